What follows belongs to an exercise in optimizing a design on an open flow for small area, a short achievable clock period and few clock cycles; a production flow would make more cautious choices.
Where RTL was checked, it was by simulation tests only, not by an equivalence proof against the original.
Runs are listed by start time; runs that overlapped did not see each other's results, and the first one shown may already differ from the original design.
Some runs may be left out. An edit can pass the tests and still lose a function that they never use.
Function not checked in runs 6 to 10, 15, 17 to 19 and 21: the RTL went through the layout flow alone.
Power is estimated from default activity; no workload was simulated.

==> flow/design.v <==
module cfe_rx (
    input  wire       clk,
    input  wire       rst,
    input  wire       in_valid,
    input  wire [7:0] in_data,
    output wire       in_ready,
    output wire       out_valid,
    output wire [7:0] out_data,
    output wire       out_last,
    input  wire       clr_ovf,
    output reg        ovf,
    output wire       idle
);
    localparam [7:0] START = 8'h05;
    localparam [7:0] END   = 8'h04;
    localparam [1:0] S_EMPTY = 2'd0;   
    localparam [1:0] S_OPEN  = 2'd1;   
    localparam [1:0] S_END   = 2'd2;   
    reg [7:0] mem [0:127];
    reg [6:0] head;
    reg [7:0] plen;       
    reg [7:0] qlen;       
    reg [1:0] st;
    reg [7:0] acc;        
    reg       emit;       
    reg [7:0] ecnt;       
    wire [6:0] scan  = head + plen[6:0];
    wire       full  = plen[7];                       
    wire [6:0] raddr = emit ? head + ecnt[6:0] : scan;
    wire [7:0] rbyte = mem[raddr];
    wire   last_byte = ecnt == plen - 8'd1;
    assign out_valid = emit;
    assign out_data  = rbyte;
    assign out_last  = emit && last_byte;
    assign in_ready = !emit && qlen == 8'd0 && !full;
    assign idle     = in_ready;
    wire       take   = in_valid && in_ready;         
    wire       replay = !emit && !full && qlen != 8'd0;
    wire       step   = take || replay;
    wire [7:0] b      = replay ? rbyte : in_data;
    wire [7:0] qeff   = qlen + {7'd0, take};          
    always @(posedge clk) begin
        if (take)
            mem[scan] <= in_data;
    end
    always @(posedge clk) begin
        if (rst) begin
            head <= 7'd0;
            plen <= 8'd0;
            qlen <= 8'd0;
            st   <= S_EMPTY;
            acc  <= 8'd0;
            emit <= 1'b0;
            ecnt <= 8'd0;
            ovf  <= 1'b0;
        end else begin
            if (clr_ovf)
                ovf <= 1'b0;
            if (emit) begin
                if (last_byte) begin
                    emit <= 1'b0;
                    head <= head + plen[6:0];
                    plen <= 8'd0;
                    st   <= S_EMPTY;
                end else begin
                    ecnt <= ecnt + 8'd1;
                end
            end else if (full) begin
                ovf  <= 1'b1;
                head <= head + 7'd1;
                qlen <= plen - 8'd1;
                plen <= 8'd0;
                st   <= S_EMPTY;
            end else if (step) begin
                case (st)
                    S_EMPTY: begin
                        qlen <= qeff - 8'd1;
                        if (b == START) begin
                            plen <= 8'd1;
                            acc  <= b;
                            st   <= S_OPEN;
                        end else begin
                            head <= head + 7'd1;      
                        end
                    end
                    S_OPEN: begin
                        qlen <= qeff - 8'd1;
                        plen <= plen + 8'd1;
                        acc  <= acc ^ b;
                        if (b == END)
                            st <= S_END;
                    end
                    default: begin  
                        if (b == acc) begin
                            qlen <= qeff - 8'd1;
                            plen <= plen + 8'd1;
                            emit <= 1'b1;
                            ecnt <= 8'd0;
                        end else begin
                            head <= head + 7'd1;
                            qlen <= qeff + plen - 8'd1;
                            plen <= 8'd0;
                            st   <= S_EMPTY;
                        end
                    end
                endcase
            end
        end
    end
endmodule
==> flow/run.sh <==
#!/bin/bash
# synth_recipe.tcl (not shown) runs the flow's synth.tcl, then flattens the netlist and writes it again
# the make line also repeats each setting of config.mk as NAME=value (left out here)
make -C /OpenROAD-flow-scripts/flow DESIGN_CONFIG=/design/flow/config.mk WORK_HOME=/design/flow/orfs CLKGATE_MAP_FILE= SYNTH_SCRIPT=/design/flow/synth_recipe.tcl finish
==> flow/config.mk <==
export PLATFORM = sky130hd
export DESIGN_NAME = cfe_rx
export DESIGN_NICKNAME = cfe_rx
export VERILOG_FILES = /design/flow/design.v
export SDC_FILE = /design/flow/constraint.sdc
export NUM_CORES = 4
export LEC_CHECK = 0
export CAP_MARGIN = 20
export CORE_MARGIN = 2
export CORE_UTILIZATION = 40
export SLEW_MARGIN = 20
==> flow/constraint.sdc <==
create_clock -name core_clock -period 9.0 [get_ports {clk}]
set_input_delay 1.8000 -clock core_clock [delete_from_list [all_inputs] [get_ports {clk}]]
set_output_delay 1.8000 -clock core_clock [all_outputs]
set_load 0.01 [all_outputs]
==> results.cfg, run 1 <==
[status]
status = finished clean

[clock_tree]
holdBufCountCts = 0
clockBufferDepth = 3
cts_tree = built
path_clk_slew_ps = 60
h-tree-depth = 3
ctsResizeCount = 0
cts_sinks = 1067
root_buffer = clkbuf_16
postCtsSetupBuffers = 0
clock_latency_ps = 730
numCtsBuffers = 114

[worst_setup_path]
critPathMaxStageDelay_ps = 1060
cpMostUsedCell = inv_1
cp_data_required_time_ps = 7200
path_max_fanout = 43
crit_chain = ha_4, inv_1, fa_4, clkinv_2, buf_12, o21ai_0, o21a_1, o221ai_1, a221oi_1, a31oi_1, a22o_1, o31ai_1, inv_1, clkdlybuf4s50_1
crit_family = compound AO/OA/AOI/OAI gates
crit_buf_inv = 5
cp.arrival_ps = 6470
crit_slowest_cell = fa_4
startpoint_type = register
end_kind = primary output
crit_type = register to primary output

[layout]
fin_nets = 4539
num_antenna_cells = 0
final_area_sq_um = 58100
syn_to_final_growth_pct = 10.6
layout.cells.non_filler = 6344
drive_gt1_share_pct = 7.28
postLayoutCoreUtil_pct = 44.4

[route]
route.detailed.drc = 0
dr.pass1.iters = 8
wl_per_cell_um = 28.5
vias = 40722
wl_um = 181000
vias_per_cell = 6.42
initialDrtViolationCount = 5726
ant_nets = 0

[place]
place_congestion = 0.880
place_ws_ps = 1550
dp_cells = 6133
io_buffers = 24
post-dp-hpwl_um = 104000
place_area_sq_um = 54400

[floorplanning]
initial_utilization_pct = 40.1
dieHeight_um = 367
die_area_sq_um = 134000
core_area_sq_um = 131000
io_pins = 25
placement_rows = 133
dieWidth_um = 367

[timing]
period_minus_slack_ps = 8270
period_share_pct = 91.9
rsz0062_at_grt = false
layout_setup_ws_ps = 728
fin_skew_ps = 33.0
fmax_ghz = 0.121
worst_hold_slack_ps = 477
hold_violations = 0
max_slew_margin_pct = 22.7
maxSlewViolCount = 0
worst_slew_pin_slew_ps = 1150
setup_viol = 0
setup_tns_ps = 0

[grt]
grt_pass1_wl_um = 263000
antenna_found_initial = 5
grt_overflow = 0
grt_max_degree = 129
grt_usage_pct = 26.0
grt_pass1_vias = 38422

[power]
ir_drop_mv = 0.481
total_power_mw = 19.5
p_leak_nw = 18.0
clock_power_share_pct = 24.7
switchingPower_mw = 8.30
power_density_nw_per_um2 = 336
swShare_pct = 42.5
p_seq_share_pct = 28.4
p_int_mw = 11.2
comb_power_share_pct = 46.9

[flow_run]
maxCapViolations = 0

[synthesis]
syn_nets = 4693
ys_ff_latch = 1067
syn_inst = 4648
yosysTopAreaCell = edfxtp_1
ys.warnings.count = 1
ys.flop_type = edfxtp_1
yosysMostFrequentCell = edfxtp_1
syn_area_sq_um = 52600
seq_area_frac_synth_pct = 60.1
synth_common_cells = edfxtp_1, nor2_1, o21ai_0
synth_area_per_cell_sq_um = 11.3
synth_cell_type_count = 99
yosys.area.top_type_share_pct = 58.5
synth_edf_count = 1024
async_flop_share_pct = 0
synthTopCellsByArea = edfxtp_1, nor2_1, o21ai_0

[worst_hold_path]
hold_path_class = register to register
-- power groups by stage --
stage	combinational [mW]	clock (mW)	sequential, mW
after detailed placement	8.93	0	5.66
after floorplan	5.93	0	5.62
after global placement	8.84	0	5.65
after global routing	9.74	5.03	5.56
final	9.15	4.83	5.55
after CTS	8.95	4.85	5.55
-- layout by cell type, fill, tap and decap left out, drive strengths merged, types with 16 or more instances in the layout --
| cell type | netlist | layout |
|---|---|---|
| nor2 | 572 | 572 |
| xnor2 | 31 | 31 |
| o31ai | 96 | 96 |
| nand2b | 98 | 98 |
| a22oi | 106 | 106 |
| inv | 68 | 70 |
| clkbuf | 180 | 136 |
| o21ai | 410 | 410 |
| o311ai | 20 | 20 |
| o22ai | 193 | 193 |
| ha | 30 | 30 |
| nor3 | 58 | 58 |
| buf | 215 | 109 |
| and2 | 24 | 24 |
| clkdlybuf4s50 | 0 | 16 |
| a21oi | 190 | 190 |
| o21a | 47 | 47 |
| nand3 | 106 | 106 |
| dfxtp | 43 | 43 |
| o221ai | 55 | 55 |
| o211ai | 241 | 241 |
| a31oi | 48 | 48 |
| a211o | 27 | 27 |
| nand2 | 123 | 123 |
| clkinv | 3 | 56 |
| nor2b | 248 | 248 |
| o31a | 20 | 20 |
| and3 | 19 | 19 |
| edfxtp | 1024 | 1024 |
| mux2i | 26 | 26 |
| a211oi | 59 | 59 |
| o32ai | 28 | 28 |
| xor2 | 33 | 33 |
-- area by class of cell --
type                       instances  area, sq um
clock buffer                     136         3000
clock inverter                    75          752
fill                           11914        72800
inverter                          71          280
multi-input combinational       3115        19100
sequential                      1067        31600
tap                             1755         2200
timing repair buffer             125         1180
-- path summary, 6_finish.rpt --
kind | from | to | slack (ps) | cells past startpoint
hold reg to reg | ovf$_SDFF_PP0_ | ovf$_SDFF_PP0_ | 480 | 2
hold / removal | ovf$_SDFF_PP0_ | ovf$_SDFF_PP0_ | 480 | 2
setup reg to reg | plen[0]$_SDFFE_PP0P_ | ecnt[7]$_SDFFE_PP0P_ | 1860 | 17
setup / recovery | head[0]$_SDFFE_PP0P_ | out_data[5] | 730 | 14
-- routing by layer --
layer  GRT usage (%)  routed length [um]  vias to the layer above
met1            36.7               74500                    20348
li1                -                   -                    17636
met4            10.3                7740                        2
met5               0                  12                        -
met2            38.9               79300                     2312
met3            5.63               19000                      424
-- kinds of logic after synthesis --
| logic type | Yosys count | synth area share [%] |
|---|---|---|
| adder cells (fa/ha/maj) | 33 | 0.828 |
| buffers and inverters | 466 | 3.84 |
| AND/OR/NAND/NOR | 1312 | 12.1 |
| XOR/XNOR | 64 | 1.07 |
| flip-flops | 1067 | 60.1 |
| multiplexers | 32 | 0.631 |
| AO/OA/AOI/OAI | 1674 | 21.4 |
-- worst min-delay path: cells and delay by family, from the launching register on --
family | cells | cell delay (ps)
AOI/OAI and AO/OA | 1 | 60
DFF | 1 | 310
and+or+nand+nor | 1 | 60
-- registers in the layout (all words and copies together), names as in the netlist --
| register | flops |
|---|---|
| st | 2 |
| ovf | 1 |
| ecnt | 8 |
| acc | 8 |
| emit | 1 |
| mem | 1024 |
| qlen | 8 |
| plen | 8 |
| head | 7 |
Testbench counts, summed over its fixed seeds: cycles 95,195.
==> run 2, diff against run 1 <==
==> flow/design.v (replaced) <==
module cfe_rx (
    input  wire       clk,
    input  wire       rst,
    input  wire       in_valid,
    input  wire [7:0] in_data,
    output wire       in_ready,
    output wire       out_valid,
    output wire [7:0] out_data,
    output wire       out_last,
    input  wire       clr_ovf,
    output reg        ovf,
    output wire       idle
);
    localparam [7:0] START = 8'h05;
    localparam [7:0] END   = 8'h04;
    localparam [1:0] S_EMPTY = 2'd0;   
    localparam [1:0] S_OPEN  = 2'd1;   
    localparam [1:0] S_END   = 2'd2;   
    localparam [1:0] E_SCAN  = 2'd0;   
    localparam [1:0] E_BODY  = 2'd1;   
    localparam [1:0] E_BCC   = 2'd2;   
    localparam integer FD = 20;        
    reg [7:0] r [0:127];
    reg [6:0] T;                       
    reg [7:0] ib;                      
    reg       ib_proc;                 
    reg       ib_wr;                   
    reg [7:0] ib2;                     
    reg       ib2_wr;
    reg [7:0] nxt;                     
    reg [7:0] P;                       
    reg [7:0] R;                       
    reg [1:0] st;
    reg [7:0] A;                       
    reg [7:0] acc0;                    
    reg       v1, v2;                  
    reg [7:0] p1, p2;
    reg [7:0] a1, a2;
    reg       unt;                     
    reg [7:0] u;
    reg [FD-1:0] fq;                   
    reg [4:0]    fcnt;
    reg [7:0] O;                       
    reg [1:0] es;
    reg       ov, ol;
    reg       ir;                      
    reg       idl;
    assign in_ready  = ir;
    assign idle      = idl;
    assign out_valid = ov;
    assign out_last  = ol;
    assign out_data  = r[127];
    wire take = in_valid && ir;
    integer k;
    always @(posedge clk) begin
        r[0] <= ib2_wr ? ib2 : r[127];
        for (k = 1; k < 128; k = k + 1)
            r[k] <= r[k-1];
    end
    wire [7:0] x      = ib;
    wire       x_st   = x == START;
    wire       x_en   = x == END;
    wire [7:0] acc0x  = acc0 ^ x;
    wire [7:0] a1x    = a1 ^ x;
    wire [7:0] a2x    = a2 ^ x;
    reg [1:0] n_st;
    reg [7:0] n_A, n_acc0, n_p1, n_p2, n_a1, n_a2, n_u, n_P;
    reg       n_v1, n_v2, n_unt;
    reg       rep;                     
    reg [1:0] npush;                   
    reg       pwin;                    
    reg       set_ovf;
    reg       l_v1, l_v2, l_unt;
    reg [7:0] l_p1, l_p2, l_a1, l_a2, l_u;
    always @* begin
        n_st = st; n_A = A; n_acc0 = acc0;
        n_v1 = v1; n_v2 = v2; n_p1 = p1; n_p2 = p2; n_a1 = a1; n_a2 = a2;
        n_unt = unt; n_u = u;
        n_P = P;
        rep = 1'b0; npush = 2'd0; pwin = 1'b0; set_ovf = 1'b0;
        l_v1 = v1; l_v2 = v2; l_unt = unt;
        l_p1 = p1; l_p2 = p2; l_a1 = a1x; l_a2 = a2x; l_u = u;
        if (x_st) begin
            if (!v1 && !unt) begin
                l_v1 = 1'b1; l_p1 = P; l_a1 = x;
            end else if (!v2 && !unt) begin
                l_v2 = 1'b1; l_p2 = P; l_a2 = x;
            end else if (!unt) begin
                l_unt = 1'b1; l_u = P;
            end
        end
        if (ib_proc) begin
            n_P = P + 8'd1;
            case (st)
                S_EMPTY: begin
                    if (x_st) begin
                        n_st = S_OPEN; n_A = P; n_acc0 = x;
                    end
                end
                S_OPEN: begin
                    n_acc0 = acc0x;
                    n_v1 = l_v1; n_p1 = l_p1; n_a1 = l_a1;
                    n_v2 = l_v2; n_p2 = l_p2; n_a2 = l_a2;
                    n_unt = l_unt; n_u = l_u;
                    if (x_en) n_st = S_END;
                    if (P[6:0] + 7'd1 == A[6:0]) begin
                        set_ovf = 1'b1;
                        npush = 2'd1; pwin = 1'b0;
                        if (l_v1) begin
                            n_A = l_p1; n_acc0 = l_a1;
                            n_v1 = l_v2; n_p1 = l_p2; n_a1 = l_a2;
                            n_v2 = 1'b0;
                        end else if (l_unt) begin
                            rep = 1'b1;
                        end else begin
                            n_st = S_EMPTY;
                        end
                    end
                end
                default: begin  
                    n_st = S_EMPTY; n_v1 = 1'b0; n_v2 = 1'b0; n_unt = 1'b0;
                    if (x == acc0) begin
                        npush = 2'd1; pwin = 1'b1;
                    end else if (v1 && x == a1) begin
                        npush = 2'd2; pwin = 1'b1;
                    end else if (v2 && x == a2) begin
                        npush = 2'd3; pwin = 1'b1;
                    end else begin
                        npush = 2'd1 + {1'b0, v1} + {1'b0, v2};
                        pwin = 1'b0;
                        if (unt) begin
                            rep = 1'b1;
                        end else if (x_st) begin
                            n_st = S_OPEN; n_A = P; n_acc0 = x;
                        end
                    end
                end
            endcase
            if (rep) begin
                n_st = S_EMPTY; n_v1 = 1'b0; n_v2 = 1'b0; n_unt = 1'b0;
                n_P = (st == S_OPEN) ? l_u : u;
            end
        end
    end
    wire [7:0] rep_u = (st == S_OPEN) ? l_u : u;
    wire [7:0] F     = (st != S_EMPTY) ? A : P;     
    wire [7:0] y     = r[126];                        
    wire       em_go = (T + 7'd1 == O[6:0]) && (O != F);
    reg        pop;
    reg        n_ov, n_ol;
    reg [1:0]  n_es;
    always @* begin
        pop = 1'b0; n_ov = 1'b0; n_ol = 1'b0; n_es = es;
        if (em_go) begin
            case (es)
                E_SCAN: begin
                    if (y == START) begin
                        pop = 1'b1;
                        if (fq[0]) begin
                            n_ov = 1'b1; n_es = E_BODY;
                        end
                    end
                end
                E_BODY: begin
                    n_ov = 1'b1;
                    if (y == END) n_es = E_BCC;
                end
                default: begin
                    n_ov = 1'b1; n_ol = 1'b1; n_es = E_SCAN;
                end
            endcase
        end
    end
    wire [FD-1:0] fq_p  = pop ? {1'b0, fq[FD-1:1]} : fq;
    wire [4:0]    fc_p  = fcnt - {4'd0, pop};
    wire [4:0]    fc_n  = fc_p + {3'd0, npush};
    wire [4:0]    widx  = fc_n - 5'd1;
    reg  [FD-1:0] fq_n;
    integer j;
    always @* begin
        for (j = 0; j < FD; j = j + 1)
            fq_n[j] = fq_p[j] | (ib_proc && pwin && widx == j);
    end
    wire [7:0] n_nxt  = nxt + {7'd0, take};
    wire       rep_go = ib_proc && rep;
    wire [7:0] n_R0   = rep_go ? rep_u : R;
    wire       ld     = !rep_go && (R != nxt) && (T + 7'd2 == R[6:0]) &&
                        (fc_n <= FD - 3);
    wire [7:0] n_R    = take && !rep_go && R == nxt ? n_nxt :
                        ld ? R + 8'd1 : n_R0;
    wire [6:0] dlt    = nxt[6:0] - T;
    always @(posedge clk) begin
        if (rst) begin
            T <= 7'd0;
            nxt <= 8'd2; P <= 8'd2; R <= 8'd2; O <= 8'd2; A <= 8'd2;
            st <= S_EMPTY; v1 <= 1'b0; v2 <= 1'b0; unt <= 1'b0;
            fq <= {FD{1'b0}}; fcnt <= 5'd0;
            es <= E_SCAN; ov <= 1'b0; ol <= 1'b0;
            ir <= 1'b1; idl <= 1'b1;
            ib_proc <= 1'b0; ib_wr <= 1'b0; ib2_wr <= 1'b0;
            ovf <= 1'b0;
        end else begin
            T <= T + 7'd1;
            nxt <= n_nxt;
            st <= n_st; A <= n_A; acc0 <= n_acc0;
            v1 <= n_v1; v2 <= n_v2; p1 <= n_p1; p2 <= n_p2;
            a1 <= n_a1; a2 <= n_a2; unt <= n_unt; u <= n_u;
            P <= n_P;
            R <= n_R;
            fq <= fq_n; fcnt <= fc_n;
            es <= n_es; ov <= n_ov; ol <= n_ol;
            O <= em_go ? O + 8'd1 : O;
            if (clr_ovf) ovf <= 1'b0;
            if (ib_proc && set_ovf) ovf <= 1'b1;
            ib2 <= ib; ib2_wr <= ib_wr;
            if (take) begin
                ib <= in_data; ib_wr <= 1'b1;
                ib_proc <= !rep_go && (R == nxt);
            end else if (ld) begin
                ib <= r[125]; ib_wr <= 1'b0; ib_proc <= 1'b1;
            end else begin
                ib_wr <= 1'b0; ib_proc <= 1'b0;
            end
            ir <= (take ? dlt == 7'd2 : dlt == 7'd3) &&
                  (n_R == n_nxt) && (fc_n <= FD - 6);
            idl <= !take && !ld && (n_R == n_nxt) && !n_ov &&
                   ((em_go ? O + 8'd1 : O) ==
                    ((n_st != S_EMPTY) ? n_A : n_P));
        end
    end
endmodule
==> results.cfg, run 2 <==
[power]
comb_power_share_pct = 5.7
p_int_mw = 8.33
clock_power_share_pct = 43.7
p_leak_nw = 13.4
p_seq_share_pct = 50.7
ir_drop_mv = 0.162
switchingPower_mw = 2.36
power_density_nw_per_um2 = 306
swShare_pct = 22.0

[timing]
setup_viol = 0
rsz0062_at_grt = false
fin_skew_ps = 34.6
period_minus_slack_ps = 6430
hold_violations = 0
period_share_pct = 71.5
fmax_ghz = 0.155
maxSlewViolCount = 0
max_slew_margin_pct = 29.1
worst_slew_pin_slew_ps = 1060
setup_tns_ps = 0

[place]
place_area_sq_um = 31200
dp_cells = 3020
post-dp-hpwl_um = 30000
place_congestion = 0.819
io_buffers = 24

[layout]
mostFrequentLayoutCell = dfxtp_1
top_regs = r x1024, fq x20
layout_common_cells = dfxtp_1, nand2_1, clkbuf_16
layout.cells.non_filler = 3216
drive_gt1_share_pct = 10.8
fillers = 6322
syn_to_final_growth_pct = 16.8
top_register = r
final_area_sq_um = 34900
fin_nets = 2191
largest_register_ffs = 1024

[synthesis]
synth_area_per_cell_sq_um = 14.4
seq_area_frac_synth_pct = 80.7
yosys.area.top_type_share_pct = 74.3
synthTopCellsByArea = dfxtp_1, edfxtp_1, xnor2_1
async_flop_share_pct = 0
ys_ff_latch = 1175
syn_inst = 2080
yosysMostFrequentCell = dfxtp_1
yosysTopAreaCell = dfxtp_1
syn_area_sq_um = 29900
synth_common_cells = dfxtp_1, nand2_1, nor2_1
ys.warnings.count = 2
ys.flop_type = dfxtp_1
syn_nets = 2114
synth_cell_type_count = 85
synth_edf_count = 64

[floorplanning]
dieWidth_um = 278
placement_rows = 100
core_area_sq_um = 74200
die_area_sq_um = 77000
io_pins = 25
initial_utilization_pct = 40.3
dieHeight_um = 278

[route]
wl_per_cell_um = 15.5
route.detailed.drc = 0
ant_nets = 0
wl_um = 49800
dr.pass1.iters = 6
initialDrtViolationCount = 799
vias = 14528
vias_per_cell = 4.52

[flow_run]
maxCapViolations = 0

[grt]
antenna_found_initial = 1
grt_max_degree = 84
grt_usage_pct = 13.0
grt_pass1_vias = 14412
grt_pass1_wl_um = 80000
grt_overflow = 0

[worst_setup_path]
rr_startpoint = P[0]$_SDFF_PP0_
r2r_slack_ps = 2570
cp_data_required_time_ps = 9600
cp.arrival_ps = 7030
path_max_fanout = 13
crit_start = P[0]$_SDFF_PP0_
end_kind = register
startpoint_type = register
crit_type = register to register
reg2reg_to = idl$_SDFF_PP1_
crit_end = idl$_SDFF_PP1_
reg2regPathDepth = 20

[clock_tree]
h-tree-depth = 3
cts_sinks = 1175
path_clk_slew_ps = 60
holdBufCountCts = 0
numCtsBuffers = 104
clockBufferDepth = 3
root_buffer = clkbuf_16
ctsResizeCount = 0
postCtsSetupBuffers = 0
cts_tree = built
clock_latency_ps = 670

[status]
status = finished clean

[worst_hold_path]
hold_path_class = register to register
[run 2: changes by cell type after synthesis, moves of 131 or more]
cell | previous run | this run
nor2b_1 | 248 | 12
buf_2 | 162 | 15
dfxtp_1 | 43 | 1111
nor2_1 | 572 | 105
o211ai_1 | 239 | 9
o22ai_1 | 193 | 16
clkbuf_1 | 178 | 33
o21ai_0 | 407 | 36
edfxtp_1 | 1024 | 64
a21oi_1 | 188 | 57
[run 2: worst min-delay path by stage]
stage                      startpoint                 to  depth (start not counted)
finish               r[89][1]$_DFF_P_   r[90][1]$_DFF_P_                          0
global route        r[115][1]$_DFF_P_  r[116][1]$_DFF_P_                          0
floorplan            r[99][0]$_DFF_P_  r[100][0]$_DFF_P_                          0
global placement     r[91][6]$_DFF_P_   r[92][6]$_DFF_P_                          0
detailed placement   r[15][3]$_DFF_P_   r[16][3]$_DFF_P_                          0
CTS                 r[115][1]$_DFF_P_  r[116][1]$_DFF_P_                          0
[run 2: layer usage]
metal | share of wire, % | global-route usage [%]
met4 | 2.8 | 5.28
met2 | 40 | 18.3
met5 | 0 | 0
met1 | 51 | 19.1
met3 | 5.8 | 2.91
[run 2: metrics by stage]
stage	utilization, %	hold slack, ps	setup WS, ps	total power [mW]
final	47.1	295	2570	10.7
after global routing	47.1	297	2000	11.1
after CTS	47.1	286	2530	10.8
after detailed placement	42.0	312	2610	6.13
after global placement	42.0	310	2720	6.12
after floorplan	-	310	3450	5.96
[run 2: cell families (layout without fill, tap and decap cells)]
family	after synthesis	after routing	share of synthesized area [%]
flops	1175	1175	80.7
simple gates	377	377	5.94
compound gates	225	225	5.19
xor+xnor	122	122	3.57
buf+inv	101	267	1.53
mux	57	57	2.03
fa+ha+maj	23	23	1.00
other cells	0	1	0
[run 2: cell type report]
| type | count | area (sq um) | area share [%] |
|---|---|---|---|
| Sequential cell | 1175 | 24200 | 69.1 |
| Timing Repair Buffer | 34 | 310 | 0.888 |
| Antenna cell | 1 | 2.50 | 0.00716 |
| Clock inverter | 48 | 736 | 2.11 |
| Inverter | 38 | 143 | 0.408 |
| Clock buffer | 147 | 3050 | 8.71 |
| Multi-Input combinational cell | 804 | 5340 | 15.3 |
| Tap cell | 969 | 1210 | 3.47 |
[run 2: power by group through the flow]
| stage | Sequential [mW] | Combinational (mW) | Clock, mW |
|---|---|---|---|
| after global routing | 5.42 | 0.666 | 5.00 |
| after detailed placement | 5.53 | 0.602 | 0 |
| after CTS | 5.41 | 0.606 | 4.80 |
| final | 5.42 | 0.607 | 4.67 |
| after global placement | 5.53 | 0.595 | 0 |
| after floorplan | 5.48 | 0.477 | 0 |
[run 2: critical path: stages, from the launching register on]
cell       delay [ps]
dfxtp_1           560
ha_1              330
nand4_1           220
or3_1             460
o2bb2ai_1         160
nor4_1            520
o21ai_0           260
ha_1              330
inv_1              40
ha_1              190
fa_1              640
nor3_1            250
mux2i_1           150
a2111oi_4         770
nand4_1           200
xnor2_1           190
o21ai_0           230
nor2_1             90
o41ai_2           350
o211a_1           270
a41o_1            160
Testbench counts for the RTL of run 2, summed over its fixed seeds: cycles 49,142.
==> run 3, diff against run 2 <==
--- a/flow/design.v
+++ b/flow/design.v
@@ -19,7 +19,7 @@
     localparam [1:0] E_SCAN  = 2'd0;   
     localparam [1:0] E_BODY  = 2'd1;   
     localparam [1:0] E_BCC   = 2'd2;   
-    localparam integer FD = 20;        
+    localparam integer FD = 24;        
     reg [7:0] r [0:127];
     reg [6:0] T;                       
     reg [7:0] ib;                      
@@ -72,6 +72,9 @@
     reg       set_ovf;
     reg       l_v1, l_v2, l_unt;
     reg [7:0] l_p1, l_p2, l_a1, l_a2, l_u;
+    wire ovfc = P[6:0] + 7'd1 == A[6:0];   
+    wire might_rep = ib_proc && unt &&
+                     (st == S_END || (st == S_OPEN && ovfc && !v1));
     always @* begin
         n_st = st; n_A = A; n_acc0 = acc0;
         n_v1 = v1; n_v2 = v2; n_p1 = p1; n_p2 = p2; n_a1 = a1; n_a2 = a2;
@@ -103,7 +106,7 @@
                     n_v2 = l_v2; n_p2 = l_p2; n_a2 = l_a2;
                     n_unt = l_unt; n_u = l_u;
                     if (x_en) n_st = S_END;
-                    if (P[6:0] + 7'd1 == A[6:0]) begin
+                    if (ovfc) begin
                         set_ovf = 1'b1;
                         npush = 2'd1; pwin = 1'b0;
                         if (l_v1) begin
@@ -171,24 +174,39 @@
             endcase
         end
     end
+    wire [FD+1:0] fdec;                
+    genvar g;
+    generate
+        for (g = 0; g < FD + 2; g = g + 1) begin : g_dec
+            if (g == 0) assign fdec[g] = 1'b0;
+            else        assign fdec[g] = (fcnt == g - 1);
+        end
+    endgenerate
+    wire sh_m1 = pop  && npush == 2'd1;               
+    wire sh_0  = pop  ? npush == 2'd2 : npush == 2'd1;
+    wire sh_p1 = pop  ? npush == 2'd3 : npush == 2'd2;
+    wire sh_p2 = !pop && npush == 2'd3;
     wire [FD-1:0] fq_p  = pop ? {1'b0, fq[FD-1:1]} : fq;
-    wire [4:0]    fc_p  = fcnt - {4'd0, pop};
-    wire [4:0]    fc_n  = fc_p + {3'd0, npush};
-    wire [4:0]    widx  = fc_n - 5'd1;
     reg  [FD-1:0] fq_n;
     integer j;
     always @* begin
         for (j = 0; j < FD; j = j + 1)
-            fq_n[j] = fq_p[j] | (ib_proc && pwin && widx == j);
-    end
+            fq_n[j] = fq_p[j] | (ib_proc && pwin &&
+                      ((sh_m1 && fdec[j+2]) || (sh_0 && fdec[j+1]) ||
+                       (sh_p1 && fdec[j]) || (sh_p2 && j >= 1 && fdec[j-1])));
+    end
+    wire [4:0] fc_n = fcnt - {4'd0, pop} + {3'd0, npush};
     wire [7:0] n_nxt  = nxt + {7'd0, take};
     wire       rep_go = ib_proc && rep;
-    wire [7:0] n_R0   = rep_go ? rep_u : R;
-    wire       ld     = !rep_go && (R != nxt) && (T + 7'd2 == R[6:0]) &&
-                        (fc_n <= FD - 3);
-    wire [7:0] n_R    = take && !rep_go && R == nxt ? n_nxt :
-                        ld ? R + 8'd1 : n_R0;
-    wire [6:0] dlt    = nxt[6:0] - T;
+    wire       ld_nom = (R != nxt) && (T + 7'd2 == R[6:0]) &&
+                        (fcnt <= FD - 6) && !take;
+    wire       ld     = ld_nom && !rep_go;
+    wire [7:0] n_R    = rep_go ? rep_u :
+                        (take && R == nxt) ? n_nxt :
+                        ld ? R + 8'd1 : R;
+    wire       al2    = nxt[6:0] == T + 7'd2;
+    wire       al3    = nxt[6:0] == T + 7'd3;
+    wire       rdone  = (R == nxt) || (ld_nom && R + 8'd1 == nxt);
     always @(posedge clk) begin
         if (rst) begin
             T <= 7'd0;
@@ -221,11 +239,9 @@
             end else begin
                 ib_wr <= 1'b0; ib_proc <= 1'b0;
             end
-            ir <= (take ? dlt == 7'd2 : dlt == 7'd3) &&
-                  (n_R == n_nxt) && (fc_n <= FD - 6);
-            idl <= !take && !ld && (n_R == n_nxt) && !n_ov &&
-                   ((em_go ? O + 8'd1 : O) ==
-                    ((n_st != S_EMPTY) ? n_A : n_P));
+            ir  <= (take ? al2 : al3) && rdone && !might_rep &&
+                   (fcnt <= FD - 9);
+            idl <= !take && !ib_proc && !ld_nom && (R == nxt) && (O == F);
         end
     end
 endmodule
==> results.cfg, run 3 <==
[status]
status = finished clean

[worst_setup_path]
cp_data_required_time_ps = 9280
path_max_fanout = 15
end_kind = register
cp.arrival_ps = 5040
rr_startpoint = P[0]$_SDFFE_PP0P_
crit_type = input pin to register
startpoint_type = input pin
crit_start = in_valid

[floorplanning]
dieWidth_um = 282
die_area_sq_um = 79300
dieHeight_um = 282
placement_rows = 101
initial_utilization_pct = 40.5
io_pins = 25
core_area_sq_um = 76100

[synthesis]
synth_comb_area_leader = simple AND/OR/NAND/NOR gates
yosys.area_share.simple_pct = 7.05
synth_area_per_cell_sq_um = 14.2
synth_cell_type_count = 91
syn_inst = 2177
synth_edf_count = 64
yosys.area.top_type_share_pct = 72.4
ys.warnings.count = 3
syn_area_sq_um = 30800
synthAdderAreaFrac_pct = 0.918
synth_xor_area_share_pct = 3.48
ys_ff_latch = 1179
async_flop_share_pct = 0
synth_common_cells = dfxtp_1, nand2_1, nor2_1
synthTopCellsByArea = dfxtp_1, edfxtp_1, xnor2_1
ys.flop_type = dfxtp_1
synth_compound_area_share_pct = 5.64
seq_area_frac_synth_pct = 78.7
yosysTopAreaCell = dfxtp_1
muxShareOfSynthArea_pct = 2.54
yosysMostFrequentCell = dfxtp_1
syn_nets = 2211

[timing]
period_minus_slack_ps = 4770
worst_hold_slack_ps = 304
maxSlewViolCount = 0
worst_slew_pin_slew_ps = 1050
setup_viol = 0
period_share_pct = 53.0
max_slew_margin_pct = 29.3
rsz0062_at_grt = false
fmax_ghz = 0.210
fin_skew_ps = 31.3
hold_violations = 0
setup_tns_ps = 0

[flow_run]
maxCapViolations = 0

[grt]
grt_pass1_vias = 15220
antenna_found_initial = 3
grt_usage_pct = 13.3
grt_max_degree = 64
grt_overflow = 0
grt_pass1_wl_um = 84200

[clock_tree]
postCtsSetupBuffers = 0
clock_latency_ps = 650
ctsResizeCount = 0
path_clk_slew_ps = 60
numCtsBuffers = 104
holdBufCountCts = 0
root_buffer = clkbuf_16
h-tree-depth = 3
cts_tree = built
clockBufferDepth = 3
cts_sinks = 1179

[layout]
top_regs = r x1024, fq x24
mostFrequentLayoutCell = dfxtp_1
top_register = r
syn_to_final_growth_pct = 15.6
largest_register_ffs = 1024
layout_common_cells = dfxtp_1, nand2_1, clkbuf_16
num_antenna_cells = 0
drive_gt1_share_pct = 11.7
layout.cells.non_filler = 3347
fin_nets = 2265

[route]
route.detailed.drc = 0
ant_nets = 0
dr.pass1.iters = 5
initialDrtViolationCount = 957
vias = 15337
wl_um = 51900
wl_per_cell_um = 15.5
vias_per_cell = 4.58

[power]
total_power_mw = 10.7
p_leak_nw = 13.6
ir_drop_mv = 0.221
power_density_nw_per_um2 = 300

[place]
place_congestion = 0.812
post-dp-hpwl_um = 30700
dp_cells = 3154
io_buffers = 24

[worst_hold_path]
worstHoldStart = r[30][0]$_DFF_P_
hold_path_class = register to register
run 3: cell types whose count changed after synthesis, moves of 10 or more:
cell,change
a22oi_1,+10
nor4_1,+13
nand2_1,+17
mux2i_1,-10
mux2_2,+27
clkbuf_1,+23
xor2_1,-14
a21oi_1,-20
o221ai_1,+12
a211oi_1,+12
run 3: power by group:
group          internal (mW)  switching, mW
Clock                   2.55           1.89
Sequential              5.37          0.129
Combinational          0.263          0.473
run 3: cell type report:
cell class / instances / area (sq um)
fillers: 6719 / 40400
flip-flops and latches: 1179 / 24200
multi-input cells: 873 / 6060
clock buffers: 148 / 3080
well taps: 1030 / 1290
clock inverters: 44 / 484
repair buffers: 39 / 348
inverters: 34 / 128
run 3: kinds of logic after synthesis:
kind of cell | after synthesis
DFF | 1179
and+or+nand+nor | 425
buffers and inverters | 125
AOI/OAI and AO/OA | 235
adders and majority gates | 22
muxes | 72
xor gates and xnor gates | 119
run 3: path summary, 6_finish.rpt:
path | to | slack [ps] | cells after the start
max reg2reg | fcnt[4]$_SDFF_PP0_ | 4580 | 18
min | r[31][0]$_DFF_P_ | 300 | 0
min reg2reg | r[31][0]$_DFF_P_ | 300 | 0
max | ib[0]$_DFFE_PP_ | 4230 | 8
run 3: layer usage:
| layer | vias to the layer above | part of all wire (%) | track usage [%] |
|---|---|---|---|
| met3 | 104 | 5.1 | 2.73 |
| met5 | - | 0 | 0 |
| met4 | 0 | 2.4 | 4.84 |
| met2 | 356 | 40 | 18.5 |
| li1 | 7510 | - | - |
| met1 | 7367 | 52 | 20.1 |
run 3: per-stage QoR:
step | worst slack, ps | instance area, sq um | utilization, %
2_1_floorplan | 4890 | 30800 | -
3_3_place_gp | 3770 | 32100 | 42.1
3_5_place_dp | 3680 | 32100 | 42.1
4_1_cts | 4380 | 35600 | 46.8
5_1_grt | 4090 | 35600 | 46.8
6_report | 4230 | 35600 | 46.8
run 3: critical path: stages:
cell	delay, ps
clkdlybuf4s50_1	420
nand2_1	220
inv_1	410
nor4_1	460
nand3_1	180
a2111oi_4	650
a21oi_1	140
nor2_1	750
Testbench counts for the RTL of run 3, summed over its fixed seeds: cycles 49,271.
==> run 4, diff against run 3 <==
--- a/flow/config.mk
+++ b/flow/config.mk
@@ -8,4 +8,5 @@
 export CAP_MARGIN = 20
 export CORE_MARGIN = 2
 export CORE_UTILIZATION = 40
+export SETUP_SLACK_MARGIN = 5
 export SLEW_MARGIN = 20
==> results.cfg, run 4 <==
[timing]
layout_setup_ws_ps = 5180
hold_violations = 0
fin_skew_ps = 45.8
rsz0062_at_grt = false
fmax_ghz = 0.262
period_minus_slack_ps = 3820
worst_slew_pin_slew_ps = 1010
period_share_pct = 42.4
maxSlewViolCount = 0
setup_viol = 0
max_slew_margin_pct = 32.6
setup_tns_ps = 0

[grt]
grt_pass1_vias = 15501
grt_usage_pct = 13.3
antenna_found_initial = 0
grt_pass1_wl_um = 84800
grt_max_degree = 64
grt_overflow = 0

[worst_setup_path]
crit_family = simple AND/OR/NAND/NOR gates
startpoint_type = input pin
end_kind = register
crit_chain = clkbuf_4, and3b_1, and4_1, nor3b_1, nor3_1, buf_4, a311o_1, mux2i_1, o21a_1, a211o_1
cp_data_required_time_ps = 9590
crit_buf_inv = 2
critPathMaxStageDelay_ps = 640
cp.arrival_ps = 4410
crit_type = input pin to register
path_max_fanout = 11
crit_slowest_cell = nor3b_1

[route]
dr.pass1.iters = 5
initialDrtViolationCount = 1065
ant_nets = 0
route.detailed.drc = 0
vias_per_cell = 4.58
wl_per_cell_um = 15.4
vias = 15405
wl_um = 51900

[clock_tree]
numCtsBuffers = 105
h-tree-depth = 3
path_clk_slew_ps = 70
holdBufCountCts = 0
cts_sinks = 1179
clock_latency_ps = 670
root_buffer = clkbuf_16
clockBufferDepth = 3
cts_tree = built

[floorplanning]
dieWidth_um = 282
dieHeight_um = 282
io_pins = 25
core_area_sq_um = 76100
die_area_sq_um = 79300
initial_utilization_pct = 40.5
placement_rows = 101

[synthesis]
syn_inst = 2177
yosysTopAreaCell = dfxtp_1
ys_ff_latch = 1179
yosys.area.top_type_share_pct = 72.4
synth_edf_count = 64
syn_area_sq_um = 30800
synth_xor_area_share_pct = 3.48
ys.warnings.count = 3
seq_area_frac_synth_pct = 78.7
synthAdderAreaFrac_pct = 0.918
synth_cell_type_count = 91
synthTopCellsByArea = dfxtp_1, edfxtp_1, xnor2_1
synth_compound_area_share_pct = 5.64
yosysMostFrequentCell = dfxtp_1
yosys.area_share.simple_pct = 7.05
async_flop_share_pct = 0
ys.flop_type = dfxtp_1
synth_common_cells = dfxtp_1, nand2_1, nor2_1
muxShareOfSynthArea_pct = 2.54
synth_comb_area_leader = simple AND/OR/NAND/NOR gates
syn_nets = 2211
synth_area_per_cell_sq_um = 14.2

[place]
place_area_sq_um = 32100
io_buffers = 24
place_ws_ps = 3670
place_congestion = 0.808
post-dp-hpwl_um = 30800

[power]
power_density_nw_per_um2 = 301
ir_drop_mv = 0.197
total_power_mw = 10.9
p_leak_nw = 13.8

[layout]
final_area_sq_um = 36000
top_register = r
fillers = 6675
mostFrequentLayoutCell = dfxtp_1
top_regs = r x1024, fq x24
drive_gt1_share_pct = 13.6
num_antenna_cells = 0
largest_register_ffs = 1024
multiInputGateArea_sq_um = 6190
postLayoutCoreUtil_pct = 47.4
regArea_sq_um = 24300
syn_to_final_growth_pct = 16.9
fin_nets = 2276
layout_common_cells = dfxtp_1, nand2_1, clkbuf_16

[status]
status = finished clean

[flow_run]
maxCapViolations = 0

[worst_hold_path]
hold_path_class = register to register
## run 4: changes by cell type in the layout (fill, tap and decap cells not counted), sizes merged
cell      before  now
clkinvlp       4    5
clkinv        29   33
clkbuf       149  139
bufinv         5   10
inv           40   46
buf           15   24
## run 4: cell type report
class                           instances  share of cell area (%)
Clock buffer                          137                    8.07
Clock inverter                         60                    2.15
Tap cell                             1030                    3.58
Inverter                               34                   0.410
Timing Repair Buffer                   49                    1.28
Sequential cell                      1179                    67.3
Multi-Input combinational cell        873                    17.2
## run 4: logic make-up (layout without fill, tap and decap cells)
family	Yosys count	count (layout)
simple gates	425	425
buf+inv	125	280
fa+ha+maj	22	22
mux	72	72
flops	1179	1179
compound gates	235	235
xor+xnor	119	119
## run 4: layer usage
metal / track usage, % / share of wire (%) / vias to the layer above
met4: 5.61 / 2.5 / 0
met2: 18.5 / 40 / 380
met3: 2.82 / 5.7 / 86
met5: 0 / 0 / -
met1: 19.9 / 52 / 7411
li1: - / - / 7528
## run 4: final timing paths
check / cells past startpoint / slack (ps) / to / start
min: 0 / 290 / r[93][2]$_DFF_P_ / r[92][2]$_DFF_P_
max reg2reg: 18 / 5240 / fcnt[4]$_SDFF_PP0_ / P[0]$_SDFFE_PP0P_
max: 10 / 5180 / fq[13]$_SDFF_PP0_ / rst
min reg2reg: 0 / 290 / r[93][2]$_DFF_P_ / r[92][2]$_DFF_P_
## run 4: what timing repair did
action / 4_1_cts / 5_1_grt
setup endpoints to repair: 39 / 21
pin swaps: 1 / 1
setup buffers: 5 / 5
gates cloned: 0 / 1
gates resized for setup: 18 / 27
## run 4: through the flow
stage | hold WS, ps | cells
2_1_floorplan | 310 | 2177
3_3_place_gp | 310 | 3153
3_5_place_dp | 312 | 3154
4_1_cts | 278 | 3356
5_1_grt | 288 | 3362
6_report | 289 | 3362
## run 4: report_power, final
group | switching [mW] | internal, mW | total (mW) | leakage (nW)
Sequential | 0.125 | 5.37 | 5.50 | 9.58
Clock | 1.95 | 2.62 | 4.57 | 1.81
Combinational | 0.502 | 0.292 | 0.794 | 2.37
Total | 2.58 | 8.28 | 10.9 | 13.8
==> run 5, diff against run 4 <==
--- a/flow/config.mk
+++ b/flow/config.mk
@@ -8,5 +8,6 @@
 export CAP_MARGIN = 20
 export CORE_MARGIN = 2
 export CORE_UTILIZATION = 40
-export SETUP_SLACK_MARGIN = 5
+export CTS_BUF_LIST = sky130_fd_sc_hd__clkbuf_8
+export CTS_CLUSTER_SIZE = 20
 export SLEW_MARGIN = 20
==> results.cfg, run 5 <==
[status]
status = finished clean

[worst_setup_path]
cp.arrival_ps = 4930
cp_data_required_time_ps = 9390
crit_type = input pin to register
startpoint_type = input pin
path_max_fanout = 15
end_kind = register

[route]
vias = 15696
wl_um = 52200
initialDrtViolationCount = 934
vias_per_cell = 4.56
dr.pass1.iters = 5
ant_nets = 0
wl_per_cell_um = 15.2
route.detailed.drc = 0

[timing]
rsz0062_at_grt = false
period_share_pct = 50.5
period_minus_slack_ps = 4550
max_slew_margin_pct = 26.2
worst_slew_pin_slew_ps = 1090
setup_tns_ps = 0
setup_viol = 0
fmax_ghz = 0.220
hold_violations = 0
fin_skew_ps = 25.6
maxSlewViolCount = 0

[clock_tree]
holdBufCountCts = 0
h-tree-depth = 4
clockBufferDepth = 3
ctsResizeCount = 0
clock_latency_ps = 770
path_clk_slew_ps = 60
numCtsBuffers = 166
cts_tree = built
root_buffer = clkbuf_8
postCtsSetupBuffers = 0
cts_sinks = 1179

[synthesis]
synth_common_cells = dfxtp_1, nand2_1, nor2_1
ys.warnings.count = 3
async_flop_share_pct = 0
ys.flop_type = dfxtp_1
syn_inst = 2177
synth_edf_count = 64
yosys.area.top_type_share_pct = 72.4
ys_ff_latch = 1179
synthTopCellsByArea = dfxtp_1, edfxtp_1, xnor2_1
yosysTopAreaCell = dfxtp_1
syn_area_sq_um = 30800
seq_area_frac_synth_pct = 78.7
syn_nets = 2211
yosysMostFrequentCell = dfxtp_1
synth_cell_type_count = 91
synth_area_per_cell_sq_um = 14.2

[floorplanning]
die_area_sq_um = 79300
dieWidth_um = 282
dieHeight_um = 282
core_area_sq_um = 76100
initial_utilization_pct = 40.5
placement_rows = 101
io_pins = 25

[grt]
grt_pass1_vias = 15845
grt_max_degree = 64
grt_overflow = 0
antenna_found_initial = 3
grt_pass1_wl_um = 85400
grt_usage_pct = 13.5

[layout]
fin_nets = 2327
drive_gt1_share_pct = 13.8
fillers = 6798
layout_common_cells = dfxtp_1, clkbuf_8, nand2_1
mostFrequentLayoutCell = dfxtp_1
regArea_sq_um = 24200
top_register = r
largest_register_ffs = 1024
top_regs = r x1024, fq x24
syn_to_final_growth_pct = 15.0
multiInputGateArea_sq_um = 6060
layout.cells.non_filler = 3444

[place]
place_congestion = 0.812
dp_cells = 3154
io_buffers = 24
post-dp-hpwl_um = 30700

[power]
total_power_mw = 10.3
swShare_pct = 24.0
switchingPower_mw = 2.48
p_int_mw = 7.84
p_leak_nw = 13.8
comb_power_share_pct = 7.1
power_density_nw_per_um2 = 291
p_seq_share_pct = 53.3
clock_power_share_pct = 39.6
ir_drop_mv = 0.173

[worst_hold_path]
hold_path_class = register to register

[flow_run]
maxCapViolations = 0
[run 5: cell counts after synthesis]
Identical to the previous run, type by type.
[run 5: area by class of cell]
type / instances / area share [%]
clock inverter: 95 / 2.05
timing repair buffer: 39 / 0.981
tap: 1030 / 3.63
antenna: 1 / 0.00706
clock buffer: 193 / 7.49
inverter: 34 / 0.360
sequential: 1179 / 68.4
multi-input combinational: 873 / 17.1
[run 5: per-stage QoR]
stage | hold slack, ps | worst slack [ps] | util [%] | instance area [sq um]
6_report | 310 | 4450 | 46.6 | 35500
5_1_grt | 306 | 4230 | 46.6 | 35500
4_1_cts | 309 | 4530 | 46.6 | 35400
3_5_place_dp | 312 | 3680 | 42.1 | 32100
3_3_place_gp | 310 | 3770 | 42.1 | 32100
2_1_floorplan | 310 | 4890 | - | 30800
[run 5: logic make-up after synthesis]
family	synth area share (%)
flops	78.7
simple gates	7.05
xor+xnor	3.48
mux	2.54
compound gates	5.64
fa+ha+maj	0.918
buf+inv	1.72
[run 5: critical path, stage by stage]
cell,delay [ps]
clkdlybuf4s50_1,420
nand2_1,210
inv_1,380
nor4_1,430
nand3_1,180
a2111oi_4,650
a21oi_1,140
nor2_1,720
[run 5: final timing paths]
path | end | startpoint | slack, ps | cells past startpoint
worst max-delay path | ib[6]$_DFFE_PP_ | in_valid | 4450 | 8
worst min-delay path | r[69][7]$_DFF_P_ | r[68][7]$_DFF_P_ | 310 | 0
worst max register to register | fcnt[4]$_SDFF_PP0_ | P[0]$_SDFFE_PP0P_ | 4610 | 18
worst min register to register | r[69][7]$_DFF_P_ | r[68][7]$_DFF_P_ | 310 | 0
[run 5: power groups by stage]
stage,registers [mW],clock network (mW),logic [mW]
after detailed placement,5.62,0,0.726
after floorplan,5.52,0,0.607
after global placement,5.62,0,0.723
final,5.50,4.08,0.734
after CTS,5.50,4.25,0.731
after global routing,5.51,4.48,0.793
[run 5: layer usage]
layer,track usage (%),up-vias,part of all wire [%]
met2,18.5,396,41
met4,5.63,0,2.2
li1,-,7650,-
met5,0,-,0
met1,20.1,7553,51
met3,3.63,97,5.5
==> run 6, diff against run 5 <==
--- a/flow/design.v
+++ b/flow/design.v
@@ -195,18 +195,33 @@
                       ((sh_m1 && fdec[j+2]) || (sh_0 && fdec[j+1]) ||
                        (sh_p1 && fdec[j]) || (sh_p2 && j >= 1 && fdec[j-1])));
     end
-    wire [4:0] fc_n = fcnt - {4'd0, pop} + {3'd0, npush};
-    wire [7:0] n_nxt  = nxt + {7'd0, take};
+    reg [4:0] fc_n;
+    always @* begin
+        case ({pop, npush})
+            3'b000: fc_n = fcnt;
+            3'b001: fc_n = fcnt + 5'd1;
+            3'b010: fc_n = fcnt + 5'd2;
+            3'b011: fc_n = fcnt + 5'd3;
+            3'b100: fc_n = fcnt - 5'd1;
+            3'b101: fc_n = fcnt;
+            3'b110: fc_n = fcnt + 5'd1;
+            default: fc_n = fcnt + 5'd2;
+        endcase
+    end
     wire       rep_go = ib_proc && rep;
-    wire       ld_nom = (R != nxt) && (T + 7'd2 == R[6:0]) &&
-                        (fcnt <= FD - 6) && !take;
-    wire       ld     = ld_nom && !rep_go;
-    wire [7:0] n_R    = rep_go ? rep_u :
-                        (take && R == nxt) ? n_nxt :
-                        ld ? R + 8'd1 : R;
+    wire       r_eq   = R == nxt;
+    wire       ld_nom = !r_eq && (T + 7'd2 == R[6:0]) && (fcnt <= FD - 6);
+    wire [7:0] nxt1   = nxt + 8'd1;
+    wire [7:0] R_t    = r_eq ? nxt1 : R;
+    wire [7:0] R_nt   = ld_nom ? R + 8'd1 : R;
+    wire [7:0] n_R    = rep_go ? rep_u : (take ? R_t : R_nt);
     wire       al2    = nxt[6:0] == T + 7'd2;
     wire       al3    = nxt[6:0] == T + 7'd3;
-    wire       rdone  = (R == nxt) || (ld_nom && R + 8'd1 == nxt);
+    wire       ir_ok  = !might_rep && (fcnt <= FD - 9);
+    wire       ir_t   = al2 && r_eq && ir_ok;
+    wire       ir_nt  = al3 && (r_eq || (ld_nom && R + 8'd1 == nxt)) && ir_ok;
+    wire       pr_t   = !rep_go && r_eq;
+    wire       pr_nt  = ld_nom && !rep_go;
     always @(posedge clk) begin
         if (rst) begin
             T <= 7'd0;
@@ -219,7 +234,6 @@
             ovf <= 1'b0;
         end else begin
             T <= T + 7'd1;
-            nxt <= n_nxt;
             st <= n_st; A <= n_A; acc0 <= n_acc0;
             v1 <= n_v1; v2 <= n_v2; p1 <= n_p1; p2 <= n_p2;
             a1 <= n_a1; a2 <= n_a2; unt <= n_unt; u <= n_u;
@@ -231,17 +245,12 @@
             if (clr_ovf) ovf <= 1'b0;
             if (ib_proc && set_ovf) ovf <= 1'b1;
             ib2 <= ib; ib2_wr <= ib_wr;
-            if (take) begin
-                ib <= in_data; ib_wr <= 1'b1;
-                ib_proc <= !rep_go && (R == nxt);
-            end else if (ld) begin
-                ib <= r[125]; ib_wr <= 1'b0; ib_proc <= 1'b1;
-            end else begin
-                ib_wr <= 1'b0; ib_proc <= 1'b0;
-            end
-            ir  <= (take ? al2 : al3) && rdone && !might_rep &&
-                   (fcnt <= FD - 9);
-            idl <= !take && !ib_proc && !ld_nom && (R == nxt) && (O == F);
+            ib      <= take ? in_data : r[125];
+            ib_wr   <= take;
+            ib_proc <= take ? pr_t : pr_nt;
+            nxt     <= take ? nxt1 : nxt;
+            ir  <= take ? ir_t : ir_nt;
+            idl <= !take && !ib_proc && r_eq && (O == F);
         end
     end
 endmodule
--- a/flow/config.mk
+++ b/flow/config.mk
@@ -8,6 +8,5 @@
 export CAP_MARGIN = 20
 export CORE_MARGIN = 2
 export CORE_UTILIZATION = 40
-export CTS_BUF_LIST = sky130_fd_sc_hd__clkbuf_8
-export CTS_CLUSTER_SIZE = 20
+export SETUP_SLACK_MARGIN = 5
 export SLEW_MARGIN = 20
==> results.cfg, run 6 <==
[layout]
top_register = r
largest_register_ffs = 1024
layout.cells.non_filler = 3453
fin_nets = 2356
top_regs = r x1024, fq x24
fillers = 6727
regArea_sq_um = 24300
layout_common_cells = dfxtp_1, nand2_1, nor2_1
drive_gt1_share_pct = 10.5
num_antenna_cells = 0
multiInputGateArea_sq_um = 6330
mostFrequentLayoutCell = dfxtp_1
syn_to_final_growth_pct = 15.8

[clock_tree]
h-tree-depth = 3
cts_tree = built
root_buffer = clkbuf_16
path_clk_slew_ps = 60
numCtsBuffers = 105
clockBufferDepth = 3
cts_sinks = 1179
holdBufCountCts = 0
clock_latency_ps = 660

[timing]
setup_tns_ps = 0
fin_skew_ps = 31.3
max_slew_margin_pct = 24.8
setup_viol = 0
worst_hold_slack_ps = 305
period_minus_slack_ps = 4020
period_share_pct = 44.7
rsz0062_at_grt = true
layout_setup_ws_ps = 4980
worst_slew_pin_slew_ps = 1120
hold_violations = 0
maxSlewViolCount = 0
fmax_ghz = 0.249

[place]
io_buffers = 24
dp_cells = 3257
post-dp-hpwl_um = 33500
place_ws_ps = 4350
place_congestion = 0.879

[floorplanning]
die_area_sq_um = 79900
initial_utilization_pct = 40.2
dieWidth_um = 283
core_area_sq_um = 77200
io_pins = 25
dieHeight_um = 283
placement_rows = 102

[power]
p_int_mw = 8.24
swShare_pct = 21.4
ir_drop_mv = 0.169
p_leak_nw = 13.5
p_seq_share_pct = 52.2
power_density_nw_per_um2 = 291
switchingPower_mw = 2.24
comb_power_share_pct = 4.2
clock_power_share_pct = 43.6
total_power_mw = 10.5

[worst_setup_path]
startpoint_type = register
crit_type = register to register
path_max_fanout = 9
cp.arrival_ps = 4580
end_kind = register
cp_data_required_time_ps = 9550

[synthesis]
syn_inst = 2288
synth_common_cells = dfxtp_1, nand2_1, nor2_1
syn_nets = 2319
seq_area_frac_synth_pct = 78.0
synthTopCellsByArea = dfxtp_1, edfxtp_1, xnor2_1
synth_cell_type_count = 78
synth_edf_count = 64
ys.flop_type = dfxtp_1
yosysMostFrequentCell = dfxtp_1
ys_ff_latch = 1179
synth_area_per_cell_sq_um = 13.6
async_flop_share_pct = 0
syn_area_sq_um = 31100
yosys.area.top_type_share_pct = 71.9
ys.warnings.count = 3
yosysTopAreaCell = dfxtp_1

[route]
vias_per_cell = 4.68
wl_um = 55700
dr.pass1.iters = 7
route.detailed.drc = 0
vias = 16169
ant_nets = 0
wl_per_cell_um = 16.1
initialDrtViolationCount = 1178

[grt]
antenna_found_initial = 0
grt_usage_pct = 14.0
grt_overflow = 0
grt_max_degree = 76
grt_pass1_vias = 16138
grt_pass1_wl_um = 88800

[flow_run]
maxCapViolations = 0

[status]
status = finished clean

[worst_hold_path]
hold_path_class = register to register
==> run 6: path summary, 6_finish.rpt <==
check / startpoint / endpoint / slack, ps / cells past startpoint
min reg2reg: r[124][1]$_DFF_P_ / r[125][1]$_DFF_P_ / 300 / 0
min: r[124][1]$_DFF_P_ / r[125][1]$_DFF_P_ / 300 / 0
max reg2reg: T[2]$_SDFF_PP0_ / fcnt[4]$_SDFFE_PP0N_ / 4980 / 14
max: T[2]$_SDFF_PP0_ / fcnt[4]$_SDFFE_PP0N_ / 4980 / 14
==> run 6: per-layer routing <==
metal / up-vias / global-route usage, % / wire, um
met4: 0 / 6.25 / 2000
li1: 7843 / - / -
met1: 7776 / 19.7 / 26800
met2: 409 / 20.8 / 24100
met3: 141 / 2.82 / 2780
met5: - / 0 / 0
==> run 6: metrics by stage <==
step,util [%],cell area [sq um]
4_1_cts,46.6,36000
2_1_floorplan,-,31100
6_report,46.6,36000
5_1_grt,46.6,36000
3_3_place_gp,41.8,32300
3_5_place_dp,41.8,32300
==> run 6: power by group through the flow <==
stage | Combinational, mW | Clock [mW] | Sequential (mW)
CTS | 0.434 | 4.70 | 5.47
global placement | 0.424 | 0 | 5.58
detailed placement | 0.429 | 0 | 5.58
global route | 0.482 | 4.89 | 5.47
finish | 0.437 | 4.57 | 5.47
floorplan | 0.379 | 0 | 5.49
==> run 6: layout make-up <==
type,instances,area share [%]
tap,1040,3.62
clock buffer,141,8.13
sequential,1179,67.4
multi-input combinational,977,17.6
clock inverter,54,2.01
inverter,24,0.264
timing repair buffer,38,0.946
==> run 6: kinds of logic (layout without fill, tap and decap cells) <==
group                    Yosys count  count (layout)  share of synthesized area (%)
XOR/XNOR                         122             122                           3.48
AO/OA/AOI/OAI                    288             288                           6.36
flip-flops                      1179            1179                           78.0
buffers and inverters            132             257                           1.75
AND/OR/NAND/NOR                  488             488                           7.50
adder cells (fa/ha/maj)           19              19                          0.790
multiplexers                      60              60                           2.07
==> run 6: repair_timing <==
action                                  4_1_cts  5_1_grt
setup buffers                                 1        0
endpoints found under the setup margin        2       22
pin swaps                                     2        0
gates resized for setup                      11        4
==> run 6: worst max-delay path, cell delays in order, from the launching register on <==
cell	delay (ps)
dfxtp_1	430
ha_4	250
and4_4	210
and3_4	170
or4_4	530
or4_4	510
or3_4	440
a21boi_1	200
inv_1	90
fa_1	410
nor2_1	140
xnor2_1	100
o211ai_1	200
nand3_1	110
a21oi_1	150
==> run 7, diff against run 6 <==
--- a/flow/config.mk
+++ b/flow/config.mk
@@ -8,5 +8,7 @@
 export CAP_MARGIN = 20
 export CORE_MARGIN = 2
 export CORE_UTILIZATION = 40
+export CTS_CLUSTER_DIAMETER = 70
+export CTS_CLUSTER_SIZE = 30
 export SETUP_SLACK_MARGIN = 5
 export SLEW_MARGIN = 20
==> results.cfg, run 7 <==
[status]
status = finished clean

[synthesis]
yosys.area.top_type_share_pct = 71.9
async_flop_share_pct = 0
ys.flop_type = dfxtp_1
syn_inst = 2288
seq_area_frac_synth_pct = 78.0
synth_edf_count = 64
syn_area_sq_um = 31100
yosysTopAreaCell = dfxtp_1
synth_cell_type_count = 78
yosysMostFrequentCell = dfxtp_1
synthTopCellsByArea = dfxtp_1, edfxtp_1, xnor2_1
synth_area_per_cell_sq_um = 13.6
syn_nets = 2319
ys.warnings.count = 3
synth_common_cells = dfxtp_1, nand2_1, nor2_1
ys_ff_latch = 1179

[power]
p_seq_share_pct = 62.9
ir_drop_mv = 0.161
comb_power_share_pct = 5.1
switchingPower_mw = 1.96
swShare_pct = 22.6
p_leak_nw = 12.5
clock_power_share_pct = 32.0
p_int_mw = 6.72
power_density_nw_per_um2 = 255

[place]
post-dp-hpwl_um = 33500
place_area_sq_um = 32300
place_congestion = 0.879
place_ws_ps = 4350
dp_cells = 3257
io_buffers = 24

[floorplanning]
dieHeight_um = 283
io_pins = 25
die_area_sq_um = 79900
core_area_sq_um = 77200
dieWidth_um = 283
placement_rows = 102
initial_utilization_pct = 40.2

[worst_setup_path]
reg2regPathDepth = 14
critPathMaxStageDelay_ps = 530
crit_type = register to register
crit_start = T[2]$_SDFF_PP0_
cp_data_required_time_ps = 9440
crit_chain = ha_2, and4_4, and3_4, or4_4, or4_4, or3_4, a21boi_1, inv_1, fa_1, nor2_1, xnor2_1, nand2_1, nand3_1, a21oi_1
startpoint_type = register
cpMostUsedCell = or4_4
cp.arrival_ps = 4400
r2r_slack_ps = 5040
rr_startpoint = T[2]$_SDFF_PP0_
reg2reg_to = fcnt[4]$_SDFFE_PP0N_
crit_slowest_cell = or4_4
end_kind = register
path_max_fanout = 9

[clock_tree]
root_buffer = clkbuf_16
clock_latency_ps = 650
path_clk_slew_ps = 90
holdBufCountCts = 0
cts_tree = built
cts_sinks = 1179
h-tree-depth = 2
clockBufferDepth = 3
numCtsBuffers = 53

[timing]
rsz0062_at_grt = true
layout_setup_ws_ps = 5040
period_share_pct = 43.9
setup_tns_ps = 0
max_slew_margin_pct = 26.4
worst_slew_pin_slew_ps = 1100
hold_violations = 0
maxSlewViolCount = 0
fin_skew_ps = 70.3
period_minus_slack_ps = 3960
fmax_ghz = 0.253
setup_viol = 0

[route]
vias_per_cell = 4.72
initialDrtViolationCount = 1196
wl_um = 54700
wl_per_cell_um = 16.3
vias = 15775
ant_nets = 0
dr.pass1.iters = 5
route.detailed.drc = 0

[layout]
drive_gt1_share_pct = 7.12
postLayoutCoreUtil_pct = 44.1
fin_nets = 2311
mostFrequentLayoutCell = dfxtp_1
layout.cells.non_filler = 3345
layout_common_cells = dfxtp_1, nand2_1, nor2_1
final_area_sq_um = 34000
syn_to_final_growth_pct = 9.58
fillers = 6874
largest_register_ffs = 1024
top_register = r
top_regs = r x1024, fq x24

[flow_run]
maxCapViolations = 0

[grt]
grt_pass1_wl_um = 86600
grt_overflow = 0
grt_usage_pct = 13.6
antenna_found_initial = 0
grt_max_degree = 76
grt_pass1_vias = 15516

[worst_hold_path]
min_path_cells = 0
hold_path_class = register to register
worstHoldStart = r[114][0]$_DFF_P_
holdPathEnd = r[115][0]$_DFF_P_
==> run 7: layout make-up <==
cell class,instances,area (sq um),share of cell area [%]
clock inverters,17,265,0.779
clock buffers,62,1390,4.09
inverters,24,95.1,0.279
repair buffers,45,393,1.15
multi-input cells,977,6330,18.6
diodes,1,2.50,0.00735
well taps,1040,1300,3.82
flip-flops and latches,1179,24300,71.3
==> run 7: kinds of logic (layout without fill, tap and decap cells) <==
family | Yosys count | in the layout | synth area share (%)
compound gates | 288 | 288 | 6.36
xor+xnor | 122 | 122 | 3.48
buf+inv | 132 | 148 | 1.75
mux | 60 | 60 | 2.07
flops | 1179 | 1179 | 78.0
simple gates | 488 | 488 | 7.50
other cells | 0 | 1 | 0
fa+ha+maj | 19 | 19 | 0.790
==> run 7: how the worst max path moves through the flow <==
stage | endpoint | slack (ps)
global route | fcnt[4]$_SDFFE_PP0N_ | 4840
floorplan | fcnt[4]$_SDFFE_PP0N_ | 5030
CTS | fcnt[4]$_SDFFE_PP0N_ | 5020
finish | fcnt[4]$_SDFFE_PP0N_ | 5040
global placement | fq[16]$_SDFF_PP0_ | 4430
detailed placement | fq[16]$_SDFF_PP0_ | 4350
==> run 7: metrics by stage <==
step / total power, mW / hold slack (ps)
final: 8.69 / 302
after global routing: 9.01 / 303
after CTS: 8.79 / 294
after detailed placement: 6.01 / 312
after global placement: 6.00 / 310
after floorplan: 5.87 / 310
==> run 7: repair_timing <==
action | CTS | global route
hold endpoints to repair | 0 | 0
setup buffers | 4 | 4
resized for setup | 15 | 7
setup endpoints to repair | 4 | 11
pin swaps | 2 | 1
==> run 7: worst max-delay path, delay by kind of cell, from the launching register on <==
kind                     cells  cell delay, ps
adder cells (fa/ha/maj)      2             660
flip-flops                   1             380
buffers and inverters        1              90
AO/OA/AOI/OAI                2             260
XOR/XNOR                     1             170
AND/OR/NAND/NOR              8            2220
==> run 7: metal layers <==
metal	global-route usage, %	share of wire (%)
met4	4.80	2.8
met2	20.6	43
met1	19.6	49
met3	2.14	4.4
met5	0	0
==> run 7: power by group through the flow <==
stage               Combinational, mW  Clock, mW  Sequential (mW)
global route                    0.486       3.05             5.48
floorplan                       0.379          0             5.49
detailed placement              0.429          0             5.58
finish                          0.441       2.78             5.46
global placement                0.424          0             5.58
CTS                             0.436       2.89             5.46
==> run 8, diff against run 7 <==
--- a/flow/design.v
+++ b/flow/design.v
@@ -22,6 +22,9 @@
     localparam integer FD = 24;        
     reg [7:0] r [0:127];
     reg [6:0] T;                       
+    reg       oq;                      
+    reg       lq;                      
+    reg [6:0] dlt;                     
     reg [7:0] ib;                      
     reg       ib_proc;                 
     reg       ib_wr;                   
@@ -148,7 +151,7 @@
     wire [7:0] rep_u = (st == S_OPEN) ? l_u : u;
     wire [7:0] F     = (st != S_EMPTY) ? A : P;     
     wire [7:0] y     = r[126];                        
-    wire       em_go = (T + 7'd1 == O[6:0]) && (O != F);
+    wire       em_go = oq && (O != F);
     reg        pop;
     reg        n_ov, n_ol;
     reg [1:0]  n_es;
@@ -210,13 +213,16 @@
     end
     wire       rep_go = ib_proc && rep;
     wire       r_eq   = R == nxt;
-    wire       ld_nom = !r_eq && (T + 7'd2 == R[6:0]) && (fcnt <= FD - 6);
+    wire       ld_nom = !r_eq && lq && (fcnt <= FD - 6);
     wire [7:0] nxt1   = nxt + 8'd1;
     wire [7:0] R_t    = r_eq ? nxt1 : R;
     wire [7:0] R_nt   = ld_nom ? R + 8'd1 : R;
     wire [7:0] n_R    = rep_go ? rep_u : (take ? R_t : R_nt);
-    wire       al2    = nxt[6:0] == T + 7'd2;
-    wire       al3    = nxt[6:0] == T + 7'd3;
+    wire       al2    = dlt == 7'd2;
+    wire       al3    = dlt == 7'd3;
+    wire [6:0] T3     = T + 7'd3;
+    wire       n_lq   = rep_go ? T3 == rep_u[6:0] :
+                        (ld_nom && !take) || T3 == R[6:0];
     wire       ir_ok  = !might_rep && (fcnt <= FD - 9);
     wire       ir_t   = al2 && r_eq && ir_ok;
     wire       ir_nt  = al3 && (r_eq || (ld_nom && R + 8'd1 == nxt)) && ir_ok;
@@ -224,7 +230,7 @@
     wire       pr_nt  = ld_nom && !rep_go;
     always @(posedge clk) begin
         if (rst) begin
-            T <= 7'd0;
+            T <= 7'd0; oq <= 1'b0; lq <= 1'b0; dlt <= 7'd2;
             nxt <= 8'd2; P <= 8'd2; R <= 8'd2; O <= 8'd2; A <= 8'd2;
             st <= S_EMPTY; v1 <= 1'b0; v2 <= 1'b0; unt <= 1'b0;
             fq <= {FD{1'b0}}; fcnt <= 5'd0;
@@ -234,6 +240,9 @@
             ovf <= 1'b0;
         end else begin
             T <= T + 7'd1;
+            oq <= em_go || (T + 7'd2 == O[6:0]);
+            lq <= n_lq;
+            dlt <= take ? dlt : dlt - 7'd1;
             st <= n_st; A <= n_A; acc0 <= n_acc0;
             v1 <= n_v1; v2 <= n_v2; p1 <= n_p1; p2 <= n_p2;
             a1 <= n_a1; a2 <= n_a2; unt <= n_unt; u <= n_u;
--- a/flow/config.mk
+++ b/flow/config.mk
@@ -8,7 +8,5 @@
 export CAP_MARGIN = 20
 export CORE_MARGIN = 2
 export CORE_UTILIZATION = 40
-export CTS_CLUSTER_DIAMETER = 70
-export CTS_CLUSTER_SIZE = 30
 export SETUP_SLACK_MARGIN = 5
 export SLEW_MARGIN = 20
==> results.cfg, run 8 <==
[worst_setup_path]
reg2regPathDepth = 11
end_kind = register
critPathMaxStageDelay_ps = 600
cp.arrival_ps = 4400
crit_chain = xor2_1, nor4_1, nand4_1, o221ai_1, a21oi_4, a22o_4, fa_1, mux2_2, or3_1, o2111ai_1, o211a_1
startpoint_type = register
crit_end = fcnt[4]$_SDFFE_PP0N_
crit_type = register to register
reg2reg_to = fcnt[4]$_SDFFE_PP0N_
crit_slowest_cell = edfxtp_1
cp_data_required_time_ps = 9590
crit_start = ib[3]$_DFFE_PN_
path_max_fanout = 9
rr_startpoint = ib[3]$_DFFE_PN_
r2r_slack_ps = 5190

[grt]
grt_pass1_wl_um = 85800
grt_max_degree = 75
grt_overflow = 0
grt_pass1_vias = 15980
antenna_found_initial = 3
grt_usage_pct = 12.9

[layout]
multiInputGateArea_sq_um = 6390
num_antenna_cells = 0
top_regs = r x1024, fq x24
syn_to_final_growth_pct = 15.7
fin_nets = 2353
drive_gt1_share_pct = 11.7
mostFrequentLayoutCell = dfxtp_1
postLayoutCoreUtil_pct = 46.8
top_register = r
regArea_sq_um = 24400
layout_common_cells = dfxtp_1, nor2_1, nand2_1
fillers = 6781
largest_register_ffs = 1024

[synthesis]
ys.warnings.count = 3
synth_area_per_cell_sq_um = 13.8
synth_edf_count = 64
ys_ff_latch = 1188
seq_area_frac_synth_pct = 77.8
yosysMostFrequentCell = dfxtp_1
yosysTopAreaCell = dfxtp_1
syn_nets = 2303
synthTopCellsByArea = dfxtp_1, edfxtp_1, xnor2_1
yosys.area.top_type_share_pct = 71.7
syn_inst = 2269
synth_cell_type_count = 80
syn_area_sq_um = 31400
ys.flop_type = dfxtp_1
synth_common_cells = dfxtp_1, nor2_1, nand2_1
async_flop_share_pct = 0

[floorplanning]
dieWidth_um = 284
die_area_sq_um = 80700
initial_utilization_pct = 40.4
io_pins = 25
core_area_sq_um = 77600
dieHeight_um = 284
placement_rows = 102

[clock_tree]
h-tree-depth = 3
clock_latency_ps = 670
cts_sinks = 1188
clockBufferDepth = 3
numCtsBuffers = 107
cts_tree = built
root_buffer = clkbuf_16
path_clk_slew_ps = 60

[route]
initialDrtViolationCount = 1040
vias_per_cell = 4.60
wl_per_cell_um = 15.0
wl_met1_um = 26000
ant_nets = 0
dr.pass1.iters = 5
met3_wirelength_um = 2920
met2RoutedLength_um = 21200
wl_um = 51800
vias = 15839
route.detailed.drc = 0
topRoutingLayerUsed = met5

[timing]
fmax_ghz = 0.262
fin_skew_ps = 53.0
period_share_pct = 42.4
rsz0062_at_grt = false
worst_slew_pin_slew_ps = 1110
maxSlewViolCount = 0
period_minus_slack_ps = 3810
setup_viol = 0
setup_tns_ps = 0
max_slew_margin_pct = 25.4
hold_violations = 0

[worst_hold_path]
hold_path_class = register to register
min_path_cells = 0

[power]
ir_drop_mv = 0.157
p_leak_nw = 13.7
total_power_mw = 10.4
power_density_nw_per_um2 = 285

[place]
io_buffers = 24
post-dp-hpwl_um = 29800
place_congestion = 0.832

[flow_run]
maxCapViolations = 0

[status]
status = finished clean
[run 8: cell count changes in the layout (fill, tap and decap cells not counted), sizes merged, moves of 10 or more]
cell,before,now
nand2,158,114
nand3,63,52
mux2i,25,59
nor2,110,143
a311oi,10,0
clkinv,5,29
clkbuf,62,153
xnor2,82,68
a221oi,9,25
o31ai,11,28
[run 8: cells by family (layout without fill, tap and decap cells)]
group / Yosys count / count (layout) / share of synthesized area (%)
mux: 89 / 89 / 2.96
xor+xnor: 113 / 113 / 3.15
compound gates: 287 / 287 / 6.56
flops: 1188 / 1188 / 77.8
simple gates: 435 / 435 / 6.58
buf+inv: 135 / 272 / 2.01
fa+ha+maj: 22 / 22 / 0.901
[run 8: where the power goes]
part	internal, mW	total [mW]	switching, mW
registers	5.39	5.47	0.0788
logic	0.141	0.349	0.208
clock network	2.60	4.54	1.94
[run 8: area by class of cell]
cell class	instances	area share, %
Sequential cell	1188	67.3
Multi-Input combinational cell	946	17.6
Clock buffer	153	8.74
Tap cell	1040	3.58
Clock inverter	43	1.41
Timing Repair Buffer	43	1.05
Inverter	33	0.341
[run 8: per-layer routing]
layer  vias up  GRT usage (%)
li1       7774              -
met1      7587           18.5
met2       353           18.4
met3       119           3.43
met4         6           5.36
met5         -              0
[run 8: worst min path at each step]
stage                      startpoint                end  slack (ps)
floorplan            r[99][0]$_DFF_P_  r[100][0]$_DFF_P_         310
global placement    r[124][1]$_DFF_P_  r[125][1]$_DFF_P_         310
detailed placement  r[101][1]$_DFF_P_  r[102][1]$_DFF_P_         310
CTS                 r[116][2]$_DFF_P_  r[117][2]$_DFF_P_         270
global route        r[119][2]$_DFF_P_  r[120][2]$_DFF_P_         280
finish              r[116][2]$_DFF_P_  r[117][2]$_DFF_P_         280
[run 8: critical path: cells and delay by family, from the launching register on]
kind	cells	cell delay [ps]
and+or+nand+nor	3	880
adders and majority gates	1	470
muxes	1	300
DFF	1	600
AOI/OAI and AO/OA	5	1240
xor gates and xnor gates	1	240
[run 8: repair_timing]
item | in CTS | in global routing
gates cloned | 0 | 0
pin swaps | 1 | 2
endpoints found under the setup margin | 3 | 6
hold buffers | 0 | 0
setup buffers | 2 | 4
resized for setup | 6 | 8
[run 8: through the flow]
step	hold slack, ps	cells	setup WS, ps	cell area [sq um]
floorplan	310	2269	5220	31400
global placement	312	3244	4510	32500
detailed placement	312	3244	4410	32500
CTS	275	3442	5050	36300
global route	281	3446	5000	36300
finish	281	3446	5190	36300
==> run 9, diff against run 8 <==
--- a/flow/design.v
+++ b/flow/design.v
@@ -19,7 +19,7 @@
     localparam [1:0] E_SCAN  = 2'd0;   
     localparam [1:0] E_BODY  = 2'd1;   
     localparam [1:0] E_BCC   = 2'd2;   
-    localparam integer FD = 24;        
+    localparam integer FD = 20;        
     reg [7:0] r [0:127];
     reg [6:0] T;                       
     reg       oq;                      
@@ -223,15 +223,26 @@
     wire [6:0] T3     = T + 7'd3;
     wire       n_lq   = rep_go ? T3 == rep_u[6:0] :
                         (ld_nom && !take) || T3 == R[6:0];
-    wire       ir_ok  = !might_rep && (fcnt <= FD - 9);
+    wire       mp_end = ib_proc && st == S_END;
+    wire       mp_ovf = ib_proc && st == S_OPEN && ovfc;
+    wire       f_ok   = mp_end ? (v2 ? fcnt <= FD - 9 :
+                                   v1 ? fcnt <= FD - 8 : fcnt <= FD - 7) :
+                        mp_ovf ? fcnt <= FD - 7 : fcnt <= FD - 6;
+    wire       ir_ok  = !might_rep && f_ok;
     wire       ir_t   = al2 && r_eq && ir_ok;
     wire       ir_nt  = al3 && (r_eq || (ld_nom && R + 8'd1 == nxt)) && ir_ok;
     wire       pr_t   = !rep_go && r_eq;
     wire       pr_nt  = ld_nom && !rep_go;
     always @(posedge clk) begin
+        ib2 <= ib;
+        ib  <= take ? in_data : r[125];
+        A <= n_A; acc0 <= n_acc0;
+        p1 <= n_p1; p2 <= n_p2; a1 <= n_a1; a2 <= n_a2; u <= n_u;
+    end
+    always @(posedge clk) begin
         if (rst) begin
             T <= 7'd0; oq <= 1'b0; lq <= 1'b0; dlt <= 7'd2;
-            nxt <= 8'd2; P <= 8'd2; R <= 8'd2; O <= 8'd2; A <= 8'd2;
+            nxt <= 8'd2; P <= 8'd2; R <= 8'd2; O <= 8'd2;
             st <= S_EMPTY; v1 <= 1'b0; v2 <= 1'b0; unt <= 1'b0;
             fq <= {FD{1'b0}}; fcnt <= 5'd0;
             es <= E_SCAN; ov <= 1'b0; ol <= 1'b0;
@@ -243,9 +254,8 @@
             oq <= em_go || (T + 7'd2 == O[6:0]);
             lq <= n_lq;
             dlt <= take ? dlt : dlt - 7'd1;
-            st <= n_st; A <= n_A; acc0 <= n_acc0;
-            v1 <= n_v1; v2 <= n_v2; p1 <= n_p1; p2 <= n_p2;
-            a1 <= n_a1; a2 <= n_a2; unt <= n_unt; u <= n_u;
+            st <= n_st;
+            v1 <= n_v1; v2 <= n_v2; unt <= n_unt;
             P <= n_P;
             R <= n_R;
             fq <= fq_n; fcnt <= fc_n;
@@ -253,8 +263,7 @@
             O <= em_go ? O + 8'd1 : O;
             if (clr_ovf) ovf <= 1'b0;
             if (ib_proc && set_ovf) ovf <= 1'b1;
-            ib2 <= ib; ib2_wr <= ib_wr;
-            ib      <= take ? in_data : r[125];
+            ib2_wr  <= ib_wr;
             ib_wr   <= take;
             ib_proc <= take ? pr_t : pr_nt;
             nxt     <= take ? nxt1 : nxt;
--- a/flow/config.mk
+++ b/flow/config.mk
@@ -8,5 +8,7 @@
 export CAP_MARGIN = 20
 export CORE_MARGIN = 2
 export CORE_UTILIZATION = 40
+export CTS_CLUSTER_DIAMETER = 70
+export CTS_CLUSTER_SIZE = 30
 export SETUP_SLACK_MARGIN = 5
 export SLEW_MARGIN = 20
==> results.cfg, run 9 <==
[status]
status = finished clean

[clock_tree]
h-tree-depth = 2
clockBufferDepth = 3
cts_sinks = 1184
root_buffer = clkbuf_16
holdBufCountCts = 0
postCtsSetupBuffers = 0
path_clk_slew_ps = 110
cts_tree = built
clock_latency_ps = 650
numCtsBuffers = 54

[layout]
mostFrequentLayoutCell = dfxtp_1
fin_nets = 2313
fillers = 7039
multiInputGateArea_sq_um = 6260
drive_gt1_share_pct = 6.57
syn_to_final_growth_pct = 9.35
top_regs = r x1024, fq x20
num_antenna_cells = 0
layout_common_cells = dfxtp_1, nand2_1, nor2_1
postLayoutCoreUtil_pct = 44.0
largest_register_ffs = 1024
top_register = r
regArea_sq_um = 24300

[synthesis]
syn_inst = 2282
synth_edf_count = 56
synth_cell_type_count = 76
seq_area_frac_synth_pct = 78.2
async_flop_share_pct = 0
ys_ff_latch = 1184
yosys.area.top_type_share_pct = 72.8
syn_area_sq_um = 31000
ys.warnings.count = 3
synth_area_per_cell_sq_um = 13.6
yosysTopAreaCell = dfxtp_1
synthTopCellsByArea = dfxtp_1, edfxtp_1, nand2_1
synth_common_cells = dfxtp_1, nand2_1, nor2_1
syn_nets = 2318
ys.flop_type = dfxtp_1
yosysMostFrequentCell = dfxtp_1

[timing]
hold_violations = 0
setup_tns_ps = 0
fin_skew_ps = 53.4
layout_setup_ws_ps = 5280
max_slew_margin_pct = 26.0
period_minus_slack_ps = 3720
setup_viol = 0
fmax_ghz = 0.269
worst_hold_slack_ps = 288
maxSlewViolCount = 0
worst_slew_pin_slew_ps = 1100
period_share_pct = 41.4
rsz0062_at_grt = false

[power]
p_leak_nw = 12.7
ir_drop_mv = 0.170
power_density_nw_per_um2 = 253
total_power_mw = 8.58

[floorplanning]
initial_utilization_pct = 40.2
die_area_sq_um = 79800
core_area_sq_um = 77100
io_pins = 25
placement_rows = 102
dieHeight_um = 283
dieWidth_um = 283

[worst_setup_path]
path_max_fanout = 40
end_kind = register
cp.arrival_ps = 4260
crit_type = register to register
reg2regPathDepth = 14
cp_data_required_time_ps = 9530
startpoint_type = register

[grt]
grt_max_degree = 56
grt_overflow = 0
grt_usage_pct = 12.9
antenna_found_initial = 0
grt_pass1_wl_um = 83000
grt_pass1_vias = 15188

[place]
place_congestion = 0.848
post-dp-hpwl_um = 30800
io_buffers = 24
place_ws_ps = 4950

[worst_hold_path]
min_path_cells = 0
hold_path_class = register to register

[route]
wl_per_cell_um = 15.3
wl_um = 51100
ant_nets = 0
dr.pass1.iters = 5
route.detailed.drc = 0
initialDrtViolationCount = 884
vias = 15481
vias_per_cell = 4.64

[flow_run]
maxCapViolations = 0
-- run 9: worst max-delay path, cell delays in order (launching register included) --
cell and delay [ps]:
dfxtp_1 580, xor2_1 130, nor4_2 500, a21boi_2 90, buf_4 280, a22oi_1 250, buf_4 320, mux2i_4 180
fa_1 440, nor2_1 190, mux2i_1 110, xor2_1 160, mux2i_1 150, nand2_1 60, a21oi_1 150
-- run 9: final timing paths --
kind | from | to | slack (ps)
worst max register to register | ib[7]$_DFF_P_ | fcnt[4]$_SDFFE_PP0N_ | 5280
worst max-delay path | ib[7]$_DFF_P_ | fcnt[4]$_SDFFE_PP0N_ | 5280
worst min-delay path | r[115][0]$_DFF_P_ | r[116][0]$_DFF_P_ | 290
worst min register to register | r[115][0]$_DFF_P_ | r[116][0]$_DFF_P_ | 290
-- run 9: cells by family after synthesis --
| family | share of synthesized area (%) |
|---|---|
| flip-flops | 78.2 |
| AND/OR/NAND/NOR | 7.19 |
| AO/OA/AOI/OAI | 6.65 |
| buffers and inverters | 1.77 |
| XOR/XNOR | 3.08 |
| multiplexers | 2.13 |
| adder cells (fa/ha/maj) | 0.992 |
-- run 9: through the flow --
| stage | instance area [sq um] | cells |
|---|---|---|
| finish | 33900 | 3339 |
| global route | 33900 | 3339 |
| global placement | 32300 | 3261 |
| detailed placement | 32300 | 3261 |
| floorplan | 31000 | 2282 |
| CTS | 33900 | 3339 |
-- run 9: final cells by class --
type,count,area share (%)
inverter,33,0.365
timing repair buffer,38,1.00
tap,1040,3.84
clock inverter,16,0.612
multi-input combinational,966,18.5
clock buffer,62,4.20
sequential,1184,71.5
-- run 9: repair_timing --
item	in CTS	in global routing
cloned	0	0
gates resized for setup	2	8
pin swaps	0	1
setup endpoints to repair	3	12
-- run 9: metal layers --
layer / vias up / wire length [um] / track usage (%)
met5: - / 0 / 0
met4: 0 / 1250 / 4.21
met3: 80 / 2510 / 2.40
met2: 333 / 21000 / 18.8
met1: 7447 / 26300 / 19.3
li1: 7621 / - / -
-- run 9: power by group --
group          switching [mW]  internal [mW]  leakage (nW)
combinational           0.238          0.161          2.29
clock                    1.57           1.17         0.795
sequential             0.0876           5.35          9.60
total                    1.90           6.68          12.7
==> run 10, diff against run 9 <==
--- a/flow/design.v
+++ b/flow/design.v
@@ -42,7 +42,7 @@
     reg       unt;                     
     reg [7:0] u;
     reg [FD-1:0] fq;                   
-    reg [4:0]    fcnt;
+    reg [FD:0]   foh;                  
     reg [7:0] O;                       
     reg [1:0] es;
     reg       ov, ol;
@@ -177,43 +177,32 @@
             endcase
         end
     end
-    wire [FD+1:0] fdec;                
-    genvar g;
-    generate
-        for (g = 0; g < FD + 2; g = g + 1) begin : g_dec
-            if (g == 0) assign fdec[g] = 1'b0;
-            else        assign fdec[g] = (fcnt == g - 1);
-        end
-    endgenerate
-    wire sh_m1 = pop  && npush == 2'd1;               
-    wire sh_0  = pop  ? npush == 2'd2 : npush == 2'd1;
-    wire sh_p1 = pop  ? npush == 2'd3 : npush == 2'd2;
-    wire sh_p2 = !pop && npush == 2'd3;
-    wire [FD-1:0] fq_p  = pop ? {1'b0, fq[FD-1:1]} : fq;
+    wire [FD:0]   fs   = pop ? {1'b0, foh[FD:1]} : foh;    
+    wire [FD-1:0] fq_p = pop ? {1'b0, fq[FD-1:1]} : fq;
+    wire          wr1  = ib_proc && pwin;
     reg  [FD-1:0] fq_n;
+    reg  [FD:0]   foh_n;
     integer j;
     always @* begin
         for (j = 0; j < FD; j = j + 1)
-            fq_n[j] = fq_p[j] | (ib_proc && pwin &&
-                      ((sh_m1 && fdec[j+2]) || (sh_0 && fdec[j+1]) ||
-                       (sh_p1 && fdec[j]) || (sh_p2 && j >= 1 && fdec[j-1])));
-    end
-    reg [4:0] fc_n;
-    always @* begin
-        case ({pop, npush})
-            3'b000: fc_n = fcnt;
-            3'b001: fc_n = fcnt + 5'd1;
-            3'b010: fc_n = fcnt + 5'd2;
-            3'b011: fc_n = fcnt + 5'd3;
-            3'b100: fc_n = fcnt - 5'd1;
-            3'b101: fc_n = fcnt;
-            3'b110: fc_n = fcnt + 5'd1;
-            default: fc_n = fcnt + 5'd2;
+            fq_n[j] = fq_p[j] | (wr1 &&
+                      ((npush == 2'd1 && fs[j]) ||
+                       (npush == 2'd2 && j >= 1 && fs[j-1]) ||
+                       (npush == 2'd3 && j >= 2 && fs[j-2])));
+        case (npush)
+            2'd0: foh_n = fs;
+            2'd1: foh_n = {fs[FD-1:0], 1'b0};
+            2'd2: foh_n = {fs[FD-2:0], 2'b0};
+            default: foh_n = {fs[FD-3:0], 3'b0};
         endcase
     end
+    wire fle6 = |foh[FD-6:0];
+    wire fle7 = |foh[FD-7:0];
+    wire fle8 = |foh[FD-8:0];
+    wire fle9 = |foh[FD-9:0];
     wire       rep_go = ib_proc && rep;
     wire       r_eq   = R == nxt;
-    wire       ld_nom = !r_eq && lq && (fcnt <= FD - 6);
+    wire       ld_nom = !r_eq && lq && fle6;
     wire [7:0] nxt1   = nxt + 8'd1;
     wire [7:0] R_t    = r_eq ? nxt1 : R;
     wire [7:0] R_nt   = ld_nom ? R + 8'd1 : R;
@@ -225,9 +214,8 @@
                         (ld_nom && !take) || T3 == R[6:0];
     wire       mp_end = ib_proc && st == S_END;
     wire       mp_ovf = ib_proc && st == S_OPEN && ovfc;
-    wire       f_ok   = mp_end ? (v2 ? fcnt <= FD - 9 :
-                                   v1 ? fcnt <= FD - 8 : fcnt <= FD - 7) :
-                        mp_ovf ? fcnt <= FD - 7 : fcnt <= FD - 6;
+    wire       f_ok   = mp_end ? (v2 ? fle9 : v1 ? fle8 : fle7) :
+                        mp_ovf ? fle7 : fle6;
     wire       ir_ok  = !might_rep && f_ok;
     wire       ir_t   = al2 && r_eq && ir_ok;
     wire       ir_nt  = al3 && (r_eq || (ld_nom && R + 8'd1 == nxt)) && ir_ok;
@@ -244,7 +232,7 @@
             T <= 7'd0; oq <= 1'b0; lq <= 1'b0; dlt <= 7'd2;
             nxt <= 8'd2; P <= 8'd2; R <= 8'd2; O <= 8'd2;
             st <= S_EMPTY; v1 <= 1'b0; v2 <= 1'b0; unt <= 1'b0;
-            fq <= {FD{1'b0}}; fcnt <= 5'd0;
+            fq <= {FD{1'b0}}; foh <= {{FD{1'b0}}, 1'b1};
             es <= E_SCAN; ov <= 1'b0; ol <= 1'b0;
             ir <= 1'b1; idl <= 1'b1;
             ib_proc <= 1'b0; ib_wr <= 1'b0; ib2_wr <= 1'b0;
@@ -258,7 +246,7 @@
             v1 <= n_v1; v2 <= n_v2; unt <= n_unt;
             P <= n_P;
             R <= n_R;
-            fq <= fq_n; fcnt <= fc_n;
+            fq <= fq_n; foh <= foh_n;
             es <= n_es; ov <= n_ov; ol <= n_ol;
             O <= em_go ? O + 8'd1 : O;
             if (clr_ovf) ovf <= 1'b0;
==> results.cfg, run 10 <==
[status]
status = finished clean

[worst_setup_path]
end_kind = register
crit_type = input pin to register
cp.arrival_ps = 4220
startpoint_type = input pin
critPathMaxStageDelay_ps = 860
cp_data_required_time_ps = 9490
path_max_fanout = 39
r2r_slack_ps = 5320
reg2reg_to = foh[14]$_SDFF_PP0_
reg2regPathDepth = 9
crit_slowest_cell = o21ai_1
crit_chain = clkdlybuf4s50_1, nand2_1, buf_4, o21ai_1, o21ai_0, a221oi_1, nor3_1
rr_startpoint = st[0]$_SDFFE_PP0P_

[timing]
layout_setup_ws_ps = 5270
rsz0062_at_grt = false
max_slew_margin_pct = 29.4
period_minus_slack_ps = 3730
worst_hold_slack_ps = 287
setup_tns_ps = 0
fin_skew_ps = 67.6
hold_violations = 0
maxSlewViolCount = 0
fmax_ghz = 0.268
worst_slew_pin_slew_ps = 1050
period_share_pct = 41.4
setup_viol = 0

[place]
place_ws_ps = 4690
io_buffers = 24
post-dp-hpwl_um = 29000
place_congestion = 0.833

[synthesis]
synth_common_cells = dfxtp_1, nand2_1, nor2_1
yosysMostFrequentCell = dfxtp_1
synth_cell_type_count = 73
async_flop_share_pct = 0
synth_area_per_cell_sq_um = 14.2
yosysTopAreaCell = dfxtp_1
seq_area_frac_synth_pct = 80.1
ys_ff_latch = 1200
syn_inst = 2165
yosys.area.top_type_share_pct = 74.6
ys.warnings.count = 5
syn_area_sq_um = 30700
ys.flop_type = dfxtp_1
synth_edf_count = 56
synthTopCellsByArea = dfxtp_1, edfxtp_1, xnor2_1
syn_nets = 2189

[clock_tree]
cts_sinks = 1200
path_clk_slew_ps = 100
postCtsSetupBuffers = 0
numCtsBuffers = 52
root_buffer = clkbuf_16
cts_tree = built
ctsResizeCount = 0
holdBufCountCts = 0
clockBufferDepth = 3
h-tree-depth = 2
clock_latency_ps = 670

[layout]
layout_common_cells = dfxtp_1, nand2_1, nor2_1
syn_to_final_growth_pct = 9.28
largest_register_ffs = 1024
drive_gt1_share_pct = 6.01
top_regs = r x1024, foh x21, fq x20
mostFrequentLayoutCell = dfxtp_1
num_antenna_cells = 0
fillers = 6718
fin_nets = 2186
top_register = r

[floorplanning]
placement_rows = 101
dieHeight_um = 281
initial_utilization_pct = 40.4
die_area_sq_um = 79000
io_pins = 25
dieWidth_um = 281
core_area_sq_um = 75900

[power]
p_seq_share_pct = 64.3
power_density_nw_per_um2 = 254
p_int_mw = 6.67
ir_drop_mv = 0.168
clock_power_share_pct = 32.5
swShare_pct = 21.6
p_leak_nw = 12.4
total_power_mw = 8.51
comb_power_share_pct = 3.2
switchingPower_mw = 1.84

[grt]
grt_pass1_vias = 14560
antenna_found_initial = 5
grt_max_degree = 55
grt_overflow = 0
grt_pass1_wl_um = 78600
grt_usage_pct = 12.3

[worst_hold_path]
holdPathEnd = r[45][1]$_DFF_P_
min_path_cells = 0
hold_path_class = register to register
worstHoldStart = r[44][1]$_DFF_P_

[route]
vias = 14603
wl_um = 48100
route.detailed.drc = 0
initialDrtViolationCount = 931
vias_per_cell = 4.55
wl_per_cell_um = 15.0
ant_nets = 0
dr.pass1.iters = 5

[flow_run]
maxCapViolations = 0
[run 10: cell count changes after synthesis, sizes merged, moves of 9 or more]
cell    before   now
dfxtp     1128  1144
inv         32    21
o22a         8    32
ha          23    12
a21oi       84    44
nand2      169   128
xnor2       63    72
o21ai       56    74
mux2i       34    45
nand2b      17     8
a31oi       17     6
nor2       117    91
[run 10: worst max-delay path, delay by kind of cell]
kind,cells,cell delay (ps)
buffers and inverters,2,800
AO/OA/AOI/OAI,3,1430
AND/OR/NAND/NOR,2,160
[run 10: layer usage]
layer | share of wire, % | track usage (%) | vias up
met5 | 0.075 | 0 | -
met4 | 3.3 | 4.77 | 6
met3 | 5.2 | 2.55 | 99
met2 | 41 | 17.7 | 288
met1 | 51 | 18.0 | 6995
li1 | - | - | 7215
[run 10: logic make-up (layout without fill, tap and decap cells)]
| logic type | count (synthesis) | after routing | synth area share, % |
|---|---|---|---|
| compound gates | 278 | 278 | 6.28 |
| simple gates | 382 | 382 | 5.94 |
| flops | 1200 | 1200 | 80.1 |
| mux | 68 | 68 | 2.31 |
| fa+ha+maj | 12 | 12 | 0.489 |
| buf+inv | 110 | 124 | 1.56 |
| xor+xnor | 115 | 115 | 3.34 |
[run 10: power by group through the flow]
stage | Sequential [mW] | Combinational [mW] | Clock (mW)
floorplan | 5.55 | 0.226 | 0
global placement | 5.59 | 0.266 | 0
detailed placement | 5.59 | 0.273 | 0
CTS | 5.47 | 0.275 | 2.87
global route | 5.48 | 0.307 | 3.06
finish | 5.47 | 0.274 | 2.77
[run 10: cell type report]
type	count	area, sq um	area share (%)
repair buffers	31	288	0.858
inverters	22	82.6	0.246
clock inverters	15	283	0.843
clock buffers	56	1370	4.08
flip-flops and latches	1200	24600	73.3
multi-input cells	855	5650	16.9
well taps	1030	1290	3.84
[run 10: worst max-delay path by stage]
| stage | from | endpoint | slack (ps) |
|---|---|---|---|
| after floorplan | rst | fq[8]$_SDFF_PP0_ | 5760 |
| after global placement | in_valid | ir$_SDFF_PP1_ | 4740 |
| after detailed placement | in_valid | R[5]$_SDFFE_PP0P_ | 4690 |
| after CTS | P[0]$_SDFFE_PP0P_ | a1[0]$_DFFE_PP_ | 5150 |
| after global routing | st[0]$_SDFFE_PP0P_ | fq[4]$_SDFF_PP0_ | 5040 |
| final | in_valid | R[5]$_SDFFE_PP0P_ | 5270 |
[run 10: through the flow]
step,utilization [%],instances,area [sq um]
global route,44.2,3209,33500
CTS,44.2,3209,33500
floorplan,-,2165,30700
finish,44.2,3209,33500
detailed placement,42.0,3138,31900
global placement,42.0,3138,31900
==> run 11, diff against run 10 <==
--- a/flow/design.v
+++ b/flow/design.v
@@ -32,7 +32,6 @@
     reg       ib2_wr;
     reg [7:0] nxt;                     
     reg [7:0] P;                       
-    reg [7:0] R;                       
     reg [1:0] st;
     reg [7:0] A;                       
     reg [7:0] acc0;                    
@@ -201,12 +200,10 @@
     wire fle8 = |foh[FD-8:0];
     wire fle9 = |foh[FD-9:0];
     wire       rep_go = ib_proc && rep;
+    wire [7:0] R      = P + {7'd0, ib_proc};
     wire       r_eq   = R == nxt;
     wire       ld_nom = !r_eq && lq && fle6;
     wire [7:0] nxt1   = nxt + 8'd1;
-    wire [7:0] R_t    = r_eq ? nxt1 : R;
-    wire [7:0] R_nt   = ld_nom ? R + 8'd1 : R;
-    wire [7:0] n_R    = rep_go ? rep_u : (take ? R_t : R_nt);
     wire       al2    = dlt == 7'd2;
     wire       al3    = dlt == 7'd3;
     wire [6:0] T3     = T + 7'd3;
@@ -230,7 +227,7 @@
     always @(posedge clk) begin
         if (rst) begin
             T <= 7'd0; oq <= 1'b0; lq <= 1'b0; dlt <= 7'd2;
-            nxt <= 8'd2; P <= 8'd2; R <= 8'd2; O <= 8'd2;
+            nxt <= 8'd2; P <= 8'd2; O <= 8'd2;
             st <= S_EMPTY; v1 <= 1'b0; v2 <= 1'b0; unt <= 1'b0;
             fq <= {FD{1'b0}}; foh <= {{FD{1'b0}}, 1'b1};
             es <= E_SCAN; ov <= 1'b0; ol <= 1'b0;
@@ -245,7 +242,6 @@
             st <= n_st;
             v1 <= n_v1; v2 <= n_v2; unt <= n_unt;
             P <= n_P;
-            R <= n_R;
             fq <= fq_n; foh <= foh_n;
             es <= n_es; ov <= n_ov; ol <= n_ol;
             O <= em_go ? O + 8'd1 : O;
==> results.cfg, run 11 <==
[timing]
setup_tns_ps = 0
fmax_ghz = 0.267
setup_viol = 0
max_slew_margin_pct = 32.9
maxSlewViolCount = 0
hold_violations = 0
worst_slew_pin_slew_ps = 1010
period_share_pct = 41.5
period_minus_slack_ps = 3740
worst_hold_slack_ps = 324
rsz0062_at_grt = false
fin_skew_ps = 31.8

[synthesis]
async_flop_share_pct = 0
seq_area_frac_synth_pct = 80.4
synth_edf_count = 56
yosys.area.top_type_share_pct = 74.9
synth_common_cells = dfxtp_1, nor2_1, nand2_1
synth_area_per_cell_sq_um = 14.4
ys_ff_latch = 1192
syn_inst = 2116
synth_cell_type_count = 79
ys.flop_type = dfxtp_1
yosysTopAreaCell = dfxtp_1
yosysMostFrequentCell = dfxtp_1
ys.warnings.count = 5
syn_nets = 2142
syn_area_sq_um = 30400
synthTopCellsByArea = dfxtp_1, edfxtp_1, mux2i_1

[route]
initialDrtViolationCount = 919
wl_per_cell_um = 14.6
ant_nets = 0
route.detailed.drc = 0
met3_wirelength_um = 3230
vias_per_cell = 4.58
wl_met1_um = 23100
wl_um = 45400
met2RoutedLength_um = 17800
topRoutingLayerUsed = met5
dr.pass1.iters = 6
vias = 14261

[worst_setup_path]
crit_slowest_cell = dfxtp_1
end_kind = register
cp_data_required_time_ps = 9480
critPathMaxStageDelay_ps = 610
startpoint_type = register
crit_chain = or2_1, mux2i_1, o21ai_0, a211oi_4, a211oi_4, buf_4, nand3_1, o22a_1, o21ai_0, o22ai_1
path_max_fanout = 34
cp.arrival_ps = 4220
reg2regPathDepth = 10
crit_type = register to register

[power]
power_density_nw_per_um2 = 252
p_leak_nw = 12.3
ir_drop_mv = 0.181

[flow_run]
maxCapViolations = 0

[layout]
drive_gt1_share_pct = 6.23
fin_nets = 2145
largest_register_ffs = 1024
syn_to_final_growth_pct = 9.22
postLayoutCoreUtil_pct = 43.9
top_register = r
mostFrequentLayoutCell = dfxtp_1
layout_common_cells = dfxtp_1, nor2_1, nand2_1
top_regs = r x1024, foh x21, fq x20
layout.cells.non_filler = 3114
num_antenna_cells = 0

[floorplanning]
die_area_sq_um = 78200
dieWidth_um = 280
initial_utilization_pct = 40.2
core_area_sq_um = 75600
io_pins = 25
dieHeight_um = 280
placement_rows = 101

[clock_tree]
cts_sinks = 1192
root_buffer = clkbuf_16
cts_tree = built
clockBufferDepth = 3
path_clk_slew_ps = 110
clock_latency_ps = 630
h-tree-depth = 2
numCtsBuffers = 51

[place]
place_congestion = 0.840
post-dp-hpwl_um = 27000
dp_cells = 3044
io_buffers = 24

[worst_hold_path]
min_path_cells = 0
hold_path_class = register to register

[grt]
grt_pass1_wl_um = 75600
grt_overflow = 0
grt_max_degree = 79
antenna_found_initial = 6
grt_pass1_vias = 14261
grt_usage_pct = 11.8

[status]
status = finished clean
run 11: worst paths after layout:
path / startpoint / end / slack (ps)
setup / recovery: st[1]$_SDFFE_PP0P_ / foh[10]$_SDFF_PP0_ / 5260
hold / removal: r[123][1]$_DFF_P_ / r[124][1]$_DFF_P_ / 320
setup reg to reg: st[1]$_SDFFE_PP0P_ / foh[10]$_SDFF_PP0_ / 5260
hold reg to reg: r[123][1]$_DFF_P_ / r[124][1]$_DFF_P_ / 320
run 11: cells by family (layout without fill, tap and decap cells):
family                   after synthesis  in the layout  synth area share (%)
flip-flops                          1192           1192                  80.4
XOR/XNOR                             101            101                  2.94
AO/OA/AOI/OAI                        276            276                  6.10
buffers and inverters                123            143                  1.69
adder cells (fa/ha/maj)               14             14                 0.577
AND/OR/NAND/NOR                      319            319                  5.18
multiplexers                          91             91                  3.12
run 11: routing by layer:
layer	vias up	track usage, %
li1	7067	-
met1	6787	17.6
met4	12	4.28
met3	85	3.10
met2	310	16.2
met5	-	0
run 11: worst max-delay path: cells and delay by family, from the launching register on:
family | cells | cell delay, ps
mux | 1 | 120
compound gates | 6 | 1380
simple gates | 2 | 980
buf+inv | 1 | 470
flops | 1 | 610
run 11: where the power goes:
part           internal [mW]  switching [mW]
clock                   1.15            1.59
combinational         0.0960           0.131
sequential              5.36          0.0485
run 11: what timing repair did:
action	4_1_cts	5_1_grt
gates resized for setup	1	3
gates cloned	0	0
setup buffers	0	0
endpoints found under the setup margin	1	3
hold buffers	0	0
run 11: per-stage QoR:
| stage | instance area (sq um) | power (mW) | setup WS [ps] |
|---|---|---|---|
| after floorplan | 30400 | 5.69 | 5720 |
| after global placement | 31600 | 5.76 | 5010 |
| after detailed placement | 31600 | 5.76 | 4950 |
| after CTS | 33200 | 8.49 | 5160 |
| after global routing | 33200 | 8.72 | 5010 |
| final | 33200 | 8.38 | 5260 |
run 11: area by class of cell:
type	count	area, sq um
Clock buffer	56	1320
Clock inverter	14	288
Fill cell	6697	42400
Inverter	40	150
Multi-Input combinational cell	801	5480
Sequential cell	1192	24400
Tap cell	978	1220
Timing Repair Buffer	33	303
Testbench counts for the RTL of run 11, summed over its fixed seeds: cycles 49,271.
==> run 12, diff against run 11 <==
--- a/flow/design.v
+++ b/flow/design.v
@@ -24,7 +24,6 @@
     reg [6:0] T;                       
     reg       oq;                      
     reg       lq;                      
-    reg [6:0] dlt;                     
     reg [7:0] ib;                      
     reg       ib_proc;                 
     reg       ib_wr;                   
@@ -204,9 +203,9 @@
     wire       r_eq   = R == nxt;
     wire       ld_nom = !r_eq && lq && fle6;
     wire [7:0] nxt1   = nxt + 8'd1;
-    wire       al2    = dlt == 7'd2;
-    wire       al3    = dlt == 7'd3;
     wire [6:0] T3     = T + 7'd3;
+    wire       al2    = nxt[6:0] == T + 7'd2;
+    wire       al3    = nxt[6:0] == T3;
     wire       n_lq   = rep_go ? T3 == rep_u[6:0] :
                         (ld_nom && !take) || T3 == R[6:0];
     wire       mp_end = ib_proc && st == S_END;
@@ -220,13 +219,13 @@
     wire       pr_nt  = ld_nom && !rep_go;
     always @(posedge clk) begin
         ib2 <= ib;
-        ib  <= take ? in_data : r[125];
+        ib  <= ir ? in_data : r[125];    
         A <= n_A; acc0 <= n_acc0;
         p1 <= n_p1; p2 <= n_p2; a1 <= n_a1; a2 <= n_a2; u <= n_u;
     end
     always @(posedge clk) begin
         if (rst) begin
-            T <= 7'd0; oq <= 1'b0; lq <= 1'b0; dlt <= 7'd2;
+            T <= 7'd0; oq <= 1'b0; lq <= 1'b0;
             nxt <= 8'd2; P <= 8'd2; O <= 8'd2;
             st <= S_EMPTY; v1 <= 1'b0; v2 <= 1'b0; unt <= 1'b0;
             fq <= {FD{1'b0}}; foh <= {{FD{1'b0}}, 1'b1};
@@ -238,7 +237,6 @@
             T <= T + 7'd1;
             oq <= em_go || (T + 7'd2 == O[6:0]);
             lq <= n_lq;
-            dlt <= take ? dlt : dlt - 7'd1;
             st <= n_st;
             v1 <= n_v1; v2 <= n_v2; unt <= n_unt;
             P <= n_P;
@@ -249,7 +247,7 @@
             if (ib_proc && set_ovf) ovf <= 1'b1;
             ib2_wr  <= ib_wr;
             ib_wr   <= take;
-            ib_proc <= take ? pr_t : pr_nt;
+            ib_proc <= ir ? in_valid && pr_t : pr_nt;
             nxt     <= take ? nxt1 : nxt;
             ir  <= take ? ir_t : ir_nt;
             idl <= !take && !ib_proc && r_eq && (O == F);
==> results.cfg, run 12 <==
[timing]
layout_setup_ws_ps = 5220
period_share_pct = 42.0
maxSlewViolCount = 0
rsz0062_at_grt = false
setup_tns_ps = 0
hold_violations = 0
max_slew_margin_pct = 35.5
fin_skew_ps = 32.0
fmax_ghz = 0.265
period_minus_slack_ps = 3780
setup_viol = 0
worst_slew_pin_slew_ps = 943

[route]
route.detailed.drc = 0
topRoutingLayerUsed = met4
ant_nets = 0
wl_met1_um = 24200
met2RoutedLength_um = 17700
vias = 13908
wl_per_cell_um = 15.0
initialDrtViolationCount = 908
wl_um = 45600
vias_per_cell = 4.58
met3_wirelength_um = 2460
dr.pass1.iters = 5

[power]
p_int_mw = 6.53
swShare_pct = 21.3
switchingPower_mw = 1.77
p_seq_share_pct = 65.0
comb_power_share_pct = 2.7
clock_power_share_pct = 32.4
p_leak_nw = 12.1
power_density_nw_per_um2 = 252
ir_drop_mv = 0.157

[synthesis]
syn_nets = 2069
synth_area_per_cell_sq_um = 14.7
yosys.area_share.simple_pct = 4.81
synth_common_cells = dfxtp_1, xnor2_1, nand2_1
syn_inst = 2046
muxShareOfSynthArea_pct = 3.22
synthAdderAreaFrac_pct = 0.457
synth_cell_type_count = 75
synth_xor_area_share_pct = 3.63
yosys.area.top_type_share_pct = 75.0
synthTopCellsByArea = dfxtp_1, edfxtp_1, xnor2_1
yosysMostFrequentCell = dfxtp_1
ys.flop_type = dfxtp_1
async_flop_share_pct = 0
seq_area_frac_synth_pct = 80.6
synth_compound_area_share_pct = 5.73
ys_ff_latch = 1185
synth_comb_area_leader = compound AO/OA/AOI/OAI gates
yosysTopAreaCell = dfxtp_1
syn_area_sq_um = 30100
synth_edf_count = 56
ys.warnings.count = 5

[layout]
multiInputGateArea_sq_um = 5410
regArea_sq_um = 24300
drive_gt1_share_pct = 6.97
fin_nets = 2070
fillers = 6612
syn_to_final_growth_pct = 9.09
top_regs = r x1024, foh x21, fq x20
top_register = r
layout_common_cells = dfxtp_1, xnor2_1, nand2_1
mostFrequentLayoutCell = dfxtp_1
largest_register_ffs = 1024

[grt]
grt_pass1_wl_um = 75400
grt_usage_pct = 11.9
grt_pass1_vias = 13710
grt_max_degree = 65
grt_overflow = 0
antenna_found_initial = 1

[worst_hold_path]
hold_path_class = register to register
min_path_cells = 0
holdPathEnd = r[25][4]$_DFF_P_
worstHoldStart = r[24][4]$_DFF_P_

[clock_tree]
postCtsSetupBuffers = 0
cts_tree = built
cts_sinks = 1185
numCtsBuffers = 51
clockBufferDepth = 3
root_buffer = clkbuf_16
h-tree-depth = 2
path_clk_slew_ps = 100
holdBufCountCts = 0
clock_latency_ps = 640

[status]
status = finished clean

[floorplanning]
core_area_sq_um = 74600
io_pins = 25
die_area_sq_um = 77500
dieWidth_um = 278
dieHeight_um = 278
placement_rows = 100
initial_utilization_pct = 40.4

[worst_setup_path]
crit_chain = nand3_2, or2_1, nor3_1, o211ai_2, o22a_2, or4_1, o22a_1, o21ai_0
cp_data_required_time_ps = 9540
crit_type = register to register
cp.arrival_ps = 4320
path_max_fanout = 29
crit_start = P[2]$_SDFFE_PP0P_
crit_slowest_cell = or4_1
end_kind = register
crit_buf_inv = 0
reg2regPathDepth = 8
critPathMaxStageDelay_ps = 880
rr_startpoint = P[2]$_SDFFE_PP0P_
r2r_slack_ps = 5220
startpoint_type = register
crit_family = simple AND/OR/NAND/NOR gates
reg2reg_to = fq[15]$_SDFF_PP0_

[place]
place_ws_ps = 4590
post-dp-hpwl_um = 27100
place_congestion = 0.821
io_buffers = 24

[flow_run]
maxCapViolations = 0
==> run 12: worst max path at each step <==
stage | end | slack, ps | cells after the start
2_1_floorplan | fq[1]$_SDFF_PP0_ | 5880 | 7
3_3_place_gp | fq[1]$_SDFF_PP0_ | 4620 | 7
3_5_place_dp | fq[19]$_SDFF_PP0_ | 4590 | 7
4_1_cts | a1[1]$_DFFE_PP_ | 5140 | 7
5_1_grt | fq[15]$_SDFF_PP0_ | 5030 | 9
6_report | fq[15]$_SDFF_PP0_ | 5220 | 8
==> run 12: timing repair <==
action                     in CTS  in global routing
hold endpoints to repair        0                  0
resized for setup               2                  5
setup endpoints to repair      14                 33
==> run 12: final cells by class <==
class	count	area share, %
flip-flops and latches	1185	73.9
multi-input cells	750	16.4
clock buffers	57	3.98
well taps	969	3.69
repair buffers	34	0.936
clock inverters	16	0.776
inverters	25	0.285
diodes	1	0.00761
==> run 12: cell families (layout without fill, tap and decap cells) <==
| family | after synthesis | count (layout) |
|---|---|---|
| other | 0 | 1 |
| buffers and inverters | 111 | 132 |
| muxes | 92 | 92 |
| and+or+nand+nor | 283 | 283 |
| xor gates and xnor gates | 121 | 121 |
| adders and majority gates | 11 | 11 |
| DFF | 1185 | 1185 |
| AOI/OAI and AO/OA | 243 | 243 |
==> run 12: layer usage <==
| metal | GRT usage, % | vias to the layer above |
|---|---|---|
| li1 | - | 6905 |
| met1 | 18.4 | 6667 |
| met2 | 16.3 | 260 |
| met3 | 2.44 | 76 |
| met4 | 4.01 | 0 |
| met5 | 0 | - |
==> run 12: metrics by stage <==
step / std cells / utilization (%) / cell area (sq um) / power, mW / hold slack, ps
after detailed placement: 2962 / 41.9 / 31300 / 5.73 / 312
final: 3037 / 44.1 / 32900 / 8.30 / 324
after floorplan: 2046 / - / 30100 / 5.66 / 310
after CTS: 3035 / 44.0 / 32800 / 8.40 / 321
after global routing: 3036 / 44.1 / 32900 / 8.62 / 321
after global placement: 2962 / 41.9 / 31300 / 5.73 / 310
==> run 12: power groups by stage <==
stage | Clock [mW] | Combinational [mW] | Sequential (mW)
2_1_floorplan | 0 | 0.198 | 5.47
3_3_place_gp | 0 | 0.218 | 5.51
3_5_place_dp | 0 | 0.222 | 5.51
4_1_cts | 2.78 | 0.223 | 5.39
5_1_grt | 2.97 | 0.247 | 5.40
6_report | 2.68 | 0.223 | 5.39
Testbench counts for the RTL of run 12, summed over its fixed seeds: cycles 49,271.
==> run 13, diff against run 12 <==
==> flow/flow/run.sh (new file) <==
#!/bin/bash
# The standard layout (standard.sh), with port buffers of buf_4 cells and
# timing repair as standard. All output
# goes to standard.log here; ORFS's own per-step logs are under orfs/logs.
set -e
bash standard.sh SETUP_SLACK_MARGIN=5 \
    "BUFFER_PORTS_ARGS=-buffer_cell sky130_fd_sc_hd__buf_4" finish \
    > standard.log 2>&1
==> flow/standard.sh (new file) <==
#!/bin/bash
# synth_recipe.tcl (not shown) runs the flow's synth.tcl, then flattens the netlist and writes it again
# the make line also repeats each setting of config.mk as NAME=value (left out here)
make -C /OpenROAD-flow-scripts/flow DESIGN_CONFIG=/design/flow/config.mk WORK_HOME=/design/flow/orfs CLKGATE_MAP_FILE= SYNTH_SCRIPT=/design/flow/synth_recipe.tcl "${@:-finish}"
removed: flow/run.sh
==> results.cfg, run 13 <==
[synthesis]
seq_area_frac_synth_pct = 80.6
ys_ff_latch = 1185
async_flop_share_pct = 0
yosysTopAreaCell = dfxtp_1
synth_area_per_cell_sq_um = 14.7
syn_nets = 2069
synth_common_cells = dfxtp_1, xnor2_1, nand2_1
synth_cell_type_count = 75
yosysMostFrequentCell = dfxtp_1
ys.flop_type = dfxtp_1
synthTopCellsByArea = dfxtp_1, edfxtp_1, xnor2_1
ys.warnings.count = 5
syn_inst = 2046
yosys.area.top_type_share_pct = 75.0
synth_edf_count = 56
syn_area_sq_um = 30100

[power]
clock_power_share_pct = 32.9
p_leak_nw = 12.1
power_density_nw_per_um2 = 254
total_power_mw = 8.36
p_int_mw = 6.56
p_seq_share_pct = 64.5
comb_power_share_pct = 2.6
ir_drop_mv = 0.166
swShare_pct = 21.5
switchingPower_mw = 1.80

[clock_tree]
cts_sinks = 1185
h-tree-depth = 2
path_clk_slew_ps = 110
root_buffer = clkbuf_16
cts_tree = built
numCtsBuffers = 52
clockBufferDepth = 3
clock_latency_ps = 640

[layout]
syn_to_final_growth_pct = 9.07
num_antenna_cells = 0
drive_gt1_share_pct = 7.94
fillers = 6511
fin_nets = 2069
mostFrequentLayoutCell = dfxtp_1
final_area_sq_um = 32900
layout_common_cells = dfxtp_1, xnor2_1, nand2_1
multiInputGateArea_sq_um = 5400
regArea_sq_um = 24300
top_regs = r x1024, foh x21, fq x20
top_register = r
largest_register_ffs = 1024

[timing]
fin_skew_ps = 30.0
period_share_pct = 41.1
hold_violations = 0
fmax_ghz = 0.270
setup_tns_ps = 0
rsz0062_at_grt = false
worst_slew_pin_slew_ps = 1070
maxSlewViolCount = 0
period_minus_slack_ps = 3700
setup_viol = 0
max_slew_margin_pct = 26.9

[worst_setup_path]
reg2regPathDepth = 10
crit_slowest_cell = or4_1
cp_data_required_time_ps = 9530
critPathMaxStageDelay_ps = 790
r2r_slack_ps = 5300
worstSetupPathDepth = 10
startpoint_type = register
path_max_fanout = 29
crit_chain = ha_1, nand3_2, a211o_1, a22oi_2, o211ai_2, o22a_1, buf_4, or4_1, o22a_1, o21ai_0
crit_buf_inv = 1
crit_family = compound AO/OA/AOI/OAI gates
end_kind = register
crit_type = register to register
cp.arrival_ps = 4220
cpMostUsedCell = o22a_1

[route]
ant_nets = 0
initialDrtViolationCount = 941
vias = 13892
wl_per_cell_um = 14.9
vias_per_cell = 4.58
wl_um = 45200
route.detailed.drc = 0
dr.pass1.iters = 5

[floorplanning]
die_area_sq_um = 77500
placement_rows = 100
dieHeight_um = 278
core_area_sq_um = 74600
initial_utilization_pct = 40.4
io_pins = 25
dieWidth_um = 278

[worst_hold_path]
min_path_cells = 0
hold_path_class = register to register

[grt]
grt_max_degree = 64
antenna_found_initial = 4
grt_overflow = 0
grt_usage_pct = 11.7
grt_pass1_wl_um = 74800
grt_pass1_vias = 13699

[place]
place_congestion = 0.812
io_buffers = 24
place_area_sq_um = 31200
post-dp-hpwl_um = 27000

[flow_run]
maxCapViolations = 0

[status]
status = finished clean
[run 13: cell counts after synthesis]
No cell type changed its count.
[run 13: final timing paths]
path | to | startpoint
min | r[122][0]$_DFF_P_ | r[121][0]$_DFF_P_
max reg2reg | fq[9]$_SDFF_PP0_ | P[0]$_SDFFE_PP0P_
min reg2reg | r[122][0]$_DFF_P_ | r[121][0]$_DFF_P_
max | fq[9]$_SDFF_PP0_ | P[0]$_SDFFE_PP0P_
[run 13: cell families after synthesis]
group | synth area share (%)
simple gates | 4.81
fa+ha+maj | 0.457
flops | 80.6
mux | 3.22
xor+xnor | 3.63
buf+inv | 1.57
compound gates | 5.73
[run 13: cell type report]
type / instances / share of cell area, %
flip-flops and latches: 1185 / 73.9
clock inverters: 18 / 0.963
clock buffers: 56 / 4.01
well taps: 969 / 3.69
multi-input cells: 750 / 16.4
inverters: 25 / 0.286
repair buffers: 32 / 0.731
[run 13: power by group through the flow]
stage                     clock network, mW  registers (mW)  logic [mW]
after global routing                   3.04            5.40       0.242
after CTS                              2.85            5.39       0.220
after floorplan                           0            5.47       0.198
after detailed placement                  0            5.51       0.219
after global placement                    0            5.51       0.216
final                                  2.75            5.39       0.220
[run 13: timing repair]
action,4_1_cts,5_1_grt
resized for setup,0,3
setup endpoints to repair,0,28
setup buffers,0,0
hold buffers,0,0
[run 13: worst register-to-register path, stage by stage, from the launching register on]
cell and delay [ps]:
dfxtp_1 640, ha_1 330, nand3_2 170, a211o_1 320, a22oi_2 220, o211ai_2 230
o22a_1 270, buf_4 230, or4_1 800, o22a_1 280, o21ai_0 100
[run 13: layer usage]
metal / GRT usage (%) / routed length, um
met1: 18.1 / 23900
met2: 16.2 / 17400
met3: 2.54 / 2730
met4: 3.78 / 1080
met5: 0 / 0
[run 13: through the flow]
stage | hold slack, ps | util, % | setup slack, ps | cells
global route | 329 | 44.1 | 5010 | 3035
finish | 315 | 44.1 | 5300 | 3035
floorplan | 310 | - | 5880 | 2046
detailed placement | 312 | 41.9 | 5040 | 2961
CTS | 327 | 44.1 | 5140 | 3035
global placement | 311 | 41.9 | 5090 | 2961
==> run 14, diff against run 13 <==
==> flow/flow/run.sh (replaced) <==
#!/bin/bash
# The standard layout (standard.sh), with port buffers of buf_4 cells and
# timing repair aiming for 6 ns of setup slack instead of 5. All output
# goes to standard.log here; ORFS's own per-step logs are under orfs/logs.
set -e
bash standard.sh SETUP_SLACK_MARGIN=6 \
    "BUFFER_PORTS_ARGS=-buffer_cell sky130_fd_sc_hd__buf_4" finish \
    > standard.log 2>&1
==> results.cfg, run 14 <==
[timing]
fmax_ghz = 0.339
period_minus_slack_ps = 2950
setup_tns_ps = 0
rsz0062_at_grt = true
worst_slew_pin_slew_ps = 863
period_share_pct = 32.7
maxSlewViolCount = 0
fin_skew_ps = 48.6
hold_violations = 0
setup_viol = 0
max_slew_margin_pct = 41.7

[place]
post-dp-hpwl_um = 27100
place_congestion = 0.843
io_buffers = 24

[grt]
grt_pass1_wl_um = 74900
grt_usage_pct = 11.8
grt_max_degree = 65
grt_overflow = 0
grt_pass1_vias = 13915
antenna_found_initial = 4

[worst_setup_path]
end_kind = primary output
startpoint_type = register
crit_chain = buf_4
cp.arrival_ps = 1150
critPathMaxStageDelay_ps = 350
cp_data_required_time_ps = 7200
crit_type = register to primary output
crit_start = r[127][6]$_DFF_P_
path_max_fanout = 2
crit_slowest_cell = dfxtp_1
crit_buf_inv = 1
rr_startpoint = P[0]$_SDFFE_PP0P_
crit_family = flip-flops

[layout]
top_register = r
regArea_sq_um = 24300
multiInputGateArea_sq_um = 5720
drive_gt1_share_pct = 12.3
syn_to_final_growth_pct = 11.0
fin_nets = 2108
top_regs = r x1024, foh x21, fq x20
postLayoutCoreUtil_pct = 44.9
largest_register_ffs = 1024
num_antenna_cells = 0
mostFrequentLayoutCell = dfxtp_1
layout_common_cells = dfxtp_1, xnor2_1, nand2_1
fillers = 6535

[route]
route.detailed.drc = 0
ant_nets = 0
vias = 14183
dr.pass1.iters = 6
vias_per_cell = 4.62
initialDrtViolationCount = 1095
wl_per_cell_um = 15.2
wl_um = 46800

[clock_tree]
numCtsBuffers = 50
h-tree-depth = 2
cts_sinks = 1185
clockBufferDepth = 3
cts_tree = built
path_clk_slew_ps = 100
holdBufCountCts = 0
clock_latency_ps = 650
root_buffer = clkbuf_16

[floorplanning]
placement_rows = 100
core_area_sq_um = 74600
die_area_sq_um = 77500
io_pins = 25
dieHeight_um = 278
initial_utilization_pct = 40.4
dieWidth_um = 278

[worst_hold_path]
worstHoldStart = r[55][1]$_DFF_P_
hold_path_class = register to register

[flow_run]
maxCapViolations = 0

[synthesis]
ys_ff_latch = 1185
synthTopCellsByArea = dfxtp_1, edfxtp_1, xnor2_1
yosysTopAreaCell = dfxtp_1
async_flop_share_pct = 0
ys.flop_type = dfxtp_1
syn_nets = 2069
yosys.area.top_type_share_pct = 75.0
synth_edf_count = 56
synth_area_per_cell_sq_um = 14.7
syn_area_sq_um = 30100
seq_area_frac_synth_pct = 80.6
yosysMostFrequentCell = dfxtp_1
ys.warnings.count = 5
synth_cell_type_count = 75
syn_inst = 2046
synth_common_cells = dfxtp_1, xnor2_1, nand2_1

[power]
p_leak_nw = 12.4
ir_drop_mv = 0.123
power_density_nw_per_um2 = 248

[status]
status = finished clean
[run 14: cell counts after synthesis]
No cell type changed its count.
[run 14: timing repair]
| item | CTS | global route |
|---|---|---|
| resized for setup | 51 | 49 |
| gates cloned | 0 | 4 |
| pin swaps | 4 | 6 |
| setup buffers | 9 | 29 |
| setup endpoints to repair | 99 | 84 |
[run 14: layout make-up]
cell class              count  area share (%)
inverters                  25           0.281
flip-flops and latches   1185            72.7
multi-input cells         754            17.1
clock buffers              57            3.85
clock inverters            14           0.699
repair buffers             69            1.71
well taps                 969            3.62
[run 14: kinds of logic after synthesis]
kind of cell	after synthesis	synth area share, %
xor+xnor	121	3.63
mux	92	3.22
flops	1185	80.6
compound gates	243	5.73
fa+ha+maj	11	0.457
simple gates	283	4.81
buf+inv	111	1.57
[run 14: path summary, 6_finish.rpt]
| path | endpoint | slack, ps | cells past startpoint |
|---|---|---|---|
| setup / recovery | out_data[6] | 6050 | 1 |
| hold / removal | r[56][1]$_DFF_P_ | 320 | 0 |
| setup reg to reg | fq[15]$_SDFF_PP0_ | 6080 | 9 |
| hold reg to reg | r[56][1]$_DFF_P_ | 320 | 0 |
[run 14: power by group]
| group | switching [mW] | internal (mW) | leakage [nW] | total, mW |
|---|---|---|---|---|
| clock network | 1.56 | 1.08 | 0.730 | 2.64 |
| logic | 0.146 | 0.123 | 2.00 | 0.269 |
| registers | 0.0555 | 5.33 | 9.62 | 5.39 |
| total | 1.76 | 6.53 | 12.4 | 8.30 |
[run 14: per-stage QoR]
step           worst slack [ps]  cell area [sq um]  power [mW]  instances  hold WS, ps
2_1_floorplan              6010              30200        5.66       2046          310
3_3_place_gp               5110              31200        5.73       2960          312
3_5_place_dp               5050              31200        5.73       2960          312
4_1_cts                    5860              33000        8.36       3040          311
5_1_grt                    5950              33500        8.61       3073          316
6_report                   6050              33500        8.30       3073          317
[run 14: layer usage]
metal	track usage (%)	share of wire, %	wire, um
met3	2.70	5.6	2620
met2	16.2	40	18500
met4	4.26	2.4	1110
met1	17.9	52	24500
met5	0	0.12	55
==> run 15, diff against run 14 <==
--- a/flow/design.v
+++ b/flow/design.v
@@ -41,7 +41,10 @@
     reg [7:0] u;
     reg [FD-1:0] fq;                   
     reg [FD:0]   foh;                  
+    reg          pop_d;                
+    wire         fhead = pop_d ? fq[1] : fq[0];
     reg [7:0] O;                       
+    reg [7:0] Fr;                      
     reg [1:0] es;
     reg       ov, ol;
     reg       ir;                      
@@ -147,7 +150,7 @@
         end
     end
     wire [7:0] rep_u = (st == S_OPEN) ? l_u : u;
-    wire [7:0] F     = (st != S_EMPTY) ? A : P;     
+    wire [7:0] F     = Fr;                            
     wire [7:0] y     = r[126];                        
     wire       em_go = oq && (O != F);
     reg        pop;
@@ -160,7 +163,7 @@
                 E_SCAN: begin
                     if (y == START) begin
                         pop = 1'b1;
-                        if (fq[0]) begin
+                        if (fhead) begin
                             n_ov = 1'b1; n_es = E_BODY;
                         end
                     end
@@ -175,8 +178,8 @@
             endcase
         end
     end
-    wire [FD:0]   fs   = pop ? {1'b0, foh[FD:1]} : foh;    
-    wire [FD-1:0] fq_p = pop ? {1'b0, fq[FD-1:1]} : fq;
+    wire [FD:0]   fs   = pop_d ? {1'b0, foh[FD:1]} : foh;  
+    wire [FD-1:0] fq_p = pop_d ? {1'b0, fq[FD-1:1]} : fq;
     wire          wr1  = ib_proc && pwin;
     reg  [FD-1:0] fq_n;
     reg  [FD:0]   foh_n;
@@ -228,7 +231,7 @@
             T <= 7'd0; oq <= 1'b0; lq <= 1'b0;
             nxt <= 8'd2; P <= 8'd2; O <= 8'd2;
             st <= S_EMPTY; v1 <= 1'b0; v2 <= 1'b0; unt <= 1'b0;
-            fq <= {FD{1'b0}}; foh <= {{FD{1'b0}}, 1'b1};
+            fq <= {FD{1'b0}}; foh <= {{FD{1'b0}}, 1'b1}; pop_d <= 1'b0; Fr <= 8'd2;
             es <= E_SCAN; ov <= 1'b0; ol <= 1'b0;
             ir <= 1'b1; idl <= 1'b1;
             ib_proc <= 1'b0; ib_wr <= 1'b0; ib2_wr <= 1'b0;
@@ -240,7 +243,8 @@
             st <= n_st;
             v1 <= n_v1; v2 <= n_v2; unt <= n_unt;
             P <= n_P;
-            fq <= fq_n; foh <= foh_n;
+            fq <= fq_n; foh <= foh_n; pop_d <= pop;
+            Fr <= (n_st != S_EMPTY) ? n_A : n_P;
             es <= n_es; ov <= n_ov; ol <= n_ol;
             O <= em_go ? O + 8'd1 : O;
             if (clr_ovf) ovf <= 1'b0;
==> results.cfg, run 15 <==
[status]
status = finished clean

[synthesis]
async_flop_share_pct = 0
syn_inst = 2104
yosys.area.top_type_share_pct = 75.4
synth_comb_area_leader = simple AND/OR/NAND/NOR gates
synth_area_per_cell_sq_um = 14.5
synthAdderAreaFrac_pct = 0.452
seq_area_frac_synth_pct = 80.1
yosysMostFrequentCell = dfxtp_1
synth_compound_area_share_pct = 5.24
synth_xor_area_share_pct = 3.41
ys.flop_type = dfxtp_1
synth_edf_count = 48
muxShareOfSynthArea_pct = 3.99
ys_ff_latch = 1194
yosys.area_share.simple_pct = 5.45
synthTopCellsByArea = dfxtp_1, edfxtp_1, mux2_2
synth_cell_type_count = 79
ys.warnings.count = 5
synth_common_cells = dfxtp_1, nand2_1, nor2_1
syn_area_sq_um = 30400
syn_nets = 2127
yosysTopAreaCell = dfxtp_1

[place]
io_buffers = 24
post-dp-hpwl_um = 28200
place_congestion = 0.852

[layout]
top_register = r
fin_nets = 2151
syn_to_final_growth_pct = 10.5
drive_gt1_share_pct = 12.0
layout_common_cells = dfxtp_1, nand2_1, nor2_1
largest_register_ffs = 1024
top_regs = r x1024, foh x21, fq x20
mostFrequentLayoutCell = dfxtp_1
num_antenna_cells = 0

[worst_hold_path]
min_path_cells = 0
hold_path_class = register to register

[clock_tree]
cts_tree = built
h-tree-depth = 2
clock_latency_ps = 650
path_clk_slew_ps = 110
clockBufferDepth = 3
numCtsBuffers = 51
cts_sinks = 1194
root_buffer = clkbuf_16
holdBufCountCts = 0

[floorplanning]
dieHeight_um = 280
dieWidth_um = 280
core_area_sq_um = 75600
placement_rows = 101
die_area_sq_um = 78300
initial_utilization_pct = 40.3
io_pins = 25

[grt]
grt_pass1_vias = 14113
grt_usage_pct = 12.0
grt_overflow = 0
antenna_found_initial = 0
grt_pass1_wl_um = 76200
grt_max_degree = 77

[power]
p_int_mw = 6.62
p_leak_nw = 12.6
clock_power_share_pct = 32.3
swShare_pct = 21.7
ir_drop_mv = 0.157
total_power_mw = 8.45
comb_power_share_pct = 3.4
power_density_nw_per_um2 = 251
p_seq_share_pct = 64.2
switchingPower_mw = 1.83

[timing]
maxSlewViolCount = 0
fin_skew_ps = 32.5
fmax_ghz = 0.333
period_share_pct = 33.4
worst_slew_pin_slew_ps = 1040
hold_violations = 0
setup_tns_ps = 0
setup_viol = 0
period_minus_slack_ps = 3000
max_slew_margin_pct = 29.5
rsz0062_at_grt = true

[worst_setup_path]
cp_data_required_time_ps = 9540
cp.arrival_ps = 3550
crit_slowest_cell = or4b_4
critPathMaxStageDelay_ps = 610
reg2regPathDepth = 8
crit_type = register to register
rr_startpoint = ib[7]$_DFF_P_
end_kind = register
path_max_fanout = 25
crit_start = ib[7]$_DFF_P_
reg2reg_to = Fr[1]$_SDFF_PP1_
crit_chain = or4b_4, or3_4, o21ai_2, o2111a_2, buf_12, a211oi_1, or3_1, mux2_2
r2r_slack_ps = 6000
startpoint_type = register
crit_end = Fr[1]$_SDFF_PP1_

[route]
wl_per_cell_um = 15.1
wl_um = 47000
route.detailed.drc = 0
vias_per_cell = 4.58
ant_nets = 0
dr.pass1.iters = 5
initialDrtViolationCount = 788
vias = 14323

[flow_run]
maxCapViolations = 0
## run 15: cell families after synthesis
| family | after synthesis |
|---|---|
| DFF | 1194 |
| and+or+nand+nor | 354 |
| muxes | 114 |
| adders and majority gates | 11 |
| buffers and inverters | 96 |
| xor gates and xnor gates | 117 |
| AOI/OAI and AO/OA | 218 |
## run 15: critical path, delay by kind of cell, from the launching register on
family          cells  cell delay, ps
flops               1             410
compound gates      3             560
buf+inv             1             200
simple gates        3            1450
mux                 1             290
## run 15: power groups by stage
stage          combinational (mW)  clock (mW)  sequential [mW]
2_1_floorplan               0.223           0             5.52
3_3_place_gp                0.272           0             5.55
3_5_place_dp                0.275           0             5.55
4_1_cts                     0.285        2.83             5.43
5_1_grt                     0.318        3.02             5.44
6_report                    0.291        2.73             5.43
## run 15: worst min path at each step
stage                          start           endpoint
floorplan           r[99][0]$_DFF_P_  r[100][0]$_DFF_P_
global placement    r[97][7]$_DFF_P_   r[98][7]$_DFF_P_
detailed placement  r[18][5]$_DFF_P_   r[19][5]$_DFF_P_
CTS                 r[51][2]$_DFF_P_   r[52][2]$_DFF_P_
global route        r[51][2]$_DFF_P_   r[52][2]$_DFF_P_
finish              r[43][1]$_DFF_P_   r[44][1]$_DFF_P_
## run 15: timing repair
action	CTS	global route
setup endpoints to repair	86	67
pin swaps	5	11
gates cloned	0	1
resized for setup	40	45
setup buffers	8	7
endpoints found under the hold margin	0	0
## run 15: cell type report
cell class                      instances  area, sq um
Clock buffer                           59         1330
Clock inverter                         14          258
Fill cell                            6624        41900
Inverter                               18         67.6
Multi-Input combinational cell        814         5900
Sequential cell                      1194        24400
Tap cell                              978         1220
Timing Repair Buffer                   49          434
## run 15: through the flow
step	instance area (sq um)	utilization (%)	hold slack (ps)	worst slack, ps	std cells
floorplan	30400	-	310	6070	2104
global placement	31600	41.8	310	5360	3037
detailed placement	31600	41.8	312	5280	3037
CTS	33300	44.1	320	5870	3118
global route	33600	44.5	319	5890	3126
finish	33600	44.5	314	6000	3126
## run 15: per-layer routing
metal	up-vias	track usage [%]	part of all wire (%)
li1	7094	-	-
met1	6907	17.6	52
met2	244	17.8	42
met3	78	2.23	4.2
met4	0	3.73	2.5
met5	-	0	0
==> run 16, diff against run 15 <==
--- a/flow/design.v
+++ b/flow/design.v
@@ -41,10 +41,7 @@
     reg [7:0] u;
     reg [FD-1:0] fq;                   
     reg [FD:0]   foh;                  
-    reg          pop_d;                
-    wire         fhead = pop_d ? fq[1] : fq[0];
     reg [7:0] O;                       
-    reg [7:0] Fr;                      
     reg [1:0] es;
     reg       ov, ol;
     reg       ir;                      
@@ -150,7 +147,7 @@
         end
     end
     wire [7:0] rep_u = (st == S_OPEN) ? l_u : u;
-    wire [7:0] F     = Fr;                            
+    wire [7:0] F     = (st != S_EMPTY) ? A : P;     
     wire [7:0] y     = r[126];                        
     wire       em_go = oq && (O != F);
     reg        pop;
@@ -163,7 +160,7 @@
                 E_SCAN: begin
                     if (y == START) begin
                         pop = 1'b1;
-                        if (fhead) begin
+                        if (fq[0]) begin
                             n_ov = 1'b1; n_es = E_BODY;
                         end
                     end
@@ -178,8 +175,8 @@
             endcase
         end
     end
-    wire [FD:0]   fs   = pop_d ? {1'b0, foh[FD:1]} : foh;  
-    wire [FD-1:0] fq_p = pop_d ? {1'b0, fq[FD-1:1]} : fq;
+    wire [FD:0]   fs   = pop ? {1'b0, foh[FD:1]} : foh;    
+    wire [FD-1:0] fq_p = pop ? {1'b0, fq[FD-1:1]} : fq;
     wire          wr1  = ib_proc && pwin;
     reg  [FD-1:0] fq_n;
     reg  [FD:0]   foh_n;
@@ -231,7 +228,7 @@
             T <= 7'd0; oq <= 1'b0; lq <= 1'b0;
             nxt <= 8'd2; P <= 8'd2; O <= 8'd2;
             st <= S_EMPTY; v1 <= 1'b0; v2 <= 1'b0; unt <= 1'b0;
-            fq <= {FD{1'b0}}; foh <= {{FD{1'b0}}, 1'b1}; pop_d <= 1'b0; Fr <= 8'd2;
+            fq <= {FD{1'b0}}; foh <= {{FD{1'b0}}, 1'b1};
             es <= E_SCAN; ov <= 1'b0; ol <= 1'b0;
             ir <= 1'b1; idl <= 1'b1;
             ib_proc <= 1'b0; ib_wr <= 1'b0; ib2_wr <= 1'b0;
@@ -243,8 +240,7 @@
             st <= n_st;
             v1 <= n_v1; v2 <= n_v2; unt <= n_unt;
             P <= n_P;
-            fq <= fq_n; foh <= foh_n; pop_d <= pop;
-            Fr <= (n_st != S_EMPTY) ? n_A : n_P;
+            fq <= fq_n; foh <= foh_n;
             es <= n_es; ov <= n_ov; ol <= n_ol;
             O <= em_go ? O + 8'd1 : O;
             if (clr_ovf) ovf <= 1'b0;
==> flow/flow/run.sh (replaced) <==
#!/bin/bash
# The standard layout (standard.sh), with port buffers of buf_4 cells and
# timing repair aiming for 6.5 ns of setup slack instead of 5. All output
# goes to standard.log here; ORFS's own per-step logs are under orfs/logs.
set -e
bash standard.sh SETUP_SLACK_MARGIN=6.5 \
    "BUFFER_PORTS_ARGS=-buffer_cell sky130_fd_sc_hd__buf_4" finish \
    > standard.log 2>&1
==> results.cfg, run 16 <==
[layout]
final_area_sq_um = 36100
fin_nets = 2231
mostFrequentLayoutCell = dfxtp_1
largest_register_ffs = 1024
drive_gt1_share_pct = 23.1
top_register = r
top_regs = r x1024, foh x21, fq x20
layout_common_cells = dfxtp_1, buf_4, xnor2_1
syn_to_final_growth_pct = 19.7

[clock_tree]
holdBufCountCts = 0
path_clk_slew_ps = 100
clockBufferDepth = 3
h-tree-depth = 2
cts_sinks = 1185
numCtsBuffers = 51
clock_latency_ps = 650
cts_tree = built
root_buffer = clkbuf_16

[status]
status = finished clean

[floorplanning]
die_area_sq_um = 77500
io_pins = 25
placement_rows = 100
dieHeight_um = 278
dieWidth_um = 278
initial_utilization_pct = 40.4
core_area_sq_um = 74600

[timing]
rsz0062_at_grt = true
fin_skew_ps = 20.7
hold_violations = 0
worst_slew_pin_slew_ps = 607
period_minus_slack_ps = 2960
setup_viol = 0
setup_tns_ps = 0
period_share_pct = 32.9
fmax_ghz = 0.338
max_slew_margin_pct = 59.4
maxSlewViolCount = 0

[route]
vias_per_cell = 4.68
initialDrtViolationCount = 1101
route.detailed.drc = 0
dr.pass1.iters = 6
wl_um = 51100
ant_nets = 0
vias = 14974
wl_per_cell_um = 16.0

[grt]
busiest_layer = met1
met2_usage_pct = 18.2
grt_pass1_wl_um = 80000
antenna_found_initial = 4
grt_overflow = 0
grt_util_met1_pct = 18.8
grt_max_degree = 66
met3_usage_pct = 2.62
grt_pass1_vias = 14454
grt_usage_pct = 12.7

[synthesis]
syn_nets = 2069
async_flop_share_pct = 0
yosys.area.top_type_share_pct = 75.0
synth_common_cells = dfxtp_1, xnor2_1, nand2_1
synth_edf_count = 56
yosysMostFrequentCell = dfxtp_1
synth_area_per_cell_sq_um = 14.7
yosysTopAreaCell = dfxtp_1
ys_ff_latch = 1185
synth_cell_type_count = 75
syn_area_sq_um = 30100
ys.warnings.count = 5
ys.flop_type = dfxtp_1
syn_inst = 2046
seq_area_frac_synth_pct = 80.6
synthTopCellsByArea = dfxtp_1, edfxtp_1, xnor2_1

[power]
ir_drop_mv = 0.131
total_power_mw = 8.50
p_leak_nw = 13.4
power_density_nw_per_um2 = 236

[worst_setup_path]
cp_data_required_time_ps = 7200
crit_chain = buf_6
crit_buf_inv = 1
cp.arrival_ps = 1160
startpoint_type = register
end_kind = primary output
critPathMaxStageDelay_ps = 400
crit_type = register to primary output
crit_family = flip-flops
path_max_fanout = 2
crit_slowest_cell = dfxtp_4

[place]
io_buffers = 24
place_area_sq_um = 31400
place_congestion = 0.849
post-dp-hpwl_um = 26900

[flow_run]
maxCapViolations = 0

[worst_hold_path]
hold_path_class = register to register
-- run 16: final timing paths --
kind                                         from            endpoint  slack (ps)  cells after the start
worst max-delay path            r[127][3]$_DFF_P_         out_data[3]        6040                      1
worst min-delay path             r[63][2]$_DFF_P_    r[64][2]$_DFF_P_         320                      0
worst max register to register  P[0]$_SDFFE_PP0P_  foh[11]$_SDFF_PP0_        6200                     13
worst min register to register   r[63][2]$_DFF_P_    r[64][2]$_DFF_P_         320                      0
-- run 16: cell families after synthesis --
| logic type | count (synthesis) | synth area share [%] |
|---|---|---|
| xor+xnor | 121 | 3.63 |
| buf+inv | 111 | 1.57 |
| mux | 92 | 3.22 |
| flops | 1185 | 80.6 |
| compound gates | 243 | 5.73 |
| fa+ha+maj | 11 | 0.457 |
| simple gates | 283 | 4.81 |
-- run 16: area by class of cell --
| type | instances | area [sq um] |
|---|---|---|
| fillers | 6246 | 38500 |
| flip-flops and latches | 1185 | 24400 |
| multi-input cells | 755 | 6830 |
| repair buffers | 190 | 1950 |
| clock buffers | 60 | 1330 |
| well taps | 969 | 1210 |
| clock inverters | 14 | 255 |
| inverters | 25 | 105 |
| diodes | 1 | 2.50 |
-- run 16: repair_timing --
item | in CTS | in global routing
setup endpoints to repair | 156 | 100
resized for setup | 228 | 131
setup buffers | 86 | 66
pin swaps | 53 | 97
cloned | 10 | 3
-- run 16: metal layers --
metal	wire, um	up-vias
met3	2860	93
li1	-	7260
met1	25300	7228
met2	21600	391
met4	1300	2
met5	11	-
-- run 16: per-stage QoR --
step / utilization, % / instances / hold WS, ps / worst slack (ps)
detailed placement: 42.1 / 2959 / 312 / 5240
floorplan: - / 2046 / 310 / 6060
global route: 48.4 / 3198 / 327 / 6000
finish: 48.4 / 3199 / 320 / 6040
global placement: 42.1 / 2959 / 311 / 5390
CTS: 46.8 / 3129 / 322 / 6010
-- run 16: report_power, final --
| group | leakage [nW] | switching, mW | internal (mW) |
|---|---|---|---|
| sequential | 9.63 | 0.0546 | 5.33 |
| combinational | 2.96 | 0.201 | 0.203 |
| clock | 0.763 | 1.60 | 1.12 |
| total | 13.4 | 1.85 | 6.65 |
Testbench counts for the RTL of run 16, summed over its fixed seeds: cycles 49,271.
==> run 17, diff against run 16 <==
--- a/flow/design.v
+++ b/flow/design.v
@@ -19,11 +19,12 @@
     localparam [1:0] E_SCAN  = 2'd0;   
     localparam [1:0] E_BODY  = 2'd1;   
     localparam [1:0] E_BCC   = 2'd2;   
-    localparam integer FD = 20;        
+    localparam integer FD = 18;        
     reg [7:0] r [0:127];
     reg [6:0] T;                       
     reg       oq;                      
     reg       lq;                      
+    reg [6:0] dlt;                     
     reg [7:0] ib;                      
     reg       ib_proc;                 
     reg       ib_wr;                   
@@ -204,8 +205,8 @@
     wire       ld_nom = !r_eq && lq && fle6;
     wire [7:0] nxt1   = nxt + 8'd1;
     wire [6:0] T3     = T + 7'd3;
-    wire       al2    = nxt[6:0] == T + 7'd2;
-    wire       al3    = nxt[6:0] == T3;
+    wire       al2    = dlt == 7'd2;
+    wire       al3    = dlt == 7'd3;
     wire       n_lq   = rep_go ? T3 == rep_u[6:0] :
                         (ld_nom && !take) || T3 == R[6:0];
     wire       mp_end = ib_proc && st == S_END;
@@ -225,7 +226,7 @@
     end
     always @(posedge clk) begin
         if (rst) begin
-            T <= 7'd0; oq <= 1'b0; lq <= 1'b0;
+            T <= 7'd0; oq <= 1'b0; lq <= 1'b0; dlt <= 7'd2;
             nxt <= 8'd2; P <= 8'd2; O <= 8'd2;
             st <= S_EMPTY; v1 <= 1'b0; v2 <= 1'b0; unt <= 1'b0;
             fq <= {FD{1'b0}}; foh <= {{FD{1'b0}}, 1'b1};
@@ -237,6 +238,7 @@
             T <= T + 7'd1;
             oq <= em_go || (T + 7'd2 == O[6:0]);
             lq <= n_lq;
+            dlt <= take ? dlt : dlt - 7'd1;
             st <= n_st;
             v1 <= n_v1; v2 <= n_v2; unt <= n_unt;
             P <= n_P;
==> flow/flow/run.sh (replaced) <==
#!/bin/bash
# The standard layout (standard.sh), with port buffers of buf_4 cells and
# timing repair aiming for 6 ns of setup slack instead of 5. All output
# goes to standard.log here; ORFS's own per-step logs are under orfs/logs.
set -e
bash standard.sh SETUP_SLACK_MARGIN=6 \
    "BUFFER_PORTS_ARGS=-buffer_cell sky130_fd_sc_hd__buf_4" finish \
    > standard.log 2>&1
==> results.cfg, run 17 <==
[synthesis]
synth_cell_type_count = 67
synth_common_cells = dfxtp_1, nand2_1, nor2_1
yosys.area.top_type_share_pct = 75.6
yosysMostFrequentCell = dfxtp_1
ys.flop_type = dfxtp_1
syn_nets = 2129
synth_edf_count = 56
async_flop_share_pct = 0
yosysTopAreaCell = dfxtp_1
synthTopCellsByArea = dfxtp_1, edfxtp_1, xnor2_1
seq_area_frac_synth_pct = 81.2
synth_area_per_cell_sq_um = 14.3
syn_area_sq_um = 30000
ys.warnings.count = 5
ys_ff_latch = 1188
syn_inst = 2103

[floorplanning]
initial_utilization_pct = 40.3
placement_rows = 100
core_area_sq_um = 74300
dieHeight_um = 278
dieWidth_um = 278
die_area_sq_um = 77200
io_pins = 25

[layout]
layout_common_cells = dfxtp_1, nand2_1, nor2_1
postLayoutCoreUtil_pct = 45.1
num_antenna_cells = 0
top_register = r
top_regs = r x1024, foh x19, fq x18
fin_nets = 2175
syn_to_final_growth_pct = 11.8
layout.cells.non_filler = 3140
largest_register_ffs = 1024
drive_gt1_share_pct = 11.9
mostFrequentLayoutCell = dfxtp_1
fillers = 6576

[route]
ant_nets = 0
initialDrtViolationCount = 844
wl_um = 47500
dr.pass1.iters = 8
wl_per_cell_um = 15.1
vias_per_cell = 4.60
vias = 14438
route.detailed.drc = 0

[clock_tree]
numCtsBuffers = 53
clockBufferDepth = 3
clock_latency_ps = 640
cts_tree = built
root_buffer = clkbuf_16
cts_sinks = 1188
holdBufCountCts = 0
h-tree-depth = 2
path_clk_slew_ps = 100

[worst_setup_path]
crit_type = register to register
r2r_slack_ps = 6030
reg2regPathDepth = 10
crit_family = simple AND/OR/NAND/NOR gates
crit_chain = or4b_4, nor4_4, buf_6, mux2i_4, inv_2, or3_4, a21oi_2, nor2_1, or4b_1, a21oi_1
crit_slowest_cell = or4b_4
worstSetupPathDepth = 10
path_max_fanout = 8
end_kind = register
cp_data_required_time_ps = 9540
cp.arrival_ps = 3520
rr_startpoint = ib[7]$_DFF_P_
crit_start = ib[7]$_DFF_P_
critPathMaxStageDelay_ps = 550
startpoint_type = register
crit_buf_inv = 2
crit_end = lq$_SDFF_PP0_
reg2reg_to = lq$_SDFF_PP0_

[grt]
grt_overflow = 0
grt_pass1_wl_um = 78300
antenna_found_initial = 1
grt_usage_pct = 12.4
grt_pass1_vias = 14472
grt_max_degree = 74

[timing]
maxSlewViolCount = 0
fmax_ghz = 0.336
hold_violations = 0
rsz0062_at_grt = true
setup_viol = 0
worst_slew_pin_slew_ps = 680
setup_tns_ps = 0
fin_skew_ps = 38.9
period_share_pct = 33.0
max_slew_margin_pct = 54.4
period_minus_slack_ps = 2970

[power]
p_leak_nw = 12.5
total_power_mw = 8.66
ir_drop_mv = 0.239
power_density_nw_per_um2 = 258

[place]
post-dp-hpwl_um = 27400
place_congestion = 0.825
io_buffers = 24
dp_cells = 3032

[worst_hold_path]
min_path_cells = 0
hold_path_class = register to register

[flow_run]
maxCapViolations = 0

[status]
status = finished clean
run 17: worst reg2reg max path, stage by stage, from the launching register on:
cell and delay [ps]:
dfxtp_4 400, or4b_4 560, nor4_4 270, buf_6 180, mux2i_4 270, inv_2 60, or3_4 330, a21oi_2 120
nor2_1 50, or4b_1 510, a21oi_1 130
run 17: routing by layer:
| metal | track usage (%) | wire [um] |
|---|---|---|
| met1 | 18.6 | 24700 |
| met3 | 2.03 | 2200 |
| met4 | 4.37 | 1380 |
| met5 | 0 | 0 |
| met2 | 18.0 | 19200 |
run 17: layout make-up:
type | instances | area [sq um] | share of cell area (%)
flip-flops and latches | 1188 | 24400 | 72.8
clock inverters | 16 | 270 | 0.807
clock buffers | 61 | 1380 | 4.11
well taps | 969 | 1210 | 3.62
repair buffers | 63 | 519 | 1.55
multi-input cells | 817 | 5620 | 16.8
inverters | 26 | 103 | 0.306
run 17: report_power, final:
group / switching, mW / internal (mW) / leakage [nW]
clock network: 1.60 / 1.18 / 0.800
registers: 0.0920 / 5.41 / 9.60
logic: 0.210 / 0.178 / 2.13
run 17: worst min-delay path by stage:
stage / from / endpoint / slack, ps
finish: r[55][2]$_DFF_P_ / r[56][2]$_DFF_P_ / 310
CTS: r[98][1]$_DFF_P_ / r[99][1]$_DFF_P_ / 300
global route: r[98][1]$_DFF_P_ / r[99][1]$_DFF_P_ / 310
floorplan: r[99][0]$_DFF_P_ / r[100][0]$_DFF_P_ / 310
global placement: r[21][5]$_DFF_P_ / r[22][5]$_DFF_P_ / 310
detailed placement: r[99][4]$_DFF_P_ / r[100][4]$_DFF_P_ / 310
run 17: what timing repair did:
action,4_1_cts,5_1_grt
setup buffers,15,14
gates cloned,1,1
endpoints found under the setup margin,105,85
resized for setup,62,50
pin swaps,6,10
run 17: cells by family (layout without fill, tap and decap cells):
kind of cell	after synthesis	after routing	share of synthesized area, %
buffers and inverters	100	166	1.33
flip-flops	1188	1188	81.2
multiplexers	63	63	2.22
AO/OA/AOI/OAI	239	240	5.34
adder cells (fa/ha/maj)	14	14	0.584
AND/OR/NAND/NOR	394	395	6.24
XOR/XNOR	105	105	3.07
run 17: through the flow:
step / instance area, sq um / setup slack, ps / hold WS (ps)
floorplan: 30000 / 5980 / 310
global placement: 31200 / 5050 / 312
detailed placement: 31200 / 4920 / 312
CTS: 33200 / 5900 / 301
global route: 33500 / 5940 / 312
finish: 33500 / 6030 / 315
==> run 18, diff against run 17 <==
--- a/flow/config.mk
+++ b/flow/config.mk
@@ -7,7 +7,7 @@
 export LEC_CHECK = 0
 export CAP_MARGIN = 20
 export CORE_MARGIN = 2
-export CORE_UTILIZATION = 40
+export CORE_UTILIZATION = 60
 export CTS_CLUSTER_DIAMETER = 70
 export CTS_CLUSTER_SIZE = 30
 export SETUP_SLACK_MARGIN = 5
==> results.cfg, run 18 <==
[floorplanning]
core_area_sq_um = 49200
dieHeight_um = 228
placement_rows = 81
io_pins = 25
dieWidth_um = 228
initial_utilization_pct = 61.0
die_area_sq_um = 51800

[clock_tree]
clockBufferDepth = 3
numCtsBuffers = 50
root_buffer = clkbuf_16
holdBufCountCts = 0
clock_latency_ps = 630
cts_tree = built
cts_sinks = 1188
path_clk_slew_ps = 110
h-tree-depth = 2

[route]
dr.pass1.iters = 5
vias = 14170
wl_um = 45800
vias_per_cell = 5.02
wl_per_cell_um = 16.2
initialDrtViolationCount = 895
ant_nets = 0
route.detailed.drc = 0

[worst_setup_path]
crit_chain = or4b_4, nor4_4, buf_6, mux2i_4, inv_2, or3_1, a21oi_1, nor2_1, or4b_1, a21oi_1
cpMostUsedCell = a21oi_1
crit_family = simple AND/OR/NAND/NOR gates
crit_type = register to register
path_max_fanout = 5
end_kind = register
crit_buf_inv = 2
cp.arrival_ps = 3460
cp_data_required_time_ps = 9540
startpoint_type = register
crit_slowest_cell = or4b_4
critPathMaxStageDelay_ps = 570

[layout]
syn_to_final_growth_pct = 9.52
layout_common_cells = dfxtp_1, nand2_1, nor2_1
num_antenna_cells = 0
mostFrequentLayoutCell = dfxtp_1
top_regs = r x1024, foh x19, fq x18
drive_gt1_share_pct = 10.6
largest_register_ffs = 1024
top_register = r
fin_nets = 2169

[synthesis]
ys.flop_type = dfxtp_1
yosysMostFrequentCell = dfxtp_1
yosysTopAreaCell = dfxtp_1
synth_area_per_cell_sq_um = 14.3
syn_inst = 2103
async_flop_share_pct = 0
syn_nets = 2129
synth_cell_type_count = 67
synthTopCellsByArea = dfxtp_1, edfxtp_1, xnor2_1
syn_area_sq_um = 30000
ys_ff_latch = 1188
seq_area_frac_synth_pct = 81.2
synth_common_cells = dfxtp_1, nand2_1, nor2_1
ys.warnings.count = 5
yosys.area.top_type_share_pct = 75.6
synth_edf_count = 56

[power]
p_leak_nw = 12.4
power_density_nw_per_um2 = 258
swShare_pct = 21.4
switchingPower_mw = 1.81
clock_power_share_pct = 30.7
p_seq_share_pct = 64.9
comb_power_share_pct = 4.3
total_power_mw = 8.47
p_int_mw = 6.66
ir_drop_mv = 0.232

[place]
post-dp-hpwl_um = 26400
place_congestion = 0.853
io_buffers = 24
place_ws_ps = 5170

[grt]
grt_usage_pct = 17.8
grt_overflow = 0
grt_pass1_vias = 13503
antenna_found_initial = 0
grt_pass1_wl_um = 72900
grt_max_degree = 39

[timing]
fin_skew_ps = 40.4
layout_setup_ws_ps = 6080
hold_violations = 0
max_slew_margin_pct = 44.3
worst_slew_pin_slew_ps = 835
maxSlewViolCount = 0
period_share_pct = 32.4
fmax_ghz = 0.343
rsz0062_at_grt = true
setup_viol = 0
setup_tns_ps = 0
period_minus_slack_ps = 2920

[flow_run]
maxCapViolations = 0

[worst_hold_path]
hold_path_class = register to register

[status]
status = finished clean
## run 18: cell counts after synthesis
Identical to the previous run, type by type.
## run 18: logic make-up after synthesis
| family | synth area share [%] |
|---|---|
| buffers and inverters | 1.33 |
| AO/OA/AOI/OAI | 5.34 |
| flip-flops | 81.2 |
| adder cells (fa/ha/maj) | 0.584 |
| AND/OR/NAND/NOR | 6.24 |
| XOR/XNOR | 3.07 |
| multiplexers | 2.22 |
## run 18: path summary, 6_finish.rpt
check | startpoint | to | slack, ps | cells after the start
setup / recovery | ib[1]$_DFF_P_ | lq$_SDFF_PP0_ | 6080 | 10
hold / removal | r[103][3]$_DFF_P_ | r[104][3]$_DFF_P_ | 320 | 0
setup reg to reg | ib[1]$_DFF_P_ | lq$_SDFF_PP0_ | 6080 | 10
hold reg to reg | r[103][3]$_DFF_P_ | r[104][3]$_DFF_P_ | 320 | 0
## run 18: routing by layer
layer	wire, um	part of all wire (%)	vias up	global-route usage [%]
li1	-	-	7075	-
met1	23900	52	6756	27.4
met2	18900	41	262	25.7
met3	1960	4.3	77	2.85
met4	1110	2.4	0	5.84
met5	0	0	-	0
## run 18: stage by stage
stage / instances / util, % / hold slack (ps) / instance area (sq um)
detailed placement: 2727 / 62.7 / 312 / 30800
CTS: 2811 / 66.2 / 317 / 32600
floorplan: 2103 / - / 310 / 30000
global placement: 2727 / 62.7 / 311 / 30800
finish: 2825 / 66.8 / 323 / 32800
global route: 2825 / 66.8 / 325 / 32800
## run 18: power by group through the flow
stage               Combinational (mW)  Sequential, mW  Clock (mW)
finish                           0.368            5.50        2.60
global placement                 0.309            5.63           0
detailed placement               0.314            5.63           0
global route                     0.411            5.51        2.86
floorplan                        0.282            5.56           0
CTS                              0.345            5.50        2.68
## run 18: worst register-to-register path, cell delays in order, from the launching register on
cell and delay, ps:
dfxtp_4 380, or4b_4 570, nor4_4 280, buf_6 180, mux2i_4 300, inv_2 50, or3_1 300, a21oi_1 130
nor2_1 50, or4b_1 460, a21oi_1 130
## run 18: timing repair
| item | 4_1_cts | 5_1_grt |
|---|---|---|
| gates cloned | 2 | 3 |
| gates resized for setup | 45 | 47 |
| setup endpoints to repair | 96 | 80 |
| pin swaps | 4 | 11 |
| hold endpoints to repair | 0 | 0 |
| setup buffers | 12 | 11 |
## run 18: layout make-up
cell class                      count  area, sq um
Multi-Input combinational cell    819         5550
Fill cell                        3565        16300
Clock buffer                       56         1270
Sequential cell                  1188        24400
Tap cell                          664          831
Clock inverter                     14          194
Timing Repair Buffer               58          479
Inverter                           26          105
==> run 19, diff against run 18 <==
--- a/flow/config.mk
+++ b/flow/config.mk
@@ -7,7 +7,7 @@
 export LEC_CHECK = 0
 export CAP_MARGIN = 20
 export CORE_MARGIN = 2
-export CORE_UTILIZATION = 60
+export CORE_UTILIZATION = 70
 export CTS_CLUSTER_DIAMETER = 70
 export CTS_CLUSTER_SIZE = 30
 export SETUP_SLACK_MARGIN = 5
==> results.cfg, run 19 <==
[grt]
grt_max_degree = 74
antenna_found_initial = 3
grt_pass1_wl_um = 86900
grt_usage_pct = 25.2
grt_pass1_vias = 15027
grt_overflow = 0

[timing]
worst_slew_pin_slew_ps = 707
layout_setup_ws_ps = 5960
setup_tns_ps = 0
period_minus_slack_ps = 3040
maxSlewViolCount = 0
period_share_pct = 33.8
rsz0062_at_grt = true
setup_viol = 0
worst_hold_slack_ps = 313
fin_skew_ps = 50.3
max_slew_margin_pct = 52.8
fmax_ghz = 0.329
hold_violations = 0

[synthesis]
yosysMostFrequentCell = dfxtp_1
async_flop_share_pct = 0
synthTopCellsByArea = dfxtp_1, edfxtp_1, xnor2_1
syn_nets = 2129
ys.warnings.count = 5
syn_inst = 2103
yosysTopAreaCell = dfxtp_1
synth_area_per_cell_sq_um = 14.3
synth_cell_type_count = 67
syn_area_sq_um = 30000
synth_common_cells = dfxtp_1, nand2_1, nor2_1
seq_area_frac_synth_pct = 81.2
ys_ff_latch = 1188
synth_edf_count = 56
ys.flop_type = dfxtp_1
yosys.area.top_type_share_pct = 75.6

[place]
place_ws_ps = 5130
dp_cells = 2601
place_area_sq_um = 30600
io_buffers = 24
post-dp-hpwl_um = 29600
place_congestion = 0.844

[power]
power_density_nw_per_um2 = 260
comb_power_share_pct = 4.7
p_int_mw = 6.64
clock_power_share_pct = 30.9
total_power_mw = 8.54
p_seq_share_pct = 64.4
switchingPower_mw = 1.91
ir_drop_mv = 0.247
swShare_pct = 22.3
p_leak_nw = 12.5

[clock_tree]
h-tree-depth = 2
clockBufferDepth = 3
clock_latency_ps = 640
cts_tree = built
root_buffer = clkbuf_16
path_clk_slew_ps = 110
cts_sinks = 1188
numCtsBuffers = 50

[layout]
fin_nets = 2191
layout_common_cells = dfxtp_1, nand2_1, nor2_1
layout.cells.non_filler = 2718
mostFrequentLayoutCell = dfxtp_1
largest_register_ffs = 1024
final_area_sq_um = 32800
drive_gt1_share_pct = 11.8
top_register = r
postLayoutCoreUtil_pct = 77.9
syn_to_final_growth_pct = 9.53
top_regs = r x1024, foh x19, fq x18

[floorplanning]
io_pins = 25
placement_rows = 75
dieWidth_um = 211
initial_utilization_pct = 71.1
dieHeight_um = 211
core_area_sq_um = 42100
die_area_sq_um = 44500

[worst_setup_path]
cp.arrival_ps = 3580
path_max_fanout = 5
end_kind = register
crit_chain = or4b_4, nor4_4, buf_6, mux2i_4, inv_2, or3_4, a21oi_2, nor2_1, or4b_1, a21oi_2
critPathMaxStageDelay_ps = 570
cp_data_required_time_ps = 9540
crit_type = register to register
crit_family = simple AND/OR/NAND/NOR gates
cpMostUsedCell = a21oi_2
startpoint_type = register
crit_slowest_cell = or4b_4
crit_buf_inv = 2

[status]
status = finished clean

[route]
initialDrtViolationCount = 1384
vias_per_cell = 5.50
vias = 14938
ant_nets = 0
wl_per_cell_um = 20.6
wl_um = 56000
dr.pass1.iters = 6
route.detailed.drc = 0

[flow_run]
maxCapViolations = 0

[worst_hold_path]
hold_path_class = register to register
run 19: cell counts after synthesis:
Identical to the previous run, type by type.
run 19: routing by layer:
metal  up-vias  wire (um)  global-route usage, %
met2       477      27100                   42.1
met3        94       2730                   3.29
met1      7244      24900                   35.4
met5         -          0                      0
met4         0       1300                   6.56
li1       7123          -                      -
run 19: final cells by class:
type / count / area (sq um)
inverter: 26 / 103
multi-input combinational: 816 / 5540
sequential: 1188 / 24400
timing repair buffer: 83 / 681
tap: 539 / 674
fill: 2256 / 9300
clock inverter: 11 / 165
antenna: 1 / 2.50
clock buffer: 54 / 1270
run 19: cells by family after synthesis:
group | after synthesis | synth area share (%)
multiplexers | 63 | 2.22
flip-flops | 1188 | 81.2
adder cells (fa/ha/maj) | 14 | 0.584
buffers and inverters | 100 | 1.33
AO/OA/AOI/OAI | 239 | 5.34
XOR/XNOR | 105 | 3.07
AND/OR/NAND/NOR | 394 | 6.24
run 19: what timing repair did:
| item | CTS | global route |
|---|---|---|
| pin swaps | 5 | 14 |
| hold buffers | 0 | 0 |
| setup buffers | 16 | 33 |
| resized for setup | 57 | 41 |
| endpoints found under the setup margin | 99 | 64 |
| cloned | 1 | 1 |
run 19: final timing paths:
kind	slack [ps]	depth (start not counted)	endpoint	startpoint
setup reg to reg	5960	10	lq$_SDFF_PP0_	ib[1]$_DFF_P_
hold / removal	310	0	r[13][0]$_DFF_P_	r[12][0]$_DFF_P_
hold reg to reg	310	0	r[13][0]$_DFF_P_	r[12][0]$_DFF_P_
setup / recovery	5960	10	lq$_SDFF_PP0_	ib[1]$_DFF_P_
run 19: worst reg2reg max path: stages (launching register included):
cell     delay (ps)
dfxtp_4         380
or4b_4          570
nor4_4          280
buf_6           180
mux2i_4         290
inv_2            90
or3_4           330
a21oi_2         120
nor2_1           60
or4b_1          520
a21oi_2         120
run 19: power groups by stage:
stage          logic [mW]  clock network, mW  registers [mW]
6_report            0.398               2.64            5.50
5_1_grt             0.430               2.85            5.51
4_1_cts             0.359               2.69            5.50
3_5_place_dp        0.314                  0            5.63
3_3_place_gp        0.307                  0            5.63
2_1_floorplan       0.282                  0            5.56
==> run 20, diff against run 19 <==
--- a/flow/design.v
+++ b/flow/design.v
@@ -36,12 +36,12 @@
     reg [7:0] A;                       
     reg [7:0] acc0;                    
     reg       v1, v2;                  
-    reg [7:0] p1, p2;
     reg [7:0] a1, a2;
     reg       unt;                     
-    reg [7:0] u;
     reg [FD-1:0] fq;                   
-    reg [FD:0]   foh;                  
+    reg [4:0]    fcnt;                 
+    reg          pop_d;                
+    wire         fhead = pop_d ? fq[1] : fq[0];
     reg [7:0] O;                       
     reg [1:0] es;
     reg       ov, ol;
@@ -66,32 +66,30 @@
     wire [7:0] a1x    = a1 ^ x;
     wire [7:0] a2x    = a2 ^ x;
     reg [1:0] n_st;
-    reg [7:0] n_A, n_acc0, n_p1, n_p2, n_a1, n_a2, n_u, n_P;
+    reg [7:0] n_A, n_acc0, n_a1, n_a2, n_P;
     reg       n_v1, n_v2, n_unt;
     reg       rep;                     
     reg [1:0] npush;                   
     reg       pwin;                    
     reg       set_ovf;
     reg       l_v1, l_v2, l_unt;
-    reg [7:0] l_p1, l_p2, l_a1, l_a2, l_u;
+    reg [7:0] l_a1, l_a2;
     wire ovfc = P[6:0] + 7'd1 == A[6:0];   
-    wire might_rep = ib_proc && unt &&
-                     (st == S_END || (st == S_OPEN && ovfc && !v1));
+    wire might_rep = ib_proc && ((st == S_END && unt) ||
+                                 (st == S_OPEN && ovfc && (v1 || x_st)));
     always @* begin
         n_st = st; n_A = A; n_acc0 = acc0;
-        n_v1 = v1; n_v2 = v2; n_p1 = p1; n_p2 = p2; n_a1 = a1; n_a2 = a2;
-        n_unt = unt; n_u = u;
+        n_v1 = v1; n_v2 = v2; n_a1 = a1; n_a2 = a2; n_unt = unt;
         n_P = P;
         rep = 1'b0; npush = 2'd0; pwin = 1'b0; set_ovf = 1'b0;
-        l_v1 = v1; l_v2 = v2; l_unt = unt;
-        l_p1 = p1; l_p2 = p2; l_a1 = a1x; l_a2 = a2x; l_u = u;
+        l_v1 = v1; l_v2 = v2; l_unt = unt; l_a1 = a1x; l_a2 = a2x;
         if (x_st) begin
-            if (!v1 && !unt) begin
-                l_v1 = 1'b1; l_p1 = P; l_a1 = x;
-            end else if (!v2 && !unt) begin
-                l_v2 = 1'b1; l_p2 = P; l_a2 = x;
-            end else if (!unt) begin
-                l_unt = 1'b1; l_u = P;
+            if (!v1) begin
+                l_v1 = 1'b1; l_a1 = x;
+            end else if (!v2) begin
+                l_v2 = 1'b1; l_a2 = x;
+            end else begin
+                l_unt = 1'b1;
             end
         end
         if (ib_proc) begin
@@ -104,22 +102,15 @@
                 end
                 S_OPEN: begin
                     n_acc0 = acc0x;
-                    n_v1 = l_v1; n_p1 = l_p1; n_a1 = l_a1;
-                    n_v2 = l_v2; n_p2 = l_p2; n_a2 = l_a2;
-                    n_unt = l_unt; n_u = l_u;
+                    n_v1 = l_v1; n_a1 = l_a1;
+                    n_v2 = l_v2; n_a2 = l_a2;
+                    n_unt = l_unt;
                     if (x_en) n_st = S_END;
                     if (ovfc) begin
                         set_ovf = 1'b1;
                         npush = 2'd1; pwin = 1'b0;
-                        if (l_v1) begin
-                            n_A = l_p1; n_acc0 = l_a1;
-                            n_v1 = l_v2; n_p1 = l_p2; n_a1 = l_a2;
-                            n_v2 = 1'b0;
-                        end else if (l_unt) begin
-                            rep = 1'b1;
-                        end else begin
-                            n_st = S_EMPTY;
-                        end
+                        if (l_v1) rep = 1'b1;
+                        else      n_st = S_EMPTY;
                     end
                 end
                 default: begin  
@@ -130,12 +121,12 @@
                         npush = 2'd2; pwin = 1'b1;
                     end else if (v2 && x == a2) begin
                         npush = 2'd3; pwin = 1'b1;
+                    end else if (unt) begin
+                        npush = 2'd1; pwin = 1'b0; rep = 1'b1;
                     end else begin
                         npush = 2'd1 + {1'b0, v1} + {1'b0, v2};
                         pwin = 1'b0;
-                        if (unt) begin
-                            rep = 1'b1;
-                        end else if (x_st) begin
+                        if (x_st) begin
                             n_st = S_OPEN; n_A = P; n_acc0 = x;
                         end
                     end
@@ -143,11 +134,11 @@
             endcase
             if (rep) begin
                 n_st = S_EMPTY; n_v1 = 1'b0; n_v2 = 1'b0; n_unt = 1'b0;
-                n_P = (st == S_OPEN) ? l_u : u;
+                n_P = A + 8'd1;
             end
         end
     end
-    wire [7:0] rep_u = (st == S_OPEN) ? l_u : u;
+    wire [7:0] rep_u = A + 8'd1;
     wire [7:0] F     = (st != S_EMPTY) ? A : P;     
     wire [7:0] y     = r[126];                        
     wire       em_go = oq && (O != F);
@@ -161,7 +152,7 @@
                 E_SCAN: begin
                     if (y == START) begin
                         pop = 1'b1;
-                        if (fq[0]) begin
+                        if (fhead) begin
                             n_ov = 1'b1; n_es = E_BODY;
                         end
                     end
@@ -176,29 +167,33 @@
             endcase
         end
     end
-    wire [FD:0]   fs   = pop ? {1'b0, foh[FD:1]} : foh;    
-    wire [FD-1:0] fq_p = pop ? {1'b0, fq[FD-1:1]} : fq;
+    wire [4:0]    fs   = fcnt - {4'd0, pop_d};
+    wire [FD-1:0] fq_p = pop_d ? {1'b0, fq[FD-1:1]} : fq;
     wire          wr1  = ib_proc && pwin;
+    wire          n1   = npush == 2'd1;
+    wire          n2   = npush == 2'd2;
+    wire          n3   = npush == 2'd3;
+    wire          n0   = npush == 2'd0;
+    reg  [FD-1:0] fdec;
     reg  [FD-1:0] fq_n;
-    reg  [FD:0]   foh_n;
     integer j;
     always @* begin
         for (j = 0; j < FD; j = j + 1)
+            fdec[j] = fs == j;
+        for (j = 0; j < FD; j = j + 1)
             fq_n[j] = fq_p[j] | (wr1 &&
-                      ((npush == 2'd1 && fs[j]) ||
-                       (npush == 2'd2 && j >= 1 && fs[j-1]) ||
-                       (npush == 2'd3 && j >= 2 && fs[j-2])));
-        case (npush)
-            2'd0: foh_n = fs;
-            2'd1: foh_n = {fs[FD-1:0], 1'b0};
-            2'd2: foh_n = {fs[FD-2:0], 2'b0};
-            default: foh_n = {fs[FD-3:0], 3'b0};
-        endcase
-    end
-    wire fle6 = |foh[FD-6:0];
-    wire fle7 = |foh[FD-7:0];
-    wire fle8 = |foh[FD-8:0];
-    wire fle9 = |foh[FD-9:0];
+                      ((n1 && fdec[j]) || (n2 && j >= 1 && fdec[j-1]) ||
+                       (n3 && j >= 2 && fdec[j-2])));
+    end
+    wire [4:0] fs1  = fs + 5'd1;
+    wire [4:0] fs2  = fs + 5'd2;
+    wire [4:0] fs3  = fs + 5'd3;
+    wire [4:0] fc_n = ({5{n0}} & fs) | ({5{n1}} & fs1) |
+                      ({5{n2}} & fs2) | ({5{n3}} & fs3);
+    wire fle6 = fcnt <= FD - 6;
+    wire fle7 = fcnt <= FD - 7;
+    wire fle8 = fcnt <= FD - 8;
+    wire fle9 = fcnt <= FD - 9;
     wire       rep_go = ib_proc && rep;
     wire [7:0] R      = P + {7'd0, ib_proc};
     wire       r_eq   = R == nxt;
@@ -222,14 +217,14 @@
         ib2 <= ib;
         ib  <= ir ? in_data : r[125];    
         A <= n_A; acc0 <= n_acc0;
-        p1 <= n_p1; p2 <= n_p2; a1 <= n_a1; a2 <= n_a2; u <= n_u;
+        a1 <= n_a1; a2 <= n_a2;
     end
     always @(posedge clk) begin
         if (rst) begin
             T <= 7'd0; oq <= 1'b0; lq <= 1'b0; dlt <= 7'd2;
             nxt <= 8'd2; P <= 8'd2; O <= 8'd2;
             st <= S_EMPTY; v1 <= 1'b0; v2 <= 1'b0; unt <= 1'b0;
-            fq <= {FD{1'b0}}; foh <= {{FD{1'b0}}, 1'b1};
+            fq <= {FD{1'b0}}; fcnt <= 5'd0; pop_d <= 1'b0;
             es <= E_SCAN; ov <= 1'b0; ol <= 1'b0;
             ir <= 1'b1; idl <= 1'b1;
             ib_proc <= 1'b0; ib_wr <= 1'b0; ib2_wr <= 1'b0;
@@ -242,7 +237,7 @@
             st <= n_st;
             v1 <= n_v1; v2 <= n_v2; unt <= n_unt;
             P <= n_P;
-            fq <= fq_n; foh <= foh_n;
+            fq <= fq_n; fcnt <= fc_n; pop_d <= pop;
             es <= n_es; ov <= n_ov; ol <= n_ol;
             O <= em_go ? O + 8'd1 : O;
             if (clr_ovf) ovf <= 1'b0;
--- a/flow/config.mk
+++ b/flow/config.mk
@@ -7,7 +7,7 @@
 export LEC_CHECK = 0
 export CAP_MARGIN = 20
 export CORE_MARGIN = 2
-export CORE_UTILIZATION = 70
+export CORE_UTILIZATION = 60
 export CTS_CLUSTER_DIAMETER = 70
 export CTS_CLUSTER_SIZE = 30
 export SETUP_SLACK_MARGIN = 5
==> results.cfg, run 20 <==
[grt]
grt_pass1_wl_um = 66500
grt_max_degree = 74
antenna_found_initial = 3
grt_pass1_vias = 12137
grt_usage_pct = 16.8
grt_overflow = 0

[floorplanning]
io_pins = 25
core_area_sq_um = 46600
initial_utilization_pct = 60.7
placement_rows = 79
die_area_sq_um = 48900
dieHeight_um = 221
dieWidth_um = 221

[synthesis]
synth_common_cells = dfxtp_1, nor2_1, nand2_1
synth_area_per_cell_sq_um = 14.9
yosys.area.top_type_share_pct = 79.3
syn_inst = 1901
muxShareOfSynthArea_pct = 1.94
async_flop_share_pct = 0
synthAdderAreaFrac_pct = 1.11
synth_edf_count = 32
ys_ff_latch = 1151
synth_cell_type_count = 76
ys.warnings.count = 5
synth_xor_area_share_pct = 3.82
seq_area_frac_synth_pct = 82.7
synth_comb_area_leader = simple AND/OR/NAND/NOR gates
syn_area_sq_um = 28300
syn_nets = 1938
synthTopCellsByArea = dfxtp_1, edfxtp_1, xnor2_1
yosysMostFrequentCell = dfxtp_1
yosysTopAreaCell = dfxtp_1
synth_compound_area_share_pct = 3.68
ys.flop_type = dfxtp_1
yosys.area_share.simple_pct = 5.64

[power]
ir_drop_mv = 0.236
power_density_nw_per_um2 = 263
p_leak_nw = 11.8

[timing]
worst_hold_slack_ps = 303
hold_violations = 0
max_slew_margin_pct = 49.6
setup_tns_ps = 0
rsz0062_at_grt = true
period_minus_slack_ps = 2940
maxSlewViolCount = 0
period_share_pct = 32.7
fmax_ghz = 0.340
worst_slew_pin_slew_ps = 750
fin_skew_ps = 31.9
setup_viol = 0

[route]
vias_per_cell = 4.86
vias = 12398
ant_nets = 0
initialDrtViolationCount = 654
wl_per_cell_um = 15.8
wl_um = 40300
dr.pass1.iters = 7
route.detailed.drc = 0

[layout]
top_regs = r x1024, fq x18
top_register = r
num_antenna_cells = 0
layout.cells.non_filler = 2553
fin_nets = 1969
syn_to_final_growth_pct = 8.51
postLayoutCoreUtil_pct = 65.9
layout_common_cells = dfxtp_1, nor2_1, nand2_1
largest_register_ffs = 1024
final_area_sq_um = 30700
mostFrequentLayoutCell = dfxtp_1
fillers = 3306
drive_gt1_share_pct = 8.12

[clock_tree]
h-tree-depth = 2
numCtsBuffers = 48
clockBufferDepth = 3
root_buffer = clkbuf_16
holdBufCountCts = 0
cts_tree = built
path_clk_slew_ps = 110
cts_sinks = 1151
clock_latency_ps = 620

[worst_setup_path]
crit_start = r[127][0]$_DFF_P_
rr_startpoint = P[4]$_SDFFE_PP0P_
cp.arrival_ps = 1140
crit_slowest_cell = dfxtp_1
crit_chain = buf_4
crit_family = flip-flops
critPathMaxStageDelay_ps = 400
cp_data_required_time_ps = 7200
startpoint_type = register
crit_buf_inv = 1
end_kind = primary output
path_max_fanout = 2
crit_type = register to primary output

[place]
dp_cells = 2482
place_area_sq_um = 29000
place_congestion = 0.807
io_buffers = 24
post-dp-hpwl_um = 24100

[worst_hold_path]
hold_path_class = register to register
worstHoldStart = r[39][0]$_DFF_P_

[status]
status = finished clean

[flow_run]
maxCapViolations = 0
run 20: timing repair:
action                                  CTS  global route
endpoints found under the setup margin   38            55
pin swaps                                 2             2
resized for setup                        19            17
setup buffers                             3             4
endpoints found under the hold margin     0             0
run 20: worst paths after layout:
check        slack [ps]  cells past startpoint               end
max reg2reg        6110                      5    idl$_SDFF_PP1_
max                6060                      1       out_data[0]
min reg2reg         300                      0  r[40][0]$_DFF_P_
min                 300                      0  r[40][0]$_DFF_P_
run 20: through the flow:
stage | worst slack, ps | total power [mW]
2_1_floorplan | 6040 | 5.55
3_3_place_gp | 4850 | 5.64
3_5_place_dp | 4780 | 5.64
4_1_cts | 5950 | 8.15
5_1_grt | 5930 | 8.38
6_report | 6060 | 8.08
run 20: cells by family (layout without fill, tap and decap cells):
| kind of cell | count (synthesis) | after routing |
|---|---|---|
| buffers and inverters | 81 | 126 |
| XOR/XNOR | 120 | 120 |
| multiplexers | 52 | 52 |
| AND/OR/NAND/NOR | 319 | 319 |
| adder cells (fa/ha/maj) | 25 | 25 |
| flip-flops | 1151 | 1151 |
| AO/OA/AOI/OAI | 153 | 153 |
run 20: cell type report:
type | count | area, sq um | share of cell area, %
clock buffer | 54 | 1250 | 4.09
clock inverter | 10 | 199 | 0.649
inverter | 27 | 105 | 0.343
multi-input combinational | 669 | 4700 | 15.3
sequential | 1151 | 23400 | 76.2
tap | 607 | 759 | 2.48
timing repair buffer | 35 | 275 | 0.898
run 20: report_power, final:
group | total (mW) | switching [mW] | internal (mW)
Clock | 2.54 | 1.47 | 1.07
Combinational | 0.309 | 0.184 | 0.125
Sequential | 5.22 | 0.0513 | 5.17
run 20: metal layers:
metal | wire (um) | up-vias | global-route usage, %
li1 | - | 6268 | -
met1 | 21700 | 5891 | 26.8
met2 | 16200 | 173 | 23.3
met3 | 1520 | 62 | 3.13
met4 | 858 | 4 | 4.96
met5 | 25 | - | 0
Testbench counts for the RTL of run 20, summed over its fixed seeds: cycles 49,783.
==> run 21, diff against run 20 <==
--- a/flow/design.v
+++ b/flow/design.v
@@ -19,7 +19,7 @@
     localparam [1:0] E_SCAN  = 2'd0;   
     localparam [1:0] E_BODY  = 2'd1;   
     localparam [1:0] E_BCC   = 2'd2;   
-    localparam integer FD = 18;        
+    localparam integer FD = 15;        
     reg [7:0] r [0:127];
     reg [6:0] T;                       
     reg       oq;                      
@@ -190,24 +190,24 @@
     wire [4:0] fs3  = fs + 5'd3;
     wire [4:0] fc_n = ({5{n0}} & fs) | ({5{n1}} & fs1) |
                       ({5{n2}} & fs2) | ({5{n3}} & fs3);
+    wire fle3 = fcnt <= FD - 3;
+    wire fle4 = fcnt <= FD - 4;
+    wire fle5 = fcnt <= FD - 5;
     wire fle6 = fcnt <= FD - 6;
-    wire fle7 = fcnt <= FD - 7;
-    wire fle8 = fcnt <= FD - 8;
-    wire fle9 = fcnt <= FD - 9;
+    wire       mp_end = ib_proc && st == S_END;
+    wire       mp_ovf = ib_proc && st == S_OPEN && ovfc;
+    wire       f_ok   = mp_end ? (v2 ? fle6 : v1 ? fle5 : fle4) :
+                        mp_ovf ? fle4 : fle3;
     wire       rep_go = ib_proc && rep;
     wire [7:0] R      = P + {7'd0, ib_proc};
     wire       r_eq   = R == nxt;
-    wire       ld_nom = !r_eq && lq && fle6;
+    wire       ld_nom = !r_eq && lq && f_ok;
     wire [7:0] nxt1   = nxt + 8'd1;
     wire [6:0] T3     = T + 7'd3;
     wire       al2    = dlt == 7'd2;
     wire       al3    = dlt == 7'd3;
     wire       n_lq   = rep_go ? T3 == rep_u[6:0] :
                         (ld_nom && !take) || T3 == R[6:0];
-    wire       mp_end = ib_proc && st == S_END;
-    wire       mp_ovf = ib_proc && st == S_OPEN && ovfc;
-    wire       f_ok   = mp_end ? (v2 ? fle9 : v1 ? fle8 : fle7) :
-                        mp_ovf ? fle7 : fle6;
     wire       ir_ok  = !might_rep && f_ok;
     wire       ir_t   = al2 && r_eq && ir_ok;
     wire       ir_nt  = al3 && (r_eq || (ld_nom && R + 8'd1 == nxt)) && ir_ok;
--- a/flow/config.mk
+++ b/flow/config.mk
@@ -7,7 +7,7 @@
 export LEC_CHECK = 0
 export CAP_MARGIN = 20
 export CORE_MARGIN = 2
-export CORE_UTILIZATION = 60
+export CORE_UTILIZATION = 50
 export CTS_CLUSTER_DIAMETER = 70
 export CTS_CLUSTER_SIZE = 30
 export SETUP_SLACK_MARGIN = 5
==> results.cfg, run 21 <==
[floorplanning]
io_pins = 25
core_area_sq_um = 56100
die_area_sq_um = 58300
dieWidth_um = 242
initial_utilization_pct = 50.3
dieHeight_um = 242
placement_rows = 87

[place]
place_congestion = 0.799
io_buffers = 24
dp_cells = 2587
post-dp-hpwl_um = 22000
place_ws_ps = 5330

[synthesis]
synth_edf_count = 32
synth_common_cells = dfxtp_1, nor2_1, xnor2_1
async_flop_share_pct = 0
yosys.area.top_type_share_pct = 79.2
ys.warnings.count = 5
syn_nets = 1895
yosysMostFrequentCell = dfxtp_1
syn_area_sq_um = 28200
syn_inst = 1859
synth_cell_type_count = 78
synth_area_per_cell_sq_um = 15.2
ys_ff_latch = 1148
yosysTopAreaCell = dfxtp_1
ys.flop_type = dfxtp_1
synthTopCellsByArea = dfxtp_1, edfxtp_1, xnor2_1
seq_area_frac_synth_pct = 82.6

[timing]
max_slew_margin_pct = 47.5
layout_setup_ws_ps = 6060
rsz0062_at_grt = true
worst_slew_pin_slew_ps = 782
hold_violations = 0
period_minus_slack_ps = 2940
fmax_ghz = 0.341
maxSlewViolCount = 0
setup_viol = 0
worst_hold_slack_ps = 306
period_share_pct = 32.6
setup_tns_ps = 0
fin_skew_ps = 36.4

[power]
power_density_nw_per_um2 = 258
total_power_mw = 7.93
ir_drop_mv = 0.188
p_leak_nw = 11.9

[layout]
num_antenna_cells = 0
drive_gt1_share_pct = 8.18
mostFrequentLayoutCell = dfxtp_1
top_regs = r x1024, fq x15
syn_to_final_growth_pct = 8.90
layout.cells.non_filler = 2662
fin_nets = 1927
layout_common_cells = dfxtp_1, nor2_1, xnor2_1
top_register = r
largest_register_ffs = 1024

[clock_tree]
clockBufferDepth = 3
cts_sinks = 1148
holdBufCountCts = 0
h-tree-depth = 2
clock_latency_ps = 630
cts_tree = built
numCtsBuffers = 48
path_clk_slew_ps = 110
root_buffer = clkbuf_16

[worst_setup_path]
r2r_slack_ps = 6060
reg2regPathDepth = 9
reg2reg_to = ir$_SDFF_PP1_
end_kind = register
crit_type = register to register
cp_data_required_time_ps = 9500
path_max_fanout = 10
cp.arrival_ps = 3440
rr_startpoint = P[0]$_SDFFE_PP0P_
startpoint_type = register

[route]
wl_per_cell_um = 14.2
ant_nets = 0
vias_per_cell = 4.59
wl_um = 37700
vias = 12227
initialDrtViolationCount = 596
route.detailed.drc = 0
dr.pass1.iters = 5

[worst_hold_path]
holdPathEnd = r[115][2]$_DFF_P_
worstHoldStart = r[114][2]$_DFF_P_
hold_path_class = register to register
min_path_cells = 0

[grt]
busiest_layer = met1
antenna_found_initial = 0
met3_usage_pct = 2.64
grt_overflow = 0
grt_pass1_vias = 12152
met2_usage_pct = 18.8
grt_max_degree = 74
grt_pass1_wl_um = 63600
grt_usage_pct = 13.2
grt_util_met1_pct = 20.0

[status]
status = finished clean

[flow_run]
maxCapViolations = 0
run 21: cell count changes after synthesis, moves of 7 or more:
cell	change
o21ai_1	-17
clkbuf_1	-17
a21oi_1	-11
buf_2	+8
o21ai_0	+7
nand4_1	+8
nand2_1	-20
a31oi_1	-13
xnor2_1	-12
run 21: layer usage:
metal  routed length [um]  vias to the layer above
li1                     -                     6161
met1                20000                     5829
met2                15200                      169
met3                 1590                       68
met4                  942                        0
met5                    0                        -
run 21: worst max-delay path by stage:
stage / start / to / slack [ps] / cells after the start
after floorplan: rst / fq[6]$_SDFF_PP0_ / 6050 / 5
after detailed placement: rst / fcnt[4]$_SDFF_PP0_ / 5330 / 5
after global routing: P[0]$_SDFFE_PP0P_ / ir$_SDFF_PP1_ / 5950 / 9
after global placement: rst / fcnt[4]$_SDFF_PP0_ / 5320 / 5
final: P[0]$_SDFFE_PP0P_ / ir$_SDFF_PP1_ / 6060 / 9
after CTS: P[0]$_SDFFE_PP0P_ / ir$_SDFF_PP1_ / 5710 / 9
run 21: power by group:
part / internal [mW] / total, mW / switching (mW)
Sequential: 5.16 / 5.21 / 0.0457
Combinational: 0.0858 / 0.187 / 0.101
Clock: 1.06 / 2.54 / 1.48
Total: 6.30 / 7.93 / 1.63
run 21: logic make-up after synthesis:
kind of cell    after synthesis  synth area share [%]
compound gates              133                  3.38
buf+inv                      81                  1.35
flops                      1148                  82.6
fa+ha+maj                    24                  1.06
simple gates                307                  5.85
xor+xnor                    116                  3.88
mux                          50                  1.88
run 21: worst max-delay path, cell delays in order (launching register included):
cell	delay, ps
dfxtp_4	430
ha_2	270
ha_4	190
nand3_2	150
xnor2_4	220
or3_4	450
or3b_2	450
a221oi_1	270
o21ai_0	120
o311ai_1	260
run 21: per-stage QoR:
step | area, sq um | utilization [%]
3_5_place_dp | 29100 | 51.9
4_1_cts | 30600 | 54.6
5_1_grt | 30700 | 54.8
2_1_floorplan | 28200 | -
6_report | 30700 | 54.8
3_3_place_gp | 29100 | 51.9
run 21: what timing repair did:
action / 4_1_cts / 5_1_grt
setup buffers: 6 / 4
gates resized for setup: 9 / 15
endpoints found under the setup margin: 37 / 37
pin swaps: 2 / 1
run 21: final cells by class:
cell class              instances  area [sq um]
clock buffers                  55          1270
flip-flops and latches       1148         23300
well taps                     756           946
inverters                      27           101
clock inverters                10           221
multi-input cells             630          4570
fillers                      4549         25300
repair buffers                 36           287
==> run 22, diff against run 21 <==
--- a/flow/design.v
+++ b/flow/design.v
@@ -23,7 +23,6 @@
     reg [7:0] r [0:127];
     reg [6:0] T;                       
     reg       oq;                      
-    reg       lq;                      
     reg [6:0] dlt;                     
     reg [7:0] ib;                      
     reg       ib_proc;                 
@@ -201,13 +200,10 @@
     wire       rep_go = ib_proc && rep;
     wire [7:0] R      = P + {7'd0, ib_proc};
     wire       r_eq   = R == nxt;
-    wire       ld_nom = !r_eq && lq && f_ok;
+    wire       ld_nom = !r_eq && (T + 7'd2 == R[6:0]) && f_ok;
     wire [7:0] nxt1   = nxt + 8'd1;
-    wire [6:0] T3     = T + 7'd3;
     wire       al2    = dlt == 7'd2;
     wire       al3    = dlt == 7'd3;
-    wire       n_lq   = rep_go ? T3 == rep_u[6:0] :
-                        (ld_nom && !take) || T3 == R[6:0];
     wire       ir_ok  = !might_rep && f_ok;
     wire       ir_t   = al2 && r_eq && ir_ok;
     wire       ir_nt  = al3 && (r_eq || (ld_nom && R + 8'd1 == nxt)) && ir_ok;
@@ -221,7 +217,7 @@
     end
     always @(posedge clk) begin
         if (rst) begin
-            T <= 7'd0; oq <= 1'b0; lq <= 1'b0; dlt <= 7'd2;
+            T <= 7'd0; oq <= 1'b0; dlt <= 7'd2;
             nxt <= 8'd2; P <= 8'd2; O <= 8'd2;
             st <= S_EMPTY; v1 <= 1'b0; v2 <= 1'b0; unt <= 1'b0;
             fq <= {FD{1'b0}}; fcnt <= 5'd0; pop_d <= 1'b0;
@@ -232,7 +228,6 @@
         end else begin
             T <= T + 7'd1;
             oq <= em_go || (T + 7'd2 == O[6:0]);
-            lq <= n_lq;
             dlt <= take ? dlt : dlt - 7'd1;
             st <= n_st;
             v1 <= n_v1; v2 <= n_v2; unt <= n_unt;
==> results.cfg, run 22 <==
[worst_setup_path]
startpoint_type = register
crit_family = compound AO/OA/AOI/OAI gates
path_max_fanout = 4
crit_start = A[5]$_DFFE_PP_
crit_type = register to register
crit_slowest_cell = edfxtp_1
reg2regPathDepth = 11
cp.arrival_ps = 3690
r2r_slack_ps = 5860
cp_data_required_time_ps = 9550
end_kind = register
rr_startpoint = A[5]$_DFFE_PP_
crit_chain = xnor2_2, or4_1, o21a_1, a2111oi_4, a32oi_4, mux2_4, ha_4, and3_4, xnor2_1, mux2_2, a21oi_1
reg2reg_to = P[4]$_SDFFE_PP0P_
critPathMaxStageDelay_ps = 470
crit_buf_inv = 0

[synthesis]
synthTopCellsByArea = dfxtp_1, edfxtp_1, xnor2_1
ys.warnings.count = 5
async_flop_share_pct = 0
synth_edf_count = 32
syn_area_sq_um = 28000
synth_common_cells = dfxtp_1, nor2_1, xnor2_1
synth_area_per_cell_sq_um = 15.1
ys_ff_latch = 1147
synth_cell_type_count = 83
syn_inst = 1855
yosys.area.top_type_share_pct = 79.8
ys.flop_type = dfxtp_1
seq_area_frac_synth_pct = 83.2
yosysMostFrequentCell = dfxtp_1
yosysTopAreaCell = dfxtp_1
syn_nets = 1889

[layout]
final_area_sq_um = 30800
top_register = r
fillers = 4406
layout_common_cells = dfxtp_1, nor2_1, xnor2_1
top_regs = r x1024, fq x15
drive_gt1_share_pct = 10.3
postLayoutCoreUtil_pct = 55.8
num_antenna_cells = 0
fin_nets = 1941
syn_to_final_growth_pct = 10.0
largest_register_ffs = 1024
mostFrequentLayoutCell = dfxtp_1

[clock_tree]
cts_tree = built
clock_latency_ps = 650
h-tree-depth = 2
clockBufferDepth = 3
cts_sinks = 1147
numCtsBuffers = 50
root_buffer = clkbuf_16
path_clk_slew_ps = 100

[grt]
grt_pass1_vias = 12216
antenna_found_initial = 1
grt_pass1_wl_um = 64700
grt_usage_pct = 14.0
grt_overflow = 0
grt_max_degree = 74

[power]
power_density_nw_per_um2 = 267
total_power_mw = 8.24
ir_drop_mv = 0.202
p_leak_nw = 11.8

[floorplanning]
dieWidth_um = 241
initial_utilization_pct = 50.7
io_pins = 25
die_area_sq_um = 57900
core_area_sq_um = 55200
dieHeight_um = 241
placement_rows = 86

[place]
place_congestion = 0.825
post-dp-hpwl_um = 22900
io_buffers = 24
place_area_sq_um = 29000

[route]
ant_nets = 0
route.detailed.drc = 0
wl_per_cell_um = 14.6
met2RoutedLength_um = 16400
vias = 12399
initialDrtViolationCount = 708
wl_um = 39000
topRoutingLayerUsed = met4
dr.pass1.iters = 5
vias_per_cell = 4.64
met3_wirelength_um = 1820
wl_met1_um = 19700

[timing]
hold_violations = 0
rsz0062_at_grt = true
setup_tns_ps = 0
maxSlewViolCount = 0
worst_slew_pin_slew_ps = 1000
fin_skew_ps = 36.6
period_share_pct = 34.9
period_minus_slack_ps = 3140
worst_hold_slack_ps = 320
max_slew_margin_pct = 31.5
fmax_ghz = 0.318
setup_viol = 0

[status]
status = finished clean

[worst_hold_path]
holdPathEnd = r[13][5]$_DFF_P_
min_path_cells = 0
worstHoldStart = r[12][5]$_DFF_P_
hold_path_class = register to register

[flow_run]
maxCapViolations = 0
-- run 22: cell count changes after synthesis, sizes merged, moves of 6 or more --
cell / change
buf: -13
nor4: -6
a31oi: +11
a221o: -7
xor2: -16
a21oi: +15
a2111oi: +8
clkbuf: +9
o21ai: +9
-- run 22: cell type report --
| type | count | area, sq um | area share (%) |
|---|---|---|---|
| Clock buffer | 54 | 1270 | 4.11 |
| Inverter | 25 | 97.6 | 0.317 |
| Multi-Input combinational cell | 633 | 4480 | 14.5 |
| Tap cell | 748 | 936 | 3.04 |
| Timing Repair Buffer | 50 | 395 | 1.28 |
| Sequential cell | 1147 | 23300 | 75.7 |
| Clock inverter | 16 | 297 | 0.963 |
-- run 22: worst max-delay path by stage --
stage          cells past startpoint  slack (ps)           endpoint
6_report                          11        5860  P[4]$_SDFFE_PP0P_
3_3_place_gp                       6        5220   fq[2]$_SDFF_PP0_
4_1_cts                           11        5890  P[4]$_SDFFE_PP0P_
2_1_floorplan                     11        5970  P[4]$_SDFFE_PP0P_
5_1_grt                           11        5740  P[4]$_SDFFE_PP0P_
3_5_place_dp                       7        5180   fq[1]$_SDFF_PP0_
-- run 22: report_power, final --
group / total, mW / switching, mW / internal [mW]
Sequential: 5.24 / 0.0640 / 5.18
Clock: 2.63 / 1.55 / 1.08
Combinational: 0.364 / 0.200 / 0.165
-- run 22: routing by layer --
layer / vias up / track usage (%)
met5: - / 0
met4: 0 / 5.01
met3: 78 / 3.13
met2: 200 / 20.7
met1: 5935 / 20.4
li1: 6186 / -
-- run 22: per-stage QoR --
step                      worst slack [ps]  instances
after floorplan                       5970       1855
after global placement                5220       2583
after detailed placement              5180       2583
after CTS                             5890       2670
after global routing                  5740       2673
final                                 5860       2673
-- run 22: repair_timing --
item,in CTS,in global routing
setup endpoints to repair,54,22
resized for setup,32,12
setup buffers,17,3
hold buffers,0,0
pin swaps,7,2
endpoints found under the hold margin,0,0
-- run 22: kinds of logic after synthesis --
| kind of cell | Yosys count | share of synthesized area, % |
|---|---|---|
| AND/OR/NAND/NOR | 299 | 5.37 |
| AO/OA/AOI/OAI | 170 | 4.32 |
| multiplexers | 41 | 1.57 |
| buffers and inverters | 75 | 1.14 |
| adder cells (fa/ha/maj) | 22 | 0.984 |
| XOR/XNOR | 101 | 3.42 |
| flip-flops | 1147 | 83.2 |
Testbench counts for the RTL of run 22, summed over its fixed seeds: cycles 49,783.
==> run 23, diff against run 22 <==
==> flow/flow/run.sh (replaced) <==
#!/bin/bash
# The standard layout (standard.sh), with port buffers of buf_4 cells and
# timing repair aiming for 5.8 ns of setup slack instead of 5. All output
# goes to standard.log here; ORFS's own per-step logs are under orfs/logs.
set -e
bash standard.sh SETUP_SLACK_MARGIN=5.8 \
    "BUFFER_PORTS_ARGS=-buffer_cell sky130_fd_sc_hd__buf_4" finish \
    > standard.log 2>&1
==> results.cfg, run 23 <==
[status]
status = finished clean

[timing]
hold_violations = 0
period_share_pct = 35.3
setup_tns_ps = 0
fin_skew_ps = 25.3
worst_slew_pin_slew_ps = 1100
rsz0062_at_grt = true
setup_viol = 0
fmax_ghz = 0.315
maxSlewViolCount = 0
period_minus_slack_ps = 3170
layout_setup_ws_ps = 5830
max_slew_margin_pct = 26.3
worst_hold_slack_ps = 326

[route]
wl_um = 38700
met2RoutedLength_um = 16300
dr.pass1.iters = 5
wl_met1_um = 19600
ant_nets = 0
met3_wirelength_um = 1740
initialDrtViolationCount = 666
vias_per_cell = 4.60
topRoutingLayerUsed = met5
route.detailed.drc = 0
vias = 12285
wl_per_cell_um = 14.5

[power]
comb_power_share_pct = 4.1
p_leak_nw = 11.9
p_seq_share_pct = 63.3
clock_power_share_pct = 32.6
switchingPower_mw = 1.77
p_int_mw = 6.54
power_density_nw_per_um2 = 270
swShare_pct = 21.3
ir_drop_mv = 0.175

[synthesis]
syn_area_sq_um = 28000
ys.flop_type = dfxtp_1
synthAdderAreaFrac_pct = 0.984
synth_edf_count = 32
synth_compound_area_share_pct = 4.32
yosysTopAreaCell = dfxtp_1
synth_area_per_cell_sq_um = 15.1
synth_xor_area_share_pct = 3.42
synth_comb_area_leader = simple AND/OR/NAND/NOR gates
synth_common_cells = dfxtp_1, nor2_1, xnor2_1
async_flop_share_pct = 0
syn_inst = 1855
synth_cell_type_count = 83
ys_ff_latch = 1147
yosys.area.top_type_share_pct = 79.8
seq_area_frac_synth_pct = 83.2
ys.warnings.count = 5
yosysMostFrequentCell = dfxtp_1
muxShareOfSynthArea_pct = 1.57
syn_nets = 1889
yosys.area_share.simple_pct = 5.37
synthTopCellsByArea = dfxtp_1, edfxtp_1, xnor2_1

[layout]
num_antenna_cells = 0
layout_common_cells = dfxtp_1, nor2_1, xnor2_1
postLayoutCoreUtil_pct = 55.8
fin_nets = 1936
mostFrequentLayoutCell = dfxtp_1
largest_register_ffs = 1024
top_register = r
syn_to_final_growth_pct = 10.2
top_regs = r x1024, fq x15
drive_gt1_share_pct = 9.89
final_area_sq_um = 30800

[place]
post-dp-hpwl_um = 22600
place_area_sq_um = 28900
place_ws_ps = 5070
place_congestion = 0.815
io_buffers = 24

[worst_setup_path]
end_kind = register
rr_startpoint = A[5]$_DFFE_PP_
crit_start = A[5]$_DFFE_PP_
crit_end = P[4]$_SDFFE_PP0P_
cp.arrival_ps = 3720
cpMostUsedCell = mux2_4
reg2reg_to = P[4]$_SDFFE_PP0P_
crit_chain = xnor2_2, buf_4, or4_4, o21a_4, a2111oi_4, a32oi_4, mux2_4, ha_4, and3_4, xnor2_1, mux2_4, a21oi_2
crit_slowest_cell = edfxtp_1
startpoint_type = register
path_max_fanout = 5
reg2regPathDepth = 12
crit_type = register to register
r2r_slack_ps = 5830
cp_data_required_time_ps = 9540
critPathMaxStageDelay_ps = 440

[grt]
grt_pass1_vias = 12222
antenna_found_initial = 2
grt_pass1_wl_um = 63900
grt_usage_pct = 13.7
grt_max_degree = 74
grt_overflow = 0

[floorplanning]
io_pins = 25
core_area_sq_um = 55200
dieHeight_um = 241
dieWidth_um = 241
initial_utilization_pct = 50.7
placement_rows = 86
die_area_sq_um = 57900

[flow_run]
maxCapViolations = 0

[clock_tree]
cts_sinks = 1147
root_buffer = clkbuf_16
clockBufferDepth = 3
cts_tree = built
numCtsBuffers = 50
clock_latency_ps = 620
h-tree-depth = 2
path_clk_slew_ps = 100

[worst_hold_path]
hold_path_class = register to register
worstHoldStart = r[105][0]$_DFF_P_
[run 23: cell types whose count changed in the layout (fill, tap and decap cells not counted), moves of 3 or more]
cell	change
buf_4	-3
dfxtp_2	-8
bufinv_16	+4
dfxtp_1	+9
[run 23: area by class of cell]
class	count	area (sq um)
Inverter	25	93.8
Tap cell	748	936
Multi-Input combinational cell	633	4500
Clock inverter	17	357
Clock buffer	54	1290
Fill cell	4434	24400
Timing Repair Buffer	45	342
Sequential cell	1147	23300
[run 23: worst min-delay path by stage]
stage / cells past startpoint / slack (ps) / to
after floorplan: 0 / 310 / r[100][0]$_DFF_P_
after global placement: 0 / 310 / r[5][2]$_DFF_P_
after detailed placement: 0 / 310 / r[109][6]$_DFF_P_
after CTS: 0 / 330 / r[72][0]$_DFF_P_
after global routing: 0 / 330 / r[72][0]$_DFF_P_
final: 0 / 330 / r[106][0]$_DFF_P_
[run 23: worst max-delay path: cells and delay by family (launching register included)]
family | cells | cell delay (ps)
mux | 2 | 650
xor+xnor | 2 | 280
flops | 1 | 440
buf+inv | 1 | 150
compound gates | 4 | 820
simple gates | 2 | 600
fa+ha+maj | 1 | 170
[run 23: what timing repair did]
| item | CTS | global route |
|---|---|---|
| resized for setup | 25 | 17 |
| setup buffers | 9 | 8 |
| endpoints found under the setup margin | 35 | 21 |
| pin swaps | 5 | 9 |
| hold buffers | 0 | 0 |
[run 23: routing by layer]
layer,vias to the layer above,track usage (%)
li1,6190,-
met1,5847,19.5
met2,161,20.6
met3,83,3.01
met4,4,5.40
met5,-,0
[run 23: stage by stage]
step                total power [mW]  std cells
floorplan                       5.59       1855
global placement                5.69       2581
detailed placement              5.69       2581
CTS                             8.39       2661
global route                    8.64       2669
finish                          8.31       2669
[run 23: power by group through the flow]
| stage | Sequential (mW) | Clock (mW) | Combinational [mW] |
|---|---|---|---|
| floorplan | 5.32 | 0 | 0.268 |
| global placement | 5.38 | 0 | 0.311 |
| detailed placement | 5.38 | 0 | 0.315 |
| CTS | 5.26 | 2.80 | 0.326 |
| global route | 5.27 | 2.99 | 0.379 |
| finish | 5.26 | 2.71 | 0.343 |
[run 23: kinds of logic (layout without fill, tap and decap cells)]
group                      count (synthesis)  in the layout
buffers and inverters                     75            141
muxes                                     41             41
AOI/OAI and AO/OA                        170            170
DFF                                     1147           1147
adders and majority gates                 22             22
xor gates and xnor gates                 101            101
and+or+nand+nor                          299            299
==> run 24, diff against run 23 <==
==> flow/flow/run.sh (replaced) <==
#!/bin/bash
# The standard layout (standard.sh), with port buffers of buf_4 cells and
# timing repair aiming for 6 ns of setup slack instead of 5. All output
# goes to standard.log here; ORFS's own per-step logs are under orfs/logs.
set -e
bash standard.sh SETUP_SLACK_MARGIN=6 \
    "BUFFER_PORTS_ARGS=-buffer_cell sky130_fd_sc_hd__buf_4" finish \
    > standard.log 2>&1
--- a/flow/config.mk
+++ b/flow/config.mk
@@ -9,6 +9,6 @@
 export CORE_MARGIN = 2
 export CORE_UTILIZATION = 50
 export CTS_CLUSTER_DIAMETER = 70
-export CTS_CLUSTER_SIZE = 30
+export CTS_CLUSTER_SIZE = 36
 export SETUP_SLACK_MARGIN = 5
 export SLEW_MARGIN = 20
==> results.cfg, run 24 <==
[status]
status = finished clean

[clock_tree]
clock_latency_ps = 640
h-tree-depth = 2
path_clk_slew_ps = 120
numCtsBuffers = 46
clockBufferDepth = 3
root_buffer = clkbuf_16
cts_sinks = 1147
cts_tree = built

[place]
place_congestion = 0.825
io_buffers = 24
place_area_sq_um = 29000
post-dp-hpwl_um = 22900
dp_cells = 2583
place_ws_ps = 5180

[timing]
setup_tns_ps = 0
worst_slew_pin_slew_ps = 1080
period_minus_slack_ps = 3120
fin_skew_ps = 40.3
fmax_ghz = 0.320
max_slew_margin_pct = 26.4
maxSlewViolCount = 0
period_share_pct = 34.7
setup_viol = 0
hold_violations = 0
layout_setup_ws_ps = 5880
rsz0062_at_grt = true

[worst_setup_path]
crit_end = P[4]$_SDFFE_PP0P_
r2r_slack_ps = 5880
crit_start = A[5]$_DFFE_PP_
cp_data_required_time_ps = 9550
cp.arrival_ps = 3670
startpoint_type = register
reg2regPathDepth = 11
rr_startpoint = A[5]$_DFFE_PP_
reg2reg_to = P[4]$_SDFFE_PP0P_
crit_type = register to register
end_kind = register
path_max_fanout = 4

[floorplanning]
io_pins = 25
dieWidth_um = 241
core_area_sq_um = 55200
dieHeight_um = 241
die_area_sq_um = 57900
initial_utilization_pct = 50.7
placement_rows = 86

[synthesis]
syn_nets = 1889
synthTopCellsByArea = dfxtp_1, edfxtp_1, xnor2_1
synth_cell_type_count = 83
async_flop_share_pct = 0
synth_common_cells = dfxtp_1, nor2_1, xnor2_1
syn_area_sq_um = 28000
yosysTopAreaCell = dfxtp_1
seq_area_frac_synth_pct = 83.2
ys.warnings.count = 5
synth_edf_count = 32
yosys.area.top_type_share_pct = 79.8
yosysMostFrequentCell = dfxtp_1
ys.flop_type = dfxtp_1
synth_area_per_cell_sq_um = 15.1
syn_inst = 1855
ys_ff_latch = 1147

[worst_hold_path]
hold_path_class = register to register
min_path_cells = 0

[power]
ir_drop_mv = 0.202
power_density_nw_per_um2 = 268
p_leak_nw = 11.9

[grt]
grt_pass1_vias = 12167
antenna_found_initial = 1
grt_pass1_wl_um = 64600
grt_usage_pct = 14.0
grt_overflow = 0
grt_max_degree = 74

[route]
wl_per_cell_um = 14.6
dr.pass1.iters = 5
wl_um = 39000
route.detailed.drc = 0
vias = 12305
initialDrtViolationCount = 723
ant_nets = 0
vias_per_cell = 4.61

[layout]
drive_gt1_share_pct = 10.1
num_antenna_cells = 0
final_area_sq_um = 30900
layout.cells.non_filler = 2672
largest_register_ffs = 1024
top_register = r
syn_to_final_growth_pct = 10.3
mostFrequentLayoutCell = dfxtp_1
fillers = 4398
fin_nets = 1935
top_regs = r x1024, fq x15
layout_common_cells = dfxtp_1, nor2_1, xnor2_1

[flow_run]
maxCapViolations = 0
[run 24: cell count changes in the layout (fill, tap and decap cells not counted), moves of 3 or more]
cell	delta
clkinv_16	+8
dfxtp_1	-6
clkbuf_16	-5
dfxtp_2	+4
buf_4	+3
bufinv_16	-3
[run 24: how the worst min path moves through the flow]
stage          slack (ps)               from                 to
6_report              300   r[29][6]$_DFF_P_   r[30][6]$_DFF_P_
5_1_grt               310   r[23][5]$_DFF_P_   r[24][5]$_DFF_P_
4_1_cts               310   r[29][6]$_DFF_P_   r[30][6]$_DFF_P_
3_5_place_dp          310  r[105][6]$_DFF_P_  r[106][6]$_DFF_P_
3_3_place_gp          310   r[60][1]$_DFF_P_   r[61][1]$_DFF_P_
2_1_floorplan         310   r[99][0]$_DFF_P_  r[100][0]$_DFF_P_
[run 24: logic make-up (layout without fill, tap and decap cells)]
group | Yosys count | after routing | share of synthesized area [%]
flip-flops | 1147 | 1147 | 83.2
XOR/XNOR | 101 | 101 | 3.42
multiplexers | 41 | 41 | 1.57
adder cells (fa/ha/maj) | 22 | 22 | 0.984
AND/OR/NAND/NOR | 299 | 299 | 5.37
buffers and inverters | 75 | 144 | 1.14
AO/OA/AOI/OAI | 170 | 170 | 4.32
[run 24: layout make-up]
| type | count | area, sq um | share of cell area, % |
|---|---|---|---|
| Sequential cell | 1147 | 23300 | 75.5 |
| Multi-Input combinational cell | 633 | 4520 | 14.6 |
| Clock buffer | 52 | 1180 | 3.83 |
| Tap cell | 748 | 936 | 3.03 |
| Clock inverter | 19 | 455 | 1.48 |
| Timing Repair Buffer | 48 | 367 | 1.19 |
| Inverter | 25 | 93.8 | 0.304 |
[run 24: timing repair]
item | 4_1_cts | 5_1_grt
pin swaps | 7 | 2
cloned | 0 | 0
setup buffers | 18 | 0
hold buffers | 0 | 0
endpoints found under the setup margin | 54 | 21
resized for setup | 31 | 16
[run 24: per-stage QoR]
| stage | util (%) | hold WS [ps] | power, mW |
|---|---|---|---|
| floorplan | - | 310 | 5.60 |
| global placement | 52.5 | 310 | 5.69 |
| detailed placement | 52.5 | 312 | 5.69 |
| CTS | 55.8 | 308 | 8.36 |
| global route | 55.9 | 311 | 8.60 |
| finish | 55.9 | 303 | 8.28 |
[run 24: worst max-delay path, cell delays in order, from the launching register on]
cell and delay, ps:
edfxtp_1 470, xnor2_2 180, or4_1 430, o21a_1 170
a2111oi_4 440, a32oi_4 130, mux2_4 370, ha_4 170
and3_4 180, xnor2_1 120, mux2_2 270, a21oi_1 110
[run 24: per-layer routing]
layer	GRT usage, %	share of wire [%]	vias to the layer above
li1	-	-	6167
met1	20.7	51	5882
met2	20.4	42	174
met3	2.50	4.1	82
met4	5.85	3.3	0
met5	0	0	-
[run 24: power breakdown]
group	leakage, nW	switching, mW	internal, mW	total (mW)
logic	1.80	0.200	0.165	0.365
clock network	0.766	1.59	1.07	2.66
registers	9.30	0.0660	5.18	5.25
==> run 25, diff against run 24 <==
==> flow/design.v: back to that of run 20 <==
--- a/flow/config.mk
+++ b/flow/config.mk
@@ -9,6 +9,6 @@
 export CORE_MARGIN = 2
 export CORE_UTILIZATION = 50
 export CTS_CLUSTER_DIAMETER = 70
-export CTS_CLUSTER_SIZE = 36
+export CTS_CLUSTER_SIZE = 30
 export SETUP_SLACK_MARGIN = 5
 export SLEW_MARGIN = 20
==> results.cfg, run 25 <==
[layout]
postLayoutCoreUtil_pct = 55.0
syn_to_final_growth_pct = 9.38
top_register = r
fin_nets = 1974
mostFrequentLayoutCell = dfxtp_1
layout_common_cells = dfxtp_1, nor2_1, nand2_1
layout.cells.non_filler = 2710
drive_gt1_share_pct = 8.85
top_regs = r x1024, fq x18
final_area_sq_um = 30900
largest_register_ffs = 1024
num_antenna_cells = 0

[synthesis]
ys_ff_latch = 1151
synth_cell_type_count = 76
synth_common_cells = dfxtp_1, nor2_1, nand2_1
syn_inst = 1901
synth_edf_count = 32
async_flop_share_pct = 0
synth_area_per_cell_sq_um = 14.9
yosysMostFrequentCell = dfxtp_1
ys.flop_type = dfxtp_1
syn_nets = 1938
yosysTopAreaCell = dfxtp_1
syn_area_sq_um = 28300
yosys.area.top_type_share_pct = 79.3
synthTopCellsByArea = dfxtp_1, edfxtp_1, xnor2_1
ys.warnings.count = 5
seq_area_frac_synth_pct = 82.7

[worst_setup_path]
crit_type = register to primary output
crit_family = flip-flops
cp.arrival_ps = 1130
critPathMaxStageDelay_ps = 380
reg2reg_to = fq[17]$_SDFF_PP0_
path_max_fanout = 2
end_kind = primary output
crit_chain = buf_4
rr_startpoint = pop_d$_SDFF_PP0_
reg2regPathDepth = 10
crit_buf_inv = 1
cp_data_required_time_ps = 7200
startpoint_type = register
crit_slowest_cell = dfxtp_2
r2r_slack_ps = 6130

[clock_tree]
cts_sinks = 1151
clock_latency_ps = 630
cts_tree = built
path_clk_slew_ps = 100
clockBufferDepth = 3
root_buffer = clkbuf_16
h-tree-depth = 2
numCtsBuffers = 49

[grt]
grt_pass1_vias = 12321
grt_pass1_wl_um = 66600
antenna_found_initial = 1
grt_max_degree = 74
met3_usage_pct = 2.73
grt_overflow = 0
grt_util_met1_pct = 21.3
busiest_layer = met1
grt_usage_pct = 14.0
met2_usage_pct = 20.0

[place]
post-dp-hpwl_um = 24000
place_area_sq_um = 29200
io_buffers = 24
dp_cells = 2629
place_congestion = 0.809

[timing]
max_slew_margin_pct = 47.1
hold_violations = 0
setup_tns_ps = 0
setup_viol = 0
fin_skew_ps = 38.8
maxSlewViolCount = 0
period_minus_slack_ps = 2930
period_share_pct = 32.5
fmax_ghz = 0.342
worst_slew_pin_slew_ps = 788
rsz0062_at_grt = true

[worst_hold_path]
hold_path_class = register to register
holdPathEnd = r[116][3]$_DFF_P_
worstHoldStart = r[115][3]$_DFF_P_
min_path_cells = 0

[route]
vias_per_cell = 4.60
route.detailed.drc = 0
dr.pass1.iters = 7
ant_nets = 0
vias = 12457
wl_um = 40200
initialDrtViolationCount = 639
wl_per_cell_um = 14.8

[status]
status = finished clean

[power]
total_power_mw = 8.08
ir_drop_mv = 0.246
p_leak_nw = 11.8
power_density_nw_per_um2 = 261

[floorplanning]
placement_rows = 87
die_area_sq_um = 58400
dieHeight_um = 242
io_pins = 25
initial_utilization_pct = 50.3
core_area_sq_um = 56200
dieWidth_um = 242

[flow_run]
maxCapViolations = 0
run 25: cell types whose count changed in the layout (fill, tap and decap cells not counted), moves of 6 or more:
cell	before	now
clkinv_16	11	1
xor2_1	28	40
xnor2_1	66	73
o21ai_0	37	23
nand2_1	59	74
dfxtp_1	1097	1107
nor4_1	8	16
o21ai_1	3	17
a21oi_1	41	35
buf_4	47	38
mux2i_1	21	28
run 25: worst max path at each step:
stage	endpoint	startpoint	slack, ps	cells past startpoint
final	out_data[0]	r[127][0]$_DFF_P_	6070	1
after global routing	ir$_SDFF_PP1_	P[0]$_SDFFE_PP0P_	5910	9
after CTS	ir$_SDFF_PP1_	ib_proc$_SDFF_PP0_	5880	9
after detailed placement	fq[10]$_SDFF_PP0_	rst	4740	8
after global placement	fq[6]$_SDFF_PP0_	rst	4790	8
after floorplan	fq[10]$_SDFF_PP0_	rst	6040	8
run 25: cell families (layout without fill, tap and decap cells):
kind of cell / Yosys count / in the layout / synth area share (%)
DFF: 1151 / 1151 / 82.7
AOI/OAI and AO/OA: 153 / 153 / 3.68
and+or+nand+nor: 319 / 319 / 5.64
buffers and inverters: 81 / 134 / 1.14
adders and majority gates: 25 / 25 / 1.11
xor gates and xnor gates: 120 / 120 / 3.82
muxes: 52 / 52 / 1.94
run 25: stage by stage:
step / hold slack, ps / worst slack, ps
global placement: 310 / 4790
global route: 307 / 5910
finish: 303 / 6070
CTS: 299 / 5880
detailed placement: 312 / 4740
floorplan: 310 / 6040
run 25: layout make-up:
class	count	area, sq um
clock inverters	13	184
well taps	756	946
multi-input cells	669	4720
inverters	27	105
repair buffers	39	305
fillers	4569	25300
clock buffers	55	1270
flip-flops and latches	1151	23400
run 25: repair_timing:
action / CTS / global route
setup buffers: 6 / 7
pin swaps: 2 / 3
resized for setup: 24 / 21
setup endpoints to repair: 50 / 52
endpoints found under the hold margin: 0 / 0
hold buffers: 0 / 0
run 25: layer usage:
metal  share of wire (%)  vias up
li1                    -     6281
met1                  53     5937
met2                  40      163
met3                 3.6       74
met4                 2.9        2
met5               0.032        -
run 25: power by group:
group,switching (mW),internal (mW)
Sequential,0.0523,5.17
Clock,1.47,1.07
Combinational,0.185,0.132
Testbench counts for the RTL of run 25, summed over its fixed seeds: cycles 49,783.
==> run 26, diff against run 25 <==
--- a/flow/design.v
+++ b/flow/design.v
@@ -19,11 +19,10 @@
     localparam [1:0] E_SCAN  = 2'd0;   
     localparam [1:0] E_BODY  = 2'd1;   
     localparam [1:0] E_BCC   = 2'd2;   
-    localparam integer FD = 18;        
+    localparam integer FD = 15;        
     reg [7:0] r [0:127];
     reg [6:0] T;                       
     reg       oq;                      
-    reg       lq;                      
     reg [6:0] dlt;                     
     reg [7:0] ib;                      
     reg       ib_proc;                 
@@ -66,7 +65,7 @@
     wire [7:0] a1x    = a1 ^ x;
     wire [7:0] a2x    = a2 ^ x;
     reg [1:0] n_st;
-    reg [7:0] n_A, n_acc0, n_a1, n_a2, n_P;
+    reg [7:0] n_A, n_acc0, n_a1, n_a2;
     reg       n_v1, n_v2, n_unt;
     reg       rep;                     
     reg [1:0] npush;                   
@@ -80,7 +79,6 @@
     always @* begin
         n_st = st; n_A = A; n_acc0 = acc0;
         n_v1 = v1; n_v2 = v2; n_a1 = a1; n_a2 = a2; n_unt = unt;
-        n_P = P;
         rep = 1'b0; npush = 2'd0; pwin = 1'b0; set_ovf = 1'b0;
         l_v1 = v1; l_v2 = v2; l_unt = unt; l_a1 = a1x; l_a2 = a2x;
         if (x_st) begin
@@ -93,7 +91,6 @@
             end
         end
         if (ib_proc) begin
-            n_P = P + 8'd1;
             case (st)
                 S_EMPTY: begin
                     if (x_st) begin
@@ -134,11 +131,14 @@
             endcase
             if (rep) begin
                 n_st = S_EMPTY; n_v1 = 1'b0; n_v2 = 1'b0; n_unt = 1'b0;
-                n_P = A + 8'd1;
             end
         end
     end
-    wire [7:0] rep_u = A + 8'd1;
+    wire [7:0] P1    = P + 8'd1;
+    wire [7:0] A1    = A + 8'd1;
+    wire       rp    = ib_proc && rep;
+    wire [7:0] n_P   = ({8{rp}} & A1) | ({8{ib_proc && !rep}} & P1) |
+                       ({8{!ib_proc}} & P);
     wire [7:0] F     = (st != S_EMPTY) ? A : P;     
     wire [7:0] y     = r[126];                        
     wire       em_go = oq && (O != F);
@@ -190,24 +190,21 @@
     wire [4:0] fs3  = fs + 5'd3;
     wire [4:0] fc_n = ({5{n0}} & fs) | ({5{n1}} & fs1) |
                       ({5{n2}} & fs2) | ({5{n3}} & fs3);
+    wire fle3 = fcnt <= FD - 3;
+    wire fle4 = fcnt <= FD - 4;
+    wire fle5 = fcnt <= FD - 5;
     wire fle6 = fcnt <= FD - 6;
-    wire fle7 = fcnt <= FD - 7;
-    wire fle8 = fcnt <= FD - 8;
-    wire fle9 = fcnt <= FD - 9;
+    wire       mp_end = ib_proc && st == S_END;
+    wire       mp_ovf = ib_proc && st == S_OPEN && ovfc;
+    wire       f_ok   = mp_end ? (v2 ? fle6 : v1 ? fle5 : fle4) :
+                        mp_ovf ? fle4 : fle3;
     wire       rep_go = ib_proc && rep;
     wire [7:0] R      = P + {7'd0, ib_proc};
     wire       r_eq   = R == nxt;
-    wire       ld_nom = !r_eq && lq && fle6;
+    wire       ld_nom = !r_eq && (T + 7'd2 == R[6:0]) && f_ok;
     wire [7:0] nxt1   = nxt + 8'd1;
-    wire [6:0] T3     = T + 7'd3;
     wire       al2    = dlt == 7'd2;
     wire       al3    = dlt == 7'd3;
-    wire       n_lq   = rep_go ? T3 == rep_u[6:0] :
-                        (ld_nom && !take) || T3 == R[6:0];
-    wire       mp_end = ib_proc && st == S_END;
-    wire       mp_ovf = ib_proc && st == S_OPEN && ovfc;
-    wire       f_ok   = mp_end ? (v2 ? fle9 : v1 ? fle8 : fle7) :
-                        mp_ovf ? fle7 : fle6;
     wire       ir_ok  = !might_rep && f_ok;
     wire       ir_t   = al2 && r_eq && ir_ok;
     wire       ir_nt  = al3 && (r_eq || (ld_nom && R + 8'd1 == nxt)) && ir_ok;
@@ -221,7 +218,7 @@
     end
     always @(posedge clk) begin
         if (rst) begin
-            T <= 7'd0; oq <= 1'b0; lq <= 1'b0; dlt <= 7'd2;
+            T <= 7'd0; oq <= 1'b0; dlt <= 7'd2;
             nxt <= 8'd2; P <= 8'd2; O <= 8'd2;
             st <= S_EMPTY; v1 <= 1'b0; v2 <= 1'b0; unt <= 1'b0;
             fq <= {FD{1'b0}}; fcnt <= 5'd0; pop_d <= 1'b0;
@@ -232,7 +229,6 @@
         end else begin
             T <= T + 7'd1;
             oq <= em_go || (T + 7'd2 == O[6:0]);
-            lq <= n_lq;
             dlt <= take ? dlt : dlt - 7'd1;
             st <= n_st;
             v1 <= n_v1; v2 <= n_v2; unt <= n_unt;
==> results.cfg, run 26 <==
[status]
status = finished clean

[timing]
period_share_pct = 32.6
setup_tns_ps = 0
hold_violations = 0
fmax_ghz = 0.341
layout_setup_ws_ps = 6070
setup_viol = 0
max_slew_margin_pct = 42.9
maxSlewViolCount = 0
period_minus_slack_ps = 2930
worst_hold_slack_ps = 304
rsz0062_at_grt = false
fin_skew_ps = 29.4
worst_slew_pin_slew_ps = 850

[route]
ant_nets = 0
route.detailed.drc = 0
initialDrtViolationCount = 565
wl_per_cell_um = 14.6
vias = 12281
wl_um = 38700
vias_per_cell = 4.62
dr.pass1.iters = 5

[synthesis]
syn_area_sq_um = 27900
ys.warnings.count = 5
seq_area_frac_synth_pct = 83.4
yosysTopAreaCell = dfxtp_1
yosys.area.top_type_share_pct = 80.0
ys_ff_latch = 1147
async_flop_share_pct = 0
synth_edf_count = 32
yosysMostFrequentCell = dfxtp_1
synth_common_cells = dfxtp_1, nor2_1, nand2_1
ys.flop_type = dfxtp_1
synth_area_per_cell_sq_um = 15.1
syn_nets = 1884
syn_inst = 1849
synth_cell_type_count = 88
synthTopCellsByArea = dfxtp_1, edfxtp_1, xnor2_1

[layout]
syn_to_final_growth_pct = 9.69
mostFrequentLayoutCell = dfxtp_1
fin_nets = 1927
final_area_sq_um = 30600
multiInputGateArea_sq_um = 4500
regArea_sq_um = 23300
top_regs = r x1024, fq x15
layout_common_cells = dfxtp_1, nor2_1, nand2_1
top_register = r
largest_register_ffs = 1024
fillers = 4540
num_antenna_cells = 0
drive_gt1_share_pct = 9.27

[clock_tree]
clockBufferDepth = 3
numCtsBuffers = 50
h-tree-depth = 2
cts_tree = built
path_clk_slew_ps = 100
clock_latency_ps = 630
root_buffer = clkbuf_16
cts_sinks = 1147
holdBufCountCts = 0

[floorplanning]
initial_utilization_pct = 50.7
io_pins = 25
dieHeight_um = 240
core_area_sq_um = 55100
placement_rows = 86
die_area_sq_um = 57700
dieWidth_um = 240

[power]
p_leak_nw = 11.7
ir_drop_mv = 0.220
power_density_nw_per_um2 = 269

[worst_setup_path]
end_kind = primary output
crit_family = flip-flops
startpoint_type = register
crit_chain = buf_4
critPathMaxStageDelay_ps = 390
cp.arrival_ps = 1130
crit_slowest_cell = dfxtp_1
cp_data_required_time_ps = 7200
crit_type = register to primary output
path_max_fanout = 2
crit_buf_inv = 1

[place]
post-dp-hpwl_um = 22600
io_buffers = 24
place_area_sq_um = 28800
place_ws_ps = 5040
place_congestion = 0.813

[grt]
antenna_found_initial = 1
grt_overflow = 0
grt_usage_pct = 14.0
grt_pass1_wl_um = 65000
grt_pass1_vias = 12359
grt_max_degree = 66

[flow_run]
maxCapViolations = 0

[worst_hold_path]
hold_path_class = register to register
==> run 26: cell count changes after synthesis, moves of 8 or more <==
cell	before	now
a31oi_1	18	9
xnor2_1	75	56
a221o_1	1	10
o21ai_0	23	31
nand2_1	76	61
o21ai_1	18	9
nor2_1	90	78
mux2i_1	29	16
clkbuf_1	43	28
==> run 26: cell type report <==
cell class,count,area share (%)
clock buffer,60,4.41
sequential,1147,76.1
clock inverter,10,0.450
tap,748,3.06
timing repair buffer,40,1.02
multi-input combinational,633,14.7
inverter,20,0.270
==> run 26: report_power, final <==
part           internal (mW)  switching [mW]  total (mW)  leakage (nW)
registers               5.19          0.0767        5.26          9.29
logic                  0.169           0.241       0.410          1.71
clock network           1.10            1.47        2.57         0.729
total                   6.45            1.79        8.24          11.7
==> run 26: logic make-up (layout without fill, tap and decap cells) <==
kind of cell | after synthesis | count (layout) | share of synthesized area, %
flops | 1147 | 1147 | 83.4
simple gates | 318 | 318 | 5.98
compound gates | 158 | 158 | 3.94
xor+xnor | 100 | 100 | 3.27
buf+inv | 69 | 130 | 1.07
mux | 33 | 33 | 1.26
fa+ha+maj | 24 | 24 | 1.07
==> run 26: metrics by stage <==
step	std cells	total power, mW	utilization (%)
final	2658	8.24	55.6
after global routing	2658	8.58	55.6
after CTS	2650	8.33	55.3
after detailed placement	2575	5.76	52.3
after global placement	2575	5.76	52.3
after floorplan	1849	5.64	-
==> run 26: path summary, 6_finish.rpt <==
| path | cells past startpoint | slack (ps) | endpoint | from |
|---|---|---|---|---|
| worst max-delay path | 1 | 6070 | out_data[3] | r[127][3]$_DFF_P_ |
| worst max register to register | 7 | 6190 | fq[9]$_SDFF_PP0_ | ib[0]$_DFF_P_ |
| worst min-delay path | 0 | 300 | r[120][5]$_DFF_P_ | r[119][5]$_DFF_P_ |
| worst min register to register | 0 | 300 | r[120][5]$_DFF_P_ | r[119][5]$_DFF_P_ |
==> run 26: what timing repair did <==
| action | in CTS | in global routing |
|---|---|---|
| gates resized for setup | 25 | 27 |
| setup endpoints to repair | 41 | 43 |
| pin swaps | 0 | 4 |
| endpoints found under the hold margin | 0 | 0 |
| setup buffers | 5 | 8 |
| gates cloned | 0 | 0 |
==> run 26: layer usage <==
metal | track usage, % | share of wire, %
met2 | 20.6 | 42
met3 | 2.51 | 3.6
met1 | 20.4 | 52
met4 | 5.97 | 3.1
met5 | 0 | 0
Testbench counts for the RTL of run 26, summed over its fixed seeds: cycles 49,783.
==> run 27, diff against run 26 <==
==> flow/flow/run.sh (replaced) <==
#!/bin/bash
# The standard layout (standard.sh), with port buffers of buf_2 cells and
# timing repair aiming for 6 ns of setup slack instead of 5. All output
# goes to standard.log here; ORFS's own per-step logs are under orfs/logs.
set -e
bash standard.sh SETUP_SLACK_MARGIN=6 \
    "BUFFER_PORTS_ARGS=-buffer_cell sky130_fd_sc_hd__buf_2" finish \
    > standard.log 2>&1
==> results.cfg, run 27 <==
[timing]
worst_slew_pin_slew_ps = 876
fmax_ghz = 0.341
hold_violations = 0
period_share_pct = 32.6
setup_tns_ps = 0
max_slew_margin_pct = 41.2
fin_skew_ps = 36.3
maxSlewViolCount = 0
period_minus_slack_ps = 2930
setup_viol = 0
rsz0062_at_grt = true

[worst_hold_path]
hold_path_class = register to register

[worst_setup_path]
end_kind = primary output
startpoint_type = register
crit_family = flip-flops
critPathMaxStageDelay_ps = 370
cp_data_required_time_ps = 7200
crit_type = register to primary output
crit_slowest_cell = dfxtp_1
crit_buf_inv = 1
path_max_fanout = 2
crit_chain = buf_2
cp.arrival_ps = 1130

[synthesis]
ys.flop_type = dfxtp_1
ys.warnings.count = 5
async_flop_share_pct = 0
synth_common_cells = dfxtp_1, nor2_1, nand2_1
seq_area_frac_synth_pct = 83.4
yosysTopAreaCell = dfxtp_1
synth_area_per_cell_sq_um = 15.1
yosysMostFrequentCell = dfxtp_1
synth_cell_type_count = 88
syn_inst = 1849
syn_nets = 1884
ys_ff_latch = 1147
synthTopCellsByArea = dfxtp_1, edfxtp_1, xnor2_1
synth_edf_count = 32
syn_area_sq_um = 27900
yosys.area.top_type_share_pct = 80.0

[layout]
mostFrequentLayoutCell = dfxtp_1
top_register = r
largest_register_ffs = 1024
syn_to_final_growth_pct = 9.27
fillers = 4548
top_regs = r x1024, fq x15
postLayoutCoreUtil_pct = 55.4
drive_gt1_share_pct = 8.61
layout_common_cells = dfxtp_1, nor2_1, nand2_1
fin_nets = 1923
num_antenna_cells = 0

[floorplanning]
dieHeight_um = 240
initial_utilization_pct = 50.7
io_pins = 25
core_area_sq_um = 55100
die_area_sq_um = 57700
dieWidth_um = 240
placement_rows = 86

[grt]
grt_pass1_wl_um = 63500
antenna_found_initial = 0
grt_max_degree = 66
grt_pass1_vias = 12348
grt_overflow = 0
grt_usage_pct = 13.6

[clock_tree]
root_buffer = clkbuf_16
holdBufCountCts = 0
cts_tree = built
clock_latency_ps = 630
h-tree-depth = 2
clockBufferDepth = 3
cts_sinks = 1147
path_clk_slew_ps = 100
numCtsBuffers = 49

[route]
route.detailed.drc = 0
ant_nets = 0
wl_per_cell_um = 14.2
vias = 12297
vias_per_cell = 4.64
initialDrtViolationCount = 598
wl_um = 37700
dr.pass1.iters = 5

[power]
p_int_mw = 6.43
p_leak_nw = 11.7
comb_power_share_pct = 5.0
p_seq_share_pct = 63.7
power_density_nw_per_um2 = 271
ir_drop_mv = 0.187
switchingPower_mw = 1.82
swShare_pct = 22.0
clock_power_share_pct = 31.3

[status]
status = finished clean

[place]
place_congestion = 0.834
post-dp-hpwl_um = 21700
io_buffers = 24

[flow_run]
maxCapViolations = 0
## run 27: changes by cell type in the layout (fill, tap and decap cells not counted), sizes merged
| cell | previous run | this run |
|---|---|---|
| inv | 25 | 26 |
| bufinv | 0 | 1 |
| clkbuf | 60 | 54 |
| clkinv | 3 | 5 |
| buf | 40 | 37 |
## run 27: repair_timing
action	in CTS	in global routing
resized for setup	23	17
pin swaps	0	2
setup buffers	5	3
setup endpoints to repair	44	51
## run 27: final cells by class
class	count	area (sq um)	area share (%)
clock buffers	54	1250	4.11
clock inverters	14	250	0.820
inverters	20	82.6	0.271
multi-input cells	633	4440	14.6
flip-flops and latches	1147	23300	76.4
well taps	748	936	3.07
repair buffers	37	234	0.767
## run 27: cell families (layout without fill, tap and decap cells)
family                   count (synthesis)  count (layout)  share of synthesized area (%)
buffers and inverters                   69             125                           1.07
AND/OR/NAND/NOR                        318             318                           5.98
multiplexers                            33              33                           1.26
XOR/XNOR                               100             100                           3.27
adder cells (fa/ha/maj)                 24              24                           1.07
AO/OA/AOI/OAI                          158             158                           3.94
flip-flops                            1147            1147                           83.4
## run 27: final timing paths
check | startpoint | to | slack (ps) | cells past startpoint
worst max-delay path | r[127][2]$_DFF_P_ | out_data[2] | 6070 | 1
worst min-delay path | r[94][0]$_DFF_P_ | r[95][0]$_DFF_P_ | 320 | 0
worst max register to register | ib[6]$_DFF_P_ | fq[6]$_SDFF_PP0_ | 6100 | 7
worst min register to register | r[94][0]$_DFF_P_ | r[95][0]$_DFF_P_ | 320 | 0
## run 27: routing by layer
layer / vias to the layer above / GRT usage [%] / routed length, um
li1: 6170 / - / -
met1: 5884 / 20.1 / 19700
met2: 173 / 20.0 / 15600
met3: 70 / 2.20 / 1390
met4: 0 / 5.14 / 1000
met5: - / 0 / 0
## run 27: through the flow
stage | cell area, sq um | hold WS [ps] | total power, mW | worst slack, ps | std cells
after floorplan | 27900 | 310 | 5.64 | 6070 | 1849
after global placement | 28800 | 311 | 5.75 | 5060 | 2577
after detailed placement | 28800 | 312 | 5.76 | 5000 | 2577
after CTS | 30400 | 322 | 8.34 | 5890 | 2650
after global routing | 30500 | 318 | 8.59 | 5990 | 2653
final | 30500 | 318 | 8.25 | 6070 | 2653
## run 27: power groups by stage
stage               registers (mW)  clock network [mW]  logic, mW
finish                        5.26                2.58      0.411
global route                  5.27                2.86      0.458
CTS                           5.26                2.68      0.405
detailed placement            5.38                   0      0.380
global placement              5.38                   0      0.378
floorplan                     5.33                   0      0.311
==> run 28, diff against run 27 <==
==> flow/flow/run.sh (replaced) <==
#!/bin/bash
# The standard layout (standard.sh), with port buffers of buf_4 cells and
# timing repair aiming for 6 ns of setup slack instead of 5. All output
# goes to standard.log here; ORFS's own per-step logs are under orfs/logs.
set -e
bash standard.sh SETUP_SLACK_MARGIN=6 \
    "BUFFER_PORTS_ARGS=-buffer_cell sky130_fd_sc_hd__buf_4" finish \
    > standard.log 2>&1
--- a/flow/config.mk
+++ b/flow/config.mk
@@ -5,6 +5,7 @@
 export SDC_FILE = /design/flow/constraint.sdc
 export NUM_CORES = 4
 export LEC_CHECK = 0
+export ABC_AREA = 1
 export CAP_MARGIN = 20
 export CORE_MARGIN = 2
 export CORE_UTILIZATION = 50
==> results.cfg, run 28 <==
[status]
status = finished clean

[timing]
fin_skew_ps = 30.7
setup_viol = 0
maxSlewViolCount = 0
rsz0062_at_grt = false
worst_hold_slack_ps = 308
hold_violations = 0
setup_tns_ps = 0
period_share_pct = 32.8
period_minus_slack_ps = 2950
max_slew_margin_pct = 41.0
fmax_ghz = 0.339
layout_setup_ws_ps = 6050
worst_slew_pin_slew_ps = 881

[worst_setup_path]
crit_start = ir$_SDFF_PP1_
end_kind = primary output
path_max_fanout = 2
startpoint_type = register
crit_buf_inv = 1
cp_data_required_time_ps = 7200
crit_slowest_cell = dfxtp_4
cp.arrival_ps = 1150
critPathMaxStageDelay_ps = 380
crit_chain = buf_4
crit_type = register to primary output
crit_family = flip-flops
rr_startpoint = P[3]$_SDFF_PP0_

[power]
p_seq_share_pct = 63.6
comb_power_share_pct = 3.6
swShare_pct = 22.0
power_density_nw_per_um2 = 266
ir_drop_mv = 0.207
p_leak_nw = 12.6
p_int_mw = 6.40
clock_power_share_pct = 32.8
switchingPower_mw = 1.80
total_power_mw = 8.20

[clock_tree]
numCtsBuffers = 51
cts_sinks = 1147
holdBufCountCts = 0
h-tree-depth = 2
root_buffer = clkbuf_16
path_clk_slew_ps = 100
cts_tree = built
clockBufferDepth = 3
clock_latency_ps = 630

[synthesis]
synth_edf_count = 32
ys_ff_latch = 1147
yosysTopAreaCell = dfxtp_1
synth_cell_type_count = 49
ys.flop_type = dfxtp_1
synthTopCellsByArea = dfxtp_1, nand2_1, edfxtp_1
seq_area_frac_synth_pct = 82.5
async_flop_share_pct = 0
ys.warnings.count = 5
syn_inst = 2149
synth_common_cells = dfxtp_1, nand2_1, inv_1
synth_area_per_cell_sq_um = 13.1
syn_nets = 2184
yosys.area.top_type_share_pct = 79.1
yosysMostFrequentCell = dfxtp_1
syn_area_sq_um = 28200

[floorplanning]
dieHeight_um = 242
die_area_sq_um = 58300
placement_rows = 87
initial_utilization_pct = 50.3
core_area_sq_um = 56100
dieWidth_um = 242
io_pins = 25

[layout]
top_regs = r x1024, fq x15
num_antenna_cells = 0
largest_register_ffs = 1024
mostFrequentLayoutCell = dfxtp_1
final_area_sq_um = 30900
syn_to_final_growth_pct = 9.41
drive_gt1_share_pct = 6.78
multiInputGateArea_sq_um = 4210
layout_common_cells = dfxtp_1, nand2_1, inv_1
fin_nets = 2228
regArea_sq_um = 23300
fillers = 4623
top_register = r

[grt]
grt_max_degree = 36
antenna_found_initial = 0
grt_usage_pct = 13.9
grt_overflow = 0
grt_pass1_wl_um = 66700
grt_pass1_vias = 12940

[route]
met2RoutedLength_um = 16300
topRoutingLayerUsed = met4
wl_met1_um = 21300
dr.pass1.iters = 5
vias = 13234
initialDrtViolationCount = 685
route.detailed.drc = 0
met3_wirelength_um = 1500
wl_um = 40200
wl_per_cell_um = 13.6
vias_per_cell = 4.46
ant_nets = 0

[place]
place_ws_ps = 5840
place_congestion = 0.796
io_buffers = 24
place_area_sq_um = 29100
post-dp-hpwl_um = 24200

[worst_hold_path]
worstHoldStart = r[118][1]$_DFF_P_
hold_path_class = register to register

[flow_run]
maxCapViolations = 0
-- run 28: cell count changes after synthesis, moves of 14 or more --
cell	before	now
xnor2_1	56	16
nand3_1	38	104
or3_1	14	0
nand2_1	61	320
nor4_1	16	2
nor2_1	78	106
o21ai_0	31	52
inv_1	20	140
a21oi_1	30	49
-- run 28: what timing repair did --
action,in CTS,in global routing
setup endpoints to repair,5,21
gates resized for setup,6,7
gates cloned,0,1
setup buffers,3,0
pin swaps,0,2
-- run 28: worst paths after layout --
path,slack (ps),to,depth (start not counted)
worst max register to register,6310,fcnt[2]$_SDFF_PP0_,13
worst max-delay path,6050,in_ready,1
worst min-delay path,310,r[119][1]$_DFF_P_,0
worst min register to register,310,r[119][1]$_DFF_P_,0
-- run 28: power groups by stage --
stage / clock network, mW / registers (mW) / logic, mW
4_1_cts: 2.78 / 5.21 / 0.297
3_5_place_dp: 0 / 5.33 / 0.286
5_1_grt: 2.97 / 5.23 / 0.338
2_1_floorplan: 0 / 5.30 / 0.225
6_report: 2.69 / 5.22 / 0.296
3_3_place_gp: 0 / 5.33 / 0.283
-- run 28: cell families after synthesis --
| group | count (synthesis) | share of synthesized area [%] |
|---|---|---|
| DFF | 1147 | 82.5 |
| AOI/OAI and AO/OA | 124 | 2.34 |
| buffers and inverters | 185 | 2.66 |
| xor gates and xnor gates | 49 | 1.52 |
| and+or+nand+nor | 610 | 9.48 |
| adders and majority gates | 23 | 1.02 |
| muxes | 11 | 0.426 |
-- run 28: metal layers --
layer / GRT usage (%) / up-vias
met5: 0 / -
met4: 4.99 / 0
met3: 2.43 / 78
met2: 20.3 / 181
met1: 20.8 / 6174
li1: - / 6801
-- run 28: metrics by stage --
stage	util, %	cells
floorplan	-	2149
global placement	52.0	2892
detailed placement	52.0	2892
CTS	55.0	2967
global route	55.0	2968
finish	55.0	2968
-- run 28: layout make-up --
cell class	instances	area share, %
clock buffer	56	4.30
clock inverter	16	1.02
inverter	146	1.79
multi-input combinational	818	13.6
sequential	1147	75.5
tap	756	3.07
timing repair buffer	29	0.706
==> run 29, diff against run 28 <==
--- a/flow/config.mk
+++ b/flow/config.mk
@@ -5,10 +5,9 @@
 export SDC_FILE = /design/flow/constraint.sdc
 export NUM_CORES = 4
 export LEC_CHECK = 0
-export ABC_AREA = 1
 export CAP_MARGIN = 20
 export CORE_MARGIN = 2
-export CORE_UTILIZATION = 50
+export CORE_UTILIZATION = 45
 export CTS_CLUSTER_DIAMETER = 70
 export CTS_CLUSTER_SIZE = 30
 export SETUP_SLACK_MARGIN = 5
==> results.cfg, run 29 <==
[layout]
drive_gt1_share_pct = 9.17
largest_register_ffs = 1024
fin_nets = 1926
top_regs = r x1024, fq x15
postLayoutCoreUtil_pct = 49.8
num_antenna_cells = 0
fillers = 5198
final_area_sq_um = 30600
multiInputGateArea_sq_um = 4470
top_register = r
layout_common_cells = dfxtp_1, nor2_1, nand2_1
regArea_sq_um = 23300
mostFrequentLayoutCell = dfxtp_1
syn_to_final_growth_pct = 9.76

[grt]
antenna_found_initial = 2
grt_pass1_vias = 12092
grt_usage_pct = 12.4
grt_pass1_wl_um = 64600
grt_max_degree = 66
grt_overflow = 0

[synthesis]
yosysMostFrequentCell = dfxtp_1
synth_common_cells = dfxtp_1, nor2_1, nand2_1
synth_cell_type_count = 88
ys_ff_latch = 1147
synth_area_per_cell_sq_um = 15.1
async_flop_share_pct = 0
syn_nets = 1884
synth_edf_count = 32
yosys.area.top_type_share_pct = 80.0
ys.warnings.count = 5
seq_area_frac_synth_pct = 83.4
ys.flop_type = dfxtp_1
synthTopCellsByArea = dfxtp_1, edfxtp_1, xnor2_1
syn_inst = 1849
syn_area_sq_um = 27900
yosysTopAreaCell = dfxtp_1

[power]
power_density_nw_per_um2 = 268
ir_drop_mv = 0.171
total_power_mw = 8.22
p_leak_nw = 11.7

[worst_setup_path]
crit_family = flip-flops
startpoint_type = register
end_kind = primary output
crit_chain = buf_4
cp.arrival_ps = 1130
crit_type = register to primary output
path_max_fanout = 2
crit_slowest_cell = dfxtp_1
crit_buf_inv = 1
critPathMaxStageDelay_ps = 370
cp_data_required_time_ps = 7200

[floorplanning]
core_area_sq_um = 61500
dieHeight_um = 253
die_area_sq_um = 64000
initial_utilization_pct = 45.4
io_pins = 25
dieWidth_um = 253
placement_rows = 91

[route]
ant_nets = 0
dr.pass1.iters = 5
vias = 12255
route.detailed.drc = 0
vias_per_cell = 4.54
wl_um = 39200
initialDrtViolationCount = 658
wl_per_cell_um = 14.5

[worst_hold_path]
hold_path_class = register to register

[place]
place_area_sq_um = 28900
place_congestion = 0.831
post-dp-hpwl_um = 23100
io_buffers = 24
place_ws_ps = 5040

[timing]
period_share_pct = 32.5
hold_violations = 0
fmax_ghz = 0.341
period_minus_slack_ps = 2930
rsz0062_at_grt = true
setup_tns_ps = 0
setup_viol = 0
worst_slew_pin_slew_ps = 1110
max_slew_margin_pct = 25.2
layout_setup_ws_ps = 6070
fin_skew_ps = 53.6
maxSlewViolCount = 0

[clock_tree]
path_clk_slew_ps = 100
cts_sinks = 1147
cts_tree = built
root_buffer = clkbuf_16
clockBufferDepth = 3
numCtsBuffers = 50
holdBufCountCts = 0
clock_latency_ps = 630
h-tree-depth = 2

[status]
status = finished clean

[flow_run]
maxCapViolations = 0
==> run 29: power breakdown <==
group	total [mW]	internal (mW)	switching, mW	leakage, nW
sequential	5.26	5.18	0.0774	9.29
clock	2.55	1.07	1.48	0.719
combinational	0.409	0.165	0.245	1.72
==> run 29: metal layers <==
metal	vias to the layer above	GRT usage, %	part of all wire, %	routed length [um]
met1	5849	19.0	53	20900
met4	4	4.50	2.6	1020
met3	75	2.52	3.9	1550
met2	158	17.3	40	15700
li1	6169	-	-	-
met5	-	0	0.056	22
==> run 29: layout make-up <==
class / count / area share [%]
Multi-Input combinational cell: 633 / 14.6
Clock inverter: 13 / 0.592
Inverter: 20 / 0.270
Sequential cell: 1147 / 76.1
Clock buffer: 57 / 4.23
Timing Repair Buffer: 39 / 0.992
Tap cell: 790 / 3.23
==> run 29: path summary, 6_finish.rpt <==
path / from / to / cells past startpoint / slack [ps]
worst max-delay path: r[127][6]$_DFF_P_ / out_data[6] / 1 / 6070
worst max register to register: P[0]$_SDFF_PP0_ / ir$_SDFF_PP1_ / 9 / 6100
worst min-delay path: r[117][6]$_DFF_P_ / r[118][6]$_DFF_P_ / 0 / 290
worst min register to register: r[117][6]$_DFF_P_ / r[118][6]$_DFF_P_ / 0 / 290
==> run 29: cell families (layout without fill, tap and decap cells) <==
group | count (synthesis) | count (layout) | synth area share [%]
flip-flops | 1147 | 1147 | 83.4
AND/OR/NAND/NOR | 318 | 318 | 5.98
AO/OA/AOI/OAI | 158 | 158 | 3.94
XOR/XNOR | 100 | 100 | 3.27
buffers and inverters | 69 | 129 | 1.07
multiplexers | 33 | 33 | 1.26
adder cells (fa/ha/maj) | 24 | 24 | 1.07
==> run 29: timing repair <==
item | 4_1_cts | 5_1_grt
pin swaps | 0 | 3
setup buffers | 6 | 6
resized for setup | 26 | 23
setup endpoints to repair | 47 | 48
==> run 29: stage by stage <==
step	std cells	hold slack, ps
4_1_cts	2693	284
3_5_place_dp	2617	312
6_report	2699	290
2_1_floorplan	1849	310
5_1_grt	2699	281
3_3_place_gp	2617	311
==> run 30, diff against run 29 <==
--- a/flow/config.mk
+++ b/flow/config.mk
@@ -7,7 +7,7 @@
 export LEC_CHECK = 0
 export CAP_MARGIN = 20
 export CORE_MARGIN = 2
-export CORE_UTILIZATION = 45
+export CORE_UTILIZATION = 55
 export CTS_CLUSTER_DIAMETER = 70
 export CTS_CLUSTER_SIZE = 30
 export SETUP_SLACK_MARGIN = 5
==> results.cfg, run 30 <==
[status]
status = finished clean

[worst_setup_path]
crit_slowest_cell = dfxtp_4
reg2reg_to = fq[8]$_SDFF_PP0_
crit_chain = buf_4
reg2regPathDepth = 9
critPathMaxStageDelay_ps = 380
end_kind = primary output
crit_end = out_data[1]
crit_type = register to primary output
worstSetupPathDepth = 1
crit_buf_inv = 1
r2r_slack_ps = 6100
startpoint_type = register
crit_family = flip-flops
crit_start = r[127][1]$_DFF_P_
cp_data_required_time_ps = 7200
path_max_fanout = 2
rr_startpoint = P[0]$_SDFF_PP0_
cp.arrival_ps = 1130

[synthesis]
syn_nets = 1884
async_flop_share_pct = 0
synth_edf_count = 32
syn_inst = 1849
synthTopCellsByArea = dfxtp_1, edfxtp_1, xnor2_1
ys.flop_type = dfxtp_1
yosysTopAreaCell = dfxtp_1
seq_area_frac_synth_pct = 83.4
ys.warnings.count = 5
synth_area_per_cell_sq_um = 15.1
yosysMostFrequentCell = dfxtp_1
synth_common_cells = dfxtp_1, nor2_1, nand2_1
yosys.area.top_type_share_pct = 80.0
syn_area_sq_um = 27900
synth_cell_type_count = 88
ys_ff_latch = 1147

[power]
power_density_nw_per_um2 = 269
ir_drop_mv = 0.215
total_power_mw = 8.19
p_leak_nw = 11.7

[worst_hold_path]
hold_path_class = register to register

[floorplanning]
dieHeight_um = 229
initial_utilization_pct = 55.6
core_area_sq_um = 50200
dieWidth_um = 229
placement_rows = 82
io_pins = 25
die_area_sq_um = 52600

[timing]
rsz0062_at_grt = true
hold_violations = 0
worst_slew_pin_slew_ps = 899
period_minus_slack_ps = 2930
maxSlewViolCount = 0
worst_hold_slack_ps = 324
period_share_pct = 32.6
fmax_ghz = 0.341
max_slew_margin_pct = 40.0
setup_viol = 0
setup_tns_ps = 0
fin_skew_ps = 32.6

[layout]
fin_nets = 1927
layout_common_cells = dfxtp_1, nor2_1, nand2_1
top_regs = r x1024, fq x15
largest_register_ffs = 1024
drive_gt1_share_pct = 9.07
layout.cells.non_filler = 2579
fillers = 3867
num_antenna_cells = 0
postLayoutCoreUtil_pct = 60.7
syn_to_final_growth_pct = 9.15
mostFrequentLayoutCell = dfxtp_1
top_register = r

[clock_tree]
numCtsBuffers = 49
holdBufCountCts = 0
root_buffer = clkbuf_16
h-tree-depth = 2
cts_tree = built
path_clk_slew_ps = 100
clock_latency_ps = 620
cts_sinks = 1147
clockBufferDepth = 3

[route]
dr.pass1.iters = 5
vias = 12360
wl_um = 38500
initialDrtViolationCount = 688
wl_per_cell_um = 14.9
ant_nets = 0
vias_per_cell = 4.79
route.detailed.drc = 0

[place]
place_congestion = 0.830
dp_cells = 2501
post-dp-hpwl_um = 22300
io_buffers = 24

[grt]
grt_pass1_vias = 12216
grt_overflow = 0
antenna_found_initial = 1
grt_max_degree = 66
grt_usage_pct = 15.0
grt_pass1_wl_um = 64400

[flow_run]
maxCapViolations = 0
-- run 30: cell count changes in the layout (fill, tap and decap cells not counted), sizes merged --
cell,previous run,this run
buf,39,41
clkbuf,57,54
clkinv,5,3
clkinvlp,2,3
-- run 30: cell families (layout without fill, tap and decap cells) --
kind of cell	Yosys count	in the layout	share of synthesized area, %
buffers and inverters	69	127	1.07
adder cells (fa/ha/maj)	24	24	1.07
XOR/XNOR	100	100	3.27
AND/OR/NAND/NOR	318	318	5.98
flip-flops	1147	1147	83.4
AO/OA/AOI/OAI	158	158	3.94
multiplexers	33	33	1.26
-- run 30: per-stage QoR --
step	setup WS [ps]	cell area (sq um)
2_1_floorplan	6070	27900
3_3_place_gp	5090	28800
3_5_place_dp	5060	28800
4_1_cts	6010	30300
5_1_grt	5950	30500
6_report	6070	30500
-- run 30: worst min path at each step --
| stage | startpoint | to | slack [ps] | cells past startpoint |
|---|---|---|---|---|
| floorplan | r[99][0]$_DFF_P_ | r[100][0]$_DFF_P_ | 310 | 0 |
| global placement | r[114][5]$_DFF_P_ | r[115][5]$_DFF_P_ | 310 | 0 |
| detailed placement | r[107][1]$_DFF_P_ | r[108][1]$_DFF_P_ | 310 | 0 |
| CTS | r[40][0]$_DFF_P_ | r[41][0]$_DFF_P_ | 320 | 0 |
| global route | r[40][0]$_DFF_P_ | r[41][0]$_DFF_P_ | 310 | 0 |
| finish | r[40][0]$_DFF_P_ | r[41][0]$_DFF_P_ | 320 | 0 |
-- run 30: routing by layer --
layer  vias to the layer above  GRT usage [%]  part of all wire [%]
li1                       6182              -                     -
met1                      5920           22.7                    52
met3                        61           2.50                   4.0
met2                       197           22.0                    41
met4                         0           5.01                   2.4
met5                         -              0                     0
-- run 30: worst register-to-register path, cell delays in order, from the launching register on --
cell	delay, ps
dfxtp_4	400
ha_1	270
and2_1	190
a211o_1	300
a32oi_2	500
nor3_4	130
buf_4	180
nor2_4	250
o21ai_1	200
a221o_1	350
-- run 30: final cells by class --
type	count	area, sq um	share of cell area, %
inverters	20	82.6	0.271
clock inverters	12	161	0.530
multi-input cells	633	4480	14.7
clock buffers	54	1270	4.16
flip-flops and latches	1147	23300	76.5
repair buffers	41	324	1.06
well taps	672	841	2.76
-- run 30: repair_timing --
action	4_1_cts	5_1_grt
setup buffers	5	7
setup endpoints to repair	35	30
pin swaps	0	4
resized for setup	22	29
-- run 30: where the power goes --
part           internal (mW)  switching, mW
Combinational          0.168          0.249
Clock                   1.05           1.46
Sequential              5.19         0.0757
Total                   6.40           1.79

## static timing again, ports no longer ideal
The results above use ideal ports. As a check the final layouts listed here were re-extracted and re-timed, cells and wires unchanged. Step 1 assumes that a clkbuf_16 drives the clock port and a buf_2 every other input. Step 2 adds t to the input delays and takes it off the output delays; t is the mean of the earliest and latest rising clock arrival at the registers after step 1. Input paths then give back, and output paths get back, about the clock's delay inside the block. a / b / c = no drivers / after step 1 / after step 2; a / b = the first two.
run	shift t [ns]	setup WS [ns]	worst hold slack (ns)	worst setup path at the end
run 1	0.782	0.728 / 0.654 / 1.436	0.477 / 0.477 / 0.477	register to output
run 2	0.706	2.567 / 2.567 / 2.567	0.295 / 0.295 / 0.295	register to register
run 3	0.696	4.234 / 4.253 / 3.558	0.304 / 0.304 / 0.304	input to register
run 4	0.712	5.181 / 5.205 / 4.493	0.289 / 0.289 / 0.289	input to register
run 5	0.813	4.453 / 4.471 / 3.658	0.310 / 0.310 / 0.310	input to register
run 6	0.701	4.977 / 4.977 / 4.499	0.305 / 0.305 / 0.305	input to register
run 7	0.677	5.045 / 5.045 / 4.519	0.302 / 0.302 / 0.302	input to register
run 8	0.705	5.188 / 5.188 / 4.764	0.281 / 0.281 / 0.281	input to register
run 9	0.677	5.276 / 5.276 / 4.908	0.288 / 0.288 / 0.288	input to register
run 10	0.693	5.272 / 5.305 / 4.612	0.287 / 0.287 / 0.287	input to register
run 11	0.674	5.261 / 5.261 / 4.915	0.324 / 0.324 / 0.324	input to register
run 12	0.682	5.223 / 5.223 / 4.759	0.324 / 0.324 / 0.324	input to register
run 13	0.688	5.303 / 5.303 / 5.011	0.315 / 0.315 / 0.315	input to register
run 14	0.683	6.053 / 5.998 / 5.398	0.317 / 0.317 / 0.317	input to register
run 15	0.692	5.995 / 5.992 / 5.595	0.314 / 0.314 / 0.314	input to register
run 16	0.693	6.043 / 5.984 / 5.774	0.320 / 0.320 / 0.320	input to register
run 17	0.677	6.028 / 5.978 / 5.433	0.315 / 0.315 / 0.315	input to register
run 18	0.670	6.081 / 6.029 / 5.555	0.323 / 0.323 / 0.323	input to register
run 19	0.669	5.958 / 5.958 / 5.430	0.313 / 0.313 / 0.313	input to register
run 20	0.651	6.059 / 6.004 / 5.631	0.303 / 0.303 / 0.303	input to register
run 21	0.665	6.064 / 6.015 / 5.529	0.306 / 0.306 / 0.306	input to register
run 22	0.685	5.855 / 5.855 / 5.579	0.320 / 0.320 / 0.320	input to register
run 23	0.667	5.825 / 5.825 / 5.376	0.326 / 0.326 / 0.326	input to register
run 24	0.672	5.876 / 5.876 / 5.460	0.303 / 0.303 / 0.303	input to register
run 25	0.670	6.073 / 6.016 / 5.490	0.303 / 0.303 / 0.303	input to register
run 26	0.665	6.069 / 6.017 / 5.646	0.304 / 0.304 / 0.304	input to register
run 27	0.670	6.068 / 6.011 / 5.555	0.318 / 0.318 / 0.318	input to register
run 28	0.672	6.050 / 5.992 / 5.822	0.308 / 0.308 / 0.308	input to register
run 29	0.661	6.071 / 6.013 / 5.618	0.290 / 0.290 / 0.290	input to register
run 30	0.663	6.069 / 6.012 / 5.642	0.324 / 0.324 / 0.324	input to register
After both steps every run listed still meets setup and hold. For run 5, which loses most, drivers alone change the setup slack by +0.018 ns; drivers and shift together by -0.795 ns.
